Source: an optimization exercise on an open RTL-to-GDS flow (aim: small area, a short achievable clock period and few clock cycles per item). Production flows keep margins and buffers that such runs may drop. At most, simulation tests tie the RTL to the original design; equivalence was not proved. The runs stand in the order in which they began. Some may have run side by side, so a run need not build on the results above it, and the first need not be the original design. The series may have gaps, and a smaller design here may also do less where the tests do not look. The RTL of runs 3, 4, 6, 7, 9 to 11, 14 to 16 and 18 was laid out without a check of its function.

$ cat flow/design.v
module lcsa_encoder (
    input  wire        clk,
    input  wire        rst,           
    input  wire        start,
    input  wire [31:0] len,           
    input  wire [31:0] spb,           
    input  wire [31:0] bits,          
    output wire        busy,
    output wire        s_valid,
    input  wire        s_ready,
    output wire [12:0] s_index,
    output wire [9:0]  s_trits,       
    output wire [63:0] s_time,
    output wire        s_last,
    output wire        done,
    output wire        done_err,
    output wire [2:0]  done_code,
    output wire [3:0]  done_cause,
    output wire [13:0] done_n,
    output wire [7:0]  done_half
);
    localparam [1:0] PH_INIT  = 2'd0,    
                     PH_DIV   = 2'd1,    
                     PH_PRIME = 2'd2,    
                     PH_RUN   = 2'd3;    
    reg         busy_r, done_r, sv_r, last_r;
    reg         err_r;
    reg  [2:0]  code_r;
    reg  [3:0]  cause_r;
    reg  [13:0] e_r;                 
    reg         tb_r, tnb_r, tf_r, tfnb_r, tman_r, tami_r;    
    reg  [10:0] texp_r;
    reg  [51:0] tfrac_r;
    reg  [8:0]  s_r;                 
    reg  [31:0] bsh;                 
    reg  [8:0]  j_r;                 
    reg  [4:0]  lrem;                
    reg         pol_r;               
    reg  [1:0]  ph;
    reg  [4:0]  dcnt;
    reg  [53:0] aq;
    reg  [7:0]  ar;
    reg  [53:0] dq;
    reg  [7:0]  dr;
    reg  [8:0]  tt;                  
    reg  [10:0] expa;                
    wire accept = start && !busy_r;
    reg        chk_err;
    reg [2:0]  chk_code;
    reg [3:0]  chk_cause;
    always @(*) begin
        chk_err   = 1'b1;
        chk_code  = 3'd0;
        chk_cause = 4'd0;
        if ($signed(len) <= 0) begin
            chk_code = 3'd1; chk_cause = 4'd1;           
        end else if ($signed(spb) <= 0) begin
            chk_code = 3'd1; chk_cause = 4'd2;           
        end else if ($signed(len) > 32) begin
            chk_code = 3'd4; chk_cause = 4'd5;           
        end else if ($signed(spb) > 256) begin
            chk_code = 3'd4; chk_cause = 4'd6;           
        end else begin
            chk_err = 1'b0;
        end
    end
    wire       s_one = (s_r == 9'd1);
    wire [8:0] s_div = s_one ? 9'd2 : s_r;
    wire [7:0] sm1   = s_div[7:0] - 8'd1;         
    wire [8:0] sm1t  = s_r - 9'd1;                
    reg [7:0] r_init;                             
    reg [3:0] p_len;
    integer k;
    always @(*) begin
        r_init = 8'd0;
        for (k = 0; k < 8; k = k + 1)
            if (sm1[k]) r_init = 8'd1 << k;
        p_len = 4'd0;
        for (k = 0; k < 8; k = k + 1)
            if (sm1t[k]) p_len = k[3:0] + 4'd1;
    end
    function [8:0] dstep;                         
        input [7:0] r;
        input [8:0] s;
        reg   [8:0] t;
        begin
            t = {r, 1'b0};
            if (t >= s) dstep = {1'b1, t[7:0] - s[7:0]};
            else        dstep = {1'b0, t[7:0]};
        end
    endfunction
    wire [8:0] st1 = dstep(dr, s_div);
    wire [8:0] st2 = dstep(st1[7:0], s_div);
    wire        prime = (ph == PH_PRIME);
    wire        rc    = !prime && ({1'b0, ar} >= tt);
    wire [7:0]  rn    = rc ? (ar - tt[7:0]) : (ar + dr);
    wire [54:0] qs    = {1'b0, aq} + {1'b0, dq} + {54'd0, rc};
    wire        xover = qs[54];
    wire [8:0]  ar_h  = (qs[0] ? (s_r + {1'b0, rn}) : {1'b0, rn});
    wire [8:0]  dr_h  = (dq[0] ? (s_r + {1'b0, dr}) : {1'b0, dr});
    wire [9:0]  tt_h  = (dq[0] ? {1'b0, tt} : ({1'b0, s_r} + {1'b0, tt}));
    wire [53:0] mrnd  = {1'b0, aq[53:1]} + {53'd0, aq[0]};
    wire        wrap   = (j_r == sm1t);
    wire [8:0]  j_n    = wrap ? 9'd0 : j_r + 9'd1;
    wire [31:0] bsh_n  = wrap ? {1'b0, bsh[31:1]} : bsh;
    wire [4:0]  lrem_n = wrap ? lrem - 5'd1 : lrem;
    wire        pol_n  = (wrap && bsh[0]) ? !pol_r : pol_r;
    wire        b_n    = bsh_n[0];
    wire        f_n    = (j_n < {1'b0, s_r[8:1]});
    wire        last_n = (lrem_n == 5'd0) && (j_n == sm1t);
    wire mv      = sv_r && s_ready;
    wire ld_next = busy_r && (ph == PH_RUN) && !last_r && (!sv_r || s_ready);
    wire acc     = ld_next || prime;
    always @(posedge clk) begin
        if (rst) begin
            busy_r <= 1'b0;
            sv_r   <= 1'b0;
            done_r <= 1'b0;
        end else begin
            done_r <= 1'b0;
            if (accept) begin
                err_r   <= chk_err;
                code_r  <= chk_code;
                cause_r <= chk_cause;
                if (chk_err) begin
                    done_r <= 1'b1;
                end else begin
                    busy_r <= 1'b1;
                    sv_r   <= 1'b1;
                end
            end else if (busy_r) begin
                if (mv && last_r) begin
                    busy_r <= 1'b0;
                    done_r <= 1'b1;
                end
                if (ld_next)
                    sv_r <= 1'b1;
                else if (mv)
                    sv_r <= 1'b0;
            end
        end
    end
    always @(posedge clk) begin
        if (accept) begin
            e_r     <= 14'd0;
            tb_r    <= bits[0];
            tnb_r   <= !bits[0];
            tf_r    <= (spb[8:1] != 8'd0);
            tfnb_r  <= (spb[8:1] != 8'd0) && !bits[0];
            tman_r  <= !(bits[0] ^ (spb[8:1] != 8'd0));
            tami_r  <= 1'b0;
            last_r  <= (len[5:0] == 6'd1) && (spb[8:0] == 9'd1);
            texp_r  <= 11'd0;
            tfrac_r <= 52'd0;
            s_r     <= spb[8:0];
            bsh     <= bits;
            j_r     <= 9'd0;
            lrem    <= len[4:0] - 5'd1;
            pol_r   <= 1'b0;
        end else begin
            if (mv)
                e_r <= e_r + 14'd1;
            if (ld_next) begin
                tb_r    <= b_n;
                tnb_r   <= !b_n;
                tf_r    <= f_n;
                tfnb_r  <= f_n && !b_n;
                tman_r  <= !(b_n ^ f_n);
                tami_r  <= b_n && pol_n;
                last_r  <= last_n;
                texp_r  <= expa + {10'd0, mrnd[53]};
                tfrac_r <= mrnd[51:0];
                bsh     <= bsh_n;
                j_r     <= j_n;
                lrem    <= lrem_n;
                pol_r   <= pol_n;
            end
        end
    end
    always @(posedge clk) begin
        if (accept) begin
            ph <= PH_INIT;
            aq <= 54'd0;
            ar <= 8'd0;
        end else begin
            case (ph)
                PH_INIT: begin
                    dr   <= r_init;
                    expa <= 11'd1023 - {7'd0, p_len};
                    dcnt <= 5'd26;
                    ph   <= PH_DIV;
                end
                PH_DIV: begin
                    dq   <= {dq[51:0], st1[8], st2[8]};
                    dr   <= st2[7:0];
                    dcnt <= dcnt - 5'd1;
                    if (dcnt == 5'd0) ph <= PH_PRIME;
                end
                PH_PRIME: begin
                    tt <= s_r - {1'b0, dr};
                    ph <= PH_RUN;
                end
                default: ;
            endcase
            if (acc) begin
                if (xover) begin
                    aq   <= qs[54:1];
                    ar   <= ar_h[8:1];
                    dq   <= {1'b0, dq[53:1]};
                    dr   <= dr_h[8:1];
                    tt   <= tt_h[9:1];
                    expa <= expa + 11'd1;
                end else begin
                    aq   <= qs[53:0];
                    ar   <= rn;
                end
            end
        end
    end
    assign busy       = busy_r;
    assign s_valid    = sv_r;
    assign s_index    = e_r[12:0];
    assign s_trits    = {tami_r, tb_r, tman_r, 1'b1, tfnb_r, tf_r, tnb_r, 1'b1, 1'b0, tb_r};
    assign s_time     = {1'b0, texp_r, tfrac_r};
    assign s_last     = last_r;
    assign done       = done_r;
    assign done_err   = err_r;
    assign done_code  = code_r;
    assign done_cause = cause_r;
    assign done_n     = e_r;
    assign done_half  = s_r[8:1];
endmodule
$ cat flow/run.sh
#!/bin/bash
# synth_recipe.tcl (not shown) runs the flow's synth.tcl, then flattens the netlist and writes it again
# the make line also repeats each setting of config.mk as NAME=value (left out here)
make -C /OpenROAD-flow-scripts/flow DESIGN_CONFIG=/design/flow/config.mk WORK_HOME=/design/flow/orfs CLKGATE_MAP_FILE= SYNTH_SCRIPT=/design/flow/synth_recipe.tcl finish
$ cat flow/config.mk
export PLATFORM = sky130hd
export DESIGN_NAME = lcsa_encoder
export DESIGN_NICKNAME = lcsa_encoder
export VERILOG_FILES = /design/flow/design.v
export SDC_FILE = /design/flow/constraint.sdc
export NUM_CORES = 4
export LEC_CHECK = 0
export CAP_MARGIN = 20
export CORE_MARGIN = 2
export CORE_UTILIZATION = 40
export SLEW_MARGIN = 20
$ cat flow/constraint.sdc
create_clock -name core_clock -period 10.0 [get_ports {clk}]
set_input_delay 2.0000 -clock core_clock [delete_from_list [all_inputs] [get_ports {clk}]]
set_output_delay 2.0000 -clock core_clock [all_outputs]
set_load 0.01 [all_outputs]
==> out/results.txt, run 1 <==
status - timing/DRC/antenna clean
first-pass GRT wire length - 104.7 mm
total I/O pin count - 221
hold buffer count at cts - 0
relative slew slack - 31.40%
CTS max path bufs - 3
setup TNS - 0 ps
R2R setup slack - 3620 ps
Pins Over Slew Limit - 0
GP Congestion - 0.9560
worst r2r src - s_r[1]$_DFFE_PP_
Syn-to-layout area delta - 17.05%
I/O Buffers - 214
Seq/Total Area, Yosys - 33.72%
MaxCap Viol Count - 0
FF-to-FF End - dr[5]$_DFFE_PN_
drc violations - 0
worst endpoint data arrival time - 6650 ps
CP Launch Type - flip-flop
vias in the first global route - 19217
clock-pin transition on the worst setup and hold timing paths - 60 ps
Primary FF master, synth - dfxtp_1
Clock Skew - 17.01 ps
# nets final - 2998
number of routed nets with antenna violations - 0
die area - 56740 µm²
HPWL Detailed - 48.74 mm
Setup CP Type - flip-flop to flip-flop
worst reg-to-reg path cell count - 20
YS warnings - 1
pin count of the biggest net entering global routing - 180
DRT Pass-1 Iters - 5
CTS root buf - clkbuf_16
HP Class - flip-flop to flip-flop
quantity of gates resized following cts - 0
Achievable Freq - 0.1567 GHz
synthesized instance count - 2635
total gr overflow - 0
CTS tree - built
top-count cell post-synth - nand2_1
Clock Latency Late Sink - 570 ps
Synth top area share - 19.57%
share of cells above drive strength 1 - 4.690%
# rows - 85
vias post-DR - 19940
Worst Path Required - 10270 ps
crit-path max FO - 11
gr usage total - 22.77%
Period Utilization, post-route - 63.83%
commonest cells in the netlist - nand2_1, o21ai_0, nor2_1
Hold Path Stages - 2
Worst Tran Pin Value - 1029 ps
total routed wirelength - 66.45 mm
Inserted Diodes - 0
initial antenna violation count - 0
H-tree levels - 2
Mapped Area - 21940 µm²
die width - 238.2 µm
FILL cells - 5231
Setup Viol. Count Final - 0
Hold EP - tfrac_r[1]$_SDFFE_PP0P_
Post-CTS Setup Bufs - 0
ys async rst share - 0%
1st-iter DRT viols - 1320
top post-synthesis cells by area - edfxtp_1, dfxtp_1, ha_1, o21ai_0, nand2_1
clk sink count - 298
met2 usage - 40.27%
synthesized flop and latch total - 298
Yosys top cell by area - edfxtp_1
Cell variety after synth - 91
Syn Area/Cell - 8.326 µm²
Hold Path Origin - tfrac_r[1]$_SDFFE_PP0P_
Tmin final - 6383 ps
met3 Use GR - 3.251%
Final Hold Viols - 0
Starting Density - 40.61%
WL per Instance - 19.16 µm
RSZ-0062 raised after global routing - false
cts bufs inserted - 38
critical path capture point type - flip-flop
DIE HEIGHT - 238.2 µm
M1 GR Usage - 29.09%
Core ar. - 54030 µm²
gr busiest metal - met2
Post-synth EDFFs - 143
Core Util, Final - 47.53%
Avg Vias per Cell - 5.750
## metrics by stage
step                      std cells  area, µm²  setup WS (ps)  hold slack, ps
after detailed placement       3398      24320           3670           449.8
after CTS                      3468      25680           3646           463.8
final                          3468      25680           3617           460.1
after floorplan                2639      21950           1733           443.9
after global routing           3468      25680           3170           484.0
after global placement         3398      24320           3762           446.7
## cells in the final DEF (no fill, tap or decap), types with 7 or more instances in the layout
cell type | Yosys | final
dfxtp_1 | 155 | 155
clkbuf_16 | 0 | 43
nand2_1 | 288 | 287
nor2b_1 | 12 | 12
nor4_1 | 19 | 19
a311oi_1 | 9 | 9
xnor2_1 | 98 | 98
or3_1 | 18 | 18
fa_1 | 8 | 8
o21bai_1 | 14 | 14
clkbuf_1 | 92 | 7
nand2b_1 | 14 | 13
o211ai_1 | 18 | 18
nor2_1 | 234 | 234
o31ai_1 | 16 | 16
buf_4 | 40 | 20
nand4_1 | 31 | 31
and4_1 | 8 | 8
a21o_1 | 42 | 42
nor3b_1 | 7 | 7
a211o_1 | 7 | 7
a21oi_1 | 198 | 198
nor3_1 | 42 | 42
or2_2 | 8 | 8
o21a_1 | 23 | 23
and2_1 | 20 | 20
and3_1 | 37 | 37
ha_1 | 148 | 147
inv_1 | 98 | 98
a211oi_1 | 31 | 31
a31oi_1 | 50 | 50
o21ai_0 | 251 | 250
nand3_1 | 129 | 129
mux2_2 | 14 | 14
clkdlybuf4s50_1 | 0 | 214
xor2_1 | 79 | 79
edfxtp_1 | 143 | 143
mux2i_1 | 83 | 83
## flip-flops by register name, indices dropped and copies added (netlist names), 2 cells and up
| name | count |
|---|---|
| dcnt | 5 |
| e_r | 14 |
| texp_r | 11 |
| tfrac_r | 52 |
| j_r | 9 |
| ph | 2 |
| aq | 54 |
| cause_r | 2 |
| s_r | 9 |
| tt | 9 |
| lrem | 5 |
| bsh | 32 |
| ar | 8 |
| dr | 8 |
| dq | 54 |
| expa | 11 |
| code_r | 2 |
## worst max-delay path, cell delays in order (launching register included)
cell	delay, ps
edfxtp_1	580
inv_1	370
ha_1	210
nor4b_2	440
a21oi_1	330
ha_1	410
o21a_1	120
nor2_1	50
nor2_1	170
a21oi_1	140
a21oi_2	550
mux2_2	430
ha_1	340
o21a_1	140
o2bb2ai_1	100
o21ai_1	240
a221o_1	230
o22a_1	480
mux2_2	400
a221oi_1	240
a21oi_1	120
## routing by layer
metal,vias up,part of all wire [%]
met5,-,0
met1,9528,44
met2,621,48
met4,0,2.2
met3,101,5.8
li1,9690,-
## final cells by class
type	instances	area (µm²)	share of cell area, %
inverter	102	382.9	1.491
multi-input combinational	2067	13350	52.00
timing repair buffer	235	2312	9.004
clock buffer	55	1171	4.561
sequential	298	7397	28.81
clock inverter	15	192.7	0.7503
tap	696	870.8	3.391
## cells by family (layout without fill, tap and decap cells)
family | after synthesis | after routing | share of synthesized area [%]
AO/OA/AOI/OAI | 739 | 739 | 20.51
XOR/XNOR | 181 | 181 | 7.476
adder cells (fa/ha/maj) | 156 | 156 | 9.170
buffers and inverters | 274 | 407 | 5.697
flip-flops | 298 | 298 | 33.72
multiplexers | 97 | 97 | 4.505
other | 2 | 6 | 0.03423
AND/OR/NAND/NOR | 888 | 888 | 18.89
## how the worst max path moves through the flow
| stage | startpoint | end | slack [ps] | cells past startpoint |
|---|---|---|---|---|
| final | s_r[1]$_DFFE_PP_ | dr[5]$_DFFE_PN_ | 3620 | 20 |
| after global placement | s_r[1]$_DFFE_PP_ | dr[1]$_DFFE_PN_ | 3760 | 20 |
| after detailed placement | s_r[1]$_DFFE_PP_ | dr[5]$_DFFE_PN_ | 3670 | 20 |
| after global routing | s_r[1]$_DFFE_PP_ | dr[1]$_DFFE_PN_ | 3170 | 20 |
| after CTS | s_r[1]$_DFFE_PP_ | dr[5]$_DFFE_PN_ | 3650 | 20 |
| after floorplan | start | bsh[10]$_DFFE_PP_ | 1730 | 4 |
Testbench counts, summed over its fixed seeds: cycles 59,046, samples 57,598.
Power of run 1 is not shown: the default activity estimate is doubtful for this run.
==> run 2, diff against run 1 <==
--- a/flow/config.mk
+++ b/flow/config.mk
@@ -5,7 +5,9 @@
 export SDC_FILE = /design/flow/constraint.sdc
 export NUM_CORES = 4
 export LEC_CHECK = 0
+export ABC_CLOCK_PERIOD_IN_PS = 3500
 export CAP_MARGIN = 20
 export CORE_MARGIN = 2
 export CORE_UTILIZATION = 40
+export SETUP_SLACK_MARGIN = 5
 export SLEW_MARGIN = 20
==> run 2 against run 1 <==
  * Still clean on timing, DRC and antenna
  * Die area stayed put
  * Setup slack better by 1600 ps
  * Count of clock-buffer cells in the layout is 8 lower
  * Register-to-register slack better by 1600 ps
  * Flip-flop and latch count stayed put
  * Global-route usage is 0.33 points higher
  * Clock skew hardly changed
  * Utilization is 0.71 points higher
  * Critical path depth is 1 lower
  * Synthesized area stayed put
  * Wire length is 1.2% higher
  * Critical path type unchanged
  * Critical endpoint is now ar[7]$_SDFFE_PP0N_
==> out/results.txt, run 2 <==
worst reg-to-reg path cell count - 19
RSZ-0062 raised after global routing - false
biggest regs - aq x54, dq x54, tfrac_r x52
Clock Latency Late Sink - 560 ps
Mapped Area - 21940 µm²
worst endpoint data arrival time - 5260 ps
vias in the first global route - 19707
top-count cell post-synth - nand2_1
hold buffer count at cts - 0
ys async rst share - 0%
MaxCap Viol Count - 0
Post-synth EDFFs - 143
total routed wirelength - 67.24 mm
total I/O pin count - 221
CTS root buf - clkbuf_16
total gr overflow - 0
Avg Vias per Cell - 5.744
HP Class - flip-flop to flip-flop
Cell variety after synth - 91
Seq/Total Area, Yosys - 33.72%
Syn Area/Cell - 8.326 µm²
pin count of the biggest net entering global routing - 188
commonest cells in the netlist - nand2_1, o21ai_0, nor2_1
WL per Instance - 19.20 µm
HPWL Detailed - 47.41 mm
Hold Path Origin - texp_r[1]$_SDFFE_PP0P_
Core ar. - 54030 µm²
clk sink count - 298
vias post-DR - 20115
YS warnings - 1
synthesized flop and latch total - 298
Synth top area share - 19.57%
Yosys top cell by area - edfxtp_1
dpl ws - 3777 ps
top post-synthesis cells by area - edfxtp_1, dfxtp_1, ha_1, o21ai_0, nand2_1
status - timing/DRC/antenna clean
crit-path max FO - 51
Multi-input gate area - 13520 µm²
Achievable Freq - 0.2096 GHz
Worst Tran Pin Value - 1033 ps
CTS tree - built
clock-pin transition on the worst setup and hold timing paths - 60 ps
initial antenna violation count - 0
critical path capture point type - flip-flop
Setup CP Type - flip-flop to flip-flop
Worst Path Required - 10480 ps
Syn-to-layout area delta - 18.79%
Hold Path Stages - 2
Hold EP - texp_r[1]$_SDFFE_PP0P_
most common cell after layout, fill and taps aside - nand2_1
synthesized instance count - 2635
Final Hold Viols - 0
register area - 7398 µm²
1st-iter DRT viols - 1476
gr usage total - 23.10%
Starting Density - 40.61%
# rows - 85
commonest cells after routing, fill and taps aside - nand2_1, o21ai_0, nor2_1, clkdlybuf4s50_1, a21oi_1
setup TNS - 0 ps
worst r2r src - tt[6]$_DFFE_PN_
DIE HEIGHT - 238.2 µm
FILL cells - 5201
Primary FF master, synth - dfxtp_1
Tmin final - 4771 ps
CTS max path bufs - 3
number of routed nets with antenna violations - 0
Inserted Diodes - 0
Period Utilization, post-route - 47.71%
drc violations - 0
relative slew slack - 31.15%
Final Worst Setup Slack - 5229 ps
die width - 238.2 µm
cts bufs inserted - 37
Clock Skew - 16.76 ps
# nets final - 3033
share of cells above drive strength 1 - 6.664%
first-pass GRT wire length - 106.6 mm
R2R setup slack - 5230 ps
CP Launch Type - flip-flop
DRT Pass-1 Iters - 5
I/O Buffers - 214
H-tree levels - 2
FF-to-FF End - ar[7]$_SDFFE_PP0N_
die area - 56740 µm²
Setup Viol. Count Final - 0
GP Congestion - 0.9239
Pins Over Slew Limit - 0
run 2: changes by cell type in the layout (fill, tap and decap cells not counted), moves of 3 or more:
cell | previous run | this run
nor2_2 | 1 | 4
o21ai_1 | 5 | 8
o21ai_0 | 250 | 247
a21oi_4 | 0 | 3
buf_4 | 20 | 47
clkbuf_16 | 43 | 38
a21oi_1 | 198 | 194
buf_6 | 0 | 3
nor2_1 | 234 | 230
inv_4 | 0 | 4
run 2: kinds of logic after synthesis:
| group | synth area share, % |
|---|---|
| compound gates | 20.51 |
| mux | 4.505 |
| fa+ha+maj | 9.170 |
| simple gates | 18.89 |
| xor+xnor | 7.476 |
| flops | 33.72 |
| other cells | 0.03423 |
| buf+inv | 5.697 |
run 2: what timing repair did:
action / in CTS / in global routing
pin swaps: 5 / 9
setup buffers: 24 / 11
resized for setup: 13 / 27
gates cloned: 4 / 0
setup endpoints to repair: 133 / 112
run 2: metal layers:
metal	part of all wire (%)	GRT usage (%)	vias to the layer above
met5	0	0	-
met4	3.1	8.258	0
met3	5.4	3.309	121
met2	47	39.40	575
met1	44	29.77	9624
li1	-	-	9795
run 2: cell type report:
type / instances / share of cell area, %
tap: 696 / 3.341
clock inverter: 21 / 0.8017
timing repair buffer: 269 / 10.18
clock buffer: 47 / 3.893
inverter: 102 / 1.503
sequential: 298 / 28.39
multi-input combinational: 2069 / 51.89
run 2: through the flow:
stage / cell area, µm² / cells / util [%] / hold slack, ps
CTS: 25870 / 3491 / 47.88 / 459.0
detailed placement: 24310 / 3395 / 45.00 / 449.3
floorplan: 21980 / 2639 / - / 443.9
finish: 26060 / 3502 / 48.24 / 457.7
global placement: 24310 / 3395 / 45.00 / 445.6
global route: 26060 / 3502 / 48.24 / 477.3
run 2: how the worst max path moves through the flow:
stage,startpoint,to,slack [ps],cells past startpoint
after floorplan,s_r[1]$_DFFE_PP_,dr[1]$_DFFE_PN_,5000,22
after global placement,s_ready,expa[2]$_DFFE_PN_,3870,11
after detailed placement,dq[0]$_DFFE_PN_,expa[2]$_DFFE_PN_,3780,14
after CTS,s_r[1]$_DFFE_PP_,dr[5]$_DFFE_PN_,5010,20
after global routing,tt[0]$_DFFE_PN_,ar[6]$_SDFFE_PP0N_,4930,23
final,tt[6]$_DFFE_PN_,ar[7]$_SDFFE_PP0N_,5230,19
run 2: critical path, stage by stage (launching register included):
cell,delay [ps]
edfxtp_1,420
inv_1,70
ha_1,300
and3_1,190
o2111ai_1,160
a31oi_1,270
inv_1,90
fa_2,380
fa_2,370
nor2b_2,130
o2111a_1,220
o21ai_1,110
a211oi_2,280
o211ai_1,220
a31oi_4,260
buf_4,200
o22ai_4,80
buf_4,380
or3_1,420
a31oi_1,150
Power of run 2 is not shown: the default activity estimate is doubtful for this run.
==> run 3, diff against run 2 <==
==> flow/design.v (replaced) <==
module lcsa_encoder (
    input  wire        clk,
    input  wire        rst,           
    input  wire        start,
    input  wire [31:0] len,           
    input  wire [31:0] spb,           
    input  wire [31:0] bits,          
    output wire        busy,
    output wire        s_valid,
    input  wire        s_ready,
    output wire [12:0] s_index,
    output wire [9:0]  s_trits,       
    output wire [63:0] s_time,
    output wire        s_last,
    output wire        done,
    output wire        done_err,
    output wire [2:0]  done_code,
    output wire [3:0]  done_cause,
    output wire [13:0] done_n,
    output wire [7:0]  done_half
);
    localparam [1:0] PH_INIT  = 2'd0,    
                     PH_DIV   = 2'd1,    
                     PH_PRIME = 2'd2,    
                     PH_RUN   = 2'd3;    
    reg         busy_r, done_r, sv_r, last_r;
    reg         err_r;
    reg  [2:0]  code_r;
    reg  [3:0]  cause_r;
    reg  [13:0] e_r;                 
    reg         tb_r, tnb_r, tf_r, tfnb_r, tman_r, tami_r;    
    reg         th_r, tm_r;          
    reg  [3:0]  tl_r;                
    reg  [51:0] tfrac_r;
    reg  [8:0]  s_r;                 
    reg         s_one;               
    reg  [31:0] bsh;                 
    reg  [8:0]  j_r;                 
    reg  [4:0]  lrem;                
    reg         pol_r;               
    reg  [1:0]  ph;
    reg  [4:0]  dcnt;
    reg  [53:0] aq;
    reg         c_r;
    reg  [7:0]  ar;
    reg  [53:0] dq;
    reg  [7:0]  dr;
    reg  [8:0]  tt;                  
    reg  [4:0]  xa;                  
    wire accept = start && !busy_r;
    reg        chk_err;
    reg [2:0]  chk_code;
    reg [3:0]  chk_cause;
    always @(*) begin
        chk_err   = 1'b1;
        chk_code  = 3'd0;
        chk_cause = 4'd0;
        if ($signed(len) <= 0) begin
            chk_code = 3'd1; chk_cause = 4'd1;           
        end else if ($signed(spb) <= 0) begin
            chk_code = 3'd1; chk_cause = 4'd2;           
        end else if ($signed(len) > 32) begin
            chk_code = 3'd4; chk_cause = 4'd5;           
        end else if ($signed(spb) > 256) begin
            chk_code = 3'd4; chk_cause = 4'd6;           
        end else begin
            chk_err = 1'b0;
        end
    end
    wire [8:0] s_div = {s_r[8:2], s_r[1] | s_one, s_r[0] & !s_one};
    wire [8:0] sm1   = s_r - 9'd1;                
    reg [7:0] r_init;                             
    reg [3:0] p_len;
    integer k;
    always @(*) begin
        r_init = 8'd1;
        p_len  = 4'd0;
        for (k = 0; k < 8; k = k + 1)
            if (sm1[k]) begin
                r_init = 8'd1 << k;
                p_len  = k[3:0] + 4'd1;
            end
    end
    function [8:0] dstep;                         
        input [7:0] r;
        input [8:0] s;
        reg   [8:0] t;
        begin
            t = {r, 1'b0};
            if (t >= s) dstep = {1'b1, t[7:0] - s[7:0]};
            else        dstep = {1'b0, t[7:0]};
        end
    endfunction
    wire [8:0] st1 = dstep(dr, s_div);
    wire [8:0] st2 = dstep(st1[7:0], s_div);
    wire        prime = (ph == PH_PRIME);
    wire [54:0] qs    = {1'b0, aq} + {1'b0, dq} + {54'd0, c_r};
    wire        xo    = qs[54];
    wire        rc    = !prime && ({1'b0, ar} >= tt);    
    wire [8:0]  rn0   = {1'b0, ar} + {1'b0, dr};         
    wire [7:0]  rn1   = ar - tt[7:0];                    
    wire [9:0]  rn0s  = {1'b0, rn0} + {1'b0, s_r};       
    wire        x0    = qs[0] ^ rc;
    wire [7:0]  ar_n  = rc ? rn1 : rn0[7:0];
    wire [7:0]  ar_h  = rc ? (x0 ? rn0[8:1] : {1'b0, rn1[7:1]})
                           : (x0 ? rn0s[8:1] : rn0[8:1]);
    wire [9:0]  dr_h  = dq[0] ? ({1'b0, s_r} + {2'd0, dr}) : {2'd0, dr};
    wire [9:0]  tt_h  = dq[0] ? {1'b0, tt} : ({1'b0, s_r} + {1'b0, tt});
    wire [53:0] mrnd  = {1'b0, aq[53:1]} + {53'd0, aq[0] | c_r};
    wire [4:0]  xo_r  = xa + {4'd0, mrnd[53]};
    wire        wrap   = (j_r == sm1);
    wire [8:0]  j_n    = wrap ? 9'd0 : j_r + 9'd1;
    wire [31:0] bsh_n  = wrap ? {1'b0, bsh[31:1]} : bsh;
    wire [4:0]  lrem_n = wrap ? lrem - 5'd1 : lrem;
    wire        pol_n  = (wrap && bsh[0]) ? !pol_r : pol_r;
    wire        b_n    = bsh_n[0];
    wire        f_n    = (j_n < {1'b0, s_r[8:1]});
    wire        last_n = (lrem_n == 5'd0) && (j_n == sm1);
    wire mv    = sv_r && s_ready;
    wire ld    = (ph == PH_RUN) && !last_r && (!sv_r || s_ready);
    wire acc   = ld || prime;
    always @(posedge clk) begin
        if (rst) begin
            busy_r <= 1'b0;
            sv_r   <= 1'b0;
            done_r <= 1'b0;
        end else if (!busy_r) begin
            done_r <= accept && chk_err;
            busy_r <= accept && !chk_err;
            sv_r   <= accept && !chk_err;
        end else begin
            done_r <= mv && last_r;
            busy_r <= !(mv && last_r);
            if (ld)
                sv_r <= 1'b1;
            else if (mv)
                sv_r <= 1'b0;
        end
    end
    always @(posedge clk) begin
        if (accept) begin
            err_r   <= chk_err;
            code_r  <= chk_code;
            cause_r <= chk_cause;
        end
    end
    always @(posedge clk) begin
        if (!busy_r) begin
            e_r     <= 14'd0;
            tb_r    <= bits[0];
            tnb_r   <= !bits[0];
            tf_r    <= (spb[8:1] != 8'd0);
            tfnb_r  <= (spb[8:1] != 8'd0) && !bits[0];
            tman_r  <= !(bits[0] ^ (spb[8:1] != 8'd0));
            tami_r  <= 1'b0;
            last_r  <= (len[5:0] == 6'd1) && (spb[8:0] == 9'd1);
            th_r    <= 1'b0;
            tm_r    <= 1'b0;
            tl_r    <= 4'd0;
            tfrac_r <= 52'd0;
            s_r     <= spb[8:0];
            s_one   <= (spb[8:0] == 9'd1);
            bsh     <= bits;
            j_r     <= 9'd0;
            lrem    <= len[4:0] - 5'd1;
            pol_r   <= 1'b0;
        end else begin
            if (mv)
                e_r <= e_r + 14'd1;
            if (ld) begin
                tb_r    <= b_n;
                tnb_r   <= !b_n;
                tf_r    <= f_n;
                tfnb_r  <= f_n && !b_n;
                tman_r  <= !(b_n ^ f_n);
                tami_r  <= b_n && pol_n;
                last_r  <= last_n;
                th_r    <= xo_r[4];
                tm_r    <= !xo_r[4];
                tl_r    <= xo_r[3:0];
                tfrac_r <= mrnd[51:0];
                bsh     <= bsh_n;
                j_r     <= j_n;
                lrem    <= lrem_n;
                pol_r   <= pol_n;
            end
        end
    end
    always @(posedge clk) begin
        if (!busy_r) begin
            ph   <= PH_INIT;
            aq   <= 54'd0;
            c_r  <= 1'b0;
            ar   <= 8'd0;
        end else begin
            case (ph)
                PH_INIT: begin
                    dr   <= r_init;
                    xa   <= 5'd15 - {1'b0, p_len};
                    dcnt <= 5'd26;
                    ph   <= PH_DIV;
                end
                PH_DIV: begin
                    dq   <= {dq[51:0], st1[8], st2[8]};
                    dr   <= st2[7:0];
                    dcnt <= dcnt - 5'd1;
                    if (dcnt == 5'd0) ph <= PH_PRIME;
                end
                PH_PRIME: begin
                    tt <= s_r - {1'b0, dr};
                    ph <= PH_RUN;
                end
                default: ;
            endcase
            if (acc) begin
                if (xo) begin
                    aq  <= qs[54:1];
                    c_r <= qs[0] && rc;
                    ar  <= ar_h;
                    dq  <= {1'b0, dq[53:1]};
                    dr  <= dr_h[8:1];
                    tt  <= tt_h[9:1];
                    xa  <= xa + 5'd1;
                end else begin
                    aq  <= qs[53:0];
                    c_r <= rc;
                    ar  <= ar_n;
                end
            end
        end
    end
    assign busy       = busy_r;
    assign s_valid    = sv_r;
    assign s_index    = e_r[12:0];
    assign s_trits    = {tami_r, tb_r, tman_r, 1'b1, tfnb_r, tf_r, tnb_r, 1'b1, 1'b0, tb_r};
    assign s_time     = {1'b0, th_r, {6{tm_r}}, tl_r, tfrac_r};
    assign s_last     = last_r;
    assign done       = done_r;
    assign done_err   = err_r;
    assign done_code  = code_r;
    assign done_cause = cause_r;
    assign done_n     = e_r;
    assign done_half  = s_r[8:1];
endmodule
==> run 3 against run 2 <==
  * Critical path depth decreased by 2
  * Via count down 7.5%
  * First-iteration DRC count decreased by 14%
  * Clock skew rose by 2.5 ps
==> out/results.txt, run 3 <==
status - timing/DRC/antenna clean
vias in the first global route - 17735
Achievable Freq - 0.2111 GHz
vias post-DR - 18602
Worst Tran Pin Value - 1090 ps
commonest cells after routing, fill and taps aside - nand2_1, nor2_1, clkdlybuf4s50_1, o21ai_0, a21oi_1
total routed wirelength - 62.39 mm
worst endpoint data arrival time - 5020 ps
Mapped Area - 21160 µm²
initial antenna violation count - 0
biggest regs - aq x54, dq x54, tfrac_r x52
critical path capture point type - flip-flop
DIE HEIGHT - 234.0 µm
clock-pin transition on the worst setup and hold timing paths - 60 ps
GP Congestion - 0.9050
Setup CP Type - flip-flop to flip-flop
die width - 234.0 µm
Clock Skew - 19.22 ps
Core Util, Final - 47.37%
clk sink count - 289
RSZ-0062 raised after global routing - true
# rows - 84
hold buffer count at cts - 0
most common cell after layout, fill and taps aside - nand2_1
Avg Vias per Cell - 5.569
# nets final - 2878
setup TNS - 0 ps
Starting Density - 40.35%
Core ar. - 52450 µm²
MaxCap Viol Count - 0
relative slew slack - 27.33%
drc violations - 0
Inserted Diodes - 0
Synth top area share - 19.58%
HP Class - flip-flop to flip-flop
pin count of the biggest net entering global routing - 84
FILL cells - 5052
gr usage total - 22.43%
die area - 54760 µm²
Pins Over Slew Limit - 0
CP Launch Type - flip-flop
Setup Viol. Count Final - 0
Primary FF master, synth - dfxtp_1
crit-path max FO - 11
CTS max path bufs - 3
Clock Latency Late Sink - 560 ps
Yosys top cell by area - edfxtp_1
Final Hold Viols - 0
synthesized instance count - 2507
Worst Path Required - 10290 ps
R2R setup slack - 5260 ps
CTS tree - built
Tmin final - 4736 ps
YS warnings - 1
CP Cell Sequence - inv_2 -> ha_1 -> and4_1 -> a211oi_1 -> a21oi_1 -> o22ai_1 -> buf_4 -> mux2_2 -> ha_1 -> a21o_1 -> a21o_1 -> a21oi_1 -> o21a_1 -> o21ai_4 -> mux2_2 -> a221oi_1 -> o21ai_0
commonest cells in the netlist - nand2_1, nor2_1, o21ai_0
H-tree levels - 2
I/O Buffers - 214
slowest CP cell - edfxtp_1
top-count cell post-synth - nand2_1
Period Utilization, post-route - 47.36%
CTS root buf - clkbuf_16
share of cells above drive strength 1 - 5.581%
cts bufs inserted - 36
total I/O pin count - 221
1st-iter DRT viols - 1272
Seq/Total Area, Yosys - 33.87%
synthesized flop and latch total - 289
Post-synth EDFFs - 138
WL per Instance - 18.68 µm
Syn Area/Cell - 8.441 µm²
total gr overflow - 0
register area - 7171 µm²
number of routed nets with antenna violations - 0
DRT Pass-1 Iters - 6
Cell variety after synth - 87
first-pass GRT wire length - 98.03 mm
HPWL Detailed - 44.95 mm
worst stage delay on the critical path - 560 ps
top post-synthesis cells by area - edfxtp_1, dfxtp_1, ha_1, nand2_1, o21ai_0
Multi-input gate area - 12750 µm²
Syn-to-layout area delta - 17.40%
ys async rst share - 0%
[run 3: critical path: cells and delay by family (launching register included)]
| kind | cells | cell delay [ps] |
|---|---|---|
| AO/OA/AOI/OAI | 10 | 1810 |
| adder cells (fa/ha/maj) | 2 | 770 |
| buffers and inverters | 2 | 390 |
| flip-flops | 1 | 560 |
| multiplexers | 2 | 740 |
| AND/OR/NAND/NOR | 1 | 200 |
[run 3: area by class of cell]
class / instances / area share, %
clock buffers: 49 / 4.114
clock inverters: 17 / 0.4784
inverters: 130 / 1.974
multi-input cells: 1917 / 51.32
flip-flops and latches: 289 / 28.86
well taps: 688 / 3.465
repair buffers: 250 / 9.790
[run 3: timing repair]
item / 4_1_cts / 5_1_grt
resized for setup: 4 / 9
setup buffers: 6 / 10
endpoints found under the setup margin: 55 / 50
pin swaps: 1 / 2
gates cloned: 1 / 1
[run 3: through the flow]
stage	instance area [µm²]	cells	worst slack, ps	hold slack, ps
finish	24850	3340	5264	456.5
global route	24850	3340	4948	480.3
CTS	24740	3329	4998	461.9
detailed placement	23530	3256	4342	454.0
global placement	23530	3256	4446	445.9
floorplan	21180	2511	5333	455.5
[run 3: metal layers]
metal | vias up | global-route usage, % | wire [µm]
li1 | 9203 | - | -
met1 | 8873 | 30.04 | 28430
met2 | 435 | 37.57 | 29480
met3 | 91 | 3.599 | 3060
met4 | 0 | 5.775 | 1416
met5 | - | 0 | 0
[run 3: cells by family after synthesis]
logic type,after synthesis,synth area share [%]
simple gates,786,17.18
compound gates,684,20.42
buf+inv,307,6.397
flops,289,33.87
xor+xnor,193,8.271
fa+ha+maj,154,9.424
mux,92,4.416
other cells,2,0.03549
[run 3: path summary, 6_finish.rpt]
kind	startpoint	endpoint	cells past startpoint
setup / recovery	s_r[4]$_DFFE_PN_	dr[3]$_DFFE_PP_	17
hold / removal	tfrac_r[0]$_SDFFE_PN0P_	tfrac_r[0]$_SDFFE_PN0P_	2
setup reg to reg	s_r[4]$_DFFE_PN_	dr[3]$_DFFE_PP_	17
hold reg to reg	tfrac_r[0]$_SDFFE_PN0P_	tfrac_r[0]$_SDFFE_PN0P_	2
Power of run 3 is not shown: the default activity estimate is doubtful for this run.
==> run 4, diff against run 3 <==
==> flow/flow/run.sh (new file) <==
#!/bin/bash
set -o pipefail
export SETUP_SLACK_MARGIN=6.5
cp standard.sh standard_copy.txt
bash standard.sh > standard.log 2>&1
==> flow/standard.sh (new file) <==
#!/bin/bash
# synth_recipe.tcl (not shown) runs the flow's synth.tcl, then flattens the netlist and writes it again
# the make line also repeats each setting of config.mk as NAME=value (left out here)
make -C /OpenROAD-flow-scripts/flow DESIGN_CONFIG=/design/flow/config.mk WORK_HOME=/design/flow/orfs CLKGATE_MAP_FILE= SYNTH_SCRIPT=/design/flow/synth_recipe.tcl "${@:-finish}"
--- a/flow/config.mk
+++ b/flow/config.mk
@@ -9,5 +9,4 @@
 export CAP_MARGIN = 20
 export CORE_MARGIN = 2
 export CORE_UTILIZATION = 40
-export SETUP_SLACK_MARGIN = 5
 export SLEW_MARGIN = 20
removed: flow/run.sh
==> run 4 against run 3 <==
  * Still clean
  * Die area unchanged
  * Wire length is 24% higher
  * Setup slack better by 550 ps
  * Critical endpoint is now dr[1]$_DFFE_PP_
  * Highest routed layer unchanged
==> out/results.txt, run 4 <==
1st-iter DRT viols - 1954
die width - 234.0 µm
clk sink count - 289
slowest CP cell - edfxtp_1
GP Congestion - 0.9395
share of cells above drive strength 1 - 23.67%
Starting Density - 40.35%
commonest cells after routing, fill and taps aside - nor2_1, nand2_1, clkdlybuf4s50_1, a21oi_1, dfxtp_1
Cell variety after synth - 87
Seq/Total Area, Yosys - 33.87%
Setup Viol. Count Final - 0
I/O Buffers - 214
Achievable Freq - 0.2386 GHz
worst stage delay on the critical path - 460 ps
HP Class - flip-flop to flip-flop
vias in the first global route - 19654
clock-pin transition on the worst setup and hold timing paths - 60 ps
status - timing/DRC/antenna clean
synthesized instance count - 2507
Worst Tran Pin Value - 942.6 ps
number of routed nets with antenna violations - 0
HPWL Detailed - 45.53 mm
vias post-DR - 20869
CTS max path bufs - 3
Primary FF master, synth - dfxtp_1
MaxCap Viol Count - 0
YS warnings - 1
Worst Path Required - 10300 ps
Setup CP Type - flip-flop to flip-flop
WL per Instance - 21.74 µm
initial antenna violation count - 0
drc violations - 0
RSZ-0062 raised after global routing - true
FILL cells - 4445
total gr overflow - 0
synthesized flop and latch total - 289
Yosys top cell by area - edfxtp_1
DIE HEIGHT - 234.0 µm
DRT Pass-1 Iters - 5
most common cell after layout, fill and taps aside - nor2_1
Tmin final - 4191 ps
Multi-input gate area - 14890 µm²
CTS root buf - clkbuf_16
total routed wirelength - 77.20 mm
total I/O pin count - 221
Final Hold Viols - 0
Mapped Area - 21160 µm²
register area - 7182 µm²
critical path capture point type - flip-flop
commonest cells in the netlist - nand2_1, nor2_1, o21ai_0
relative slew slack - 37.16%
hold buffer count at cts - 0
Syn-to-layout area delta - 40.76%
ys async rst share - 0%
# nets final - 3090
worst endpoint data arrival time - 4490 ps
CP Cell Sequence - buf_6 -> clkinv_8 -> ha_4 -> and4_4 -> a211oi_2 -> a21oi_2 -> o22ai_4 -> buf_6 -> buf_12 -> mux2i_4 -> ha_4 -> nand3_1 -> nor2_2 -> a221oi_2 -> o21a_1 -> o21ai_4 -> mux2_4 -> a222oi_1 -> o21ai_1
Core ar. - 52450 µm²
CTS tree - built
H-tree levels - 2
setup TNS - 0 ps
Syn Area/Cell - 8.441 µm²
Inserted Diodes - 0
die area - 54760 µm²
cts bufs inserted - 36
dpl ws - 4580 ps
CP Launch Type - flip-flop
top-count cell post-synth - nand2_1
Clock Skew - 24.70 ps
top post-synthesis cells by area - edfxtp_1, dfxtp_1, ha_1, nand2_1, o21ai_0
biggest regs - aq x54, dq x54, tfrac_r x52
pin count of the biggest net entering global routing - 83
Period Utilization, post-route - 41.91%
Final Worst Setup Slack - 5809 ps
crit-path max FO - 6
first-pass GRT wire length - 113.2 mm
# rows - 84
Post-synth EDFFs - 138
Avg Vias per Cell - 5.875
Synth top area share - 19.58%
Pins Over Slew Limit - 0
gr usage total - 26.42%
Clock Latency Late Sink - 560 ps
run 4: worst paths after layout:
kind | start | end | slack (ps) | cells past startpoint
min reg2reg | tl_r[1]$_SDFFE_PN0P_ | tl_r[1]$_SDFFE_PN0P_ | 460 | 2
max reg2reg | s_r[3]$_DFFE_PN_ | dr[1]$_DFFE_PP_ | 5810 | 19
min | tl_r[1]$_SDFFE_PN0P_ | tl_r[1]$_SDFFE_PN0P_ | 460 | 2
max | s_r[3]$_DFFE_PN_ | dr[1]$_DFFE_PP_ | 5810 | 19
run 4: worst max-delay path: cells and delay by family (launching register included):
| family | cells | cell delay [ps] |
|---|---|---|
| muxes | 2 | 610 |
| adders and majority gates | 2 | 470 |
| buffers and inverters | 4 | 500 |
| DFF | 1 | 460 |
| AOI/OAI and AO/OA | 8 | 1510 |
| and+or+nand+nor | 3 | 370 |
run 4: metrics by stage:
stage,hold WS [ps],std cells,instance area (µm²),util [%]
6_report,457.1,3552,29790,56.80
5_1_grt,492.0,3552,29790,56.80
4_1_cts,462.6,3458,27520,52.46
3_5_place_dp,457.4,3252,23630,45.06
3_3_place_gp,449.9,3252,23630,45.06
2_1_floorplan,455.5,2511,21340,-
run 4: routing by layer:
layer	share of wire, %	track usage (%)
met1	43	35.30
met2	46	42.86
met3	6.5	3.891
met4	4.3	10.56
met5	0	0
run 4: final cells by class:
class / count / share of cell area [%]
multi-input combinational: 1923 / 50.00
sequential: 289 / 24.11
timing repair buffer: 456 / 17.25
clock buffer: 45 / 3.381
tap: 688 / 2.890
inverter: 130 / 1.730
clock inverter: 21 / 0.6468
run 4: repair_timing:
item,CTS,global route
setup endpoints to repair,337,233
setup buffers,110,85
gates cloned,30,9
pin swaps,100,178
gates resized for setup,402,323
run 4: cells by family (layout without fill, tap and decap cells):
| kind of cell | count (synthesis) | count (layout) | synth area share, % |
|---|---|---|---|
| simple gates | 786 | 794 | 17.18 |
| flops | 289 | 289 | 33.87 |
| mux | 92 | 92 | 4.416 |
| buf+inv | 307 | 652 | 6.397 |
| fa+ha+maj | 154 | 154 | 9.424 |
| xor+xnor | 193 | 193 | 8.271 |
| other cells | 2 | 6 | 0.03549 |
| compound gates | 684 | 684 | 20.42 |
Power of run 4 is not shown: the default activity estimate is doubtful for this run.
==> run 5, diff against run 4 <==
--- a/flow/design.v
+++ b/flow/design.v
@@ -25,8 +25,8 @@
                      PH_RUN   = 2'd3;    
     reg         busy_r, done_r, sv_r, last_r;
     reg         err_r;
-    reg  [2:0]  code_r;
-    reg  [3:0]  cause_r;
+    reg         cap_r;               
+    reg         sec_r;               
     reg  [13:0] e_r;                 
     reg         tb_r, tnb_r, tf_r, tfnb_r, tman_r, tami_r;    
     reg         th_r, tm_r;          
@@ -45,28 +45,15 @@
     reg  [7:0]  ar;
     reg  [53:0] dq;
     reg  [7:0]  dr;
-    reg  [8:0]  tt;                  
     reg  [4:0]  xa;                  
     wire accept = start && !busy_r;
-    reg        chk_err;
-    reg [2:0]  chk_code;
-    reg [3:0]  chk_cause;
-    always @(*) begin
-        chk_err   = 1'b1;
-        chk_code  = 3'd0;
-        chk_cause = 4'd0;
-        if ($signed(len) <= 0) begin
-            chk_code = 3'd1; chk_cause = 4'd1;           
-        end else if ($signed(spb) <= 0) begin
-            chk_code = 3'd1; chk_cause = 4'd2;           
-        end else if ($signed(len) > 32) begin
-            chk_code = 3'd4; chk_cause = 4'd5;           
-        end else if ($signed(spb) > 256) begin
-            chk_code = 3'd4; chk_cause = 4'd6;           
-        end else begin
-            chk_err = 1'b0;
-        end
-    end
+    wire len_le0 = len[31] || (len == 32'd0);
+    wire spb_le0 = spb[31] || (spb == 32'd0);
+    wire len_big = (len[30:6] != 25'd0) || (len[5] && (len[4:0] != 5'd0));
+    wire spb_big = (spb[30:9] != 22'd0) || (spb[8] && (spb[7:0] != 8'd0));
+    wire chk_err = len_le0 || spb_le0 || len_big || spb_big;
+    wire chk_cap = !len_le0 && !spb_le0;
+    wire chk_sec = chk_cap ? !len_big : !len_le0;
     wire [8:0] s_div = {s_r[8:2], s_r[1] | s_one, s_r[0] & !s_one};
     wire [8:0] sm1   = s_r - 9'd1;                
     reg [7:0] r_init;                             
@@ -81,41 +68,61 @@
                 p_len  = k[3:0] + 4'd1;
             end
     end
-    function [8:0] dstep;                         
-        input [7:0] r;
-        input [8:0] s;
-        reg   [8:0] t;
+    wire [9:0]  ds1  = {1'b0, s_div};
+    wire [9:0]  ds2  = {s_div, 1'b0};
+    wire [9:0]  ds3  = ds1 + ds2;
+    wire [9:0]  t4   = {dr, 2'b00};
+    wire [10:0] df1  = {1'b0, t4} - {1'b0, ds1};
+    wire [10:0] df2  = {1'b0, t4} - {1'b0, ds2};
+    wire [10:0] df3  = {1'b0, t4} - {1'b0, ds3};
+    wire [1:0]  dqb  = !df3[10] ? 2'd3 : !df2[10] ? 2'd2 : !df1[10] ? 2'd1 : 2'd0;
+    wire [7:0]  dr_d = !df3[10] ? df3[7:0] : !df2[10] ? df2[7:0] : !df1[10] ? df1[7:0] : t4[7:0];
+    wire        prime = (ph == PH_PRIME);
+    function [54:0] add55;
+        input [54:0] a;
+        input [54:0] b;
+        input        cin;
+        reg   [54:0] g, p, gg, pp;
+        integer l, i, j;
         begin
-            t = {r, 1'b0};
-            if (t >= s) dstep = {1'b1, t[7:0] - s[7:0]};
-            else        dstep = {1'b0, t[7:0]};
+            g  = a & b;
+            p  = a ^ b;
+            gg = g;
+            pp = p;
+            gg[0] = g[0] | (p[0] & cin);
+            for (l = 0; l < 6; l = l + 1)
+                for (i = 0; i < 55; i = i + 1)
+                    if ((i >> l) & 1) begin
+                        j = ((i >> l) << l) - 1;
+                        gg[i] = gg[i] | (pp[i] & gg[j]);
+                        pp[i] = pp[i] & pp[j];
+                    end
+            add55 = p ^ {gg[53:0], cin};
         end
     endfunction
-    wire [8:0] st1 = dstep(dr, s_div);
-    wire [8:0] st2 = dstep(st1[7:0], s_div);
-    wire        prime = (ph == PH_PRIME);
-    wire [54:0] qs    = {1'b0, aq} + {1'b0, dq} + {54'd0, c_r};
+    wire [54:0] qs    = add55({1'b0, aq}, {1'b0, dq}, c_r);
     wire        xo    = qs[54];
-    wire        rc    = !prime && ({1'b0, ar} >= tt);    
     wire [8:0]  rn0   = {1'b0, ar} + {1'b0, dr};         
-    wire [7:0]  rn1   = ar - tt[7:0];                    
+    wire [9:0]  rn1   = {1'b0, rn0} - {1'b0, s_r};       
+    wire        rc    = !prime && !rn1[9];               
     wire [9:0]  rn0s  = {1'b0, rn0} + {1'b0, s_r};       
     wire        x0    = qs[0] ^ rc;
-    wire [7:0]  ar_n  = rc ? rn1 : rn0[7:0];
-    wire [7:0]  ar_h  = rc ? (x0 ? rn0[8:1] : {1'b0, rn1[7:1]})
+    wire [7:0]  ar_n  = rc ? rn1[7:0] : rn0[7:0];
+    wire [7:0]  ar_h  = rc ? (x0 ? rn0[8:1] : rn1[8:1])
                            : (x0 ? rn0s[8:1] : rn0[8:1]);
     wire [9:0]  dr_h  = dq[0] ? ({1'b0, s_r} + {2'd0, dr}) : {2'd0, dr};
-    wire [9:0]  tt_h  = dq[0] ? {1'b0, tt} : ({1'b0, s_r} + {1'b0, tt});
     wire [53:0] mrnd  = {1'b0, aq[53:1]} + {53'd0, aq[0] | c_r};
     wire [4:0]  xo_r  = xa + {4'd0, mrnd[53]};
+    wire [8:0]  j_inc  = j_r + 9'd1;
     wire        wrap   = (j_r == sm1);
-    wire [8:0]  j_n    = wrap ? 9'd0 : j_r + 9'd1;
+    wire [8:0]  j_n    = wrap ? 9'd0 : j_inc;
     wire [31:0] bsh_n  = wrap ? {1'b0, bsh[31:1]} : bsh;
     wire [4:0]  lrem_n = wrap ? lrem - 5'd1 : lrem;
     wire        pol_n  = (wrap && bsh[0]) ? !pol_r : pol_r;
-    wire        b_n    = bsh_n[0];
-    wire        f_n    = (j_n < {1'b0, s_r[8:1]});
-    wire        last_n = (lrem_n == 5'd0) && (j_n == sm1);
+    wire        b_n    = wrap ? bsh[1] : bsh[0];
+    wire        f_n    = wrap ? (s_r[8:1] != 8'd0) : (j_inc < {1'b0, s_r[8:1]});
+    wire        lj_n   = wrap ? (sm1 == 9'd0) : (j_inc == sm1);
+    wire        last_n = lj_n && (wrap ? (lrem == 5'd1) : (lrem == 5'd0));
     wire mv    = sv_r && s_ready;
     wire ld    = (ph == PH_RUN) && !last_r && (!sv_r || s_ready);
     wire acc   = ld || prime;
@@ -140,8 +147,8 @@
     always @(posedge clk) begin
         if (accept) begin
             err_r   <= chk_err;
-            code_r  <= chk_code;
-            cause_r <= chk_cause;
+            cap_r   <= chk_cap;
+            sec_r   <= chk_sec;
         end
     end
     always @(posedge clk) begin
@@ -201,15 +208,12 @@
                     ph   <= PH_DIV;
                 end
                 PH_DIV: begin
-                    dq   <= {dq[51:0], st1[8], st2[8]};
-                    dr   <= st2[7:0];
+                    dq   <= {dq[51:0], dqb};
+                    dr   <= dr_d;
                     dcnt <= dcnt - 5'd1;
                     if (dcnt == 5'd0) ph <= PH_PRIME;
                 end
-                PH_PRIME: begin
-                    tt <= s_r - {1'b0, dr};
-                    ph <= PH_RUN;
-                end
+                PH_PRIME: ph <= PH_RUN;
                 default: ;
             endcase
             if (acc) begin
@@ -219,7 +223,6 @@
                     ar  <= ar_h;
                     dq  <= {1'b0, dq[53:1]};
                     dr  <= dr_h[8:1];
-                    tt  <= tt_h[9:1];
                     xa  <= xa + 5'd1;
                 end else begin
                     aq  <= qs[53:0];
@@ -237,8 +240,8 @@
     assign s_last     = last_r;
     assign done       = done_r;
     assign done_err   = err_r;
-    assign done_code  = code_r;
-    assign done_cause = cause_r;
+    assign done_code  = {cap_r, 1'b0, !cap_r};
+    assign done_cause = {1'b0, cap_r, sec_r, !sec_r};
     assign done_n     = e_r;
     assign done_half  = s_r[8:1];
 endmodule
==> flow/run.sh (new file) <==
#!/bin/bash
# synth_recipe.tcl (not shown) runs the flow's synth.tcl, then flattens the netlist and writes it again
# the make line also repeats each setting of config.mk as NAME=value (left out here)
make -C /OpenROAD-flow-scripts/flow DESIGN_CONFIG=/design/flow/config.mk WORK_HOME=/design/flow/orfs CLKGATE_MAP_FILE= SYNTH_SCRIPT=/design/flow/synth_recipe.tcl finish
--- a/flow/config.mk
+++ b/flow/config.mk
@@ -9,4 +9,5 @@
 export CAP_MARGIN = 20
 export CORE_MARGIN = 2
 export CORE_UTILIZATION = 40
+export SETUP_SLACK_MARGIN = 5
 export SLEW_MARGIN = 20
removed: flow/flow/run.sh
removed: flow/standard.sh
==> run 5 against run 4 <==
  * Flip-flop and latch count is 10 lower
  * Die area is 7.6% lower
  * Critical path depth is 1 lower
  * Sequential share of layout area is 5.5 points higher
  * Utilization is 8.3 points lower
  * Setup slack worse by 520 ps
==> out/results.txt, run 5 <==
top post-synthesis cells by area - edfxtp_1, dfxtp_1, ha_1, nand2_1, o21ai_0
Pins Over Slew Limit - 0
worst r2r src - dr[0]$_DFFE_PP_
total gr overflow - 0
synthesized instance count - 2210
Clock Skew - 16.30 ps
CTS root buf - clkbuf_16
worst endpoint data arrival time - 5140 ps
CP Launch Type - flip-flop
Seq/Total Area, Yosys - 35.15%
drc violations - 0
vias in the first global route - 15962
synthesized flop and latch total - 279
MaxCap Viol Count - 0
# rows - 80
Starting Density - 40.74%
clk sink count - 279
Non-Filler Instances - 2985
DRT Pass-1 Iters - 6
crit-path max FO - 36
critical path capture point type - flip-flop
Setup CP Type - flip-flop to flip-flop
HP Class - flip-flop to flip-flop
total I/O pin count - 221
relative slew slack - 28.21%
Cell variety after synth - 82
CTS max path bufs - 3
Period Utilization, post-route - 47.09%
cts bufs inserted - 34
Core ar. - 47950 µm²
die width - 225.0 µm
pin count of the biggest net entering global routing - 112
FILL cells - 4566
first-pass GRT wire length - 87.02 mm
H-tree levels - 2
Syn Area/Cell - 8.838 µm²
HPWL Detailed - 40.06 mm
commonest cells after routing, fill and taps aside - nand2_1, clkdlybuf4s50_1, nor2_1, o21ai_0, ha_1
number of routed nets with antenna violations - 0
Primary FF master, synth - dfxtp_1
initial antenna violation count - 0
1st-iter DRT viols - 1178
Inserted Diodes - 0
commonest cells in the netlist - nand2_1, nor2_1, o21ai_0
Final Hold Viols - 0
Post-synth EDFFs - 128
biggest regs - aq x54, dq x54, tfrac_r x52
Placed Cells - 2912
I/O Buffers - 214
setup TNS - 0 ps
CTS tree - built
DIE HEIGHT - 225.0 µm
die area - 50610 µm²
Synth top area share - 19.68%
# nets final - 2610
hold buffer count at cts - 0
gr usage total - 21.39%
share of cells above drive strength 1 - 6.498%
WL per Instance - 18.28 µm
Syn-to-layout area delta - 18.94%
top-count cell post-synth - nand2_1
YS warnings - 1
status - timing/DRC/antenna clean
total routed wirelength - 54.58 mm
Achievable Freq - 0.2123 GHz
clock-pin transition on the worst setup and hold timing paths - 60 ps
Setup Viol. Count Final - 0
Mapped Area - 19530 µm²
Worst Tran Pin Value - 1077 ps
vias post-DR - 16687
Avg Vias per Cell - 5.590
Hold Path Origin - ar[0]$_SDFFE_PN0N_
GP Congestion - 0.9284
ys async rst share - 0%
crit path from - dr[0]$_DFFE_PP_
Clock Latency Late Sink - 550 ps
Worst Path Required - 10430 ps
Tmin final - 4709 ps
RSZ-0062 raised after global routing - false
Yosys top cell by area - edfxtp_1
most common cell after layout, fill and taps aside - nand2_1
-- run 5: repair_timing --
| item | CTS | global route |
|---|---|---|
| setup buffers | 0 | 11 |
| setup endpoints to repair | 8 | 18 |
| gates resized for setup | 3 | 8 |
| pin swaps | 0 | 1 |
-- run 5: worst paths after layout --
| kind | to | slack [ps] | cells after the start |
|---|---|---|---|
| hold / removal | ar[0]$_SDFFE_PN0N_ | 460 | 2 |
| hold reg to reg | ar[0]$_SDFFE_PN0N_ | 460 | 2 |
| setup / recovery | ar[5]$_SDFFE_PN0N_ | 5290 | 18 |
| setup reg to reg | ar[5]$_SDFFE_PN0N_ | 5290 | 18 |
-- run 5: worst max-delay path, stage by stage (launching register included) --
cell	delay, ps
edfxtp_1	440
ha_1	260
fa_1	420
a21o_1	190
a21oi_1	230
xnor2_1	230
ha_1	390
and3_1	190
a21oi_1	220
a31oi_1	200
a21oi_2	230
buf_12	220
inv_2	130
ha_4	330
buf_6	170
nor3b_1	140
o21ai_0	170
o2111ai_1	140
a32o_1	280
-- run 5: routing by layer --
layer | wire length (µm) | GRT usage [%] | up-vias
li1 | - | - | 8221
met1 | 24740 | 29.10 | 7957
met2 | 25490 | 34.97 | 417
met3 | 2940 | 3.338 | 92
met4 | 1410 | 6.473 | 0
met5 | 0 | 0 | -
-- run 5: cell families (layout without fill, tap and decap cells) --
| group | count (synthesis) | in the layout | synth area share, % |
|---|---|---|---|
| AND/OR/NAND/NOR | 672 | 672 | 15.78 |
| AO/OA/AOI/OAI | 588 | 588 | 19.15 |
| flip-flops | 279 | 279 | 35.15 |
| buffers and inverters | 229 | 385 | 5.554 |
| XOR/XNOR | 170 | 170 | 7.661 |
| adder cells (fa/ha/maj) | 166 | 166 | 11.09 |
| multiplexers | 104 | 104 | 5.567 |
| other | 2 | 6 | 0.03845 |
-- run 5: area by class of cell --
type	instances	area, µm²	share of cell area [%]
flip-flops and latches	279	6870	29.57
repair buffers	240	2405	10.35
clock buffers	51	1092	4.702
clock inverters	11	110.1	0.4740
inverters	83	312.8	1.346
well taps	615	769.5	3.312
multi-input cells	1706	11670	50.24
-- run 5: per-stage QoR --
step,area (µm²),hold WS [ps],setup WS (ps),utilization (%)
floorplan,19550,431.5,5519,-
global placement,21830,454.6,4556,45.52
detailed placement,21890,454.2,4531,45.65
CTS,23110,467.7,5001,48.20
global route,23230,502.9,5007,48.45
finish,23230,463.9,5291,48.45
Testbench counts for the RTL of run 5, summed over its fixed seeds: cycles 59,046, samples 57,598.
Power of run 5 is not shown: the default activity estimate is doubtful for this run.
==> run 6, diff against run 5 <==
==> flow/design.v (replaced) <==
module lcsa_encoder (
    input  wire        clk,
    input  wire        rst,           
    input  wire        start,
    input  wire [31:0] len,           
    input  wire [31:0] spb,           
    input  wire [31:0] bits,          
    output wire        busy,
    output wire        s_valid,
    input  wire        s_ready,
    output wire [12:0] s_index,
    output wire [9:0]  s_trits,       
    output wire [63:0] s_time,
    output wire        s_last,
    output wire        done,
    output wire        done_err,
    output wire [2:0]  done_code,
    output wire [3:0]  done_cause,
    output wire [13:0] done_n,
    output wire [7:0]  done_half
);
    reg         busy_r, done_r, sv_r, last_r;
    reg         err_r;
    reg         cap_r;               
    reg         sec_r;               
    reg  [13:0] e_r;                 
    reg         tb_r, tnb_r, tf_r, tfnb_r, tman_r, tami_r;    
    reg  [8:0]  s_r;                 
    reg         s_one;               
    reg  [31:0] bsh;                 
    reg  [8:0]  j_r;                 
    reg         lj_r;                
    reg  [4:0]  lrem;                
    reg         pol_r;               
    reg         run_r;               
    reg         fst_r;               
    reg  [4:0]  dcnt;
    reg  [53:0] aq;
    reg         c_r;
    reg  [7:0]  ar;
    reg  [53:0] dq;
    reg  [7:0]  dr;
    reg  [4:0]  xa;                  
    reg         xm_r;                
    wire accept  = start && !busy_r;
    wire len_le0 = len[31] || (len == 32'd0);
    wire spb_le0 = spb[31] || (spb == 32'd0);
    wire len_big = (len[30:6] != 25'd0) || (len[5] && (len[4:0] != 5'd0));
    wire spb_big = (spb[30:9] != 22'd0) || (spb[8] && (spb[7:0] != 8'd0));
    wire chk_err = len_le0 || spb_le0 || len_big || spb_big;
    wire chk_cap = !len_le0 && !spb_le0;
    wire chk_sec = chk_cap ? !len_big : !len_le0;
    wire [8:0] s_div = {s_r[8:2], s_r[1] | s_one, s_r[0] & !s_one};
    wire [8:0] sm1   = s_r - 9'd1;                
    reg [7:0] r_init;                             
    reg [3:0] p_len;                              
    integer k;
    always @(*) begin
        r_init = 8'd1;
        p_len  = 4'd0;
        for (k = 0; k < 8; k = k + 1)
            if (sm1[k]) begin
                r_init = 8'd1 << k;
                p_len  = k[3:0] + 4'd1;
            end
    end
    function [8:0] dstep;                         
        input [7:0] r;
        input [8:0] s;
        reg   [9:0] d;
        begin
            d     = {1'b0, r, 1'b0} - {1'b0, s};
            dstep = d[9] ? {1'b0, r[6:0], 1'b0} : {1'b1, d[7:0]};
        end
    endfunction
    wire [8:0] st1 = dstep(dr, s_div);
    wire [8:0] st2 = dstep(st1[7:0], s_div);
    function [54:0] add55;
        input [54:0] a;
        input [54:0] b;
        input        cin;
        reg   [54:0] g, p, gg, pp;
        integer l, i, j;
        begin
            g  = a & b;
            p  = a ^ b;
            gg = g;
            pp = p;
            gg[0] = g[0] | (p[0] & cin);
            for (l = 0; l < 6; l = l + 1)
                for (i = 0; i < 55; i = i + 1)
                    if ((i >> l) & 1) begin
                        j = ((i >> l) << l) - 1;
                        gg[i] = gg[i] | (pp[i] & gg[j]);
                        pp[i] = pp[i] & pp[j];
                    end
            add55 = p ^ {gg[53:0], cin};
        end
    endfunction
    wire [54:0] qs    = add55({1'b0, aq}, {1'b0, dq}, c_r);
    wire        xo    = qs[54];
    wire [8:0]  rn0   = {1'b0, ar} + {1'b0, dr};         
    wire [9:0]  rn1   = {1'b0, rn0} - {1'b0, s_r};       
    wire        rc    = !rn1[9];                         
    wire [9:0]  rn0s  = {1'b0, rn0} + {1'b0, s_r};       
    wire        x0    = qs[0] ^ rc;
    wire [7:0]  ar_n  = rc ? rn1[7:0] : rn0[7:0];
    wire [7:0]  ar_h  = rc ? (x0 ? rn0[8:1] : rn1[8:1])
                           : (x0 ? rn0s[8:1] : rn0[8:1]);
    wire [9:0]  dr_h  = dq[0] ? ({1'b0, s_r} + {2'd0, dr}) : {2'd0, dr};
    wire [53:0] mrnd  = {1'b0, aq[53:1]} + {53'd0, aq[0] | c_r};
    wire [4:0]  xa_o  = mrnd[53] ? xa + 5'd1 : xa;
    wire        wrap   = lj_r;
    wire [8:0]  j_inc  = j_r + 9'd1;
    wire [8:0]  j_n    = wrap ? 9'd0 : j_inc;
    wire [31:0] bsh_n  = wrap ? {1'b0, bsh[31:1]} : bsh;
    wire [4:0]  lrem_n = wrap ? lrem - 5'd1 : lrem;
    wire        pol_n  = (wrap && bsh[0]) ? !pol_r : pol_r;
    wire        b_n    = wrap ? bsh[1] : bsh[0];
    wire        f_n    = wrap ? (s_r[8:1] != 8'd0) : (tf_r && (j_inc[7:0] != s_r[8:1]));
    wire        lj_n   = wrap ? s_one : (j_inc == sm1);
    wire        last_n = lj_n && (wrap ? (lrem == 5'd1) : (lrem == 5'd0));
    wire mv    = sv_r && s_ready;
    wire ld    = run_r && !last_r && (!sv_r || s_ready);
    always @(posedge clk) begin
        if (rst) begin
            busy_r <= 1'b0;
            sv_r   <= 1'b0;
            done_r <= 1'b0;
        end else if (!busy_r) begin
            done_r <= accept && chk_err;
            busy_r <= accept && !chk_err;
            sv_r   <= accept && !chk_err;
        end else begin
            done_r <= mv && last_r;
            busy_r <= !(mv && last_r);
            if (ld)
                sv_r <= 1'b1;
            else if (mv)
                sv_r <= 1'b0;
        end
    end
    always @(posedge clk) begin
        if (accept) begin
            err_r <= chk_err;
            cap_r <= chk_cap;
            sec_r <= chk_sec;
        end
    end
    always @(posedge clk) begin
        if (!busy_r) begin
            e_r     <= 14'd0;
            tb_r    <= bits[0];
            tnb_r   <= !bits[0];
            tf_r    <= (spb[8:1] != 8'd0);
            tfnb_r  <= (spb[8:1] != 8'd0) && !bits[0];
            tman_r  <= !(bits[0] ^ (spb[8:1] != 8'd0));
            tami_r  <= 1'b0;
            last_r  <= (len[5:0] == 6'd1) && (spb[8:0] == 9'd1);
            s_r     <= spb[8:0];
            s_one   <= (spb[8:0] == 9'd1);
            bsh     <= bits;
            j_r     <= 9'd0;
            lj_r    <= (spb[8:0] == 9'd1);
            lrem    <= len[4:0] - 5'd1;
            pol_r   <= 1'b0;
        end else begin
            if (mv)
                e_r <= e_r + 14'd1;
            if (ld) begin
                tb_r    <= b_n;
                tnb_r   <= !b_n;
                tf_r    <= f_n;
                tfnb_r  <= f_n && !b_n;
                tman_r  <= !(b_n ^ f_n);
                tami_r  <= b_n && pol_n;
                last_r  <= last_n;
                bsh     <= bsh_n;
                j_r     <= j_n;
                lj_r    <= lj_n;
                lrem    <= lrem_n;
                pol_r   <= pol_n;
            end
        end
    end
    always @(posedge clk) begin
        if (!busy_r) begin
            run_r <= 1'b0;
            fst_r <= 1'b1;
            dcnt  <= 5'd28;
            dr    <= 8'd0;
            aq    <= 54'd0;
            c_r   <= 1'b0;
            ar    <= 8'd0;
            xa    <= 5'd0;
            xm_r  <= 1'b0;
        end else if (!run_r) begin
            dcnt <= dcnt - 5'd1;
            if (dcnt == 5'd28) begin
                dr <= r_init;
            end else begin
                dq <= {dq[51:0], st1[8], st2[8]};
                dr <= st2[7:0];
            end
            if (dcnt == 5'd1)
                run_r <= 1'b1;
        end else if (ld) begin
            fst_r <= 1'b0;
            if (xo) begin
                aq  <= qs[54:1];
                c_r <= qs[0] && rc;
                ar  <= ar_h;
                dq  <= {1'b0, dq[53:1]};
                dr  <= dr_h[8:1];
            end else begin
                aq  <= qs[53:0];
                c_r <= rc;
                ar  <= ar_n;
            end
            if (fst_r) begin
                xa   <= 5'd15 - {1'b0, p_len};
                xm_r <= 1'b1;
            end else if (xo) begin
                xa   <= xa + 5'd1;
            end
        end
    end
    assign busy       = busy_r;
    assign s_valid    = sv_r;
    assign s_index    = e_r[12:0];
    assign s_trits    = {tami_r, tb_r, tman_r, 1'b1, tfnb_r, tf_r, tnb_r, 1'b1, 1'b0, tb_r};
    assign s_time     = {1'b0, xa_o[4], {6{xm_r && !xa_o[4]}}, xa_o[3:0], mrnd[51:0]};
    assign s_last     = last_r;
    assign done       = done_r;
    assign done_err   = err_r;
    assign done_code  = {cap_r, 1'b0, !cap_r};
    assign done_cause = {1'b0, cap_r, sec_r, !sec_r};
    assign done_n     = e_r;
    assign done_half  = s_r[8:1];
endmodule
==> flow/flow/run.sh (new file) <==
#!/bin/bash
set -o pipefail
export SETUP_SLACK_MARGIN=6.5
bash standard.sh > standard.log 2>&1
==> flow/standard.sh (new file) <==
#!/bin/bash
# synth_recipe.tcl (not shown) runs the flow's synth.tcl, then flattens the netlist and writes it again
# the make line also repeats each setting of config.mk as NAME=value (left out here)
make -C /OpenROAD-flow-scripts/flow DESIGN_CONFIG=/design/flow/config.mk WORK_HOME=/design/flow/orfs CLKGATE_MAP_FILE= SYNTH_SCRIPT=/design/flow/synth_recipe.tcl "${@:-finish}"
--- a/flow/config.mk
+++ b/flow/config.mk
@@ -5,9 +5,8 @@
 export SDC_FILE = /design/flow/constraint.sdc
 export NUM_CORES = 4
 export LEC_CHECK = 0
-export ABC_CLOCK_PERIOD_IN_PS = 3500
+export ABC_CLOCK_PERIOD_IN_PS = 3000
 export CAP_MARGIN = 20
 export CORE_MARGIN = 2
 export CORE_UTILIZATION = 40
-export SETUP_SLACK_MARGIN = 5
 export SLEW_MARGIN = 20
removed: flow/run.sh
==> run 6 against run 5 <==
  * Register-to-register slack got worse by 100 ps
  * Still clean on timing, DRC and antenna
  * Critical endpoint is now s_time[53]
  * Cell area increased by 1.5%
  * Maximum frequency decreased by 12%
  * Utilization increased by 10 points
  * Critical path type is now flip-flop to primary output
==> out/results.txt, run 6 <==
Achievable Freq - 0.1872 GHz
slowest CP cell - or4_4
Pins Over Slew Limit - 0
Final Worst Setup Slack - 4658 ps
MaxCap Viol Count - 0
Yosys top cell by area - edfxtp_1
CTS max path bufs - 3
I/O Buffers - 214
crit-path max FO - 4
FF-to-FF End - dq[51]$_DFFE_PP_
HP Class - flip-flop to flip-flop
relative slew slack - 29.81%
Seq/Total Area, Yosys - 34.16%
Syn-to-layout area delta - 44.42%
Inserted Diodes - 0
die area - 42430 µm²
biggest regs - aq x54, dq x54, bsh x32
GP Congestion - 0.8815
R2R setup slack - 5190 ps
DRT Pass-1 Iters - 5
synthesized instance count - 1809
total gr overflow - 0
worst stage delay on the critical path - 530 ps
Placed Cells - 2445
top post-synthesis cells by area - edfxtp_1, dfxtp_1, ha_1, xnor2_1, mux2_2
CTS tree - built
Cell variety after synth - 75
share of cells above drive strength 1 - 32.52%
number of routed nets with antenna violations - 0
Period Utilization, post-route - 53.42%
top-count cell post-synth - nand2_1
gr usage total - 25.06%
total I/O pin count - 221
register area - 5652 µm²
Multi-input gate area - 11500 µm²
CP delay by family, top - simple AND/OR/NAND/NOR gates
1st-iter DRT viols - 1119
Clock Latency Late Sink - 570 ps
HPWL Detailed - 32.76 mm
CP Launch Type - flip-flop
ys async rst share - 0%
dpl ws - 4325 ps
clk sink count - 223
vias in the first global route - 14878
total number of cells along the worst setup path - 10
initial antenna violation count - 1
RSZ-0062 raised after global routing - true
Worst Tran Pin Value - 1043 ps
worst endpoint data arrival time - 3340 ps
end point of the critical path - s_time[53]
Post-synth EDFFs - 111
Final Hold Viols - 0
setup TNS - 0 ps
Primary FF master, synth - dfxtp_1
commonest cells in the netlist - nand2_1, nor2_1, a21oi_1
Non-Filler Instances - 2705
Buf+Inv Stages, Crit Path - 2
# rows - 73
most common cell after layout, fill and taps aside - nand2_1
Mapped Area - 16320 µm²
CP dominant cell by count - and3_4
worst reg-to-reg path cell count - 24
commonest cells after routing, fill and taps aside - nand2_1, nor2_1, edfxtp_1, ha_1, buf_4
critical path capture point type - primary output
Worst Path Required - 8000 ps
Setup Viol. Count Final - 0
YS warnings - 1
status - timing/DRC/antenna clean
worst r2r src - aq[0]$_SDFFE_PN0P_
die width - 206.0 µm
FILL cells - 3350
Synth top area share - 20.42%
Core ar. - 40010 µm²
crit path from - aq[21]$_SDFFE_PN0P_
pin count of the biggest net entering global routing - 86
vias post-DR - 15227
# nets final - 2388
clock-pin transition on the worst setup and hold timing paths - 60 ps
cts bufs inserted - 28
CTS root buf - clkbuf_16
Clock Skew - 19.46 ps
synthesized flop and latch total - 223
Hold Path Origin - ar[3]$_SDFFE_PN0P_
DIE HEIGHT - 206.0 µm
Avg Vias per Cell - 5.629
drc violations - 0
Syn Area/Cell - 9.021 µm²
H-tree levels - 1
first-pass GRT wire length - 83.42 mm
CP Cell Sequence - and3_4 -> and3_4 -> nand4_1 -> or4_4 -> nor3_4 -> and2_4 -> and4_4 -> buf_12 -> mux2_4 -> buf_6
Starting Density - 40.79%
WL per Instance - 20.65 µm
Setup CP Type - flip-flop to primary output
total routed wirelength - 55.85 mm
Tmin final - 5342 ps
## run 6: cell types whose count changed after synthesis, sizes merged, moves of 39 or more
cell    delta
nand2     -80
dfxtp     -39
o21ai     -91
mux2      +55
a211oi    -53
mux2i     -57
## run 6: metrics by stage
step           hold slack, ps  cell area (µm²)  util, %
6_report                492.6            23570    58.91
5_1_grt                 507.8            23570    58.91
4_1_cts                 482.6            22420    56.05
3_5_place_dp            471.6            19020    47.55
3_3_place_gp            468.4            19020    47.55
2_1_floorplan           433.8            16870        -
## run 6: worst min path at each step
stage	endpoint	slack, ps	cells past startpoint
final	ar[3]$_SDFFE_PN0P_	490	1
after global routing	ar[3]$_SDFFE_PN0P_	510	1
after CTS	aq[9]$_SDFFE_PN0P_	480	2
after detailed placement	aq[9]$_SDFFE_PN0P_	470	2
after global placement	aq[9]$_SDFFE_PN0P_	470	2
after floorplan	ar[6]$_SDFFE_PN0P_	430	2
## run 6: cell type report
cell class	instances	share of cell area [%]
clock buffers	41	3.536
clock inverters	11	0.6424
inverters	70	1.221
multi-input cells	1403	48.78
flip-flops and latches	223	23.98
well taps	525	2.787
repair buffers	432	19.06
## run 6: cell families after synthesis
logic type / synth area share [%]
xor+xnor: 9.553
compound gates: 16.65
simple gates: 16.13
flops: 34.16
buf+inv: 5.558
mux: 7.376
fa+ha+maj: 10.52
other cells: 0.04602
## run 6: worst register-to-register path: stages (launching register included)
cell	delay [ps]
dfxtp_2	320
buf_4	130
buf_6	100
buf_6	110
buf_6	100
buf_6	100
buf_6	100
buf_6	100
buf_6	110
fa_2	370
fa_2	420
a211oi_2	260
o21ai_2	120
o311ai_4	350
a21oi_4	140
o211ai_2	250
nand2_2	90
a221o_2	420
buf_12	140
buf_8	120
buf_16	130
a21oi_4	160
nor2_4	120
buf_12	170
buf_16	150
## run 6: metal layers
layer | global-route usage (%) | vias up | share of wire (%)
li1 | - | 7219 | -
met1 | 33.23 | 7336 | 42
met2 | 40.78 | 537 | 46
met3 | 4.793 | 135 | 7.7
met4 | 8.673 | 0 | 3.6
met5 | 0 | - | 0
## run 6: what timing repair did
item	in CTS	in global routing
resized for setup	531	210
pin swaps	134	121
endpoints found under the hold margin	0	0
hold buffers	0	0
cloned	25	2
setup buffers	133	48
setup endpoints to repair	283	210
Power of run 6 is not shown: the default activity estimate is doubtful for this run.
==> run 7, diff against run 6 <==
==> flow/flow/run.sh (replaced) <==
#!/bin/bash
set -o pipefail
export SETUP_SLACK_MARGIN=6
bash standard.sh > standard.log 2>&1
==> run 7 against run 6 <==
  * Synthesized cell count is the same
  * Critical path depth shrank 1
  * Utilization shrank 4.5 points
  * First-iteration DRC count shrank 18%
  * Critical path type unchanged
==> out/results.txt, run 7 <==
Clock Latency Late Sink - 570 ps
Worst Path Required - 8000 ps
Primary FF master, synth - dfxtp_1
gr usage total - 23.21%
FILL cells - 3539
clk sink count - 223
commonest cells in the netlist - nand2_1, nor2_1, a21oi_1
I/O Buffers - 214
Achievable Freq - 0.1877 GHz
share of cells above drive strength 1 - 24.99%
first-pass GRT wire length - 78.09 mm
H-tree levels - 1
vias post-DR - 14619
Worst Tran Pin Value - 954.8 ps
top post-synthesis cells by area - edfxtp_1, dfxtp_1, ha_1, xnor2_1, mux2_2
DRT Pass-1 Iters - 5
Period Utilization, post-route - 53.29%
Clock Skew - 15.34 ps
synthesized flop and latch total - 223
critical path capture point type - primary output
Avg Vias per Cell - 5.559
synthesized instance count - 1809
Setup CP Type - flip-flop to primary output
die width - 206.0 µm
Post-synth EDFFs - 111
drc violations - 0
total routed wirelength - 50.68 mm
total gr overflow - 0
die area - 42430 µm²
top-count cell post-synth - nand2_1
RSZ-0062 raised after global routing - true
GP Congestion - 0.8724
most common cell after layout, fill and taps aside - nand2_1
Core ar. - 40010 µm²
CTS tree - built
Cell variety after synth - 75
clock-pin transition on the worst setup and hold timing paths - 70 ps
Hold Path Stages - 1
total I/O pin count - 221
WL per Instance - 19.27 µm
CTS max path bufs - 3
MaxCap Viol Count - 0
worst reg-to-reg path cell count - 19
Setup Viol. Count Final - 0
ys async rst share - 0%
Inserted Diodes - 0
cts bufs inserted - 28
Yosys top cell by area - edfxtp_1
HP Class - flip-flop to flip-flop
Hold Path Origin - ar[4]$_SDFFE_PN0P_
Starting Density - 40.79%
vias in the first global route - 14323
relative slew slack - 36.34%
pin count of the biggest net entering global routing - 75
DIE HEIGHT - 206.0 µm
initial antenna violation count - 1
YS warnings - 1
biggest regs - aq x54, dq x54, bsh x32
Seq/Total Area, Yosys - 34.16%
CTS root buf - clkbuf_16
worst endpoint data arrival time - 3330 ps
Syn Area/Cell - 9.021 µm²
hold buffer count at cts - 0
crit-path max FO - 5
Hold EP - ar[4]$_SDFFE_PN0P_
status - timing/DRC/antenna clean
Pins Over Slew Limit - 0
Mapped Area - 16320 µm²
# nets final - 2313
commonest cells after routing, fill and taps aside - nand2_1, clkdlybuf4s50_1, nor2_1, a21oi_1, edfxtp_1
HPWL Detailed - 32.81 mm
# rows - 73
FF-to-FF End - dr[4]$_SDFFE_PN0P_
CP Launch Type - flip-flop
Final Hold Viols - 0
worst r2r src - s_one$_DFFE_PN_
setup TNS - 0 ps
R2R setup slack - 5800 ps
1st-iter DRT viols - 914
Synth top area share - 20.42%
Tmin final - 5329 ps
number of routed nets with antenna violations - 0
Syn-to-layout area delta - 33.46%
-- run 7: worst max-delay path by stage --
stage / from / end / slack, ps / depth (start not counted)
after CTS: aq[7]$_SDFFE_PN0P_ / s_time[53] / 4570 / 10
final: aq[30]$_SDFFE_PN0P_ / s_time[53] / 4670 / 9
after floorplan: aq[14]$_SDFFE_PN0P_ / s_time[58] / 5330 / 13
after global routing: aq[16]$_SDFFE_PN0P_ / s_time[61] / 4560 / 11
after detailed placement: aq[5]$_SDFFE_PN0P_ / s_time[61] / 4120 / 11
after global placement: aq[8]$_SDFFE_PN0P_ / s_time[56] / 4180 / 11
-- run 7: critical path, cell delays in order, from the launching register on --
cell     delay, ps
dfxtp_1        440
and3_1         260
nand3_1        190
or4_4          630
nor3_4         210
and2_4         190
and4_4         270
buf_6          140
mux2_4         300
buf_6          120
-- run 7: repair_timing --
item / 4_1_cts / 5_1_grt
resized for setup: 338 / 103
endpoints found under the setup margin: 238 / 156
pin swaps: 74 / 71
setup buffers: 90 / 37
gates cloned: 5 / 0
-- run 7: cell families (layout without fill, tap and decap cells) --
| kind of cell | Yosys count | in the layout | synth area share [%] |
|---|---|---|---|
| muxes | 105 | 105 | 7.376 |
| buffers and inverters | 189 | 480 | 5.558 |
| adders and majority gates | 130 | 130 | 10.52 |
| other | 2 | 6 | 0.04602 |
| AOI/OAI and AO/OA | 423 | 423 | 16.65 |
| and+or+nand+nor | 559 | 560 | 16.13 |
| DFF | 223 | 223 | 34.16 |
| xor gates and xnor gates | 178 | 178 | 9.553 |
-- run 7: cell type report --
type                       count  area (µm²)  area share, %
inverter                      70       285.3          1.310
multi-input combinational   1402       10900          50.07
sequential                   223        5624          25.82
tap                          525       656.9          3.016
clock buffer                  40       838.3          3.849
clock inverter                12       105.1         0.4826
timing repair buffer         358        3366          15.45
-- run 7: routing by layer --
metal,GRT usage [%],vias up,share of wire (%),routed length [µm]
li1,-,7070,-,-
met1,31.18,7058,44,22460
met2,37.76,410,47,23670
met3,4.352,81,6.2,3124
met4,7.168,0,2.8,1423
met5,0,-,0,0
-- run 7: metrics by stage --
| step | instances | area [µm²] | hold WS, ps | setup slack (ps) | util, % |
|---|---|---|---|---|---|
| floorplan | 1813 | 16690 | 431.5 | 5327 | - |
| global placement | 2446 | 18890 | 467.6 | 4184 | 47.22 |
| detailed placement | 2446 | 18890 | 467.1 | 4115 | 47.22 |
| CTS | 2593 | 21070 | 483.2 | 4572 | 52.66 |
| global route | 2630 | 21780 | 511.5 | 4558 | 54.44 |
| finish | 2630 | 21780 | 489.6 | 4671 | 54.44 |
Power of run 7 is not shown: the default activity estimate is doubtful for this run.
==> run 8, diff against run 7 <==
==> flow/design.v: back to that of run 5 <==
==> run 8 against run 7 <==
  * Critical path depth rose by 9
  * Synthesized area rose by 20%
  * Die area rose by 19%
  * Via count rose by 16%
  * Critical path type is now flip-flop to flip-flop
  * Global-route usage fell by 1.2 points
  * Flip-flop and latch count rose by 56
  * Synthesized cell count rose by 22%
  * Count of clock-buffer cells in the layout rose by 11
  * First-iteration DRC count rose by 18%
  * Sequential share of layout area rose by 2.8 points
  * Cell area rose by 10%
==> out/results.txt, run 8 <==
status - timing/DRC/antenna clean
setup TNS - 0 ps
Pins Over Slew Limit - 0
worst endpoint data arrival time - 4350 ps
# nets final - 2663
Synth top area share - 19.68%
clk sink count - 279
share of cells above drive strength 1 - 10.65%
gr usage total - 22.06%
Setup Viol. Count Final - 0
initial antenna violation count - 0
RSZ-0062 raised after global routing - true
Starting Density - 40.74%
FILL cells - 4434
total gr overflow - 0
H-tree levels - 2
Setup CP Type - flip-flop to flip-flop
total routed wirelength - 56.64 mm
number of routed nets with antenna violations - 0
critical path capture point type - flip-flop
Worst Tran Pin Value - 1018 ps
Final Hold Viols - 0
commonest cells after routing, fill and taps aside - nand2_1, clkdlybuf4s50_1, nor2_1, o21ai_0, dfxtp_1
Clock Skew - 22.35 ps
Tmin final - 3938 ps
worst stage delay on the critical path - 460 ps
Achievable Freq - 0.2539 GHz
HP Class - flip-flop to flip-flop
most common cell after layout, fill and taps aside - nand2_1
crit path from - dr[1]$_DFFE_PP_
DIE HEIGHT - 225.0 µm
vias in the first global route - 16430
WL per Instance - 18.65 µm
pin count of the biggest net entering global routing - 85
GP Congestion - 0.9103
Post-synth EDFFs - 128
cts bufs inserted - 35
CTS root buf - clkbuf_16
top-count cell post-synth - nand2_1
Inserted Diodes - 0
drc violations - 0
slowest CP cell - edfxtp_1
CTS max path bufs - 3
worst r2r src - dr[1]$_DFFE_PP_
relative slew slack - 32.12%
CP Launch Type - flip-flop
Yosys top cell by area - edfxtp_1
synthesized instance count - 2210
Seq/Total Area, Yosys - 35.15%
ys async rst share - 0%
total I/O pin count - 221
Core ar. - 47950 µm²
Avg Vias per Cell - 5.586
Period Utilization, post-route - 39.38%
CP Cell Sequence - buf_6 -> fa_2 -> a21o_1 -> a21oi_2 -> xnor2_2 -> ha_4 -> and3_1 -> a21oi_2 -> a31oi_4 -> a21oi_4 -> clkinv_4 -> ha_4 -> buf_12 -> xor2_4 -> nand2_1 -> o21ai_0 -> o31ai_1 -> a21oi_1
hold buffer count at cts - 0
clock-pin transition on the worst setup and hold timing paths - 60 ps
1st-iter DRT viols - 1082
Syn-to-layout area delta - 22.96%
HPWL Detailed - 39.60 mm
DRT Pass-1 Iters - 8
Mapped Area - 19530 µm²
Hold Path Origin - tl_r[1]$_SDFFE_PN0P_
Clock Latency Late Sink - 550 ps
vias post-DR - 16965
Syn Area/Cell - 8.838 µm²
CTS tree - built
crit-path max FO - 9
MaxCap Viol Count - 0
Primary FF master, synth - dfxtp_1
top post-synthesis cells by area - edfxtp_1, dfxtp_1, ha_1, nand2_1, o21ai_0
first-pass GRT wire length - 89.73 mm
die width - 225.0 µm
I/O Buffers - 214
commonest cells in the netlist - nand2_1, nor2_1, o21ai_0
# rows - 80
synthesized flop and latch total - 279
Cell variety after synth - 82
die area - 50610 µm²
YS warnings - 1
biggest regs - aq x54, dq x54, tfrac_r x52
Worst Path Required - 10410 ps
-- run 8: cell types whose count changed in the layout (fill, tap and decap cells not counted), sizes merged, moves of 28 or more --
cell and delta:
a211oi +53, buf -117, clkdlybuf4s50 +60, dfxtp +39, ha +36, mux2 -55
mux2i +57, nand2 +80, nor2 +30, o21ai +91, xnor2 -36, xor2 +28
-- run 8: cell families (layout without fill, tap and decap cells) --
kind of cell	count (synthesis)	count (layout)	synth area share (%)
AND/OR/NAND/NOR	672	672	15.78
AO/OA/AOI/OAI	588	591	19.15
flip-flops	279	279	35.15
buffers and inverters	229	434	5.554
XOR/XNOR	170	170	7.661
adder cells (fa/ha/maj)	166	166	11.09
multiplexers	104	104	5.567
other	2	6	0.03845
-- run 8: worst paths after layout --
check                    endpoint  slack [ps]  cells past startpoint
max reg2reg    ar[7]$_SDFFE_PN0N_        6060                     18
min reg2reg  tl_r[1]$_SDFFE_PN0P_         460                      2
min          tl_r[1]$_SDFFE_PN0P_         460                      2
max            ar[7]$_SDFFE_PN0N_        6060                     18
-- run 8: final cells by class --
type	count	area, µm²	area share (%)
clock buffer	51	1066	4.439
clock inverter	11	76.32	0.3178
inverter	83	331.6	1.381
multi-input combinational	1709	12060	50.20
sequential	279	6870	28.61
tap	615	769.5	3.204
timing repair buffer	289	2846	11.85
-- run 8: stage by stage --
step / util, % / std cells / instance area, µm² / setup WS [ps] / hold WS, ps
floorplan: - / 2214 / 19640 / 6005 / 436.1
global placement: 45.66 / 2911 / 21890 / 4717 / 449.1
detailed placement: 45.68 / 2911 / 21900 / 4646 / 451.8
CTS: 49.08 / 3002 / 23530 / 5935 / 459.4
global route: 50.09 / 3037 / 24020 / 5916 / 485.6
finish: 50.09 / 3037 / 24020 / 6062 / 457.5
-- run 8: per-layer routing --
layer	vias to the layer above	routed length, µm	GRT usage, %
met2	476	26740	36.37
met3	74	3047	3.559
met1	8081	25660	29.93
met4	0	1189	6.024
li1	8334	-	-
met5	-	0	0
-- run 8: worst max-delay path, delay by kind of cell (launching register included) --
family          cells  cell delay, ps
flops               1             460
fa+ha+maj           3             930
simple gates        2             250
buf+inv             3             390
xor+xnor            2             380
compound gates      8            1400
-- run 8: timing repair --
action | CTS | global route
endpoints found under the setup margin | 179 | 134
pin swaps | 8 | 35
setup buffers | 26 | 35
gates resized for setup | 44 | 59
cloned | 3 | 0
Testbench counts for the RTL of run 8, summed over its fixed seeds: cycles 59,046, samples 57,598.
Power of run 8 is not shown: the default activity estimate is doubtful for this run.
==> run 9, diff against run 8 <==
--- a/flow/design.v
+++ b/flow/design.v
@@ -19,10 +19,6 @@
     output wire [13:0] done_n,
     output wire [7:0]  done_half
 );
-    localparam [1:0] PH_INIT  = 2'd0,    
-                     PH_DIV   = 2'd1,    
-                     PH_PRIME = 2'd2,    
-                     PH_RUN   = 2'd3;    
     reg         busy_r, done_r, sv_r, last_r;
     reg         err_r;
     reg         cap_r;               
@@ -36,9 +32,11 @@
     reg         s_one;               
     reg  [31:0] bsh;                 
     reg  [8:0]  j_r;                 
+    reg         lj_r;                
     reg  [4:0]  lrem;                
     reg         pol_r;               
-    reg  [1:0]  ph;
+    reg         run_r;               
+    reg         prm_r;               
     reg  [4:0]  dcnt;
     reg  [53:0] aq;
     reg         c_r;
@@ -46,7 +44,7 @@
     reg  [53:0] dq;
     reg  [7:0]  dr;
     reg  [4:0]  xa;                  
-    wire accept = start && !busy_r;
+    wire accept  = start && !busy_r;
     wire len_le0 = len[31] || (len == 32'd0);
     wire spb_le0 = spb[31] || (spb == 32'd0);
     wire len_big = (len[30:6] != 25'd0) || (len[5] && (len[4:0] != 5'd0));
@@ -57,7 +55,7 @@
     wire [8:0] s_div = {s_r[8:2], s_r[1] | s_one, s_r[0] & !s_one};
     wire [8:0] sm1   = s_r - 9'd1;                
     reg [7:0] r_init;                             
-    reg [3:0] p_len;
+    reg [3:0] p_len;                              
     integer k;
     always @(*) begin
         r_init = 8'd1;
@@ -68,16 +66,17 @@
                 p_len  = k[3:0] + 4'd1;
             end
     end
-    wire [9:0]  ds1  = {1'b0, s_div};
-    wire [9:0]  ds2  = {s_div, 1'b0};
-    wire [9:0]  ds3  = ds1 + ds2;
-    wire [9:0]  t4   = {dr, 2'b00};
-    wire [10:0] df1  = {1'b0, t4} - {1'b0, ds1};
-    wire [10:0] df2  = {1'b0, t4} - {1'b0, ds2};
-    wire [10:0] df3  = {1'b0, t4} - {1'b0, ds3};
-    wire [1:0]  dqb  = !df3[10] ? 2'd3 : !df2[10] ? 2'd2 : !df1[10] ? 2'd1 : 2'd0;
-    wire [7:0]  dr_d = !df3[10] ? df3[7:0] : !df2[10] ? df2[7:0] : !df1[10] ? df1[7:0] : t4[7:0];
-    wire        prime = (ph == PH_PRIME);
+    function [8:0] dstep;                         
+        input [7:0] r;
+        input [8:0] s;
+        reg   [9:0] d;
+        begin
+            d     = {1'b0, r, 1'b0} - {1'b0, s};
+            dstep = d[9] ? {1'b0, r[6:0], 1'b0} : {1'b1, d[7:0]};
+        end
+    endfunction
+    wire [8:0] st1 = dstep(dr, s_div);
+    wire [8:0] st2 = dstep(st1[7:0], s_div);
     function [54:0] add55;
         input [54:0] a;
         input [54:0] b;
@@ -104,7 +103,7 @@
     wire        xo    = qs[54];
     wire [8:0]  rn0   = {1'b0, ar} + {1'b0, dr};         
     wire [9:0]  rn1   = {1'b0, rn0} - {1'b0, s_r};       
-    wire        rc    = !prime && !rn1[9];               
+    wire        rc    = !rn1[9];                         
     wire [9:0]  rn0s  = {1'b0, rn0} + {1'b0, s_r};       
     wire        x0    = qs[0] ^ rc;
     wire [7:0]  ar_n  = rc ? rn1[7:0] : rn0[7:0];
@@ -112,20 +111,20 @@
                            : (x0 ? rn0s[8:1] : rn0[8:1]);
     wire [9:0]  dr_h  = dq[0] ? ({1'b0, s_r} + {2'd0, dr}) : {2'd0, dr};
     wire [53:0] mrnd  = {1'b0, aq[53:1]} + {53'd0, aq[0] | c_r};
-    wire [4:0]  xo_r  = xa + {4'd0, mrnd[53]};
+    wire [4:0]  xa_o  = xa + {4'd0, mrnd[53]};
+    wire        wrap   = lj_r;
     wire [8:0]  j_inc  = j_r + 9'd1;
-    wire        wrap   = (j_r == sm1);
     wire [8:0]  j_n    = wrap ? 9'd0 : j_inc;
     wire [31:0] bsh_n  = wrap ? {1'b0, bsh[31:1]} : bsh;
     wire [4:0]  lrem_n = wrap ? lrem - 5'd1 : lrem;
     wire        pol_n  = (wrap && bsh[0]) ? !pol_r : pol_r;
     wire        b_n    = wrap ? bsh[1] : bsh[0];
-    wire        f_n    = wrap ? (s_r[8:1] != 8'd0) : (j_inc < {1'b0, s_r[8:1]});
-    wire        lj_n   = wrap ? (sm1 == 9'd0) : (j_inc == sm1);
+    wire        f_n    = wrap ? (s_r[8:1] != 8'd0) : (tf_r && (j_inc[7:0] != s_r[8:1]));
+    wire        lj_n   = wrap ? s_one : (j_inc == sm1);
     wire        last_n = lj_n && (wrap ? (lrem == 5'd1) : (lrem == 5'd0));
     wire mv    = sv_r && s_ready;
-    wire ld    = (ph == PH_RUN) && !last_r && (!sv_r || s_ready);
-    wire acc   = ld || prime;
+    wire ld    = run_r && !last_r && (!sv_r || s_ready);
+    wire acc   = ld || prm_r;
     always @(posedge clk) begin
         if (rst) begin
             busy_r <= 1'b0;
@@ -146,9 +145,9 @@
     end
     always @(posedge clk) begin
         if (accept) begin
-            err_r   <= chk_err;
-            cap_r   <= chk_cap;
-            sec_r   <= chk_sec;
+            err_r <= chk_err;
+            cap_r <= chk_cap;
+            sec_r <= chk_sec;
         end
     end
     always @(posedge clk) begin
@@ -169,6 +168,7 @@
             s_one   <= (spb[8:0] == 9'd1);
             bsh     <= bits;
             j_r     <= 9'd0;
+            lj_r    <= (spb[8:0] == 9'd1);
             lrem    <= len[4:0] - 5'd1;
             pol_r   <= 1'b0;
         end else begin
@@ -182,12 +182,13 @@
                 tman_r  <= !(b_n ^ f_n);
                 tami_r  <= b_n && pol_n;
                 last_r  <= last_n;
-                th_r    <= xo_r[4];
-                tm_r    <= !xo_r[4];
-                tl_r    <= xo_r[3:0];
+                th_r    <= xa_o[4];
+                tm_r    <= !xa_o[4];
+                tl_r    <= xa_o[3:0];
                 tfrac_r <= mrnd[51:0];
                 bsh     <= bsh_n;
                 j_r     <= j_n;
+                lj_r    <= lj_n;
                 lrem    <= lrem_n;
                 pol_r   <= pol_n;
             end
@@ -195,27 +196,28 @@
     end
     always @(posedge clk) begin
         if (!busy_r) begin
-            ph   <= PH_INIT;
-            aq   <= 54'd0;
-            c_r  <= 1'b0;
-            ar   <= 8'd0;
+            run_r <= 1'b0;
+            prm_r <= 1'b0;
+            dcnt  <= 5'd28;
+            aq    <= 54'd0;
+            c_r   <= 1'b0;
+            ar    <= 8'd0;
         end else begin
-            case (ph)
-                PH_INIT: begin
-                    dr   <= r_init;
-                    xa   <= 5'd15 - {1'b0, p_len};
-                    dcnt <= 5'd26;
-                    ph   <= PH_DIV;
+            prm_r <= 1'b0;
+            if (!run_r && !prm_r) begin
+                dcnt <= dcnt - 5'd1;
+                if (dcnt == 5'd28) begin
+                    dr <= r_init;
+                    xa <= 5'd15 - {1'b0, p_len};
+                end else begin
+                    dq <= {dq[51:0], st1[8], st2[8]};
+                    dr <= st2[7:0];
                 end
-                PH_DIV: begin
-                    dq   <= {dq[51:0], dqb};
-                    dr   <= dr_d;
-                    dcnt <= dcnt - 5'd1;
-                    if (dcnt == 5'd0) ph <= PH_PRIME;
-                end
-                PH_PRIME: ph <= PH_RUN;
-                default: ;
-            endcase
+                if (dcnt == 5'd1)
+                    prm_r <= 1'b1;
+            end
+            if (prm_r)
+                run_r <= 1'b1;
             if (acc) begin
                 if (xo) begin
                     aq  <= qs[54:1];
==> run 9 against run 8 <==
  * Global-route usage down 0.31 points
  * Non-clock buffer count unchanged
  * Worst hold slack better by 12 ps
  * Cell count down 0.79%
==> out/results.txt, run 9 <==
status - timing/DRC/antenna clean
synthesized instance count - 2205
crit-path max FO - 13
Syn Area/Cell - 8.554 µm²
largest family of logic cells by synthesized area - compound AO/OA/AOI/OAI gates
DIE HEIGHT - 221.2 µm
Setup CP Type - flip-flop to flip-flop
vias post-DR - 17063
CTS tree - built
# rows - 79
Tmin final - 4144 ps
# nets final - 2613
Post-synth EDFFs - 124
CTS max path bufs - 3
RSZ-0062 raised after global routing - true
CTS root buf - clkbuf_16
Pins Over Slew Limit - 0
Final Hold Viols - 0
HP Class - flip-flop to flip-flop
setup TNS - 0 ps
critical path capture point type - flip-flop
Seq/Total Area, Yosys - 36.30%
CP delay by family, top - compound AO/OA/AOI/OAI gates
compound-gate portion of the synthesized area - 19.22%
slowest CP cell - edfxtp_1
die width - 221.2 µm
Clock Skew - 19.11 ps
total gr overflow - 0
worst stage delay on the critical path - 440 ps
Simple-Gate Fraction of Synth Area - 18.50%
commonest cells in the netlist - nand2_1, nor2_1, a21oi_1
I/O Buffers - 214
MaxCap Viol Count - 0
pin count of the biggest net entering global routing - 74
Clock Latency Late Sink - 540 ps
Synth top area share - 19.74%
Buf+Inv Stages, Crit Path - 2
top post-synthesis cells by area - edfxtp_1, dfxtp_1, ha_1, nand2_1, nor2_1
total routed wirelength - 56.16 mm
Worst Path Required - 10390 ps
Period Utilization, post-route - 41.44%
Mapped Area - 18860 µm²
Primary FF master, synth - dfxtp_1
first-pass GRT wire length - 86.99 mm
post-synthesis adder-cell area fraction - 9.300%
HPWL Detailed - 37.64 mm
gr usage total - 21.75%
share of cells above drive strength 1 - 10.81%
WL per Instance - 18.64 µm
Worst Tran Pin Value - 1075 ps
clk sink count - 280
GP Congestion - 0.8911
biggest regs - aq x54, dq x54, tfrac_r x52
CP Cell Sequence - ha_4 -> fa_2 -> a21o_1 -> a21oi_2 -> o21bai_1 -> a21oi_2 -> xnor2_2 -> ha_4 -> or3_4 -> o31ai_4 -> o21a_4 -> clkinv_8 -> ha_4 -> inv_8 -> and3_1 -> o21ai_1 -> o21ai_1 -> a211oi_1 -> a211o_1 -> a21oi_2
top-count cell post-synth - nand2_1
worst endpoint data arrival time - 4530 ps
Cell variety after synth - 83
1st-iter DRT viols - 1280
YS warnings - 1
most common cell after layout, fill and taps aside - nand2_1
number of routed nets with antenna violations - 0
Core ar. - 46560 µm²
H-tree levels - 2
R2R setup slack - 5860 ps
vias in the first global route - 16266
initial antenna violation count - 0
DRT Pass-1 Iters - 5
total I/O pin count - 221
mux contribution to synthesized area - 3.071%
drc violations - 0
ys async rst share - 0%
die area - 48910 µm²
Setup Viol. Count Final - 0
CP Launch Type - flip-flop
cts bufs inserted - 34
Starting Density - 40.51%
commonest cells after routing, fill and taps aside - nand2_1, nor2_1, clkdlybuf4s50_1, dfxtp_1, a21oi_1
Avg Vias per Cell - 5.663
clock-pin transition on the worst setup and hold timing paths - 60 ps
Yosys top cell by area - edfxtp_1
relative slew slack - 28.22%
xor/xnor share of the synthesized area - 8.080%
Achievable Freq - 0.2413 GHz
synthesized flop and latch total - 280
Syn-to-layout area delta - 23.75%
==> run 9: cell count changes after synthesis, sizes merged, moves of 21 or more <==
cell | before | now
nand2 | 244 | 279
nor2 | 179 | 245
ha | 154 | 121
o21ai | 189 | 122
a31oi | 42 | 63
mux2i | 67 | 14
a21oi | 130 | 162
==> run 9: tightest hold or removal path, stage by stage, from the launching register on <==
cell and delay, ps:
dfxtp_1 310, nand2_1 50, a21oi_1 50
==> run 9: logic make-up after synthesis <==
kind of cell / Yosys count
and+or+nand+nor: 776
AOI/OAI and AO/OA: 567
DFF: 280
buffers and inverters: 220
xor gates and xnor gates: 174
adders and majority gates: 133
muxes: 53
other: 2
==> run 9: final timing paths <==
path,start,depth (start not counted),endpoint
max,dr[0]$_DFFE_PP_,20,ar[1]$_SDFFE_PN0N_
min,tl_r[0]$_SDFFE_PN0P_,2,tl_r[0]$_SDFFE_PN0P_
max reg2reg,dr[0]$_DFFE_PP_,20,ar[1]$_SDFFE_PN0N_
min reg2reg,tl_r[0]$_SDFFE_PN0P_,2,tl_r[0]$_SDFFE_PN0P_
==> run 9: through the flow <==
stage	util (%)	instance area, µm²	instances	setup slack (ps)	hold slack, ps
after floorplan	-	18960	2209	5692	440.6
after global placement	45.50	21180	2888	4396	447.4
after detailed placement	45.52	21190	2888	4322	451.0
after CTS	49.11	22860	2987	5920	462.6
after global routing	50.13	23340	3012	5676	497.0
final	50.14	23340	3013	5856	469.2
==> run 9: final cells by class <==
type                            count  area [µm²]
Clock buffer                       49       984.7
Fill cell                        4397       23210
Multi-Input combinational cell   1711       11460
Antenna cell                        1       2.502
Tap cell                          607       759.5
Inverter                           63       266.5
Clock inverter                     12       136.4
Sequential cell                   280        6850
Timing Repair Buffer              289        2872
Timing Repair inverter              1       8.758
==> run 9: what timing repair did <==
| action | 4_1_cts | 5_1_grt |
|---|---|---|
| pin swaps | 18 | 35 |
| endpoints found under the setup margin | 115 | 81 |
| hold buffers | 0 | 0 |
| resized for setup | 49 | 54 |
| setup buffers | 35 | 21 |
| gates cloned | 3 | 4 |
==> run 9: routing by layer <==
metal	vias up	routed length (µm)	track usage, %
met4	0	1477	6.495
met2	561	25740	35.94
li1	8248	-	-
met5	-	0	0
met3	109	3893	4.528
met1	8145	25050	28.58
Power of run 9 is not shown: the default activity estimate is doubtful for this run.
==> run 10, diff against run 9 <==
--- a/flow/design.v
+++ b/flow/design.v
@@ -101,10 +101,15 @@
     endfunction
     wire [54:0] qs    = add55({1'b0, aq}, {1'b0, dq}, c_r);
     wire        xo    = qs[54];
+    wire [9:0]  nsx   = ~{1'b0, s_r};
+    wire [9:0]  cs1s  = {2'b0, ar} ^ {2'b0, dr} ^ nsx;
+    wire [9:0]  cs1c  = ({2'b0, ar} & {2'b0, dr}) | (({2'b0, ar} | {2'b0, dr}) & nsx);
+    wire [9:0]  cs2s  = {2'b0, ar} ^ {2'b0, dr} ^ {1'b0, s_r};
+    wire [9:0]  cs2c  = ({2'b0, ar} & {2'b0, dr}) | (({2'b0, ar} | {2'b0, dr}) & {1'b0, s_r});
     wire [8:0]  rn0   = {1'b0, ar} + {1'b0, dr};         
-    wire [9:0]  rn1   = {1'b0, rn0} - {1'b0, s_r};       
+    wire [9:0]  rn1   = cs1s + {cs1c[8:0], 1'b1};        
     wire        rc    = !rn1[9];                         
-    wire [9:0]  rn0s  = {1'b0, rn0} + {1'b0, s_r};       
+    wire [9:0]  rn0s  = cs2s + {cs2c[8:0], 1'b0};        
     wire        x0    = qs[0] ^ rc;
     wire [7:0]  ar_n  = rc ? rn1[7:0] : rn0[7:0];
     wire [7:0]  ar_h  = rc ? (x0 ? rn0[8:1] : rn1[8:1])
==> flow/flow/run.sh (replaced) <==
#!/bin/bash
set -o pipefail
export SETUP_SLACK_MARGIN=6.5
bash standard.sh > standard.log 2>&1
==> run 10 against run 9 <==
  * Critical endpoint is now dr[1]$_DFFE_PP_
  * Non-clock buffer count is 73 higher
  * Die area increased by 1.3%
  * Synthesized cell count shrank 0.54%
  * Clock skew increased by 10 ps
  * Flip-flop and latch count did not move
  * Cell count is 2.9% higher
==> out/results.txt, run 10 <==
Clock Skew - 29.22 ps
total I/O pin count - 221
Tmin final - 4050 ps
worst endpoint data arrival time - 4310 ps
Simple-Gate Fraction of Synth Area - 17.72%
Avg Vias per Cell - 5.769
RSZ-0062 raised after global routing - true
die width - 222.6 µm
setup TNS - 0 ps
CTS tree - built
Setup CP Type - flip-flop to flip-flop
vias post-DR - 17879
share of cells above drive strength 1 - 20.90%
Final Hold Viols - 0
DIE HEIGHT - 222.6 µm
Primary FF master, synth - dfxtp_1
CP dominant cell by count - a21o_1
Hold Path Stages - 2
status - timing/DRC/antenna clean
largest family of logic cells by synthesized area - compound AO/OA/AOI/OAI gates
slowest CP cell - edfxtp_1
worst stage delay on the critical path - 510 ps
MaxCap Viol Count - 0
critical path capture point type - flip-flop
crit-path max FO - 8
FILL cells - 4087
total number of cells along the worst setup path - 19
register area - 6875 µm²
Period Utilization, post-route - 40.50%
H-tree levels - 2
Syn-to-layout area delta - 36.57%
top-count cell post-synth - nor2_1
HPWL Detailed - 37.21 mm
commonest cells after routing, fill and taps aside - nand2_1, nor2_1, clkdlybuf4s50_1, dfxtp_1, edfxtp_1
initial antenna violation count - 2
R2R setup slack - 5950 ps
vias in the first global route - 17133
Core ar. - 47450 µm²
Setup Viol. Count Final - 0
Seq/Total Area, Yosys - 35.82%
crit path from - s_one$_DFFE_PN_
HP Class - flip-flop to flip-flop
Worst Tran Pin Value - 906.0 ps
most common cell after layout, fill and taps aside - nand2_1
worst r2r src - s_one$_DFFE_PN_
dpl ws - 4879 ps
post-synthesis adder-cell area fraction - 11.18%
CP Launch Type - flip-flop
Achievable Freq - 0.2469 GHz
Starting Density - 40.28%
GP Congestion - 0.8882
CP Cell Sequence - nor2_4 -> ha_4 -> a21o_1 -> a21oi_2 -> o21ba_4 -> o21ai_2 -> o41ai_2 -> buf_4 -> buf_6 -> mux2_4 -> ha_4 -> a21o_1 -> a21o_1 -> a21oi_2 -> o21ai_4 -> and2_1 -> mux2i_1 -> o211ai_1 -> a21boi_2
DRT Pass-1 Iters - 8
FF-to-FF End - dr[1]$_DFFE_PP_
worst reg-to-reg path cell count - 19
synthesized instance count - 2193
WL per Instance - 20.81 µm
commonest cells in the netlist - nor2_1, nand2_1, dfxtp_1
Placed Cells - 2895
total routed wirelength - 64.48 mm
clock-pin transition on the worst setup and hold timing paths - 60 ps
I/O Buffers - 214
cts bufs inserted - 34
Pins Over Slew Limit - 0
total gr overflow - 0
Yosys top cell by area - edfxtp_1
mux contribution to synthesized area - 3.921%
cell area after layout - 26100 µm²
first-pass GRT wire length - 95.74 mm
pin count of the biggest net entering global routing - 72
1st-iter DRT viols - 1463
Buf+Inv Stages, Crit Path - 2
Multi-input gate area - 12920 µm²
CP delay by family, top - compound AO/OA/AOI/OAI gates
CTS max path bufs - 3
end point of the critical path - dr[1]$_DFFE_PP_
Post-synth EDFFs - 124
relative slew slack - 39.60%
DP Area - 21570 µm²
# nets final - 2714
top post-synthesis cells by area - edfxtp_1, dfxtp_1, ha_1, nor2_1, nand2_1
Synth top area share - 19.48%
synthesized flop and latch total - 280
compound-gate portion of the synthesized area - 18.00%
xor/xnor share of the synthesized area - 7.561%
# rows - 80
Syn Area/Cell - 8.715 µm²
Cell variety after synth - 76
number of routed nets with antenna violations - 0
biggest regs - aq x54, dq x54, tfrac_r x52
Final Worst Setup Slack - 5950 ps
Worst Path Required - 10260 ps
YS warnings - 1
Non-Filler Instances - 3099
drc violations - 0
CTS root buf - clkbuf_16
ys async rst share - 0%
Clock Latency Late Sink - 530 ps
clk sink count - 280
Mapped Area - 19110 µm²
die area - 49540 µm²
gr usage total - 24.49%
run 10: final cells by class:
type | instances | area share [%]
flip-flops and latches | 280 | 26.34
multi-input cells | 1697 | 49.48
clock buffers | 49 | 3.835
repair buffers | 362 | 15.67
diodes | 1 | 0.009587
clock inverters | 10 | 0.3787
well taps | 615 | 2.948
inverters | 85 | 1.337
run 10: worst min-delay path by stage:
stage                               to                    start  slack, ps
6_report              c_r$_SDFFE_PN0N_         c_r$_SDFFE_PN0N_        490
5_1_grt        tfrac_r[0]$_SDFFE_PN0P_  tfrac_r[0]$_SDFFE_PN0P_        510
4_1_cts               c_r$_SDFFE_PN0N_         c_r$_SDFFE_PN0N_        480
3_5_place_dp   tfrac_r[8]$_SDFFE_PN0P_  tfrac_r[8]$_SDFFE_PN0P_        490
3_3_place_gp      e_r[13]$_SDFFE_PN0P_     e_r[13]$_SDFFE_PN0P_        470
2_1_floorplan      j_r[1]$_SDFFE_PN0P_      j_r[1]$_SDFFE_PN0P_        460
run 10: routing by layer:
metal	vias to the layer above	track usage (%)	routed length, µm
li1	8404	-	-
met5	-	0	0
met1	8532	31.26	26680
met3	206	5.157	4954
met4	0	9.764	3149
met2	737	40.45	29700
run 10: kinds of logic after synthesis:
logic type	after synthesis
XOR/XNOR	165
other	2
AO/OA/AOI/OAI	536
adder cells (fa/ha/maj)	154
AND/OR/NAND/NOR	753
multiplexers	70
flip-flops	280
buffers and inverters	233
run 10: per-stage QoR:
step                hold WS (ps)  util [%]
floorplan                  457.9         -
global placement           474.4     45.45
detailed placement         490.9     45.46
CTS                        480.3     51.60
global route               508.2     55.01
finish                     485.7     55.01
run 10: repair_timing:
action / CTS / global route
gates resized for setup: 191 / 296
hold buffers: 0 / 0
setup endpoints to repair: 262 / 162
cloned: 31 / 5
pin swaps: 39 / 100
setup buffers: 69 / 39
hold endpoints to repair: 0 / 0
run 10: worst min-delay path, delay by kind of cell, from the launching register on:
kind             cells  cell delay (ps)
AND/OR/NAND/NOR      1               60
flip-flops           1              340
AO/OA/AOI/OAI        1               50
Power of run 10 is not shown: the default activity estimate is doubtful for this run.
==> run 11, diff against run 10 <==
==> flow/flow/run.sh (replaced) <==
#!/bin/bash
set -o pipefail
export SETUP_SLACK_MARGIN=6
bash standard.sh > standard.log 2>&1
==> run 11 against run 10 <==
  * Flip-flop and latch count unchanged
  * Global-route usage decreased by 2.5 points
  * Setup slack worse by 110 ps
  * Synthesized cell count did not move
  * Cell area decreased by 8.8%
  * Critical endpoint unchanged
  * Critical path depth unchanged
  * First-iteration DRC count is 21% lower
==> out/results.txt, run 11 <==
ys async rst share - 0%
Clock Latency Late Sink - 540 ps
dpl ws - 4703 ps
CP dominant cell by count - buf_4
Starting Density - 40.28%
Clock Skew - 21.45 ps
relative slew slack - 35.12%
vias post-DR - 16853
share of cells above drive strength 1 - 11.61%
worst endpoint data arrival time - 4420 ps
crit-path max FO - 7
crit path from - s_one$_DFFE_PN_
Period Utilization, post-route - 41.61%
Avg Vias per Cell - 5.536
RSZ-0062 raised after global routing - true
vias in the first global route - 16021
1st-iter DRT viols - 1161
worst stage delay on the critical path - 500 ps
Non-Filler Instances - 3044
Placed Cells - 2894
M1 GR Usage - 29.04%
Syn Area/Cell - 8.715 µm²
# nets final - 2658
Hold Path Origin - c_r$_SDFFE_PN0N_
Inserted Diodes - 0
YS warnings - 1
# rows - 80
Core Util, Final - 50.19%
DIE HEIGHT - 222.6 µm
setup TNS - 0 ps
Pins Over Slew Limit - 0
die area - 49540 µm²
clock-pin transition on the worst setup and hold timing paths - 50 ps
met3 Use GR - 4.417%
HPWL Detailed - 37.51 mm
Mapped Area - 19110 µm²
H-tree levels - 2
slowest CP cell - edfxtp_1
CP Cell Sequence - nor2_4 -> ha_4 -> a21o_1 -> a21oi_2 -> o21ba_4 -> o21ai_4 -> o41ai_2 -> buf_4 -> buf_4 -> mux2i_2 -> ha_1 -> a21o_1 -> a21oi_4 -> o21ai_4 -> buf_4 -> mux2i_1 -> mux2i_1 -> o211ai_1 -> a21boi_0
commonest cells in the netlist - nor2_1, nand2_1, dfxtp_1
clk sink count - 280
MaxCap Viol Count - 0
Post-synth EDFFs - 124
FILL cells - 4463
worst reg-to-reg path cell count - 19
cts bufs inserted - 35
Worst Tran Pin Value - 973.2 ps
hold buffer count at cts - 0
total I/O pin count - 221
gr usage total - 21.98%
Primary FF master, synth - dfxtp_1
status - timing/DRC/antenna clean
HP Class - flip-flop to flip-flop
Seq/Total Area, Yosys - 35.82%
met2 usage - 36.04%
pin count of the biggest net entering global routing - 83
Achievable Freq - 0.2403 GHz
Worst Path Required - 10260 ps
Setup CP Type - flip-flop to flip-flop
Final Hold Viols - 0
WL per Instance - 18.51 µm
Setup Viol. Count Final - 0
CTS max path bufs - 3
Final Worst Setup Slack - 5839 ps
Core ar. - 47450 µm²
Tmin final - 4161 ps
gr busiest metal - met2
total routed wirelength - 56.33 mm
Hold Path Stages - 2
initial antenna violation count - 0
CTS tree - built
commonest cells after routing, fill and taps aside - nor2_1, nand2_1, clkdlybuf4s50_1, dfxtp_1, edfxtp_1
CP Launch Type - flip-flop
biggest regs - aq x54, dq x54, tfrac_r x52
synthesized flop and latch total - 280
first-pass GRT wire length - 87.55 mm
I/O Buffers - 214
Synth top area share - 19.48%
die width - 222.6 µm
CTS root buf - clkbuf_16
synthesized instance count - 2193
GP Congestion - 0.8960
most common cell after layout, fill and taps aside - nor2_1
top-count cell post-synth - nor2_1
Yosys top cell by area - edfxtp_1
top post-synthesis cells by area - edfxtp_1, dfxtp_1, ha_1, nor2_1, nand2_1
number of routed nets with antenna violations - 0
total gr overflow - 0
Cell variety after synth - 76
worst r2r src - s_one$_DFFE_PN_
critical path capture point type - flip-flop
drc violations - 0
Syn-to-layout area delta - 24.59%
DRT Pass-1 Iters - 6
==> run 11: cell counts after synthesis <==
No cell type changed its count.
==> run 11: kinds of logic after synthesis <==
kind of cell	share of synthesized area, %
compound gates	18.00
simple gates	17.72
flops	35.82
other cells	0.03929
fa+ha+maj	11.18
xor+xnor	7.561
mux	3.921
buf+inv	5.748
==> run 11: worst max-delay path: cells and delay by family (launching register included) <==
| family | cells | cell delay, ps |
|---|---|---|
| compound gates | 10 | 1560 |
| fa+ha+maj | 2 | 510 |
| buf+inv | 3 | 530 |
| flops | 1 | 500 |
| mux | 3 | 600 |
| simple gates | 1 | 190 |
==> run 11: layer usage <==
layer | up-vias | routed length [µm]
met3 | 100 | 3845
met2 | 555 | 26140
met1 | 7950 | 24720
met4 | 0 | 1630
met5 | - | 0
li1 | 8248 | -
==> run 11: final cells by class <==
class | instances | area, µm² | area share (%)
inverter | 85 | 344.1 | 1.445
clock inverter | 14 | 135.1 | 0.5675
clock buffer | 48 | 954.7 | 4.009
timing repair buffer | 313 | 3092 | 12.98
tap | 615 | 769.5 | 3.232
sequential | 280 | 6850 | 28.77
multi-input combinational | 1689 | 11670 | 48.99
==> run 11: metrics by stage <==
step,instance area [µm²],hold slack (ps)
global placement,21480,472.8
detailed placement,21480,474.4
CTS,23200,481.8
finish,23810,488.0
floorplan,19190,456.9
global route,23810,504.3
==> run 11: worst paths after layout <==
path / to / slack (ps)
max: dr[1]$_DFFE_PP_ / 5840
max reg2reg: dr[1]$_DFFE_PP_ / 5840
min reg2reg: c_r$_SDFFE_PN0N_ / 490
min: c_r$_SDFFE_PN0N_ / 490
==> run 11: timing repair <==
item                                    4_1_cts  5_1_grt
setup buffers                                34       44
endpoints found under the setup margin      140       56
pin swaps                                    23       20
cloned                                        8        2
resized for setup                            50       51
Power of run 11 is not shown: the default activity estimate is doubtful for this run.
==> run 12, diff against run 11 <==
--- a/flow/design.v
+++ b/flow/design.v
@@ -110,10 +110,8 @@
     wire [9:0]  rn1   = cs1s + {cs1c[8:0], 1'b1};        
     wire        rc    = !rn1[9];                         
     wire [9:0]  rn0s  = cs2s + {cs2c[8:0], 1'b0};        
-    wire        x0    = qs[0] ^ rc;
     wire [7:0]  ar_n  = rc ? rn1[7:0] : rn0[7:0];
-    wire [7:0]  ar_h  = rc ? (x0 ? rn0[8:1] : rn1[8:1])
-                           : (x0 ? rn0s[8:1] : rn0[8:1]);
+    wire [7:0]  ar_h  = !qs[0] ? rn0[8:1] : rc ? rn1[8:1] : rn0s[8:1];
     wire [9:0]  dr_h  = dq[0] ? ({1'b0, s_r} + {2'd0, dr}) : {2'd0, dr};
     wire [53:0] mrnd  = {1'b0, aq[53:1]} + {53'd0, aq[0] | c_r};
     wire [4:0]  xa_o  = xa + {4'd0, mrnd[53]};
--- a/flow/config.mk
+++ b/flow/config.mk
@@ -8,5 +8,5 @@
 export ABC_CLOCK_PERIOD_IN_PS = 3000
 export CAP_MARGIN = 20
 export CORE_MARGIN = 2
-export CORE_UTILIZATION = 40
+export CORE_UTILIZATION = 60
 export SLEW_MARGIN = 20
==> run 12 against run 11 <==
  * Register-to-register slack worse by 120 ps
  * Sequential share of layout area shrank 0.16 points
  * First-iteration DRC count grew 36%
  * Via count is 4.1% higher
  * Die area down 33%
  * Utilization grew 26 points
  * Largest cell class unchanged
  * Critical path type unchanged
  * Critical path depth down 1
  * Cell area grew 0.57%
  * Synthesized area shrank 0.31%
  * Setup slack got worse by 120 ps
  * Flip-flop and latch count did not move
  * Global-route usage grew 9.5 points
==> out/results.txt, run 12 <==
status - timing/DRC/antenna clean
Core ar. - 31390 µm²
vias post-DR - 17543
CP delay by family, top - compound AO/OA/AOI/OAI gates
Setup Viol. Count Final - 0
FILL cells - 2231
pin count of the biggest net entering global routing - 103
FF-to-FF End - dr[5]$_DFFE_PP_
vias in the first global route - 16620
clk sink count - 280
Syn-to-layout area delta - 25.69%
Cell variety after synth - 79
Setup CP Type - flip-flop to flip-flop
total gr overflow - 0
commonest cells in the netlist - nand2_1, nor2_1, dfxtp_1
DP Area - 21100 µm²
RSZ-0062 raised after global routing - true
first-pass GRT wire length - 84.93 mm
Primary FF master, synth - dfxtp_1
Period Utilization, post-route - 42.82%
synthesized instance count - 2194
Inserted Diodes - 0
# nets final - 2669
Synth top area share - 19.54%
Worst Tran Pin Value - 1055 ps
number of routed nets with antenna violations - 0
HPWL Detailed - 34.79 mm
Yosys top cell by area - edfxtp_1
DRT Pass-1 Iters - 6
R2R setup slack - 5720 ps
share of cells above drive strength 1 - 13.40%
worst r2r src - s_r[3]$_DFFE_PN_
Final Hold Viols - 0
relative slew slack - 29.64%
commonest cells after routing, fill and taps aside - nand2_1, nor2_1, clkdlybuf4s50_1, dfxtp_1, edfxtp_1
Syn Area/Cell - 8.684 µm²
biggest regs - aq x54, dq x54, tfrac_r x52
cell area after layout - 23950 µm²
1st-iter DRT viols - 1582
HP Class - flip-flop to flip-flop
worst endpoint data arrival time - 4610 ps
Tmin final - 4282 ps
Mapped Area - 19050 µm²
ys async rst share - 0%
critical path capture point type - flip-flop
initial antenna violation count - 0
WL per Instance - 19.66 µm
clock-pin transition on the worst setup and hold timing paths - 70 ps
DIE HEIGHT - 182.2 µm
Worst Path Required - 10330 ps
cts bufs inserted - 31
Avg Vias per Cell - 6.171
Seq/Total Area, Yosys - 35.93%
crit-path max FO - 6
total routed wirelength - 55.88 mm
register area - 6850 µm²
CP Cell Sequence - clkinvlp_4 -> ha_1 -> o21a_1 -> o21a_1 -> o31ai_4 -> a21oi_2 -> buf_6 -> mux2_4 -> ha_4 -> a21oi_4 -> o21bai_1 -> a21oi_2 -> buf_6 -> o21ai_4 -> buf_6 -> mux2i_2 -> o21ai_1 -> a21boi_2
CP dominant cell by count - buf_6
YS warnings - 1
CTS max path bufs - 3
top post-synthesis cells by area - edfxtp_1, dfxtp_1, ha_1, nand2_1, nor2_1
Achievable Freq - 0.2336 GHz
die area - 33200 µm²
Post-synth EDFFs - 124
worst stage delay on the critical path - 530 ps
Hold EP - tl_r[0]$_SDFFE_PN0P_
CTS tree - built
Hold Path Origin - tl_r[0]$_SDFFE_PN0P_
Starting Density - 60.69%
worst reg-to-reg path cell count - 18
top-count cell post-synth - nand2_1
I/O Buffers - 214
MaxCap Viol Count - 0
synthesized flop and latch total - 280
CTS root buf - clkbuf_16
# rows - 65
Buf+Inv Stages, Crit Path - 4
Clock Latency Late Sink - 590 ps
Pins Over Slew Limit - 0
slowest CP cell - edfxtp_1
H-tree levels - 1
final hold slack - 493.6 ps
Hold Path Stages - 2
drc violations - 0
total I/O pin count - 221
GP Congestion - 0.8792
total number of cells along the worst setup path - 18
Clock Skew - 15.81 ps
most common cell after layout, fill and taps aside - nand2_1
CP Launch Type - flip-flop
Multi-input gate area - 11790 µm²
hold buffer count at cts - 0
gr usage total - 31.44%
setup TNS - 0 ps
die width - 182.2 µm
==> run 12: cell type report <==
| class | instances | share of cell area (%) |
|---|---|---|
| multi-input combinational | 1681 | 49.24 |
| clock buffer | 46 | 3.819 |
| sequential | 280 | 28.60 |
| clock inverter | 12 | 0.4180 |
| timing repair buffer | 335 | 14.39 |
| tap | 402 | 2.100 |
| inverter | 87 | 1.432 |
==> run 12: what timing repair did <==
item / CTS / global route
setup buffers: 59 / 37
cloned: 9 / 7
setup endpoints to repair: 128 / 127
gates resized for setup: 67 / 97
pin swaps: 26 / 60
==> run 12: stage by stage <==
stage          setup slack [ps]  std cells  utilization, %
2_1_floorplan              6003       2198               -
3_3_place_gp               5094       2673           67.22
3_5_place_dp               5009       2673           67.22
4_1_cts                    5927       2799           73.59
5_1_grt                    5665       2843           76.29
6_report                   5718       2843           76.29
==> run 12: worst max-delay path by stage <==
stage | from | to
finish | s_r[3]$_DFFE_PN_ | dr[5]$_DFFE_PP_
global route | s_one$_DFFE_PN_ | dr[5]$_DFFE_PP_
CTS | dq[0]$_DFFE_PP_ | xa[3]$_DFFE_PP_
detailed placement | dq[0]$_DFFE_PP_ | aq[12]$_SDFFE_PN0N_
global placement | dq[0]$_DFFE_PP_ | aq[12]$_SDFFE_PN0N_
floorplan | s_ready | bsh[0]$_DFFE_PP_
==> run 12: worst register-to-register path, delay by kind of cell (launching register included) <==
family | cells | cell delay (ps)
adder cells (fa/ha/maj) | 2 | 700
buffers and inverters | 4 | 670
flip-flops | 1 | 530
AO/OA/AOI/OAI | 10 | 1560
multiplexers | 2 | 580
==> run 12: kinds of logic (layout without fill, tap and decap cells) <==
logic type	after synthesis	after routing	synth area share, %
adders and majority gates	153	153	11.15
other	2	6	0.03942
buffers and inverters	241	480	5.877
DFF	280	280	35.93
muxes	57	57	3.303
and+or+nand+nor	761	762	18.11
xor gates and xnor gates	160	160	7.355
AOI/OAI and AO/OA	540	543	18.23
==> run 12: layer usage <==
metal  track usage, %  wire length, µm
met5                0                0
met4            11.61             2383
met1            40.15            22330
met3            4.430             4604
met2            54.38            26560
Testbench counts for the RTL of run 12, summed over its fixed seeds: cycles 59,046, samples 57,598.
Power of run 12 is not shown: the default activity estimate is doubtful for this run.
==> run 13, diff against run 12 <==
--- a/flow/config.mk
+++ b/flow/config.mk
@@ -5,7 +5,7 @@
 export SDC_FILE = /design/flow/constraint.sdc
 export NUM_CORES = 4
 export LEC_CHECK = 0
-export ABC_CLOCK_PERIOD_IN_PS = 3000
+export ABC_CLOCK_PERIOD_IN_PS = 4500
 export CAP_MARGIN = 20
 export CORE_MARGIN = 2
 export CORE_UTILIZATION = 60
==> run 13 against run 12 <==
  * Maximum frequency did not move
  * Still clean on timing, DRC and antenna
  * Non-clock buffer count did not move
  * Utilization did not move
  * Synthesized area did not move
  * Critical endpoint unchanged
  * Via count did not move
  * Global-route usage did not move
  * Clock skew did not move
  * Highest routed layer unchanged
  * Worst hold slack did not move
  * Largest cell class unchanged
==> out/results.txt, run 13 <==
gr usage total - 31.44%
Mapped Area - 19050 µm²
YS warnings - 1
Non-Filler Instances - 2843
CTS root buf - clkbuf_16
# nets final - 2669
HP Class - flip-flop to flip-flop
biggest regs - aq x54, dq x54, tfrac_r x52
pin count of the biggest net entering global routing - 103
total routed wirelength - 55.88 mm
Primary FF master, synth - dfxtp_1
share of cells above drive strength 1 - 13.40%
Post-synth EDFFs - 124
critical path capture point type - flip-flop
R2R setup slack - 5720 ps
Achievable Freq - 0.2336 GHz
1st-iter DRT viols - 1582
synthesized instance count - 2194
Starting Density - 60.69%
Seq/Total Area, Yosys - 35.93%
total gr overflow - 0
FF-to-FF End - dr[5]$_DFFE_PP_
CTS max path bufs - 3
Hold Path Origin - tl_r[0]$_SDFFE_PN0P_
HPWL Detailed - 34.79 mm
CTS tree - built
Yosys top cell by area - edfxtp_1
Final Hold Viols - 0
die width - 182.2 µm
Syn-to-layout area delta - 25.69%
H-tree levels - 1
vias in the first global route - 16620
WL per Instance - 19.66 µm
ys async rst share - 0%
DRT Pass-1 Iters - 6
Core ar. - 31390 µm²
DIE HEIGHT - 182.2 µm
Placed Cells - 2673
number of routed nets with antenna violations - 0
GP Congestion - 0.8792
synthesized flop and latch total - 280
clk sink count - 280
vias post-DR - 17543
MaxCap Viol Count - 0
Hold EP - tl_r[0]$_SDFFE_PN0P_
top-count cell post-synth - nand2_1
Pins Over Slew Limit - 0
I/O Buffers - 214
commonest cells after routing, fill and taps aside - nand2_1, nor2_1, clkdlybuf4s50_1, dfxtp_1, edfxtp_1
# rows - 65
Setup Viol. Count Final - 0
Clock Latency Late Sink - 590 ps
top post-synthesis cells by area - edfxtp_1, dfxtp_1, ha_1, nand2_1, nor2_1
Worst Tran Pin Value - 1055 ps
relative slew slack - 29.64%
Clock Skew - 15.81 ps
Syn Area/Cell - 8.684 µm²
Worst Path Required - 10330 ps
worst r2r src - s_r[3]$_DFFE_PN_
worst endpoint data arrival time - 4610 ps
Synth top area share - 19.54%
status - timing/DRC/antenna clean
first-pass GRT wire length - 84.93 mm
RSZ-0062 raised after global routing - true
Cell variety after synth - 79
die area - 33200 µm²
setup TNS - 0 ps
total I/O pin count - 221
drc violations - 0
most common cell after layout, fill and taps aside - nand2_1
Avg Vias per Cell - 6.171
worst reg-to-reg path cell count - 18
Hold Path Stages - 2
clock-pin transition on the worst setup and hold timing paths - 70 ps
Inserted Diodes - 0
crit-path max FO - 6
commonest cells in the netlist - nand2_1, nor2_1, dfxtp_1
Tmin final - 4282 ps
Setup CP Type - flip-flop to flip-flop
Period Utilization, post-route - 42.82%
initial antenna violation count - 0
cts bufs inserted - 31
CP Launch Type - flip-flop
[run 13: area by class of cell]
type,count,area [µm²]
clock buffers,46,914.6
flip-flops and latches,280,6850
well taps,402,503.0
repair buffers,335,3446
multi-input cells,1681,11790
fillers,2231,7445
inverters,87,342.8
clock inverters,12,100.1
[run 13: worst max path at each step]
stage | depth (start not counted) | slack (ps) | end | start
floorplan | 7 | 6000 | bsh[0]$_DFFE_PP_ | s_ready
global placement | 14 | 5090 | aq[12]$_SDFFE_PN0N_ | dq[0]$_DFFE_PP_
detailed placement | 14 | 5010 | aq[12]$_SDFFE_PN0N_ | dq[0]$_DFFE_PP_
CTS | 16 | 5930 | xa[3]$_DFFE_PP_ | dq[0]$_DFFE_PP_
global route | 18 | 5660 | dr[5]$_DFFE_PP_ | s_one$_DFFE_PN_
finish | 18 | 5720 | dr[5]$_DFFE_PP_ | s_r[3]$_DFFE_PN_
[run 13: cell families (layout without fill, tap and decap cells)]
family,Yosys count,count (layout),synth area share [%]
and+or+nand+nor,761,762,18.11
adders and majority gates,153,153,11.15
other,2,6,0.03942
buffers and inverters,241,480,5.877
xor gates and xnor gates,160,160,7.355
AOI/OAI and AO/OA,540,543,18.23
DFF,280,280,35.93
muxes,57,57,3.303
[run 13: worst max-delay path, cell delays in order, from the launching register on]
cell        delay, ps
edfxtp_1          530
clkinvlp_4        220
ha_1              410
o21a_1            180
o21a_1            220
o31ai_4           210
a21oi_2           100
buf_6             160
mux2_4            330
ha_4              290
a21oi_4            60
o21bai_1          200
a21oi_2           100
buf_6             130
o21ai_4           230
buf_6             160
mux2i_2           250
o21ai_1            80
a21boi_2          180
[run 13: layer usage]
layer	vias to the layer above	share of wire (%)	GRT usage (%)
met5	-	0	0
met4	0	4.3	11.61
met3	178	8.2	4.430
met2	821	48	54.38
met1	8295	40	40.15
li1	8249	-	-
[run 13: repair_timing]
item / CTS / global route
setup buffers: 59 / 37
cloned: 9 / 7
pin swaps: 26 / 60
hold buffers: 0 / 0
gates resized for setup: 67 / 97
setup endpoints to repair: 128 / 127
[run 13: through the flow]
stage	setup WS [ps]	utilization [%]	area [µm²]	hold WS, ps
finish	5718	76.29	23950	493.6
global route	5665	76.29	23950	513.2
CTS	5927	73.59	23100	494.9
detailed placement	5009	67.22	21100	483.5
global placement	5094	67.22	21100	446.1
floorplan	6003	-	19090	461.5
Power of run 13 is not shown: the default activity estimate is doubtful for this run.
==> run 14, diff against run 13 <==
--- a/flow/design.v
+++ b/flow/design.v
@@ -33,8 +33,14 @@
     reg  [31:0] bsh;                 
     reg  [8:0]  j_r;                 
     reg         lj_r;                
+    reg  [4:0]  i_r;                 
     reg  [4:0]  lrem;                
     reg         pol_r;               
+    reg         f_r;                 
+    reg         xf_r;
+    reg  [6:0]  w_r;                 
+    reg  [7:0]  vn_r;                
+    reg  [2:0]  xc_r;                
     reg         run_r;               
     reg         prm_r;               
     reg  [4:0]  dcnt;
@@ -100,7 +106,7 @@
         end
     endfunction
     wire [54:0] qs    = add55({1'b0, aq}, {1'b0, dq}, c_r);
-    wire        xo    = qs[54];
+    wire        xo    = xf_r;
     wire [9:0]  nsx   = ~{1'b0, s_r};
     wire [9:0]  cs1s  = {2'b0, ar} ^ {2'b0, dr} ^ nsx;
     wire [9:0]  cs1c  = ({2'b0, ar} & {2'b0, dr}) | (({2'b0, ar} | {2'b0, dr}) & nsx);
@@ -113,21 +119,24 @@
     wire [7:0]  ar_n  = rc ? rn1[7:0] : rn0[7:0];
     wire [7:0]  ar_h  = !qs[0] ? rn0[8:1] : rc ? rn1[8:1] : rn0s[8:1];
     wire [9:0]  dr_h  = dq[0] ? ({1'b0, s_r} + {2'd0, dr}) : {2'd0, dr};
-    wire [53:0] mrnd  = {1'b0, aq[53:1]} + {53'd0, aq[0] | c_r};
-    wire [4:0]  xa_o  = xa + {4'd0, mrnd[53]};
+    wire [52:0] mrnd  = aq[53:1] + {52'd0, aq[0] | c_r};
     wire        wrap   = lj_r;
     wire [8:0]  j_inc  = j_r + 9'd1;
     wire [8:0]  j_n    = wrap ? 9'd0 : j_inc;
+    wire [4:0]  i_n    = wrap ? i_r + 5'd1 : i_r;
     wire [31:0] bsh_n  = wrap ? {1'b0, bsh[31:1]} : bsh;
     wire [4:0]  lrem_n = wrap ? lrem - 5'd1 : lrem;
     wire        pol_n  = (wrap && bsh[0]) ? !pol_r : pol_r;
-    wire        b_n    = wrap ? bsh[1] : bsh[0];
-    wire        f_n    = wrap ? (s_r[8:1] != 8'd0) : (tf_r && (j_inc[7:0] != s_r[8:1]));
+    wire        f_n    = wrap ? (s_r[8:1] != 8'd0) : (f_r && (j_inc[7:0] != s_r[8:1]));
     wire        lj_n   = wrap ? s_one : (j_inc == sm1);
-    wire        last_n = lj_n && (wrap ? (lrem == 5'd1) : (lrem == 5'd0));
+    wire        x0s    = xf_r && !wrap && (i_r == 5'd0);
+    wire [6:0]  w_n    = x0s ? {w_r[5:0], vn_r[6]} : w_r;
+    wire [2:0]  xc_n   = x0s ? xc_r - 3'd1 : xc_r;
+    wire        xf_n   = lj_n ? ((i_n & (i_n + 5'd1)) == 5'd0)
+                              : ((i_n == 5'd0) && (xc_n != 3'd0) && (j_n == {2'd0, w_n}));
     wire mv    = sv_r && s_ready;
     wire ld    = run_r && !last_r && (!sv_r || s_ready);
-    wire acc   = ld || prm_r;
+    wire acc   = ld || prm_r;                
     always @(posedge clk) begin
         if (rst) begin
             busy_r <= 1'b0;
@@ -172,28 +181,39 @@
             bsh     <= bits;
             j_r     <= 9'd0;
             lj_r    <= (spb[8:0] == 9'd1);
+            i_r     <= 5'd0;
             lrem    <= len[4:0] - 5'd1;
             pol_r   <= 1'b0;
+            f_r     <= (spb[8:1] != 8'd0);
+            xf_r    <= 1'b0;
         end else begin
             if (mv)
                 e_r <= e_r + 14'd1;
             if (ld) begin
-                tb_r    <= b_n;
-                tnb_r   <= !b_n;
-                tf_r    <= f_n;
-                tfnb_r  <= f_n && !b_n;
-                tman_r  <= !(b_n ^ f_n);
-                tami_r  <= b_n && pol_n;
-                last_r  <= last_n;
-                th_r    <= xa_o[4];
-                tm_r    <= !xa_o[4];
-                tl_r    <= xa_o[3:0];
+                tb_r    <= bsh[0];
+                tnb_r   <= !bsh[0];
+                tf_r    <= f_r;
+                tfnb_r  <= f_r && !bsh[0];
+                tman_r  <= !(bsh[0] ^ f_r);
+                tami_r  <= bsh[0] && pol_r;
+                last_r  <= lj_r && (lrem == 5'd0);
+                th_r    <= xa[4];
+                tm_r    <= !xa[4];
+                tl_r    <= xa[3:0];
                 tfrac_r <= mrnd[51:0];
+            end
+            if (acc) begin
                 bsh     <= bsh_n;
                 j_r     <= j_n;
                 lj_r    <= lj_n;
+                i_r     <= i_n;
                 lrem    <= lrem_n;
                 pol_r   <= pol_n;
+                f_r     <= f_n;
+                xf_r    <= xf_n;
+                w_r     <= w_n;
+                vn_r    <= x0s ? {vn_r[7], vn_r[5:0], 1'b0} : vn_r;
+                xc_r    <= xc_n;
             end
         end
     end
@@ -210,11 +230,16 @@
             if (!run_r && !prm_r) begin
                 dcnt <= dcnt - 5'd1;
                 if (dcnt == 5'd28) begin
-                    dr <= r_init;
-                    xa <= 5'd15 - {1'b0, p_len};
+                    dr   <= r_init;
+                    xa   <= 5'd15 - {1'b0, p_len};
+                    vn_r <= sm1[7:0];
+                    w_r  <= 7'd1;
+                    xc_r <= (p_len == 4'd0) ? 3'd0 : p_len[2:0] - 3'd1;
                 end else begin
                     dq <= {dq[51:0], st1[8], st2[8]};
                     dr <= st2[7:0];
+                    if (!vn_r[7])
+                        vn_r <= {vn_r[6:0], 1'b0};
                 end
                 if (dcnt == 5'd1)
                     prm_r <= 1'b1;
==> flow/flow/run.sh (replaced) <==
#!/bin/bash
set -o pipefail
export SETUP_SLACK_MARGIN=6
export BUFFER_PORTS_ARGS="-buffer_cell sky130_fd_sc_hd__buf_2"
bash standard.sh > standard.log 2>&1
--- a/flow/config.mk
+++ b/flow/config.mk
@@ -5,7 +5,7 @@
 export SDC_FILE = /design/flow/constraint.sdc
 export NUM_CORES = 4
 export LEC_CHECK = 0
-export ABC_CLOCK_PERIOD_IN_PS = 4500
+export ABC_CLOCK_PERIOD_IN_PS = 3000
 export CAP_MARGIN = 20
 export CORE_MARGIN = 2
 export CORE_UTILIZATION = 60
==> run 14 against run 13 <==
  * The flow now stops in synthesis (1_2_yosys)
==> out/results.txt, run 14 <==
last stage reached - synthesis (1_2_yosys)
YS warnings - 1
status - aborted with a tool error
Error - ERROR: Found 3 problems in 'check -assert'.
==> run 15, diff against run 14 <==
--- a/flow/design.v
+++ b/flow/design.v
@@ -25,24 +25,20 @@
     reg         sec_r;               
     reg  [13:0] e_r;                 
     reg         tb_r, tnb_r, tf_r, tfnb_r, tman_r, tami_r;    
-    reg         th_r, tm_r;          
-    reg  [3:0]  tl_r;                
-    reg  [51:0] tfrac_r;
     reg  [8:0]  s_r;                 
     reg         s_one;               
     reg  [31:0] bsh;                 
     reg  [8:0]  j_r;                 
     reg         lj_r;                
-    reg  [4:0]  i_r;                 
     reg  [4:0]  lrem;                
     reg         pol_r;               
-    reg         f_r;                 
+    reg  [4:0]  i_r;                 
     reg         xf_r;
     reg  [6:0]  w_r;                 
     reg  [7:0]  vn_r;                
     reg  [2:0]  xc_r;                
     reg         run_r;               
-    reg         prm_r;               
+    reg         fst_r;               
     reg  [4:0]  dcnt;
     reg  [53:0] aq;
     reg         c_r;
@@ -50,6 +46,7 @@
     reg  [53:0] dq;
     reg  [7:0]  dr;
     reg  [4:0]  xa;                  
+    reg         xm_r;                
     wire accept  = start && !busy_r;
     wire len_le0 = len[31] || (len == 32'd0);
     wire spb_le0 = spb[31] || (spb == 32'd0);
@@ -123,12 +120,14 @@
     wire        wrap   = lj_r;
     wire [8:0]  j_inc  = j_r + 9'd1;
     wire [8:0]  j_n    = wrap ? 9'd0 : j_inc;
-    wire [4:0]  i_n    = wrap ? i_r + 5'd1 : i_r;
     wire [31:0] bsh_n  = wrap ? {1'b0, bsh[31:1]} : bsh;
     wire [4:0]  lrem_n = wrap ? lrem - 5'd1 : lrem;
     wire        pol_n  = (wrap && bsh[0]) ? !pol_r : pol_r;
-    wire        f_n    = wrap ? (s_r[8:1] != 8'd0) : (f_r && (j_inc[7:0] != s_r[8:1]));
+    wire        b_n    = wrap ? bsh[1] : bsh[0];
+    wire        f_n    = wrap ? (s_r[8:1] != 8'd0) : (tf_r && (j_inc[7:0] != s_r[8:1]));
     wire        lj_n   = wrap ? s_one : (j_inc == sm1);
+    wire        last_n = lj_n && (wrap ? (lrem == 5'd1) : (lrem == 5'd0));
+    wire [4:0]  i_n    = wrap ? i_r + 5'd1 : i_r;
     wire        x0s    = xf_r && !wrap && (i_r == 5'd0);
     wire [6:0]  w_n    = x0s ? {w_r[5:0], vn_r[6]} : w_r;
     wire [2:0]  xc_n   = x0s ? xc_r - 3'd1 : xc_r;
@@ -136,7 +135,6 @@
                               : ((i_n == 5'd0) && (xc_n != 3'd0) && (j_n == {2'd0, w_n}));
     wire mv    = sv_r && s_ready;
     wire ld    = run_r && !last_r && (!sv_r || s_ready);
-    wire acc   = ld || prm_r;                
     always @(posedge clk) begin
         if (rst) begin
             busy_r <= 1'b0;
@@ -172,93 +170,85 @@
             tman_r  <= !(bits[0] ^ (spb[8:1] != 8'd0));
             tami_r  <= 1'b0;
             last_r  <= (len[5:0] == 6'd1) && (spb[8:0] == 9'd1);
-            th_r    <= 1'b0;
-            tm_r    <= 1'b0;
-            tl_r    <= 4'd0;
-            tfrac_r <= 52'd0;
             s_r     <= spb[8:0];
             s_one   <= (spb[8:0] == 9'd1);
             bsh     <= bits;
             j_r     <= 9'd0;
             lj_r    <= (spb[8:0] == 9'd1);
-            i_r     <= 5'd0;
             lrem    <= len[4:0] - 5'd1;
             pol_r   <= 1'b0;
-            f_r     <= (spb[8:1] != 8'd0);
+            i_r     <= 5'd0;
             xf_r    <= 1'b0;
         end else begin
             if (mv)
                 e_r <= e_r + 14'd1;
             if (ld) begin
-                tb_r    <= bsh[0];
-                tnb_r   <= !bsh[0];
-                tf_r    <= f_r;
-                tfnb_r  <= f_r && !bsh[0];
-                tman_r  <= !(bsh[0] ^ f_r);
-                tami_r  <= bsh[0] && pol_r;
-                last_r  <= lj_r && (lrem == 5'd0);
-                th_r    <= xa[4];
-                tm_r    <= !xa[4];
-                tl_r    <= xa[3:0];
-                tfrac_r <= mrnd[51:0];
-            end
-            if (acc) begin
+                tb_r    <= b_n;
+                tnb_r   <= !b_n;
+                tf_r    <= f_n;
+                tfnb_r  <= f_n && !b_n;
+                tman_r  <= !(b_n ^ f_n);
+                tami_r  <= b_n && pol_n;
+                last_r  <= last_n;
                 bsh     <= bsh_n;
                 j_r     <= j_n;
                 lj_r    <= lj_n;
-                i_r     <= i_n;
                 lrem    <= lrem_n;
                 pol_r   <= pol_n;
-                f_r     <= f_n;
+                i_r     <= i_n;
                 xf_r    <= xf_n;
-                w_r     <= w_n;
-                vn_r    <= x0s ? {vn_r[7], vn_r[5:0], 1'b0} : vn_r;
-                xc_r    <= xc_n;
             end
         end
     end
     always @(posedge clk) begin
         if (!busy_r) begin
             run_r <= 1'b0;
-            prm_r <= 1'b0;
+            fst_r <= 1'b1;
             dcnt  <= 5'd28;
+            dr    <= 8'd0;
             aq    <= 54'd0;
             c_r   <= 1'b0;
             ar    <= 8'd0;
-        end else begin
-            prm_r <= 1'b0;
-            if (!run_r && !prm_r) begin
-                dcnt <= dcnt - 5'd1;
-                if (dcnt == 5'd28) begin
-                    dr   <= r_init;
-                    xa   <= 5'd15 - {1'b0, p_len};
-                    vn_r <= sm1[7:0];
-                    w_r  <= 7'd1;
-                    xc_r <= (p_len == 4'd0) ? 3'd0 : p_len[2:0] - 3'd1;
-                end else begin
-                    dq <= {dq[51:0], st1[8], st2[8]};
-                    dr <= st2[7:0];
-                    if (!vn_r[7])
-                        vn_r <= {vn_r[6:0], 1'b0};
-                end
-                if (dcnt == 5'd1)
-                    prm_r <= 1'b1;
-            end
-            if (prm_r)
+            xa    <= 5'd0;
+            xm_r  <= 1'b0;
+        end else if (!run_r) begin
+            dcnt <= dcnt - 5'd1;
+            if (dcnt == 5'd28) begin
+                dr   <= r_init;
+                vn_r <= sm1[7:0];
+                w_r  <= 7'd1;
+                xc_r <= (p_len == 4'd0) ? 3'd0 : p_len[2:0] - 3'd1;
+            end else begin
+                dq <= {dq[51:0], st1[8], st2[8]};
+                dr <= st2[7:0];
+                if (!vn_r[7])
+                    vn_r <= {vn_r[6:0], 1'b0};
+            end
+            if (dcnt == 5'd1)
                 run_r <= 1'b1;
-            if (acc) begin
-                if (xo) begin
-                    aq  <= qs[54:1];
-                    c_r <= qs[0] && rc;
-                    ar  <= ar_h;
-                    dq  <= {1'b0, dq[53:1]};
-                    dr  <= dr_h[8:1];
-                    xa  <= xa + 5'd1;
-                end else begin
-                    aq  <= qs[53:0];
-                    c_r <= rc;
-                    ar  <= ar_n;
-                end
+        end else if (ld) begin
+            fst_r <= 1'b0;
+            w_r   <= w_n;
+            xc_r  <= xc_n;
+            if (x0s)
+                vn_r <= {vn_r[7], vn_r[5:0], 1'b0};
+            if (xo) begin
+                aq  <= qs[54:1];
+                c_r <= qs[0] && rc;
+                ar  <= ar_h;
+                dq  <= {1'b0, dq[53:1]};
+                dr  <= dr_h[8:1];
+            end else begin
+                aq  <= qs[53:0];
+                c_r <= rc;
+                ar  <= ar_n;
+            end
+            if (fst_r) begin
+                xa   <= 5'd15 - {1'b0, p_len};
+                xm_r <= 1'b1;
+            end else if (xo) begin
+                xa   <= xa + 5'd1;
+                xm_r <= (xa < 5'd15);
             end
         end
     end
@@ -266,7 +256,7 @@
     assign s_valid    = sv_r;
     assign s_index    = e_r[12:0];
     assign s_trits    = {tami_r, tb_r, tman_r, 1'b1, tfnb_r, tf_r, tnb_r, 1'b1, 1'b0, tb_r};
-    assign s_time     = {1'b0, th_r, {6{tm_r}}, tl_r, tfrac_r};
+    assign s_time     = {1'b0, xa[4], {6{xm_r}}, xa[3:0], mrnd[51:0]};
     assign s_last     = last_r;
     assign done       = done_r;
     assign done_err   = err_r;
==> run 15 against run 14 <==
  * The run now finishes clean
==> out/results.txt, run 15 <==
Syn Area/Cell - 9.141 µm²
Seq/Total Area, Yosys - 34.75%
Mapped Area - 17940 µm²
synthesized flop and latch total - 247
Yosys top cell by area - edfxtp_1
vias post-DR - 15410
Clock Skew - 24.67 ps
DRT Pass-1 Iters - 5
top post-synthesis cells by area - edfxtp_1, dfxtp_1, ha_1, xnor2_1, mux2_2
CP Launch Type - flip-flop
I/O Buffers - 214
Hold EP - aq[18]$_SDFFE_PN0P_
top-count cell post-synth - nor2_1
Setup CP Type - flip-flop to primary output
cts bufs inserted - 30
pin count of the biggest net entering global routing - 88
share of cells above drive strength 1 - 25.68%
biggest regs - aq x54, dq x54, bsh x32
most common cell after layout, fill and taps aside - buf_2
Pins Over Slew Limit - 0
Hold Path Stages - 1
Setup Viol. Count Final - 0
gr usage total - 30.09%
ys async rst share - 0%
WL per Instance - 18.63 µm
Worst Tran Pin Value - 1126 ps
worst endpoint data arrival time - 2830 ps
Hold Path Origin - aq[18]$_SDFFE_PN0P_
Avg Vias per Cell - 5.941
CTS max path bufs - 3
HP Class - flip-flop to flip-flop
setup TNS - 0 ps
clk sink count - 247
GP Congestion - 0.8949
Worst Path Required - 8000 ps
relative slew slack - 24.33%
status - timing/DRC/antenna clean
total gr overflow - 0
YS warnings - 1
# nets final - 2434
MaxCap Viol Count - 0
Starting Density - 60.71%
Achievable Freq - 0.2070 GHz
number of routed nets with antenna violations - 0
Primary FF master, synth - edfxtp_1
drc violations - 0
HPWL Detailed - 33.43 mm
worst reg-to-reg path cell count - 22
Clock Latency Late Sink - 580 ps
die width - 176.9 µm
vias in the first global route - 14864
crit-path max FO - 3
total routed wirelength - 48.33 mm
Final Hold Viols - 0
Synth top area share - 21.59%
H-tree levels - 1
# rows - 63
RSZ-0062 raised after global routing - true
critical path capture point type - primary output
Syn-to-layout area delta - 18.91%
synthesized instance count - 1963
Post-synth EDFFs - 129
hold buffer count at cts - 0
DIE HEIGHT - 176.9 µm
Inserted Diodes - 0
clock-pin transition on the worst setup and hold timing paths - 60 ps
first-pass GRT wire length - 75.99 mm
crit path from - aq[9]$_SDFFE_PN0P_
CTS root buf - clkbuf_16
worst r2r src - s_one$_DFFE_PN_
total I/O pin count - 221
Period Utilization, post-route - 48.30%
Core ar. - 29560 µm²
R2R setup slack - 5560 ps
commonest cells after routing, fill and taps aside - buf_2, nor2_1, nand2_1, edfxtp_1, a21oi_1
1st-iter DRT viols - 1076
commonest cells in the netlist - nor2_1, nand2_1, edfxtp_1
FF-to-FF End - dr[7]$_SDFFE_PN0P_
Cell variety after synth - 83
die area - 31310 µm²
CTS tree - built
initial antenna violation count - 1
Tmin final - 4830 ps
-- run 15: area by class of cell --
class,instances,area [µm²]
clock inverter,15,235.2
timing repair buffer,300,1780
multi-input combinational,1493,11300
fill,2294,8222
tap,390,488.0
sequential,247,6277
clock buffer,41,843.3
inverter,108,411.6
-- run 15: worst max-delay path: stages, from the launching register on --
cell and delay, ps:
dfxtp_4 350, and3_4 190, and3_4 200, nand2_4 70, nor3_4 340, nand2_4 120, nor3_4 330, buf_4 170
buf_4 100, nand3_1 80, xnor2_1 170, buf_2 150
-- run 15: logic make-up after synthesis --
family / share of synthesized area [%]
and+or+nand+nor: 14.54
AOI/OAI and AO/OA: 16.79
DFF: 34.75
buffers and inverters: 5.745
xor gates and xnor gates: 9.322
adders and majority gates: 11.91
muxes: 6.896
other: 0.04185
-- run 15: worst max-delay path by stage --
stage / endpoint / slack (ps) / cells after the start
floorplan: dr[1]$_SDFFE_PN0P_ / 5750 / 21
global placement: dr[1]$_SDFFE_PN0P_ / 5350 / 20
detailed placement: dr[1]$_SDFFE_PN0P_ / 5260 / 20
CTS: s_time[44] / 5170 / 13
global route: s_time[44] / 5090 / 9
finish: s_time[41] / 5170 / 11
-- run 15: timing repair --
item                                    CTS  global route
endpoints found under the setup margin   65            77
setup buffers                            38            31
cloned                                    0             2
pin swaps                                35            38
gates resized for setup                  66            60
-- run 15: routing by layer --
| metal | part of all wire (%) | up-vias | track usage, % |
|---|---|---|---|
| li1 | - | 7428 | - |
| met1 | 43 | 7408 | 39.44 |
| met2 | 48 | 476 | 50.55 |
| met3 | 6.4 | 98 | 5.412 |
| met4 | 2.7 | 0 | 9.298 |
| met5 | 0 | - | 0 |
-- run 15: through the flow --
step | instances | util, % | instance area, µm² | hold slack [ps] | setup WS [ps]
after floorplan | 1967 | - | 18120 | 447.8 | 5750
after global placement | 2467 | 64.92 | 19190 | 458.3 | 5353
after detailed placement | 2467 | 64.92 | 19190 | 462.8 | 5261
after CTS | 2561 | 70.39 | 20810 | 497.1 | 5168
after global routing | 2594 | 72.19 | 21340 | 515.9 | 5092
final | 2594 | 72.19 | 21340 | 496.9 | 5170
Power of run 15 is not shown: the default activity estimate is doubtful for this run.
==> run 16, diff against run 15 <==
--- a/flow/design.v
+++ b/flow/design.v
@@ -25,20 +25,24 @@
     reg         sec_r;               
     reg  [13:0] e_r;                 
     reg         tb_r, tnb_r, tf_r, tfnb_r, tman_r, tami_r;    
+    reg         th_r, tm_r;          
+    reg  [3:0]  tl_r;                
+    reg  [51:0] tfrac_r;
     reg  [8:0]  s_r;                 
     reg         s_one;               
     reg  [31:0] bsh;                 
     reg  [8:0]  j_r;                 
     reg         lj_r;                
+    reg  [4:0]  i_r;                 
     reg  [4:0]  lrem;                
     reg         pol_r;               
-    reg  [4:0]  i_r;                 
+    reg         f_r;                 
     reg         xf_r;
     reg  [6:0]  w_r;                 
     reg  [7:0]  vn_r;                
     reg  [2:0]  xc_r;                
     reg         run_r;               
-    reg         fst_r;               
+    reg         prm_r;               
     reg  [4:0]  dcnt;
     reg  [53:0] aq;
     reg         c_r;
@@ -46,7 +50,6 @@
     reg  [53:0] dq;
     reg  [7:0]  dr;
     reg  [4:0]  xa;                  
-    reg         xm_r;                
     wire accept  = start && !busy_r;
     wire len_le0 = len[31] || (len == 32'd0);
     wire spb_le0 = spb[31] || (spb == 32'd0);
@@ -120,14 +123,12 @@
     wire        wrap   = lj_r;
     wire [8:0]  j_inc  = j_r + 9'd1;
     wire [8:0]  j_n    = wrap ? 9'd0 : j_inc;
+    wire [4:0]  i_n    = wrap ? i_r + 5'd1 : i_r;
     wire [31:0] bsh_n  = wrap ? {1'b0, bsh[31:1]} : bsh;
     wire [4:0]  lrem_n = wrap ? lrem - 5'd1 : lrem;
     wire        pol_n  = (wrap && bsh[0]) ? !pol_r : pol_r;
-    wire        b_n    = wrap ? bsh[1] : bsh[0];
-    wire        f_n    = wrap ? (s_r[8:1] != 8'd0) : (tf_r && (j_inc[7:0] != s_r[8:1]));
+    wire        f_n    = wrap ? (s_r[8:1] != 8'd0) : (f_r && (j_inc[7:0] != s_r[8:1]));
     wire        lj_n   = wrap ? s_one : (j_inc == sm1);
-    wire        last_n = lj_n && (wrap ? (lrem == 5'd1) : (lrem == 5'd0));
-    wire [4:0]  i_n    = wrap ? i_r + 5'd1 : i_r;
     wire        x0s    = xf_r && !wrap && (i_r == 5'd0);
     wire [6:0]  w_n    = x0s ? {w_r[5:0], vn_r[6]} : w_r;
     wire [2:0]  xc_n   = x0s ? xc_r - 3'd1 : xc_r;
@@ -135,6 +136,7 @@
                               : ((i_n == 5'd0) && (xc_n != 3'd0) && (j_n == {2'd0, w_n}));
     wire mv    = sv_r && s_ready;
     wire ld    = run_r && !last_r && (!sv_r || s_ready);
+    wire acc   = ld || prm_r;                
     always @(posedge clk) begin
         if (rst) begin
             busy_r <= 1'b0;
@@ -170,32 +172,44 @@
             tman_r  <= !(bits[0] ^ (spb[8:1] != 8'd0));
             tami_r  <= 1'b0;
             last_r  <= (len[5:0] == 6'd1) && (spb[8:0] == 9'd1);
+            th_r    <= 1'b0;
+            tm_r    <= 1'b0;
+            tl_r    <= 4'd0;
+            tfrac_r <= 52'd0;
             s_r     <= spb[8:0];
             s_one   <= (spb[8:0] == 9'd1);
             bsh     <= bits;
             j_r     <= 9'd0;
             lj_r    <= (spb[8:0] == 9'd1);
+            i_r     <= 5'd0;
             lrem    <= len[4:0] - 5'd1;
             pol_r   <= 1'b0;
-            i_r     <= 5'd0;
+            f_r     <= (spb[8:1] != 8'd0);
             xf_r    <= 1'b0;
         end else begin
             if (mv)
                 e_r <= e_r + 14'd1;
             if (ld) begin
-                tb_r    <= b_n;
-                tnb_r   <= !b_n;
-                tf_r    <= f_n;
-                tfnb_r  <= f_n && !b_n;
-                tman_r  <= !(b_n ^ f_n);
-                tami_r  <= b_n && pol_n;
-                last_r  <= last_n;
+                tb_r    <= bsh[0];
+                tnb_r   <= !bsh[0];
+                tf_r    <= f_r;
+                tfnb_r  <= f_r && !bsh[0];
+                tman_r  <= !(bsh[0] ^ f_r);
+                tami_r  <= bsh[0] && pol_r;
+                last_r  <= lj_r && (lrem == 5'd0);
+                th_r    <= xa[4];
+                tm_r    <= !xa[4];
+                tl_r    <= xa[3:0];
+                tfrac_r <= mrnd[51:0];
+            end
+            if (acc) begin
                 bsh     <= bsh_n;
                 j_r     <= j_n;
                 lj_r    <= lj_n;
+                i_r     <= i_n;
                 lrem    <= lrem_n;
                 pol_r   <= pol_n;
-                i_r     <= i_n;
+                f_r     <= f_n;
                 xf_r    <= xf_n;
             end
         end
@@ -203,52 +217,49 @@
     always @(posedge clk) begin
         if (!busy_r) begin
             run_r <= 1'b0;
-            fst_r <= 1'b1;
+            prm_r <= 1'b0;
             dcnt  <= 5'd28;
-            dr    <= 8'd0;
             aq    <= 54'd0;
             c_r   <= 1'b0;
             ar    <= 8'd0;
-            xa    <= 5'd0;
-            xm_r  <= 1'b0;
-        end else if (!run_r) begin
-            dcnt <= dcnt - 5'd1;
-            if (dcnt == 5'd28) begin
-                dr   <= r_init;
-                vn_r <= sm1[7:0];
-                w_r  <= 7'd1;
-                xc_r <= (p_len == 4'd0) ? 3'd0 : p_len[2:0] - 3'd1;
-            end else begin
-                dq <= {dq[51:0], st1[8], st2[8]};
-                dr <= st2[7:0];
-                if (!vn_r[7])
-                    vn_r <= {vn_r[6:0], 1'b0};
-            end
-            if (dcnt == 5'd1)
+        end else begin
+            prm_r <= 1'b0;
+            if (!run_r && !prm_r) begin
+                dcnt <= dcnt - 5'd1;
+                if (dcnt == 5'd28) begin
+                    dr   <= r_init;
+                    xa   <= 5'd15 - {1'b0, p_len};
+                    vn_r <= sm1[7:0];
+                    w_r  <= 7'd1;
+                    xc_r <= (p_len == 4'd0) ? 3'd0 : p_len[2:0] - 3'd1;
+                end else begin
+                    dq <= {dq[51:0], st1[8], st2[8]};
+                    dr <= st2[7:0];
+                    if (!vn_r[7])
+                        vn_r <= {vn_r[6:0], 1'b0};
+                end
+                if (dcnt == 5'd1)
+                    prm_r <= 1'b1;
+            end
+            if (prm_r)
                 run_r <= 1'b1;
-        end else if (ld) begin
-            fst_r <= 1'b0;
-            w_r   <= w_n;
-            xc_r  <= xc_n;
-            if (x0s)
-                vn_r <= {vn_r[7], vn_r[5:0], 1'b0};
-            if (xo) begin
-                aq  <= qs[54:1];
-                c_r <= qs[0] && rc;
-                ar  <= ar_h;
-                dq  <= {1'b0, dq[53:1]};
-                dr  <= dr_h[8:1];
-            end else begin
-                aq  <= qs[53:0];
-                c_r <= rc;
-                ar  <= ar_n;
-            end
-            if (fst_r) begin
-                xa   <= 5'd15 - {1'b0, p_len};
-                xm_r <= 1'b1;
-            end else if (xo) begin
-                xa   <= xa + 5'd1;
-                xm_r <= (xa < 5'd15);
+            if (acc) begin
+                w_r  <= w_n;
+                xc_r <= xc_n;
+                if (x0s)
+                    vn_r <= {vn_r[7], vn_r[5:0], 1'b0};
+                if (xo) begin
+                    aq  <= qs[54:1];
+                    c_r <= qs[0] && rc;
+                    ar  <= ar_h;
+                    dq  <= {1'b0, dq[53:1]};
+                    dr  <= dr_h[8:1];
+                    xa  <= xa + 5'd1;
+                end else begin
+                    aq  <= qs[53:0];
+                    c_r <= rc;
+                    ar  <= ar_n;
+                end
             end
         end
     end
@@ -256,7 +267,7 @@
     assign s_valid    = sv_r;
     assign s_index    = e_r[12:0];
     assign s_trits    = {tami_r, tb_r, tman_r, 1'b1, tfnb_r, tf_r, tnb_r, 1'b1, 1'b0, tb_r};
-    assign s_time     = {1'b0, xa[4], {6{xm_r}}, xa[3:0], mrnd[51:0]};
+    assign s_time     = {1'b0, th_r, {6{tm_r}}, tl_r, tfrac_r};
     assign s_last     = last_r;
     assign done       = done_r;
     assign done_err   = err_r;
==> run 16 against run 15 <==
  * Critical path depth up 9
  * Non-clock buffer count down 38
  * Worst hold slack worse by 44 ps
  * First-iteration DRC count up 54%
  * Die area up 15%
==> out/results.txt, run 16 <==
ys async rst share - 0%
# rows - 67
commonest cells in the netlist - nand2_1, nor2_1, dfxtp_1
commonest cells after routing, fill and taps aside - nand2_1, nor2_1, buf_2, dfxtp_1, edfxtp_1
number of routed nets with antenna violations - 0
crit-path max FO - 4
share of cells above drive strength 1 - 17.32%
CP dominant cell by count - a21oi_2
top post-synthesis cells by area - edfxtp_1, dfxtp_1, ha_1, nand2_1, nor2_1
crit path from - s_one$_DFFE_PN_
Worst Path Required - 10360 ps
gr usage total - 30.15%
Core ar. - 33700 µm²
vias in the first global route - 17223
Period Utilization, post-route - 42.05%
Buf+Inv Stages, Crit Path - 4
relative slew slack - 32.91%
clock-pin transition on the worst setup and hold timing paths - 60 ps
Pins Over Slew Limit - 0
Clock Latency Late Sink - 520 ps
YS warnings - 1
Setup Viol. Count Final - 0
initial antenna violation count - 1
critical path capture point type - flip-flop
worst endpoint data arrival time - 4560 ps
pin count of the biggest net entering global routing - 106
Achievable Freq - 0.2378 GHz
die area - 35870 µm²
worst r2r src - s_one$_DFFE_PN_
register area - 7542 µm²
FILL cells - 2789
slowest CP cell - edfxtp_1
CTS max path bufs - 3
HPWL Detailed - 38.15 mm
total routed wirelength - 55.14 mm
Mapped Area - 20620 µm²
DRT Pass-1 Iters - 5
biggest regs - aq x54, dq x54, tfrac_r x52
worst stage delay on the critical path - 510 ps
total I/O pin count - 221
cts bufs inserted - 36
clk sink count - 305
GP Congestion - 0.8969
CP delay by family, top - compound AO/OA/AOI/OAI gates
synthesized flop and latch total - 305
I/O Buffers - 214
MaxCap Viol Count - 0
CTS root buf - clkbuf_16
DP Area - 21680 µm²
Inserted Diodes - 0
FF-to-FF End - dr[5]$_DFFE_PP_
RSZ-0062 raised after global routing - true
Primary FF master, synth - dfxtp_1
Clock Skew - 16.49 ps
Final Hold Viols - 0
Post-synth EDFFs - 143
Multi-input gate area - 12140 µm²
# nets final - 2741
Hold Path Stages - 2
CP Launch Type - flip-flop
end point of the critical path - dr[5]$_DFFE_PP_
Starting Density - 61.19%
Worst Tran Pin Value - 1006 ps
Avg Vias per Cell - 6.139
synthesized instance count - 2349
CTS tree - built
total number of cells along the worst setup path - 20
first-pass GRT wire length - 88.02 mm
Synth top area share - 20.82%
top-count cell post-synth - nand2_1
DIE HEIGHT - 189.4 µm
Cell variety after synth - 96
WL per Instance - 18.60 µm
cell area after layout - 23260 µm²
Yosys top cell by area - edfxtp_1
H-tree levels - 2
most common cell after layout, fill and taps aside - nand2_1
worst reg-to-reg path cell count - 20
CP Cell Sequence - nor2_4 -> ha_4 -> a21o_1 -> a21oi_2 -> o21ba_4 -> o21ai_2 -> o41ai_2 -> buf_4 -> buf_6 -> buf_6 -> nor2_1 -> ha_1 -> a21o_1 -> a21oi_2 -> o21bai_1 -> a21oi_2 -> buf_4 -> mux2_4 -> a211o_1 -> a31oi_1
setup TNS - 0 ps
status - timing/DRC/antenna clean
vias post-DR - 18201
total gr overflow - 0
drc violations - 0
Syn-to-layout area delta - 12.79%
1st-iter DRT viols - 1661
Seq/Total Area, Yosys - 36.55%
R2R setup slack - 5790 ps
die width - 189.4 µm
Setup CP Type - flip-flop to flip-flop
HP Class - flip-flop to flip-flop
Tmin final - 4205 ps
Syn Area/Cell - 8.779 µm²
run 16: cell count changes after synthesis, moves of 32 or more:
cell	change
nand2_1	+115
nor2_1	+56
a31oi_1	+46
mux2_2	-46
dfxtp_1	+44
clkbuf_1	+40
a211oi_1	+32
run 16: logic make-up (layout without fill, tap and decap cells):
group           after synthesis  count (layout)  synth area share [%]
buf+inv                     267             431                 5.703
fa+ha+maj                   150             150                 10.12
compound gates              609             609                 19.62
other cells                   2               6               0.03642
simple gates                773             773                 16.93
flops                       305             305                 36.55
xor+xnor                    173             173                 7.384
mux                          70              70                 3.659
run 16: worst min path at each step:
stage                               to                    start
6_report       tfrac_r[1]$_SDFFE_PN0P_  tfrac_r[1]$_SDFFE_PN0P_
3_5_place_dp   tfrac_r[1]$_SDFFE_PN0P_  tfrac_r[1]$_SDFFE_PN0P_
3_3_place_gp   tfrac_r[1]$_SDFFE_PN0P_  tfrac_r[1]$_SDFFE_PN0P_
2_1_floorplan      tami_r$_SDFFE_PN0P_      tami_r$_SDFFE_PN0P_
5_1_grt           tl_r[0]$_SDFFE_PN0P_     tl_r[0]$_SDFFE_PN0P_
4_1_cts        tfrac_r[1]$_SDFFE_PN0P_  tfrac_r[1]$_SDFFE_PN0P_
run 16: cell type report:
| class | count | share of cell area (%) |
|---|---|---|
| flip-flops and latches | 305 | 32.43 |
| multi-input cells | 1781 | 52.21 |
| clock inverters | 12 | 0.3927 |
| inverters | 105 | 1.737 |
| well taps | 448 | 2.410 |
| repair buffers | 262 | 6.299 |
| clock buffers | 52 | 4.529 |
run 16: metrics by stage:
step	hold slack, ps	setup slack, ps	util, %	std cells
floorplan	432.3	6032	-	2353
global placement	442.2	5074	64.34	2871
detailed placement	445.3	4941	64.34	2871
CTS	452.2	5907	68.59	2953
global route	475.7	5662	69.02	2965
finish	453.0	5795	69.02	2965
run 16: layer usage:
metal	vias to the layer above	part of all wire [%]	track usage (%)	wire length [µm]
li1	8716	-	-	-
met1	8636	43	40.76	23700
met2	713	46	49.28	25470
met3	136	7.5	4.486	4150
met4	0	3.3	10.94	1817
met5	-	0	0	0
run 16: repair_timing:
item | 4_1_cts | 5_1_grt
endpoints found under the setup margin | 124 | 78
resized for setup | 33 | 13
hold buffers | 0 | 0
pin swaps | 16 | 10
setup buffers | 18 | 12
run 16: worst min-delay path, delay by kind of cell, from the launching register on:
family           cells  cell delay [ps]
flip-flops           1              300
AO/OA/AOI/OAI        1               50
AND/OR/NAND/NOR      1               50
Power of run 16 is not shown: the default activity estimate is doubtful for this run.
==> run 17, diff against run 16 <==
==> flow/design.v: back to that of run 12 <==
==> run 17 against run 16 <==
  * First-iteration DRC count down 20%
  * Flip-flop and latch count down 25
  * Via count down 7.1%
  * Utilization up 2.4 points
  * Still clean on timing, DRC and antenna
  * Register-to-register slack better by 120 ps
  * Global-route usage up 0.50 points
  * Synthesized area down 7.6%
  * Setup slack better by 120 ps
  * Cell area down 3.7%
  * Cell count down 5.3%
==> out/results.txt, run 17 <==
compound-gate portion of the synthesized area - 18.23%
Achievable Freq - 0.2450 GHz
commonest cells after routing, fill and taps aside - nand2_1, nor2_1, buf_2, dfxtp_1, edfxtp_1
CTS root buf - clkbuf_16
CP Cell Sequence - nor2_4 -> ha_4 -> a21oi_2 -> nor2b_1 -> o21a_1 -> o21a_1 -> o31ai_4 -> a21oi_4 -> mux2_2 -> ha_4 -> a21oi_2 -> o21bai_1 -> a21oi_2 -> buf_4 -> o21ai_4 -> mux2i_1 -> o211ai_1 -> a21boi_0
CP delay by family, top - compound AO/OA/AOI/OAI gates
Buf+Inv Stages, Crit Path - 1
drc violations - 0
hold buffer count at cts - 0
Setup CP Type - flip-flop to flip-flop
ys async rst share - 0%
HPWL Detailed - 33.66 mm
worst reg-to-reg path cell count - 18
CTS max path bufs - 3
DIE HEIGHT - 182.2 µm
Tmin final - 4081 ps
Inserted Diodes - 0
crit-path max FO - 7
R2R setup slack - 5920 ps
Synth top area share - 19.54%
Hold Path Stages - 2
Final Hold Viols - 0
Hold Path Origin - tl_r[1]$_SDFFE_PN0P_
Primary FF master, synth - dfxtp_1
clk sink count - 280
MaxCap Viol Count - 0
worst stage delay on the critical path - 460 ps
Avg Vias per Cell - 6.021
total routed wirelength - 52.85 mm
synthesized flop and latch total - 280
post-synthesis adder-cell area fraction - 11.15%
WL per Instance - 18.83 µm
Mapped Area - 19050 µm²
Core ar. - 31390 µm²
YS warnings - 1
RSZ-0062 raised after global routing - true
Worst Path Required - 10240 ps
top post-synthesis cells by area - edfxtp_1, dfxtp_1, ha_1, nand2_1, nor2_1
CP dominant cell by count - a21oi_2
Syn Area/Cell - 8.684 µm²
Syn-to-layout area delta - 17.59%
Simple-Gate Fraction of Synth Area - 18.11%
I/O Buffers - 214
largest family of logic cells by synthesized area - compound AO/OA/AOI/OAI gates
Pins Over Slew Limit - 0
worst endpoint data arrival time - 4330 ps
xor/xnor share of the synthesized area - 7.355%
HP Class - flip-flop to flip-flop
Setup Viol. Count Final - 0
number of routed nets with antenna violations - 0
gr usage total - 30.66%
total gr overflow - 0
die width - 182.2 µm
pin count of the biggest net entering global routing - 96
clock-pin transition on the worst setup and hold timing paths - 60 ps
setup TNS - 0 ps
Clock Skew - 15.14 ps
# nets final - 2635
biggest regs - aq x54, dq x54, tfrac_r x52
status - timing/DRC/antenna clean
Yosys top cell by area - edfxtp_1
commonest cells in the netlist - nand2_1, nor2_1, dfxtp_1
Clock Latency Late Sink - 510 ps
mux contribution to synthesized area - 3.303%
Cell variety after synth - 79
vias in the first global route - 15939
CTS tree - built
worst r2r src - s_one$_DFFE_PN_
Period Utilization, post-route - 40.81%
critical path capture point type - flip-flop
most common cell after layout, fill and taps aside - nand2_1
H-tree levels - 2
GP Congestion - 0.8912
FF-to-FF End - dr[2]$_DFFE_PP_
DRT Pass-1 Iters - 6
die area - 33200 µm²
share of cells above drive strength 1 - 19.75%
# rows - 65
cts bufs inserted - 34
relative slew slack - 31.55%
slowest CP cell - edfxtp_1
Seq/Total Area, Yosys - 35.93%
synthesized instance count - 2194
initial antenna violation count - 0
first-pass GRT wire length - 82.34 mm
vias post-DR - 16902
Hold EP - tl_r[1]$_SDFFE_PN0P_
Post-synth EDFFs - 124
1st-iter DRT viols - 1330
top-count cell post-synth - nand2_1
Starting Density - 60.69%
CP Launch Type - flip-flop
Worst Tran Pin Value - 1027 ps
total I/O pin count - 221
## run 17: metal layers
| metal | up-vias | routed length [µm] | GRT usage [%] |
|---|---|---|---|
| met5 | - | 0 | 0 |
| met4 | 0 | 1564 | 8.677 |
| met3 | 113 | 3779 | 4.530 |
| met2 | 649 | 25580 | 53.30 |
| met1 | 7963 | 21920 | 39.84 |
| li1 | 8177 | - | - |
## run 17: cell type report
| class | instances | area [µm²] |
|---|---|---|
| clock buffers | 48 | 958.4 |
| clock inverters | 11 | 92.59 |
| fillers | 2464 | 8987 |
| inverters | 87 | 350.3 |
| multi-input cells | 1678 | 11540 |
| flip-flops and latches | 280 | 6850 |
| well taps | 402 | 503.0 |
| repair buffers | 301 | 2107 |
## run 17: worst max path at each step
| stage | from | endpoint | cells past startpoint | slack [ps] |
|---|---|---|---|---|
| finish | s_one$_DFFE_PN_ | dr[2]$_DFFE_PP_ | 18 | 5920 |
| global route | s_one$_DFFE_PN_ | dr[2]$_DFFE_PP_ | 18 | 5820 |
| CTS | dq[0]$_DFFE_PP_ | dr[5]$_DFFE_PP_ | 16 | 5910 |
| detailed placement | dq[0]$_DFFE_PP_ | dr[4]$_DFFE_PP_ | 14 | 5030 |
| global placement | dq[0]$_DFFE_PP_ | dr[4]$_DFFE_PP_ | 14 | 5070 |
| floorplan | s_ready | bsh[0]$_DFFE_PP_ | 7 | 6000 |
## run 17: stage by stage
| stage | hold WS (ps) | utilization, % | instance area [µm²] | worst slack (ps) | instances |
|---|---|---|---|---|---|
| 2_1_floorplan | 461.5 | - | 19090 | 6003 | 2198 |
| 3_3_place_gp | 441.8 | 63.77 | 20020 | 5073 | 2673 |
| 3_5_place_dp | 451.4 | 63.77 | 20020 | 5026 | 2673 |
| 4_1_cts | 481.3 | 69.75 | 21900 | 5914 | 2782 |
| 5_1_grt | 496.7 | 71.37 | 22410 | 5819 | 2807 |
| 6_report | 480.7 | 71.37 | 22410 | 5919 | 2807 |
## run 17: repair_timing
| item | CTS | global route |
|---|---|---|
| pin swaps | 26 | 40 |
| setup buffers | 39 | 23 |
| resized for setup | 53 | 58 |
| endpoints found under the setup margin | 129 | 129 |
| cloned | 11 | 2 |
## run 17: tightest hold or removal path, cell delays in order, from the launching register on
cell and delay [ps]:
dfxtp_1 310, nand2_1 60, a21oi_1 70
## run 17: cells by family (layout without fill, tap and decap cells)
logic type,after synthesis,in the layout
buffers and inverters,241,447
flip-flops,280,280
AND/OR/NAND/NOR,761,761
XOR/XNOR,160,160
multiplexers,57,57
adder cells (fa/ha/maj),153,153
AO/OA/AOI/OAI,540,541
other,2,6
Testbench counts for the RTL of run 17, summed over its fixed seeds: cycles 59,046, samples 57,598.
Power of run 17 is not shown: the default activity estimate is doubtful for this run.
==> run 18, diff against run 17 <==
--- a/flow/design.v
+++ b/flow/design.v
@@ -33,8 +33,14 @@
     reg  [31:0] bsh;                 
     reg  [8:0]  j_r;                 
     reg         lj_r;                
+    reg  [4:0]  i_r;                 
     reg  [4:0]  lrem;                
     reg         pol_r;               
+    reg         f_r;                 
+    reg         xf_r;
+    reg  [6:0]  w_r;                 
+    reg  [7:0]  vn_r;                
+    reg  [2:0]  xc_r;                
     reg         run_r;               
     reg         prm_r;               
     reg  [4:0]  dcnt;
@@ -43,6 +49,8 @@
     reg  [7:0]  ar;
     reg  [53:0] dq;
     reg  [7:0]  dr;
+    reg  [8:0]  sd_r;                
+    reg  [9:0]  s3_r;                
     reg  [4:0]  xa;                  
     wire accept  = start && !busy_r;
     wire len_le0 = len[31] || (len == 32'd0);
@@ -66,17 +74,12 @@
                 p_len  = k[3:0] + 4'd1;
             end
     end
-    function [8:0] dstep;                         
-        input [7:0] r;
-        input [8:0] s;
-        reg   [9:0] d;
-        begin
-            d     = {1'b0, r, 1'b0} - {1'b0, s};
-            dstep = d[9] ? {1'b0, r[6:0], 1'b0} : {1'b1, d[7:0]};
-        end
-    endfunction
-    wire [8:0] st1 = dstep(dr, s_div);
-    wire [8:0] st2 = dstep(st1[7:0], s_div);
+    wire [10:0] t4   = {1'b0, dr, 2'b00};
+    wire [10:0] df1  = t4 - {2'b0, sd_r};
+    wire [10:0] df2  = t4 - {1'b0, sd_r, 1'b0};
+    wire [10:0] df3  = t4 - {1'b0, s3_r};
+    wire [1:0]  dqb  = !df3[10] ? 2'd3 : !df2[10] ? 2'd2 : !df1[10] ? 2'd1 : 2'd0;
+    wire [7:0]  dr_d = !df3[10] ? df3[7:0] : !df2[10] ? df2[7:0] : !df1[10] ? df1[7:0] : t4[7:0];
     function [54:0] add55;
         input [54:0] a;
         input [54:0] b;
@@ -100,7 +103,7 @@
         end
     endfunction
     wire [54:0] qs    = add55({1'b0, aq}, {1'b0, dq}, c_r);
-    wire        xo    = qs[54];
+    wire        xo    = xf_r;
     wire [9:0]  nsx   = ~{1'b0, s_r};
     wire [9:0]  cs1s  = {2'b0, ar} ^ {2'b0, dr} ^ nsx;
     wire [9:0]  cs1c  = ({2'b0, ar} & {2'b0, dr}) | (({2'b0, ar} | {2'b0, dr}) & nsx);
@@ -113,21 +116,24 @@
     wire [7:0]  ar_n  = rc ? rn1[7:0] : rn0[7:0];
     wire [7:0]  ar_h  = !qs[0] ? rn0[8:1] : rc ? rn1[8:1] : rn0s[8:1];
     wire [9:0]  dr_h  = dq[0] ? ({1'b0, s_r} + {2'd0, dr}) : {2'd0, dr};
-    wire [53:0] mrnd  = {1'b0, aq[53:1]} + {53'd0, aq[0] | c_r};
-    wire [4:0]  xa_o  = xa + {4'd0, mrnd[53]};
+    wire [52:0] mrnd  = aq[53:1] + {52'd0, aq[0] | c_r};
     wire        wrap   = lj_r;
     wire [8:0]  j_inc  = j_r + 9'd1;
     wire [8:0]  j_n    = wrap ? 9'd0 : j_inc;
+    wire [4:0]  i_n    = wrap ? i_r + 5'd1 : i_r;
     wire [31:0] bsh_n  = wrap ? {1'b0, bsh[31:1]} : bsh;
     wire [4:0]  lrem_n = wrap ? lrem - 5'd1 : lrem;
     wire        pol_n  = (wrap && bsh[0]) ? !pol_r : pol_r;
-    wire        b_n    = wrap ? bsh[1] : bsh[0];
-    wire        f_n    = wrap ? (s_r[8:1] != 8'd0) : (tf_r && (j_inc[7:0] != s_r[8:1]));
+    wire        f_n    = wrap ? (s_r[8:1] != 8'd0) : (f_r && (j_inc[7:0] != s_r[8:1]));
     wire        lj_n   = wrap ? s_one : (j_inc == sm1);
-    wire        last_n = lj_n && (wrap ? (lrem == 5'd1) : (lrem == 5'd0));
+    wire        x0s    = xf_r && !wrap && (i_r == 5'd0);
+    wire [6:0]  w_n    = x0s ? {w_r[5:0], vn_r[6]} : w_r;
+    wire [2:0]  xc_n   = x0s ? xc_r - 3'd1 : xc_r;
+    wire        xf_n   = lj_n ? ((i_n & (i_n + 5'd1)) == 5'd0)
+                              : ((i_n == 5'd0) && (xc_n != 3'd0) && (j_n == {2'd0, w_n}));
     wire mv    = sv_r && s_ready;
     wire ld    = run_r && !last_r && (!sv_r || s_ready);
-    wire acc   = ld || prm_r;
+    wire acc   = ld || prm_r;                
     always @(posedge clk) begin
         if (rst) begin
             busy_r <= 1'b0;
@@ -172,28 +178,36 @@
             bsh     <= bits;
             j_r     <= 9'd0;
             lj_r    <= (spb[8:0] == 9'd1);
+            i_r     <= 5'd0;
             lrem    <= len[4:0] - 5'd1;
             pol_r   <= 1'b0;
+            f_r     <= (spb[8:1] != 8'd0);
+            xf_r    <= 1'b0;
         end else begin
             if (mv)
                 e_r <= e_r + 14'd1;
             if (ld) begin
-                tb_r    <= b_n;
-                tnb_r   <= !b_n;
-                tf_r    <= f_n;
-                tfnb_r  <= f_n && !b_n;
-                tman_r  <= !(b_n ^ f_n);
-                tami_r  <= b_n && pol_n;
-                last_r  <= last_n;
-                th_r    <= xa_o[4];
-                tm_r    <= !xa_o[4];
-                tl_r    <= xa_o[3:0];
+                tb_r    <= bsh[0];
+                tnb_r   <= !bsh[0];
+                tf_r    <= f_r;
+                tfnb_r  <= f_r && !bsh[0];
+                tman_r  <= !(bsh[0] ^ f_r);
+                tami_r  <= bsh[0] && pol_r;
+                last_r  <= lj_r && (lrem == 5'd0);
+                th_r    <= xa[4];
+                tm_r    <= !xa[4];
+                tl_r    <= xa[3:0];
                 tfrac_r <= mrnd[51:0];
+            end
+            if (acc) begin
                 bsh     <= bsh_n;
                 j_r     <= j_n;
                 lj_r    <= lj_n;
+                i_r     <= i_n;
                 lrem    <= lrem_n;
                 pol_r   <= pol_n;
+                f_r     <= f_n;
+                xf_r    <= xf_n;
             end
         end
     end
@@ -210,11 +224,18 @@
             if (!run_r && !prm_r) begin
                 dcnt <= dcnt - 5'd1;
                 if (dcnt == 5'd28) begin
-                    dr <= r_init;
-                    xa <= 5'd15 - {1'b0, p_len};
+                    dr   <= r_init;
+                    sd_r <= s_div;
+                    s3_r <= {1'b0, s_div} + {s_div, 1'b0};
+                    xa   <= 5'd15 - {1'b0, p_len};
+                    vn_r <= sm1[7:0];
+                    w_r  <= 7'd1;
+                    xc_r <= (p_len == 4'd0) ? 3'd0 : p_len[2:0] - 3'd1;
                 end else begin
-                    dq <= {dq[51:0], st1[8], st2[8]};
-                    dr <= st2[7:0];
+                    dq <= {dq[51:0], dqb};
+                    dr <= dr_d;
+                    if (!vn_r[7])
+                        vn_r <= {vn_r[6:0], 1'b0};
                 end
                 if (dcnt == 5'd1)
                     prm_r <= 1'b1;
@@ -222,6 +243,10 @@
             if (prm_r)
                 run_r <= 1'b1;
             if (acc) begin
+                w_r  <= w_n;
+                xc_r <= xc_n;
+                if (x0s)
+                    vn_r <= {vn_r[7], vn_r[5:0], 1'b0};
                 if (xo) begin
                     aq  <= qs[54:1];
                     c_r <= qs[0] && rc;
==> run 18 against run 17 <==
  * Non-clock buffer count down 55
  * Critical path depth shrank 8
  * Clock skew about the same
  * Utilization fell by 3.4 points
  * Register-to-register slack better by 310 ps
  * Cell area rose by 7.8%
  * Flip-flop and latch count up 43
  * Critical endpoint is now dr[0]$_DFFE_PP_
  * Synthesized cell count up 12%
  * Still clean
  * Global-route usage rose by 0.14 points
==> out/results.txt, run 18 <==
status - timing/DRC/antenna clean
commonest cells after routing, fill and taps aside - nand2_1, nor2_1, buf_2, edfxtp_1, dfxtp_1
RSZ-0062 raised after global routing - false
CTS root buf - clkbuf_16
Avg Vias per Cell - 6.154
YS warnings - 1
drc violations - 0
vias in the first global route - 18362
WL per Instance - 19.07 µm
Setup Viol. Count Final - 0
Period Utilization, post-route - 38.87%
CTS max path bufs - 3
HPWL Detailed - 41.71 mm
1st-iter DRT viols - 1387
Cell variety after synth - 76
R2R setup slack - 6230 ps
FF-to-FF End - aq[53]$_SDFFE_PN0N_
synthesized flop and latch total - 323
Hold Path Stages - 2
die area - 37730 µm²
Tmin final - 3887 ps
Inserted Diodes - 0
Primary FF master, synth - dfxtp_1
Seq/Total Area, Yosys - 37.20%
setup TNS - 0 ps
total gr overflow - 0
top post-synthesis cells by area - edfxtp_1, dfxtp_1, ha_1, nand2_1, nor2_1
Achievable Freq - 0.2573 GHz
clock-pin transition on the worst setup and hold timing paths - 60 ps
DIE HEIGHT - 194.3 µm
HP Class - flip-flop to flip-flop
Mapped Area - 21720 µm²
Yosys top cell by area - edfxtp_1
Syn-to-layout area delta - 11.26%
Pins Over Slew Limit - 0
Worst Tran Pin Value - 1149 ps
clk sink count - 323
Setup CP Type - primary input to flip-flop
cell area after layout - 24160 µm²
Syn Area/Cell - 8.814 µm²
worst endpoint data arrival time - 4150 ps
share of cells above drive strength 1 - 14.16%
I/O Buffers - 214
vias post-DR - 19011
H-tree levels - 2
MaxCap Viol Count - 0
total routed wirelength - 58.92 mm
initial antenna violation count - 0
ys async rst share - 0%
Hold EP - tl_r[0]$_SDFFE_PN0P_
gr usage total - 30.79%
CP Launch Type - primary input
Hold Path Origin - tl_r[0]$_SDFFE_PN0P_
most common cell after layout, fill and taps aside - nand2_1
number of routed nets with antenna violations - 0
Worst Path Required - 10270 ps
cts bufs inserted - 38
commonest cells in the netlist - nand2_1, nor2_1, dfxtp_1
Final Hold Viols - 0
Clock Skew - 14.74 ps
DP Area - 22860 µm²
hold buffer count at cts - 0
# rows - 69
relative slew slack - 23.14%
# nets final - 2876
Synth top area share - 22.26%
biggest regs - aq x54, dq x54, tfrac_r x52
total I/O pin count - 221
Starting Density - 61.06%
die width - 194.3 µm
top-count cell post-synth - nand2_1
GP Congestion - 0.9518
first-pass GRT wire length - 94.86 mm
Clock Latency Late Sink - 550 ps
DRT Pass-1 Iters - 5
worst reg-to-reg path cell count - 12
CTS tree - built
synthesized instance count - 2464
FILL cells - 2904
pin count of the biggest net entering global routing - 108
critical path capture point type - flip-flop
worst r2r src - dq[0]$_DFFE_PP_
Core ar. - 35570 µm²
Post-synth EDFFs - 161
crit-path max FO - 59
run 18: worst max-delay path, stage by stage:
cell and delay (ps):
buf_2 110, nor2b_1 260, nand2b_4 350, nand2b_2 100, buf_6 220, nand2_8 280
buf_12 280, o221ai_1 180, a31oi_1 160, a21oi_1 70
run 18: final cells by class:
cell class / count / area (µm²) / share of cell area (%)
sequential: 323 / 8083 / 33.45
timing repair buffer: 246 / 1339 / 5.541
tap: 461 / 576.8 / 2.387
multi-input combinational: 1864 / 12520 / 51.83
clock buffer: 56 / 1101 / 4.557
inverter: 127 / 478.0 / 1.978
clock inverter: 12 / 62.56 / 0.2589
run 18: per-layer routing:
layer / track usage [%] / wire length (µm) / vias to the layer above
li1: - / - / 9100
met1: 41.48 / 25520 / 8968
met2: 50.98 / 27410 / 823
met3: 4.888 / 4415 / 120
met4: 9.624 / 1565 / 0
met5: 0 / 0 / -
run 18: cells by family after synthesis:
group           after synthesis  share of synthesized area, %
simple gates                807                         16.95
compound gates              630                         18.55
flops                       323                         37.20
buf+inv                     281                         5.629
fa+ha+maj                   176                         11.14
xor+xnor                    175                         7.058
mux                          70                         3.445
other cells                   2                       0.03458
run 18: worst max-delay path by stage:
stage	start	end
final	s_ready	dr[0]$_DFFE_PP_
after global routing	s_ready	xf_r$_SDFFE_PN0N_
after floorplan	s_ready	bsh[0]$_DFFE_PP_
after global placement	s_ready	dr[1]$_DFFE_PP_
after CTS	s_r[2]$_DFFE_PN_	ar[7]$_SDFFE_PN0N_
after detailed placement	s_ready	dr[0]$_DFFE_PP_
run 18: timing repair:
item                       in CTS  in global routing
setup buffers                   4                  6
pin swaps                       1                  1
gates resized for setup        10                  7
setup endpoints to repair      92                 16
run 18: metrics by stage:
stage / hold WS (ps) / worst slack, ps / cells / utilization, %
finish: 453.4 / 6113 / 3089 / 67.93
global route: 476.3 / 6025 / 3089 / 67.93
CTS: 457.1 / 6017 / 3083 / 67.75
detailed placement: 447.8 / 4671 / 3011 / 64.27
global placement: 446.7 / 4718 / 3011 / 64.25
floorplan: 432.3 / 6055 / 2468 / -
Power of run 18 is not shown: the default activity estimate is doubtful for this run.
==> run 19, diff against run 18 <==
--- a/flow/design.v
+++ b/flow/design.v
@@ -43,14 +43,12 @@
     reg  [2:0]  xc_r;                
     reg         run_r;               
     reg         prm_r;               
-    reg  [4:0]  dcnt;
+    reg  [5:0]  dcnt;
     reg  [53:0] aq;
     reg         c_r;
     reg  [7:0]  ar;
     reg  [53:0] dq;
     reg  [7:0]  dr;
-    reg  [8:0]  sd_r;                
-    reg  [9:0]  s3_r;                
     reg  [4:0]  xa;                  
     wire accept  = start && !busy_r;
     wire len_le0 = len[31] || (len == 32'd0);
@@ -74,12 +72,16 @@
                 p_len  = k[3:0] + 4'd1;
             end
     end
-    wire [10:0] t4   = {1'b0, dr, 2'b00};
-    wire [10:0] df1  = t4 - {2'b0, sd_r};
-    wire [10:0] df2  = t4 - {1'b0, sd_r, 1'b0};
-    wire [10:0] df3  = t4 - {1'b0, s3_r};
-    wire [1:0]  dqb  = !df3[10] ? 2'd3 : !df2[10] ? 2'd2 : !df1[10] ? 2'd1 : 2'd0;
-    wire [7:0]  dr_d = !df3[10] ? df3[7:0] : !df2[10] ? df2[7:0] : !df1[10] ? df1[7:0] : t4[7:0];
+    function [8:0] dstep;                         
+        input [7:0] r;
+        input [8:0] s;
+        reg   [9:0] d;
+        begin
+            d     = {1'b0, r, 1'b0} - {1'b0, s};
+            dstep = d[9] ? {1'b0, r[6:0], 1'b0} : {1'b1, d[7:0]};
+        end
+    endfunction
+    wire [8:0] st1 = dstep(dr, s_div);
     function [54:0] add55;
         input [54:0] a;
         input [54:0] b;
@@ -215,29 +217,27 @@
         if (!busy_r) begin
             run_r <= 1'b0;
             prm_r <= 1'b0;
-            dcnt  <= 5'd28;
+            dcnt  <= 6'd55;
             aq    <= 54'd0;
             c_r   <= 1'b0;
             ar    <= 8'd0;
         end else begin
             prm_r <= 1'b0;
             if (!run_r && !prm_r) begin
-                dcnt <= dcnt - 5'd1;
-                if (dcnt == 5'd28) begin
+                dcnt <= dcnt - 6'd1;
+                if (dcnt == 6'd55) begin
                     dr   <= r_init;
-                    sd_r <= s_div;
-                    s3_r <= {1'b0, s_div} + {s_div, 1'b0};
                     xa   <= 5'd15 - {1'b0, p_len};
                     vn_r <= sm1[7:0];
                     w_r  <= 7'd1;
                     xc_r <= (p_len == 4'd0) ? 3'd0 : p_len[2:0] - 3'd1;
                 end else begin
-                    dq <= {dq[51:0], dqb};
-                    dr <= dr_d;
+                    dq <= {dq[52:0], st1[8]};
+                    dr <= st1[7:0];
                     if (!vn_r[7])
                         vn_r <= {vn_r[6:0], 1'b0};
                 end
-                if (dcnt == 5'd1)
+                if (dcnt == 6'd1)
                     prm_r <= 1'b1;
             end
             if (prm_r)
==> run 19 against run 18 <==
  * Still clean on timing, DRC and antenna
  * Wire length fell by 11%
  * Utilization fell by 0.11 points
  * Maximum frequency rose by 0.87%
  * Non-clock buffer count fell by 4
  * First-iteration DRC count fell by 6.7%
  * Count of clock-buffer cells in the layout fell by 1
  * Flip-flop and latch count fell by 17
  * Register-to-register slack improved by 100 ps
  * Cell area fell by 6.6%
  * Worst hold slack improved by 3.3 ps
  * Critical endpoint is now xa[2]$_DFFE_PP_
==> out/results.txt, run 19 <==
initial antenna violation count - 0
Post-synth EDFFs - 143
synthesized flop and latch total - 306
Clock Skew - 12.68 ps
crit-path max FO - 66
Yosys top cell by area - edfxtp_1
CP Launch Type - primary input
Syn-to-layout area delta - 12.38%
DIE HEIGHT - 187.0 µm
R2R setup slack - 6330 ps
critical path capture point type - flip-flop
RSZ-0062 raised after global routing - false
most common cell after layout, fill and taps aside - nand2_1
share of cells above drive strength 1 - 15.57%
GP Congestion - 0.9090
max layer used - met4
total routed wirelength - 52.49 mm
worst endpoint data arrival time - 4100 ps
Pins Over Slew Limit - 0
metal1 wirelength - 23.44 mm
drc violations - 0
Cell variety after synth - 86
first-pass GRT wire length - 85.63 mm
commonest cells after routing, fill and taps aside - nand2_1, nor2_1, buf_2, dfxtp_1, edfxtp_1
relative slew slack - 30.83%
HP Class - flip-flop to flip-flop
gr usage total - 29.64%
top post-synthesis cells by area - edfxtp_1, dfxtp_1, ha_1, nand2_1, nor2_1
ys async rst share - 0%
clk sink count - 306
WL per Instance - 18.18 µm
Final Hold Viols - 0
commonest cells in the netlist - nand2_1, nor2_1, dfxtp_1
CTS max path bufs - 3
Setup Viol. Count Final - 0
I/O Buffers - 214
number of routed nets with antenna violations - 0
Clock Latency Late Sink - 530 ps
Syn Area/Cell - 8.817 µm²
H-tree levels - 2
# nets final - 2655
synthesized instance count - 2278
metal3 WL - 3.294 mm
vias post-DR - 17290
biggest regs - aq x54, dq x54, tfrac_r x52
Period Utilization, post-route - 38.53%
Mapped Area - 20090 µm²
total gr overflow - 0
status - timing/DRC/antenna clean
metal2 WL - 24.49 mm
MaxCap Viol Count - 0
die area - 34960 µm²
Avg Vias per Cell - 5.987
Worst Path Required - 10250 ps
1st-iter DRT viols - 1294
# rows - 67
Core ar. - 33280 µm²
HPWL Detailed - 35.89 mm
FILL cells - 2799
CTS tree - built
DRT Pass-1 Iters - 5
Starting Density - 60.35%
Tmin final - 3853 ps
Setup CP Type - primary input to flip-flop
clock-pin transition on the worst setup and hold timing paths - 60 ps
Worst Tran Pin Value - 1038 ps
Achievable Freq - 0.2595 GHz
setup TNS - 0 ps
CTS root buf - clkbuf_16
top-count cell post-synth - nand2_1
total I/O pin count - 221
die width - 187.0 µm
Seq/Total Area, Yosys - 37.63%
vias in the first global route - 16611
Primary FF master, synth - dfxtp_1
Inserted Diodes - 0
Synth top area share - 21.38%
YS warnings - 1
cts bufs inserted - 36
pin count of the biggest net entering global routing - 115
## run 19: cell count changes in the layout (fill, tap and decap cells not counted), sizes merged, moves of 9 or more
cell,change
edfxtp,-18
o21ai,-35
nand2,-12
xor2,-9
a21oi,-23
nor2,+15
nor4,-10
inv,-32
ha,-33
nand3,-9
a211oi,+15
## run 19: layout make-up
type                            count  area [µm²]  share of cell area [%]
Clock inverter                     10       86.33                  0.3825
Tap cell                          448       560.5                   2.483
Clock buffer                       55        1116                   4.945
Sequential cell                   306        7562                   33.50
Inverter                           96       362.8                   1.608
Timing Repair Buffer              242        1335                   5.915
Multi-Input combinational cell   1731       11550                   51.16
## run 19: worst paths after layout
check / from / end / cells past startpoint
max reg2reg: dq[0]$_DFFE_PP_ / aq[32]$_SDFFE_PN0N_ / 13
min: tl_r[2]$_SDFFE_PN0P_ / tl_r[2]$_SDFFE_PN0P_ / 2
min reg2reg: tl_r[2]$_SDFFE_PN0P_ / tl_r[2]$_SDFFE_PN0P_ / 2
max: s_ready / xa[2]$_DFFE_PP_ / 10
## run 19: logic make-up (layout without fill, tap and decap cells)
kind of cell	count (synthesis)	in the layout	synth area share (%)
adder cells (fa/ha/maj)	142	142	9.892
XOR/XNOR	165	165	7.195
AND/OR/NAND/NOR	783	784	17.67
other	2	6	0.03739
AO/OA/AOI/OAI	563	564	18.33
multiplexers	70	70	3.725
flip-flops	306	306	37.63
buffers and inverters	247	403	5.519
## run 19: per-stage QoR
| step | cells | worst slack, ps | utilization (%) | hold slack [ps] | cell area (µm²) |
|---|---|---|---|---|---|
| after floorplan | 2282 | 6032 | - | 432.3 | 20100 |
| after global placement | 2808 | 4787 | 63.51 | 448.2 | 21140 |
| after detailed placement | 2808 | 4680 | 63.51 | 449.0 | 21140 |
| after CTS | 2880 | 6028 | 67.42 | 456.8 | 22440 |
| after global routing | 2888 | 6025 | 67.82 | 486.5 | 22570 |
| final | 2888 | 6147 | 67.82 | 456.7 | 22570 |
## run 19: worst max-delay path, stage by stage
cell and delay [ps]:
buf_2 100, nor2b_1 320, nand2b_4 340, nand2b_2 70, buf_4 360, nand2_4 230
buf_16 270, nor2_1 60, o21ai_0 190, o211ai_1 130
## run 19: timing repair
action                                  in CTS  in global routing
resized for setup                            9                 10
hold endpoints to repair                     0                  0
setup buffers                                5                  7
endpoints found under the setup margin     150                 62
pin swaps                                    2                  2
hold buffers                                 0                  0
cloned                                       2                  1
## run 19: layer usage
layer | GRT usage (%) | vias up
met4 | 8.608 | 0
met3 | 3.508 | 93
li1 | - | 8392
met2 | 49.37 | 556
met5 | 0 | -
met1 | 40.80 | 8249
Testbench counts for the RTL of run 19, summed over its fixed seeds: cycles 60,342, samples 57,598.
Power of run 19 is not shown: the default activity estimate is doubtful for this run.
==> run 20, diff against run 19 <==
==> flow/flow/run.sh (replaced) <==
#!/bin/bash
set -o pipefail
export SETUP_SLACK_MARGIN=6.4
export BUFFER_PORTS_ARGS="-buffer_cell sky130_fd_sc_hd__buf_2"
bash standard.sh > standard.log 2>&1
==> run 20 against run 19 <==
  * Clock skew up 3.5 ps
  * Worst hold slack worse by 3.1 ps
  * Cell count grew 0.21%
  * Cell area up 1.2%
  * Via count grew 0.13%
  * Setup slack gained 310 ps
  * Die area is the same
  * Count of clock-buffer cells in the layout shrank 4
  * Global-route usage is 0.60 points lower
  * Non-clock buffer count grew 7
  * Critical path type is now flip-flop to primary output
  * Largest cell class unchanged
  * Highest routed layer unchanged
==> out/results.txt, run 20 <==
FF-to-FF End - ar[6]$_SDFFE_PN0N_
top post-synthesis cells by area - edfxtp_1, dfxtp_1, ha_1, nand2_1, nor2_1
top-count cell post-synth - nand2_1
Post-synth EDFFs - 143
status - timing/DRC/antenna clean
Period Utilization, post-route - 35.46%
cts bufs inserted - 36
CTS tree - built
Avg Vias per Cell - 5.982
MaxCap Viol Count - 0
crit path from - busy_r$_SDFF_PP0_
die area - 34960 µm²
ys async rst share - 0%
YS warnings - 1
Starting Density - 60.35%
clk sink count - 306
DRT Pass-1 Iters - 5
Buf+Inv Stages, Crit Path - 2
Hold Path Origin - tl_r[1]$_SDFFE_PN0P_
Synth top area share - 21.38%
HP Class - flip-flop to flip-flop
Worst Tran Pin Value - 898.2 ps
Mapped Area - 20090 µm²
clock-pin transition on the worst setup and hold timing paths - 60 ps
drc violations - 0
1st-iter DRT viols - 1230
slowest CP cell - dfxtp_4
biggest regs - aq x54, dq x54, tfrac_r x52
gr usage total - 29.05%
initial antenna violation count - 0
total routed wirelength - 52.07 mm
Multi-input gate area - 11620 µm²
DIE HEIGHT - 187.0 µm
CP delay by family, top - flip-flops
worst reg-to-reg path cell count - 16
H-tree levels - 2
crit-path max FO - 32
Inserted Diodes - 0
hold buffer count at cts - 0
register area - 7562 µm²
total I/O pin count - 221
setup TNS - 0 ps
relative slew slack - 40.12%
Setup Viol. Count Final - 0
I/O Buffers - 214
number of routed nets with antenna violations - 0
# nets final - 2660
Tmin final - 3546 ps
Final Worst Setup Slack - 6454 ps
Seq/Total Area, Yosys - 37.63%
CP Cell Sequence - buf_16 -> buf_2
Worst Path Required - 8000 ps
RSZ-0062 raised after global routing - true
worst r2r src - dr[1]$_DFFE_PP_
Final Hold Viols - 0
commonest cells in the netlist - nand2_1, nor2_1, dfxtp_1
Clock Skew - 16.21 ps
worst stage delay on the critical path - 570 ps
Core ar. - 33280 µm²
R2R setup slack - 6500 ps
commonest cells after routing, fill and taps aside - nand2_1, nor2_1, buf_2, dfxtp_1, edfxtp_1
Yosys top cell by area - edfxtp_1
synthesized flop and latch total - 306
Syn-to-layout area delta - 13.67%
# rows - 67
vias in the first global route - 16469
CTS max path bufs - 3
Cell variety after synth - 86
GP Congestion - 0.9091
Achievable Freq - 0.2820 GHz
first-pass GRT wire length - 83.50 mm
vias post-DR - 17312
share of cells above drive strength 1 - 16.23%
FILL cells - 2713
worst endpoint data arrival time - 1550 ps
pin count of the biggest net entering global routing - 82
synthesized instance count - 2278
Core Util, Final - 68.60%
HPWL Detailed - 35.59 mm
most common cell after layout, fill and taps aside - nand2_1
Clock Latency Late Sink - 530 ps
dpl ws - 4644 ps
Pins Over Slew Limit - 0
total gr overflow - 0
critical path capture point type - primary output
CP Launch Type - flip-flop
Primary FF master, synth - dfxtp_1
Setup CP Type - flip-flop to primary output
CTS root buf - clkbuf_16
WL per Instance - 17.99 µm
total number of cells along the worst setup path - 2
end point of the critical path - busy
Syn Area/Cell - 8.817 µm²
die width - 187.0 µm
[run 20: worst register-to-register path, cell delays in order (launching register included)]
cell and delay (ps):
edfxtp_1 500, inv_1 300, fa_1 480, inv_1 70, ha_1 160, inv_1 50, fa_1 400, inv_1 70
a21oi_1 70, o21bai_1 230, a21o_1 170, a21oi_1 70, xnor2_1 140, a221oi_1 300, a21o_1 130, a21oi_1 60
o21a_1 200
[run 20: layout make-up]
| class | count | area share, % |
|---|---|---|
| multi-input cells | 1729 | 50.89 |
| clock inverters | 15 | 0.6850 |
| well taps | 448 | 2.455 |
| clock buffers | 51 | 4.691 |
| flip-flops and latches | 306 | 33.12 |
| inverters | 96 | 1.589 |
| repair buffers | 249 | 6.571 |
[run 20: cell families (layout without fill, tap and decap cells)]
kind of cell | after synthesis | in the layout | share of synthesized area [%]
other | 2 | 6 | 0.03739
muxes | 70 | 70 | 3.725
xor gates and xnor gates | 165 | 165 | 7.195
DFF | 306 | 306 | 37.63
and+or+nand+nor | 783 | 783 | 17.67
adders and majority gates | 142 | 142 | 9.892
AOI/OAI and AO/OA | 563 | 563 | 18.33
buffers and inverters | 247 | 411 | 5.519
[run 20: per-layer routing]
metal | vias to the layer above | track usage [%] | wire length (µm)
met2 | 592 | 48.67 | 24210
met5 | - | 0 | 0
met3 | 123 | 4.203 | 3451
met1 | 8185 | 38.29 | 22800
met4 | 0 | 10.78 | 1609
li1 | 8412 | - | -
[run 20: worst min path at each step]
stage / endpoint / slack (ps) / cells after the start
6_report: tl_r[1]$_SDFFE_PN0P_ / 450 / 2
5_1_grt: tfrac_r[0]$_SDFFE_PN0P_ / 480 / 2
4_1_cts: tl_r[1]$_SDFFE_PN0P_ / 450 / 2
3_5_place_dp: tl_r[1]$_SDFFE_PN0P_ / 450 / 2
3_3_place_gp: tfrac_r[1]$_SDFFE_PN0P_ / 450 / 2
2_1_floorplan: tami_r$_SDFFE_PN0P_ / 430 / 2
[run 20: repair_timing]
| action | 4_1_cts | 5_1_grt |
|---|---|---|
| setup buffers | 12 | 6 |
| cloned | 3 | 0 |
| pin swaps | 5 | 6 |
| endpoints found under the setup margin | 193 | 88 |
| resized for setup | 22 | 18 |
[run 20: stage by stage]
stage,instance area [µm²],cells,hold slack [ps]
after CTS,22710,2888,454.6
after detailed placement,21160,2807,447.2
final,22830,2894,453.6
after floorplan,20130,2282,432.3
after global routing,22830,2894,477.8
after global placement,21160,2807,447.5
Power of run 20 is not shown: the default activity estimate is doubtful for this run.
==> run 21, diff against run 20 <==
==> flow/flow/run.sh (replaced) <==
#!/bin/bash
set -o pipefail
export SETUP_SLACK_MARGIN=6.7
export BUFFER_PORTS_ARGS="-buffer_cell sky130_fd_sc_hd__buf_2"
bash standard.sh > standard.log 2>&1
==> run 21 against run 20 <==
  * Still clean
  * Register-to-register slack gained 100 ps
  * Wire length grew 7.7%
  * Cell count grew 2.2%
  * Highest routed layer unchanged
  * Synthesized cell count is the same
==> out/results.txt, run 21 <==
share of cells above drive strength 1 - 21.35%
slowest CP cell - edfxtp_1
vias post-DR - 17933
Achievable Freq - 0.2941 GHz
Final Hold Viols - 0
worst endpoint data arrival time - 3810 ps
Yosys top cell by area - edfxtp_1
cell area after layout - 23870 µm²
GP Congestion - 0.9152
drc violations - 0
die area - 34960 µm²
critical path capture point type - flip-flop
Setup Viol. Count Final - 0
gr usage total - 30.51%
DRT Pass-1 Iters - 6
first-pass GRT wire length - 87.46 mm
crit path from - dq[0]$_DFFE_PP_
Post-synth EDFFs - 143
Worst Tran Pin Value - 1007 ps
pin count of the biggest net entering global routing - 84
RSZ-0062 raised after global routing - true
DIE HEIGHT - 187.0 µm
vias in the first global route - 16976
Tmin final - 3400 ps
met2 usage - 50.73%
number of routed nets with antenna violations - 0
Primary FF master, synth - dfxtp_1
Cell variety after synth - 86
total gr overflow - 0
CP delay by family, top - compound AO/OA/AOI/OAI gates
CP Cell Sequence - fa_2 -> fa_2 -> a211oi_2 -> o211ai_1 -> a211oi_2 -> a211oi_2 -> a21oi_4 -> buf_12 -> a21oi_4 -> a21o_1 -> or3_1 -> a32o_1
CP Launch Type - flip-flop
Setup CP Type - flip-flop to flip-flop
commonest cells in the netlist - nand2_1, nor2_1, dfxtp_1
MaxCap Viol Count - 0
CTS tree - built
Clock Latency Late Sink - 520 ps
Syn Area/Cell - 8.817 µm²
total routed wirelength - 56.10 mm
Pins Over Slew Limit - 0
clk sink count - 306
biggest regs - aq x54, dq x54, tfrac_r x52
Starting Density - 60.35%
met3 Use GR - 4.128%
Inserted Diodes - 0
# rows - 67
gr busiest metal - met2
Seq/Total Area, Yosys - 37.63%
worst r2r src - dq[0]$_DFFE_PP_
Period Utilization, post-route - 34.00%
top post-synthesis cells by area - edfxtp_1, dfxtp_1, ha_1, nand2_1, nor2_1
1st-iter DRT viols - 1355
die width - 187.0 µm
clock-pin transition on the worst setup and hold timing paths - 60 ps
Core ar. - 33280 µm²
CTS max path bufs - 3
top-count cell post-synth - nand2_1
crit-path max FO - 7
CTS root buf - clkbuf_16
# nets final - 2726
setup TNS - 0 ps
Placed Cells - 2804
Worst Path Required - 10410 ps
HP Class - flip-flop to flip-flop
most common cell after layout, fill and taps aside - nand2_1
Hold Path Origin - th_r$_SDFFE_PN0P_
Core Util, Final - 71.74%
YS warnings - 1
HPWL Detailed - 35.33 mm
Synth top area share - 21.38%
WL per Instance - 18.97 µm
Syn-to-layout area delta - 18.86%
hold buffer count at cts - 0
status - timing/DRC/antenna clean
commonest cells after routing, fill and taps aside - nand2_1, nor2_1, buf_2, dfxtp_1, edfxtp_1
Clock Skew - 13.46 ps
DP Area - 21180 µm²
Avg Vias per Cell - 6.063
Mapped Area - 20090 µm²
cts bufs inserted - 35
total I/O pin count - 221
initial antenna violation count - 1
relative slew slack - 32.87%
H-tree levels - 2
worst stage delay on the critical path - 430 ps
FILL cells - 2638
synthesized instance count - 2278
Non-Filler Instances - 2958
CP dominant cell by count - a211oi_2
synthesized flop and latch total - 306
I/O Buffers - 214
Buf+Inv Stages, Crit Path - 1
M1 GR Usage - 40.89%
ys async rst share - 0%
run 21: logic make-up (layout without fill, tap and decap cells):
family	Yosys count	count (layout)	share of synthesized area (%)
compound gates	563	563	18.33
other cells	2	6	0.03739
simple gates	783	787	17.67
buf+inv	247	471	5.519
fa+ha+maj	142	142	9.892
mux	70	70	3.725
xor+xnor	165	165	7.195
flops	306	306	37.63
run 21: repair_timing:
item	in CTS	in global routing
pin swaps	34	53
setup buffers	34	45
resized for setup	68	79
gates cloned	10	2
endpoints found under the setup margin	177	95
run 21: worst reg2reg max path: stages (launching register included):
cell	delay (ps)
edfxtp_1	430
fa_2	370
fa_2	370
a211oi_2	210
o211ai_1	180
a211oi_2	340
a211oi_2	170
a21oi_4	180
buf_12	160
a21oi_4	80
a21o_1	240
or3_1	320
a32o_1	250
run 21: cell type report:
type	count	area (µm²)	share of cell area [%]
well taps	448	560.5	2.348
repair buffers	312	2097	8.784
clock buffers	51	1028	4.308
clock inverters	12	112.6	0.4717
multi-input cells	1733	12140	50.85
flip-flops and latches	306	7567	31.70
inverters	96	367.9	1.541
run 21: path summary, 6_finish.rpt:
check                                      endpoint  slack (ps)  cells past startpoint
worst max register to register  aq[40]$_SDFFE_PN0N_        6600                     12
worst min-delay path              th_r$_SDFFE_PN0P_         450                      2
worst min register to register    th_r$_SDFFE_PN0P_         450                      2
worst max-delay path            aq[40]$_SDFFE_PN0N_        6600                     12
run 21: through the flow:
step	setup WS (ps)	hold slack, ps
2_1_floorplan	6441	432.3
3_3_place_gp	5045	443.6
3_5_place_dp	4984	444.6
4_1_cts	6618	452.7
5_1_grt	6448	482.1
6_report	6600	450.7
run 21: layer usage:
metal,share of wire [%],wire [µm]
met3,6.3,3558
met2,47,26530
met4,3.0,1676
met1,43,24330
met5,0,0
Power of run 21 is not shown: the default activity estimate is doubtful for this run.
==> run 22, diff against run 21 <==
==> flow/flow/run.sh (replaced) <==
#!/bin/bash
set -o pipefail
export SETUP_SLACK_MARGIN=6.4
export BUFFER_PORTS_ARGS="-buffer_cell sky130_fd_sc_hd__buf_1"
bash standard.sh > standard.log 2>&1
==> run 22 against run 21 <==
  * Setup slack worse by 180 ps
  * Clock skew is 10 ps higher
  * Synthesized cell count is the same
  * Non-clock buffer count shrank 57
  * Register-to-register slack worse by 180 ps
  * First-iteration DRC count shrank 19%
  * Cell area decreased by 5.8%
  * Maximum frequency is 5.2% lower
  * Sequential share of layout area up 1.9 points
  * Via count shrank 3.2%
  * Cell count fell by 2.0%
  * Global-route usage shrank 1.5 points
  * Highest routed layer unchanged
==> out/results.txt, run 22 <==
Tmin final - 3585 ps
vias in the first global route - 16379
CTS tree - built
total routed wirelength - 51.65 mm
Setup Viol. Count Final - 0
critical path capture point type - flip-flop
hold buffer count at cts - 0
Syn-to-layout area delta - 12.00%
Placed Cells - 2810
Setup CP Type - flip-flop to flip-flop
number of routed nets with antenna violations - 0
crit-path max FO - 9
die width - 187.0 µm
xor/xnor share of the synthesized area - 7.195%
Primary FF master, synth - dfxtp_1
top post-synthesis cells by area - edfxtp_1, dfxtp_1, ha_1, nand2_1, nor2_1
DRT Pass-1 Iters - 5
CP Launch Type - flip-flop
top-count cell post-synth - nand2_1
H-tree levels - 2
Multi-input gate area - 11660 µm²
share of cells above drive strength 1 - 8.160%
CTS max path bufs - 3
Pins Over Slew Limit - 0
Seq/Total Area, Yosys - 37.63%
Yosys top cell by area - edfxtp_1
# rows - 67
commonest cells in the netlist - nand2_1, nor2_1, dfxtp_1
Inserted Diodes - 0
most common cell after layout, fill and taps aside - nand2_1
YS warnings - 1
cts bufs inserted - 36
Syn Area/Cell - 8.817 µm²
initial antenna violation count - 0
setup TNS - 0 ps
# nets final - 2666
WL per Instance - 17.82 µm
ys async rst share - 0%
Simple-Gate Fraction of Synth Area - 17.67%
status - timing/DRC/antenna clean
Starting Density - 60.35%
Cell variety after synth - 86
Worst Tran Pin Value - 858.4 ps
Period Utilization, post-route - 35.85%
Avg Vias per Cell - 5.988
MaxCap Viol Count - 0
pin count of the biggest net entering global routing - 109
Synth top area share - 21.38%
I/O Buffers - 214
total gr overflow - 0
compound-gate portion of the synthesized area - 18.33%
final hold slack - 452.7 ps
Final Hold Viols - 0
commonest cells after routing, fill and taps aside - nand2_1, nor2_1, buf_1, dfxtp_1, edfxtp_1
biggest regs - aq x54, dq x54, tfrac_r x52
HPWL Detailed - 36.07 mm
DIE HEIGHT - 187.0 µm
Post-synth EDFFs - 143
Worst Path Required - 10420 ps
synthesized flop and latch total - 306
die area - 34960 µm²
RSZ-0062 raised after global routing - true
clk sink count - 306
Non-Filler Instances - 2899
drc violations - 0
Achievable Freq - 0.2790 GHz
1st-iter DRT viols - 1098
register area - 7564 µm²
relative slew slack - 42.56%
gr usage total - 29.04%
Mapped Area - 20090 µm²
worst endpoint data arrival time - 4010 ps
synthesized instance count - 2278
largest family of logic cells by synthesized area - compound AO/OA/AOI/OAI gates
Core ar. - 33280 µm²
mux contribution to synthesized area - 3.725%
Clock Latency Late Sink - 540 ps
vias post-DR - 17360
total I/O pin count - 221
Clock Skew - 23.53 ps
HP Class - flip-flop to flip-flop
clock-pin transition on the worst setup and hold timing paths - 60 ps
GP Congestion - 0.8768
FILL cells - 2791
CTS root buf - clkbuf_16
post-synthesis adder-cell area fraction - 9.892%
first-pass GRT wire length - 83.95 mm
==> run 22: cell counts after synthesis <==
No cell type changed its count.
==> run 22: metrics by stage <==
step           area, µm²  setup WS, ps  util, %
6_report           22500          6415    67.60
5_1_grt            22500          6296    67.60
4_1_cts            22270          6407    66.90
3_5_place_dp       20910          5114    62.82
3_3_place_gp       20910          5234    62.82
2_1_floorplan      20130          6419        -
==> run 22: cell type report <==
| cell class | instances | area share (%) |
|---|---|---|
| Inverter | 96 | 1.624 |
| Tap cell | 448 | 2.492 |
| Timing Repair Buffer | 255 | 5.189 |
| Clock inverter | 16 | 0.6174 |
| Sequential cell | 306 | 33.62 |
| Multi-Input combinational cell | 1729 | 51.82 |
| Clock buffer | 49 | 4.638 |
==> run 22: critical path, stage by stage, from the launching register on <==
cell and delay [ps]:
edfxtp_1 460, ha_2 460, nand4_1 210, a2111oi_4 410, a211oi_2 120, buf_4 170
a211oi_2 320, a21oi_4 60, buf_12 160, buf_4 130, o21ai_2 190, a211o_1 160
or3b_1 350, a311oi_1 270
==> run 22: final timing paths <==
| kind | start | end | slack (ps) | cells past startpoint |
|---|---|---|---|---|
| setup / recovery | dq[14]$_DFFE_PP_ | aq[49]$_SDFFE_PN0N_ | 6420 | 13 |
| hold / removal | th_r$_SDFFE_PN0P_ | th_r$_SDFFE_PN0P_ | 450 | 2 |
| setup reg to reg | dq[14]$_DFFE_PP_ | aq[49]$_SDFFE_PN0N_ | 6420 | 13 |
| hold reg to reg | th_r$_SDFFE_PN0P_ | th_r$_SDFFE_PN0P_ | 450 | 2 |
==> run 22: cell families (layout without fill, tap and decap cells) <==
logic type / count (synthesis) / after routing
DFF: 306 / 306
AOI/OAI and AO/OA: 563 / 563
adders and majority gates: 142 / 142
xor gates and xnor gates: 165 / 165
buffers and inverters: 247 / 416
muxes: 70 / 70
and+or+nand+nor: 783 / 783
other: 2 / 6
==> run 22: per-layer routing <==
layer / track usage [%] / routed length [µm] / vias up
met1: 39.40 / 22860 / 8239
met4: 9.463 / 1538 / 0
met3: 3.677 / 3326 / 91
met2: 48.36 / 23920 / 610
met5: 0 / 0 / -
li1: - / - / 8420
==> run 22: what timing repair did <==
action                                  CTS  global route
setup buffers                             7            16
resized for setup                        29            31
endpoints found under the setup margin  171            87
cloned                                    0             1
pin swaps                                 4            13
Power of run 22 is not shown: the default activity estimate is doubtful for this run.
==> run 23, diff against run 22 <==
==> flow/flow/run.sh (replaced) <==
#!/bin/bash
set -o pipefail
export SETUP_SLACK_MARGIN=6.55
export BUFFER_PORTS_ARGS="-buffer_cell sky130_fd_sc_hd__buf_1"
bash standard.sh > standard.log 2>&1
==> run 23 against run 22 <==
  * Still clean
  * Count of clock-buffer cells in the layout up 9
  * Clock skew down 0.89 ps
  * Via count up 2.0%
  * Die area unchanged
  * Synthesized cell count unchanged
  * Cell area up 2.7%
  * Cell count up 1.0%
  * Critical path type unchanged
  * Critical endpoint unchanged
  * Largest cell class unchanged
  * Highest routed layer unchanged
==> out/results.txt, run 23 <==
Clock Latency Late Sink - 540 ps
synthesized instance count - 2278
total gr overflow - 0
Pins Over Slew Limit - 0
clk sink count - 306
vias post-DR - 17703
die area - 34960 µm²
total routed wirelength - 54.82 mm
commonest cells after routing, fill and taps aside - nand2_1, nor2_1, buf_1, dfxtp_1, edfxtp_1
biggest regs - aq x54, dq x54, tfrac_r x52
Yosys top cell by area - edfxtp_1
1st-iter DRT viols - 1258
Cell variety after synth - 86
CTS max path bufs - 3
Setup CP Type - flip-flop to flip-flop
Avg Vias per Cell - 6.044
Non-Filler Instances - 2929
pin count of the biggest net entering global routing - 108
# rows - 67
synthesized flop and latch total - 306
Starting Density - 60.35%
GP Congestion - 0.9159
number of routed nets with antenna violations - 0
Buf+Inv Stages, Crit Path - 3
Synth top area share - 21.38%
Core ar. - 33280 µm²
die width - 187.0 µm
Achievable Freq - 0.2848 GHz
Post-synth EDFFs - 143
Final Worst Setup Slack - 6488 ps
Clock Skew - 22.64 ps
total I/O pin count - 221
Inserted Diodes - 0
H-tree levels - 2
CP delay by family, top - compound AO/OA/AOI/OAI gates
Worst Tran Pin Value - 1071 ps
crit-path max FO - 6
Tmin final - 3512 ps
I/O Buffers - 214
Period Utilization, post-route - 35.12%
hold buffer count at cts - 0
gr usage total - 30.02%
status - timing/DRC/antenna clean
CP Launch Type - flip-flop
worst endpoint data arrival time - 3900 ps
drc violations - 0
cts bufs inserted - 36
clock-pin transition on the worst setup and hold timing paths - 60 ps
critical path capture point type - flip-flop
setup TNS - 0 ps
vias in the first global route - 16921
slowest CP cell - edfxtp_1
first-pass GRT wire length - 86.46 mm
initial antenna violation count - 0
DIE HEIGHT - 187.0 µm
Mapped Area - 20090 µm²
CTS tree - built
Placed Cells - 2805
worst stage delay on the critical path - 450 ps
Syn-to-layout area delta - 15.01%
top-count cell post-synth - nand2_1
DRT Pass-1 Iters - 7
Worst Path Required - 10390 ps
YS warnings - 1
Primary FF master, synth - dfxtp_1
share of cells above drive strength 1 - 10.68%
most common cell after layout, fill and taps aside - nand2_1
commonest cells in the netlist - nand2_1, nor2_1, dfxtp_1
HPWL Detailed - 35.88 mm
CP Cell Sequence - fa_2 -> fa_2 -> a211oi_4 -> o211ai_1 -> a211oi_2 -> a211oi_2 -> a21oi_4 -> buf_12 -> buf_4 -> buf_6 -> o21ai_4 -> a211o_1 -> or3b_1 -> a311oi_1
Seq/Total Area, Yosys - 37.63%
RSZ-0062 raised after global routing - true
Final Hold Viols - 0
ys async rst share - 0%
relative slew slack - 28.62%
# nets final - 2695
MaxCap Viol Count - 0
HP Class - flip-flop to flip-flop
WL per Instance - 18.72 µm
top post-synthesis cells by area - edfxtp_1, dfxtp_1, ha_1, nand2_1, nor2_1
Syn Area/Cell - 8.817 µm²
Setup Viol. Count Final - 0
CTS root buf - clkbuf_16
dpl ws - 4864 ps
[run 23: cell counts after synthesis]
Identical to the previous run, type by type.
[run 23: path summary, 6_finish.rpt]
path                                      startpoint                   end  slack, ps  cells past startpoint
worst max register to register       dq[0]$_DFFE_PP_   aq[49]$_SDFFE_PN0N_       6490                     14
worst min-delay path            tl_r[1]$_SDFFE_PN0P_  tl_r[1]$_SDFFE_PN0P_        460                      2
worst min register to register  tl_r[1]$_SDFFE_PN0P_  tl_r[1]$_SDFFE_PN0P_        460                      2
worst max-delay path                 dq[0]$_DFFE_PP_   aq[49]$_SDFFE_PN0N_       6490                     14
[run 23: cell families (layout without fill, tap and decap cells)]
group | after synthesis | in the layout | share of synthesized area (%)
flops | 306 | 306 | 37.63
mux | 70 | 70 | 3.725
fa+ha+maj | 142 | 142 | 9.892
compound gates | 563 | 563 | 18.33
xor+xnor | 165 | 165 | 7.195
buf+inv | 247 | 445 | 5.519
other cells | 2 | 6 | 0.03739
simple gates | 783 | 784 | 17.67
[run 23: what timing repair did]
action,CTS,global route
setup buffers,37,16
resized for setup,68,60
pin swaps,44,42
gates cloned,3,2
endpoints found under the setup margin,203,109
[run 23: routing by layer]
metal	GRT usage [%]	wire (µm)	part of all wire, %	vias up
met2	50.79	25980	47	623
met5	0	0	0	-
met1	40.14	23680	43	8481
met4	9.402	1681	3.1	0
met3	3.884	3479	6.3	117
li1	-	-	-	8482
[run 23: per-stage QoR]
| stage | hold slack (ps) | util, % | area [µm²] |
|---|---|---|---|
| floorplan | 432.3 | - | 20170 |
| global placement | 445.6 | 62.77 | 20890 |
| detailed placement | 451.5 | 62.77 | 20890 |
| CTS | 459.6 | 68.17 | 22690 |
| global route | 481.3 | 69.41 | 23100 |
| finish | 458.7 | 69.41 | 23100 |
[run 23: tightest hold or removal path, delay by kind of cell, from the launching register on]
kind / cells / cell delay (ps)
compound gates: 1 / 50
flops: 1 / 310
simple gates: 1 / 50
[run 23: final cells by class]
class / instances / area, µm²
Multi-Input combinational cell: 1730 / 11970
Timing Repair Buffer: 283 / 1490
Clock buffer: 58 / 1087
Sequential cell: 306 / 7564
Tap cell: 448 / 560.5
Clock inverter: 8 / 58.81
Inverter: 96 / 367.9
Fill cell: 2752 / 10180
Power of run 23 is not shown: the default activity estimate is doubtful for this run.
==> run 24, diff against run 23 <==
==> flow/flow/run.sh (replaced) <==
#!/bin/bash
set -o pipefail
export SETUP_SLACK_MARGIN=6.4
export BUFFER_PORTS_ARGS="-buffer_cell sky130_fd_sc_hd__buf_2"
bash standard.sh > standard.log 2>&1
--- a/flow/config.mk
+++ b/flow/config.mk
@@ -8,5 +8,5 @@
 export ABC_CLOCK_PERIOD_IN_PS = 3000
 export CAP_MARGIN = 20
 export CORE_MARGIN = 2
-export CORE_UTILIZATION = 60
+export CORE_UTILIZATION = 45
 export SLEW_MARGIN = 20
==> run 24 against run 23 <==
  * Synthesized area is the same
  * Wire length increased by 1.0%
  * Still clean on timing, DRC and antenna
  * Synthesized cell count unchanged
  * Highest routed layer unchanged
  * Sequential share of layout area barely moved
==> out/results.txt, run 24 <==
status - timing/DRC/antenna clean
top-count cell post-synth - nand2_1
Clock Skew - 18.24 ps
vias post-DR - 17352
CTS max path bufs - 3
FILL cells - 4206
total routed wirelength - 55.39 mm
metal2 WL - 26.44 mm
relative slew slack - 34.50%
Worst Path Required - 10280 ps
Buf+Inv Stages, Crit Path - 3
metal3 WL - 3.224 mm
# rows - 77
Inserted Diodes - 0
CP delay by family, top - simple AND/OR/NAND/NOR gates
total gr overflow - 0
gr usage total - 23.35%
critical path capture point type - flip-flop
commonest cells after routing, fill and taps aside - nand2_1, nor2_1, buf_2, dfxtp_1, edfxtp_1
HP Class - flip-flop to flip-flop
clock-pin transition on the worst setup and hold timing paths - 60 ps
worst endpoint data arrival time - 3760 ps
top post-synthesis cells by area - edfxtp_1, dfxtp_1, ha_1, nand2_1, nor2_1
Primary FF master, synth - dfxtp_1
DRT Pass-1 Iters - 7
die width - 215.3 µm
Starting Density - 45.52%
R2R setup slack - 6570 ps
hold buffer count at cts - 0
MaxCap Viol Count - 0
CTS root buf - clkbuf_16
ys async rst share - 0%
pin count of the biggest net entering global routing - 107
initial antenna violation count - 0
setup TNS - 0 ps
Worst Tran Pin Value - 982.5 ps
RSZ-0062 raised after global routing - true
Syn-to-layout area delta - 15.06%
Final Hold Viols - 0
Pins Over Slew Limit - 0
1st-iter DRT viols - 1351
clk sink count - 306
Tmin final - 3480 ps
synthesized instance count - 2278
Post-synth EDFFs - 143
I/O Buffers - 214
metal1 wirelength - 24.43 mm
slowest CP cell - a221oi_1
Multi-input gate area - 11680 µm²
total I/O pin count - 221
vias in the first global route - 16687
commonest cells in the netlist - nand2_1, nor2_1, dfxtp_1
Synth top area share - 21.38%
YS warnings - 1
Avg Vias per Cell - 5.680
Clock Latency Late Sink - 560 ps
DIE HEIGHT - 215.3 µm
CTS tree - built
share of cells above drive strength 1 - 17.17%
Mapped Area - 20090 µm²
# nets final - 2677
Yosys top cell by area - edfxtp_1
number of routed nets with antenna violations - 0
die area - 46340 µm²
WL per Instance - 18.13 µm
most common cell after layout, fill and taps aside - nand2_1
synthesized flop and latch total - 306
Achievable Freq - 0.2874 GHz
GP Congestion - 0.8683
drc violations - 0
Cell variety after synth - 86
HPWL Detailed - 37.10 mm
Core ar. - 44120 µm²
Setup CP Type - primary input to flip-flop
max layer used - met4
Seq/Total Area, Yosys - 37.63%
Syn Area/Cell - 8.817 µm²
cts bufs inserted - 38
worst stage delay on the critical path - 280 ps
CP Launch Type - primary input
Setup Viol. Count Final - 0
crit-path max FO - 30
biggest regs - aq x54, dq x54, tfrac_r x52
Period Utilization, post-route - 34.80%
H-tree levels - 2
register area - 7562 µm²
CP Cell Sequence - buf_2 -> nor2b_2 -> nor2b_4 -> nor2_4 -> buf_12 -> nor2_1 -> buf_4 -> a221oi_1 -> a22oi_1
first-pass GRT wire length - 88.29 mm
## run 24: changes by cell type in the layout (fill, tap and decap cells not counted), moves of 4 or more
cell,change
buf_1,-214
buf_2,+214
buf_4,-10
buf_6,-7
nor2_1,+7
xnor2_1,+5
xnor2_2,-5
clkinvlp_4,+4
nor2_2,-4
nor2_4,-4
o21ai_0,+4
## run 24: repair_timing
action	4_1_cts	5_1_grt
pin swaps	6	20
setup buffers	13	21
endpoints found under the setup margin	158	46
cloned	1	1
resized for setup	20	33
## run 24: through the flow
step / util (%) / setup slack (ps) / cell area, µm² / std cells / hold slack [ps]
after CTS: 51.60 / 6407 / 22770 / 3033 / 453.0
final: 52.38 / 6521 / 23110 / 3055 / 449.8
after global routing: 52.38 / 6311 / 23110 / 3055 / 468.4
after detailed placement: 48.34 / 4582 / 21330 / 2951 / 445.1
after floorplan: - / 6419 / 20130 / 2282 / 432.3
after global placement: 48.34 / 4710 / 21330 / 2951 / 442.9
## run 24: cell families (layout without fill, tap and decap cells)
family,count (synthesis),in the layout,synth area share [%]
muxes,70,70,3.725
buffers and inverters,247,428,5.519
adders and majority gates,142,142,9.892
AOI/OAI and AO/OA,563,563,18.33
xor gates and xnor gates,165,165,7.195
and+or+nand+nor,783,783,17.67
DFF,306,306,37.63
other,2,6,0.03739
## run 24: worst paths after layout
path	startpoint	to	cells after the start
setup / recovery	s_ready	dr[3]$_DFFE_PP_	9
hold / removal	th_r$_SDFFE_PN0P_	th_r$_SDFFE_PN0P_	2
setup reg to reg	dq[0]$_DFFE_PP_	aq[53]$_SDFFE_PN0N_	14
hold reg to reg	th_r$_SDFFE_PN0P_	th_r$_SDFFE_PN0P_	2
## run 24: layout make-up
| cell class | instances | share of cell area [%] |
|---|---|---|
| sequential | 306 | 32.72 |
| tap | 592 | 3.205 |
| multi-input combinational | 1729 | 50.54 |
| inverter | 96 | 1.619 |
| clock buffer | 55 | 4.705 |
| clock inverter | 13 | 0.4331 |
| timing repair buffer | 264 | 6.778 |
## run 24: per-layer routing
metal / up-vias / GRT usage [%]
li1: 8434 / -
met1: 8278 / 30.60
met2: 548 / 39.75
met3: 92 / 3.708
met4: 0 / 6.759
met5: - / 0
## run 24: worst register-to-register path, cell delays in order (launching register included)
cell	delay, ps
edfxtp_1	420
fa_2	380
fa_2	380
a211oi_2	270
o211ai_1	190
a211oi_2	210
buf_4	160
a211oi_2	90
a21oi_4	180
buf_12	150
o211ai_1	160
a31oi_2	260
xnor2_1	170
a21oi_1	110
a211oi_2	220
Power of run 24 is not shown: the default activity estimate is doubtful for this run.
==> run 25, diff against run 24 <==
==> flow/flow/run.sh (replaced) <==
#!/bin/bash
set -o pipefail
export SETUP_SLACK_MARGIN=6.55
export BUFFER_PORTS_ARGS="-buffer_cell sky130_fd_sc_hd__buf_2"
bash standard.sh > standard.log 2>&1
==> run 25 against run 24 <==
  * Setup slack worse by 31 ps
  * Clock skew is 3.0 ps higher
  * Non-clock buffer count is 19 higher
  * Critical endpoint is now aq[36]$_SDFFE_PN0N_
  * Global-route usage is 0.075 points higher
  * Largest cell class unchanged
  * Wire length is 0.95% higher
==> out/results.txt, run 25 <==
status - timing/DRC/antenna clean
biggest regs - aq x54, dq x54, tfrac_r x52
Buf+Inv Stages, Crit Path - 3
# nets final - 2696
Final Hold Viols - 0
crit path from - dq[0]$_DFFE_PP_
Synth top area share - 21.38%
total I/O pin count - 221
Period Utilization, post-route - 35.10%
HP Class - flip-flop to flip-flop
CP Launch Type - flip-flop
initial antenna violation count - 0
total number of cells along the worst setup path - 15
WL per Instance - 18.20 µm
Mapped Area - 20090 µm²
CTS tree - built
gr usage total - 23.42%
Worst Path Required - 10480 ps
Post-synth EDFFs - 143
CTS max path bufs - 3
CTS root buf - clkbuf_16
Clock Skew - 21.26 ps
R2R setup slack - 6490 ps
share of cells above drive strength 1 - 19.19%
pin count of the biggest net entering global routing - 131
Worst Tran Pin Value - 1038 ps
Cell variety after synth - 86
worst reg-to-reg path cell count - 15
most common cell after layout, fill and taps aside - nand2_1
DIE HEIGHT - 215.3 µm
drc violations - 0
critical path capture point type - flip-flop
Starting Density - 45.52%
crit-path max FO - 5
Yosys top cell by area - edfxtp_1
top post-synthesis cells by area - edfxtp_1, dfxtp_1, ha_1, nand2_1, nor2_1
total gr overflow - 0
YS warnings - 1
I/O Buffers - 214
CP Cell Sequence - fa_2 -> fa_2 -> a211oi_2 -> o211ai_1 -> a211oi_2 -> buf_4 -> a211oi_4 -> a21oi_4 -> buf_12 -> buf_12 -> nand2_8 -> xor2_2 -> o22ai_1 -> a311o_1 -> a21oi_1
Tmin final - 3510 ps
total routed wirelength - 55.92 mm
GP Congestion - 0.8874
Inserted Diodes - 0
vias post-DR - 17503
Setup Viol. Count Final - 0
ys async rst share - 0%
top-count cell post-synth - nand2_1
slowest CP cell - edfxtp_1
die width - 215.3 µm
worst endpoint data arrival time - 3990 ps
1st-iter DRT viols - 1184
Avg Vias per Cell - 5.696
clk sink count - 306
Syn-to-layout area delta - 17.72%
first-pass GRT wire length - 88.42 mm
CP delay by family, top - compound AO/OA/AOI/OAI gates
DRT Pass-1 Iters - 5
commonest cells after routing, fill and taps aside - nand2_1, nor2_1, buf_2, dfxtp_1, edfxtp_1
FF-to-FF End - aq[36]$_SDFFE_PN0N_
vias in the first global route - 16893
RSZ-0062 raised after global routing - true
Syn Area/Cell - 8.817 µm²
number of routed nets with antenna violations - 0
Primary FF master, synth - dfxtp_1
synthesized flop and latch total - 306
MaxCap Viol Count - 0
HPWL Detailed - 36.88 mm
Achievable Freq - 0.2849 GHz
worst r2r src - dq[0]$_DFFE_PP_
Core ar. - 44120 µm²
clock-pin transition on the worst setup and hold timing paths - 60 ps
H-tree levels - 2
end point of the critical path - aq[36]$_SDFFE_PN0N_
commonest cells in the netlist - nand2_1, nor2_1, dfxtp_1
die area - 46340 µm²
synthesized instance count - 2278
Seq/Total Area, Yosys - 37.63%
cts bufs inserted - 37
setup TNS - 0 ps
# rows - 77
Pins Over Slew Limit - 0
Setup CP Type - flip-flop to flip-flop
worst stage delay on the critical path - 420 ps
relative slew slack - 30.83%
Clock Latency Late Sink - 560 ps
==> run 25: cell counts after synthesis <==
No cell type changed its count.
==> run 25: repair_timing <==
item	in CTS	in global routing
setup endpoints to repair	197	134
endpoints found under the hold margin	0	0
setup buffers	23	32
gates resized for setup	43	71
hold buffers	0	0
pin swaps	13	35
cloned	3	1
==> run 25: kinds of logic (layout without fill, tap and decap cells) <==
logic type               Yosys count  count (layout)  synth area share (%)
XOR/XNOR                         165             165                 7.195
multiplexers                      70              70                 3.725
adder cells (fa/ha/maj)          142             142                 9.892
buffers and inverters            247             445                 5.519
other                              2               6               0.03739
flip-flops                       306             306                 37.63
AND/OR/NAND/NOR                  783             784                 17.67
AO/OA/AOI/OAI                    563             563                 18.33
==> run 25: through the flow <==
stage / area, µm² / utilization [%] / hold WS (ps) / worst slack [ps] / std cells
finish: 23650 / 53.59 / 460.6 / 6490 / 3073
global route: 23650 / 53.59 / 499.3 / 6369 / 3073
CTS: 22990 / 52.11 / 467.8 / 6508 / 3040
detailed placement: 21340 / 48.37 / 459.8 / 4597 / 2948
global placement: 21340 / 48.37 / 448.7 / 4698 / 2948
floorplan: 20170 / - / 432.3 / 6440 / 2282
==> run 25: area by class of cell <==
class                   instances  area (µm²)
clock buffers                  59        1114
clock inverters                 7       91.34
fillers                      4111       20480
inverters                      96       371.6
multi-input cells            1730       11950
flip-flops and latches        306        7562
well taps                     592       740.7
repair buffers                283        1815
==> run 25: metal layers <==
metal / part of all wire [%] / GRT usage (%)
met4: 2.7 / 8.368
met5: 0 / 0
met3: 6.3 / 3.425
met2: 47 / 38.94
met1: 44 / 31.06
==> run 25: how the worst min path moves through the flow <==
stage	start	to	slack (ps)	cells after the start
after floorplan	tami_r$_SDFFE_PN0P_	tami_r$_SDFFE_PN0P_	430	2
after global placement	th_r$_SDFFE_PN0P_	th_r$_SDFFE_PN0P_	450	2
after detailed placement	tfrac_r[1]$_SDFFE_PN0P_	tfrac_r[1]$_SDFFE_PN0P_	460	2
after CTS	tfrac_r[1]$_SDFFE_PN0P_	tfrac_r[1]$_SDFFE_PN0P_	470	2
after global routing	tfrac_r[0]$_SDFFE_PN0P_	tfrac_r[0]$_SDFFE_PN0P_	500	2
final	tfrac_r[0]$_SDFFE_PN0P_	tfrac_r[0]$_SDFFE_PN0P_	460	2
==> run 25: worst min-delay path, cell delays in order (launching register included) <==
cell and delay, ps:
dfxtp_1 310, nand2_1 50, a21oi_1 50
Power of run 25 is not shown: the default activity estimate is doubtful for this run.

-- separate check: timing with driven ports --
The flow's constraints put no driver on any port. The routed layouts listed below were extracted and timed again, unchanged, in two steps.
Step 1: set_driving_cell puts a clkbuf_16 on clk and a buf_2 on each other input, an assumption about the parent block.
Step 2 adds t to the input delays and takes it off the output delays; t is the mean of the earliest and latest rising clock arrival at the registers after step 1. Input paths then give back, and output paths get back, about the clock's delay inside the block.
Slacks: ideal / step 1 / step 2; pairs: ideal / step 1.
run	t (ns)	setup slack, ns	latest minus earliest clock arrival (ns)	slew at the worst register clock pin (ns)
run 1	0.621	3.617 / 3.617 / 3.617	0.017 / 0.017	0.06 / 0.06
run 2	0.607	5.229 / 5.229 / 4.768	0.017 / 0.017	0.06 / 0.06
run 3	0.605	5.264 / 5.264 / 5.264	0.019 / 0.019	0.07 / 0.07
run 4	0.613	5.809 / 5.809 / 5.727	0.025 / 0.025	0.07 / 0.07
run 5	0.599	5.291 / 5.291 / 5.152	0.016 / 0.016	0.06 / 0.06
run 6	0.613	4.658 / 4.604 / 5.193	0.022 / 0.021	0.06 / 0.06
run 7	0.618	4.671 / 4.618 / 5.236	0.015 / 0.016	0.07 / 0.07
run 8	0.591	6.062 / 6.039 / 5.565	0.022 / 0.023	0.06 / 0.06
run 9	0.591	5.856 / 5.856 / 5.431	0.020 / 0.020	0.06 / 0.06
run 10	0.581	5.950 / 5.950 / 5.790	0.029 / 0.030	0.06 / 0.06
run 11	0.589	5.839 / 5.839 / 5.532	0.022 / 0.021	0.06 / 0.06
run 12	0.631	5.718 / 5.718 / 5.597	0.016 / 0.016	0.07 / 0.07
run 13	0.631	5.718 / 5.718 / 5.597	0.016 / 0.016	0.07 / 0.07
run 15	0.619	5.170 / 5.119 / 5.555	0.025 / 0.025	0.06 / 0.06
run 16	0.572	5.795 / 5.795 / 5.651	0.018 / 0.018	0.06 / 0.06
run 17	0.559	5.919 / 5.919 / 5.719	0.015 / 0.015	0.06 / 0.06
run 18	0.589	6.113 / 6.138 / 5.548	0.016 / 0.015	0.06 / 0.06
run 19	0.573	6.147 / 6.170 / 5.597	0.013 / 0.014	0.06 / 0.06
run 20	0.581	6.454 / 6.399 / 5.933	0.017 / 0.016	0.06 / 0.06
run 21	0.577	6.600 / 6.600 / 6.171	0.013 / 0.014	0.06 / 0.06
run 22	0.577	6.415 / 6.415 / 5.898	0.025 / 0.025	0.06 / 0.06
run 23	0.585	6.488 / 6.488 / 5.990	0.022 / 0.022	0.06 / 0.06
run 24	0.603	6.521 / 6.491 / 5.949	0.020 / 0.021	0.06 / 0.06
run 25	0.610	6.490 / 6.490 / 6.059	0.022 / 0.022	0.06 / 0.06
After both steps setup and hold are still met in every run listed. For run 24, which loses most, drivers alone change the setup slack by -0.030 ns; drivers and shift together by -0.572 ns.
